This is an optimization exercise on Yosys and OpenROAD, whose aim is small area and few clock cycles, not a production implementation. The RTL was checked by simulation tests, not by an equivalence proof against the original design. Order is by start time. A run may have started before the one above it ended, and the first run may already hold edits. Some runs may be left out. An edit can pass the tests and still lose a function that they never use.

==> run.sh <==
#!/bin/bash
# synth_recipe.tcl (not shown) runs the flow's synth.tcl, then flattens the netlist and writes it again
# the make line also repeats each setting of config.mk as NAME=value (left out here)
make -C /OpenROAD-flow-scripts/flow DESIGN_CONFIG=/design/flow/config.mk WORK_HOME=/design/flow/orfs CLKGATE_MAP_FILE= SYNTH_SCRIPT=/design/flow/synth_recipe.tcl finish
==> config.mk <==
export PLATFORM = sky130hd
export DESIGN_NAME = slmp_record
export DESIGN_NICKNAME = slmp_record
export VERILOG_FILES = /design/flow/design.v
export SDC_FILE = /design/flow/constraint.sdc
export NUM_CORES = 4
export LEC_CHECK = 0
export CAP_MARGIN = 20
export CORE_MARGIN = 2
export CORE_UTILIZATION = 40
export SLEW_MARGIN = 20
==> constraint.sdc <==
create_clock -name core_clock -period 6.0 [get_ports {clk}]
set_input_delay 1.2000 -clock core_clock [delete_from_list [all_inputs] [get_ports {clk}]]
set_output_delay 1.2000 -clock core_clock [all_outputs]
set_load 0.01 [all_outputs]
==> design.v <==
module slmp_record (
    input  wire        clk,
    input  wire        rst,
    input  wire        cmd_valid,
    output wire        cmd_ready,
    input  wire [7:0]  cmd_op,
    input  wire [15:0] cmd_n,
    input  wire        in_valid,
    output wire        in_ready,
    input  wire [23:0] in_data,
    output wire        out_valid,
    input  wire        out_ready,
    output wire [5:0]  out_field,
    output wire [2:0]  out_kind,
    output wire [31:0] out_data,
    output reg         done,
    output reg  [3:0]  st_err,
    output reg  [3:0]  st_sub,
    output reg  [15:0] olen,
    output reg  [15:0] res
);
    localparam [7:0] OP_LAYOUT = 8'h60;
    localparam [7:0] OP_SIZEOF = 8'h61;
    localparam [7:0] OP_DEC    = 8'h62;
    localparam [2:0] C_OK      = 3'd0;
    localparam [2:0] C_UNSUP   = 3'd1;   
    localparam [2:0] C_MISSING = 3'd2;   
    localparam [2:0] C_WCOUNT  = 3'd3;   
    localparam [2:0] C_NOLAY   = 3'd4;   
    localparam [2:0] C_ILLEGAL = 3'd5;   
    localparam [2:0] C_FLIMIT  = 3'd6;   
    localparam [2:0] C_LSIZE   = 3'd7;   
    localparam [1:0] ST_IDLE   = 2'd0;
    localparam [1:0] ST_LAYOUT = 2'd1;
    localparam [1:0] ST_DEC    = 2'd2;
    reg [1:0]  state;
    reg        done_q;
    reg [2:0]  code;
    reg [6:0]  olen_q;
    reg [15:0] lt_res;      
    reg [16:0] ring [0:63];
    reg [5:0]  p0;          
    reg        lt_valid;
    reg [5:0]  lt_last;     
    reg [15:0] lt_size;     
    reg [5:0]  fi;          
    reg [15:0] cnt;         
    reg [15:0] hold;        
    reg [1:0]  l_err;       
    reg        big;         
    wire [5:0]  cp = p0 + fi;
    wire [16:0] ent = ring[cp];
    wire        e_s = ent[16];
    wire [15:0] e_v = ent[15:0];
    wire        e_32 = !e_s && e_v[2];
    wire [15:0] word = in_data[15:0];
    wire        h = cnt[0];
    wire [15:0] cnt_inc = cnt + 16'd1;
    wire        lastc = (cnt_inc == e_v);
    wire in_lay = (state == ST_LAYOUT);
    wire in_dec = (state == ST_DEC);
    reg dv, dr;         
    always @(*) begin
        if (e_s && h && !lastc) begin
            dv = 1'b1;      dr = 1'b0;
        end else if (e_32 && !h) begin
            dv = 1'b0;      dr = 1'b1;
        end else begin
            dv = in_valid;  dr = out_ready;
        end
    end
    wire in_move  = in_valid && in_ready;
    wire out_move = out_valid && out_ready;
    wire f_end    = in_dec && (e_s ? (lastc && (h ? in_move : out_move)) : out_move);
    wire d_done   = f_end && (fi == lt_last);
    assign out_valid = in_dec && dv;
    assign in_ready  = in_lay ? (big || cp == 6'd0) : (in_dec && dr);
    assign cmd_ready = (state == ST_IDLE) || d_done;
    assign out_field = fi;
    assign out_kind  = e_s ? 3'd6 : e_v[2:0];
    wire   k_i16 = !e_s && (e_v[2:0] == 3'd2);
    wire   k_u16 = !e_s && (e_v[2:0] == 3'd3);
    wire   k_b   = !e_s && (e_v[2:0] == 3'd1);
    assign out_data[31:16] = e_32 ? word : (k_i16 ? {16{word[15]}} : 16'd0);
    assign out_data[15:8]  = e_32 ? hold[15:8] : ((k_i16 || k_u16) ? word[15:8] : 8'd0);
    assign out_data[7:1]   = e_32 ? hold[7:1] : e_s ? (h ? hold[7:1] : word[7:1]) :
                             (k_b ? 7'd0 : word[7:1]);
    assign out_data[0]     = e_32 ? hold[0] : e_s ? (h ? hold[0] : word[0]) :
                             (k_b ? (word != 16'd0) : word[0]);
    always @(*) begin
        done = done_q || d_done;
        olen = {9'd0, d_done ? ({1'b0, lt_last} + 7'd1) : olen_q};
        res  = lt_res;
        if (d_done) begin
            st_err = 4'd0; st_sub = 4'd0;
        end else begin
            case (code)
                C_UNSUP:   begin st_err = 4'd7;  st_sub = 4'd0; end
                C_MISSING: begin st_err = 4'd8;  st_sub = 4'd0; end
                C_WCOUNT:  begin st_err = 4'd11; st_sub = 4'd3; end
                C_NOLAY:   begin st_err = 4'd11; st_sub = 4'd7; end
                C_ILLEGAL: begin st_err = 4'd12; st_sub = 4'd0; end
                C_FLIMIT:  begin st_err = 4'd13; st_sub = 4'd4; end
                C_LSIZE:   begin st_err = 4'd13; st_sub = 4'd5; end
                default:   begin st_err = 4'd0;  st_sub = 4'd0; end
            endcase
        end
    end
    wire [7:0]  d_kind = in_data[7:0];
    wire [15:0] d_clen = in_data[23:8];
    wire        d_str  = (d_kind == 8'd6);
    wire [15:0] d_w    = d_str ? ({1'b0, d_clen[15:1]} + 16'd1) :
                         ((d_kind == 8'd4 || d_kind == 8'd5) ? 16'd2 : 16'd1);
    wire [16:0] size_next = {1'b0, lt_size} + {1'b0, d_w};
    wire [1:0]  d_err = (d_kind == 8'd0 || d_kind > 8'd6) ? 2'd1 :
                        (d_str && d_clen == 16'd0) ? 2'd2 :
                        size_next[16] ? 2'd3 : 2'd0;
    wire [1:0]  l_err_next = (l_err != 2'd0) ? l_err : d_err;
    wire ring_wr = in_lay && (cp == 6'd0);
    integer i;
    always @(posedge clk) begin
        for (i = 0; i < 63; i = i + 1)
            ring[i] <= ring[i + 1];
        ring[63] <= ring_wr ? {d_str, d_clen[15:3], d_str ? d_clen[2:0] : d_kind[2:0]} : ring[0];
    end
    always @(posedge clk) begin
        p0 <= p0 - 6'd1;
        if (rst) begin
            state    <= ST_IDLE;
            done_q   <= 1'b0;
            code     <= C_OK;
            olen_q   <= 7'd0;
            lt_res   <= 16'd0;
            lt_valid <= 1'b0;
        end else begin
            done_q <= 1'b0;
            if (in_lay && in_move) begin
                cnt     <= cnt - 16'd1;
                fi      <= fi + 6'd1;
                lt_size <= size_next[15:0];
                l_err   <= l_err_next;
                if (cnt == 16'd1) begin
                    state  <= ST_IDLE;
                    done_q <= 1'b1;
                    olen_q <= 7'd0;
                    if (big)
                        code <= C_FLIMIT;
                    else begin
                        case (l_err_next)
                            2'd1: code <= C_UNSUP;
                            2'd2: code <= C_MISSING;
                            2'd3: code <= C_LSIZE;
                            default: code <= C_OK;
                        endcase
                        lt_valid <= (l_err_next == 2'd0);
                    end
                end
            end
            if (in_dec) begin
                if (e_32 && !h) begin
                    if (in_valid) begin
                        hold <= word;
                        cnt  <= 16'd1;
                    end
                end else if (e_s && !h) begin
                    if (out_move) begin
                        hold[7:0] <= word[15:8];
                        cnt <= cnt_inc;
                    end
                end else if (e_s && !lastc) begin
                    if (out_move)
                        cnt <= cnt_inc;
                end
                if (f_end) begin
                    fi  <= fi + 6'd1;
                    cnt <= 16'd0;
                end
                if (d_done) begin
                    state  <= ST_IDLE;
                    code   <= C_OK;
                    olen_q <= {1'b0, lt_last} + 7'd1;
                end
            end
            if (cmd_valid && cmd_ready) begin
                case (cmd_op)
                    OP_LAYOUT: begin
                        lt_valid <= 1'b0;
                        lt_size  <= 16'd0;
                        lt_last  <= cmd_n[5:0] - 6'd1;
                        big      <= (cmd_n > 16'd64);
                        cnt      <= cmd_n;
                        fi       <= 6'd0;
                        p0       <= 6'd0;
                        l_err    <= 2'd0;
                        if (cmd_n == 16'd0) begin
                            state    <= ST_IDLE;
                            done_q   <= 1'b1;
                            code     <= C_OK;
                            olen_q   <= 7'd0;
                            lt_valid <= 1'b1;
                        end else
                            state <= ST_LAYOUT;
                    end
                    OP_SIZEOF: begin
                        state  <= ST_IDLE;
                        done_q <= 1'b1;
                        olen_q <= 7'd0;
                        if (lt_valid) begin
                            code   <= C_OK;
                            lt_res <= lt_size;
                        end else
                            code <= C_NOLAY;
                    end
                    OP_DEC: begin
                        fi  <= 6'd0;
                        cnt <= 16'd0;
                        if (!lt_valid || cmd_n != lt_size || lt_size == 16'd0) begin
                            state  <= ST_IDLE;
                            done_q <= 1'b1;
                            olen_q <= 7'd0;
                            code   <= !lt_valid ? C_NOLAY :
                                      (cmd_n != lt_size) ? C_WCOUNT : C_OK;
                        end else
                            state <= ST_DEC;
                    end
                    default: begin
                        state  <= ST_IDLE;
                        done_q <= 1'b1;
                        olen_q <= 7'd0;
                        code   <= C_ILLEGAL;
                    end
                endcase
            end
        end
    end
endmodule
==> flow_metrics.py, run 1 <==
metrics = {
    "outcome": {
        "status": "failed layout checks",
        "so_faults": "setup timing",
    },
    "floorplanning": {
        "die_width_microns": 327,
        "floorplan.core_area_sq_um": 104000,
        "fp.dieH_microns": 327,
        "fp.dieArea_sq_um": 107000,
        "top_level_ports": 138,
        "floorplan.initialDensity_pct": 40.4,
        "row_cnt": 118,
    },
    "final_layout": {
        "finish.utilization_pct": 52.8,
        "layout-drive-gt1-share_pct": 24.3,
        "nFillCells": 9181,
        "final_cells": 6099,
        "nNetsFinal": 4704,
        "syn2layout_area_growth_pct": 30.9,
    },
    "drt": {
        "postRouteWirelength_microns": 164000,
        "wl_per_cell_microns": 26.9,
        "via_count": 36200,
        "drt-initial-drc-count": 4575,
        "drt-pass1-iter-count": 7,
        "route.antenna.remaining_nets": 0,
        "detail_route.drc_violations": 0,
        "vias_per_cell": 5.94,
    },
    "critical_path": {
        "timing.critical_path.required_ns": 4.80,
        "family_of_cells_with_the_greatest_summed_delay_on_the_critical_path": "compound AO/OA/AOI/OAI gates",
        "timing.critical_path.buf_inv": 9,
        "most_repeated_library_cell_on_the_critical_path": "sky130_fd_sc_hd__buf_6",
        "endpoint_kind": "output pin",
        "critPathSlowestCell": "sky130_fd_sc_hd__fa_4",
        "crit_path_max_fanout": 6,
        "worstSetupPathType": "flop to output pin",
        "critical-path-max-stage-delay_ns": 0.58,
        "cp_data_arrival_time_ns": 6.11,
        "worstSetupStartpointType": "flop",
    },
    "timing": {
        "clock.fmax_mhz": 137,
        "tcrit_tclk_final_pct": 122,
        "worst-slew-pin-transition_ns": 0.912,
        "unrepaired_setup_endpoints_after_global_routing": "yes",
        "timing.final.ws_setup_ns": -1.31,
        "period_minus_slack_ns": 7.31,
        "fin_skew_ns": 0.0226,
        "timing.final.hold_violations": 0,
        "relSlewSlack_pct": 38.3,
        "final_max_slew_viol_count": 0,
        "timing.final.setup_violations": 118,
        "fin_worst_hold_slack_ns": 0.335,
    },
    "yosys": {
        "yosys.cell_count.top_type": "sky130_fd_sc_hd__dfxtp_1",
        "postSynth.topFlopCell": "sky130_fd_sc_hd__dfxtp_1",
        "synth_top_cells_by_count": "1124 x sky130_fd_sc_hd__dfxtp_1, 345 x sky130_fd_sc_hd__nand2_1, 242 x sky130_fd_sc_hd__nand3_1",
        "number_of_cells_produced_by_synthesis": 3969,
        "ys_ff_latch": 1187,
        "yosys-top-cells-area": "sky130_fd_sc_hd__dfxtp_1 54%, sky130_fd_sc_hd__edfxtp_1 4.5%, sky130_fd_sc_hd__nand2_1 3.1%",
        "synth_top_area_share_pct": 53.8,
        "yosysWarnings": 2,
        "synth.cell_area_sq_um": 41900,
        "synthDominantAreaCellType": "sky130_fd_sc_hd__dfxtp_1",
        "synth-seq-area-share_pct": 58.3,
        "syn_avg_cell_area_sq_um": 10.5,
        "synth_edf_count": 63,
        "ys_types": 106,
        "async_reset_ff_share_pct": 0,
    },
    "clock_network": {
        "insertion_delay_ns": 0.72,
        "cts_htree_levels": 3,
        "numClockSinks": 1187,
        "clkSlewWorstSetupHoldPaths_ns": 0.07,
        "cts-buffers-inserted": 115,
        "root_buffer": "sky130_fd_sc_hd__clkbuf_16",
        "cts_max_path_buffers": 3,
        "tritoncts": "built",
        "ctsHoldBuffers": 0,
    },
    "place": {
        "dpl_worst_slack_ns": -1.35,
        "buffer_ports.inserted": 127,
        "place_hpwl_microns": 119000,
        "globalplace.congestion": 0.994,
        "dp_cells": 5800,
    },
    "worst_hold_path": {
        "timing.hold.worst.class": "flop to flop",
    },
    "global_route": {
        "antenna_violations_before_repair": 2,
        "grt_pass1_wl_microns": 239000,
        "grt_start_max_net_pins": 38,
        "track_usage_pct": 29.8,
        "final_global_route_overflow_total": 0,
        "grt_pass1_vias": 35400,
    },
    "flow_run": {
        "timing.max_cap.violations": 0,
    },
}
layout by cell type, fill, tap and decap left out, types with 17 or more instances in the layout:
cell type | synthesis | layout
sky130_fd_sc_hd__a211oi_1 | 39 | 34
sky130_fd_sc_hd__buf_6 | 14 | 47
sky130_fd_sc_hd__a32oi_1 | 20 | 19
sky130_fd_sc_hd__clkdlybuf4s50_1 | 0 | 94
sky130_fd_sc_hd__clkinv_2 | 0 | 21
sky130_fd_sc_hd__nor4_1 | 32 | 30
sky130_fd_sc_hd__mux2_2 | 31 | 28
sky130_fd_sc_hd__nor3_1 | 68 | 67
sky130_fd_sc_hd__nand4_1 | 65 | 65
sky130_fd_sc_hd__clkbuf_8 | 0 | 17
sky130_fd_sc_hd__a221o_1 | 17 | 17
sky130_fd_sc_hd__xnor2_1 | 59 | 59
sky130_fd_sc_hd__nand2b_1 | 29 | 25
sky130_fd_sc_hd__inv_1 | 33 | 32
sky130_fd_sc_hd__mux2i_1 | 125 | 123
sky130_fd_sc_hd__a311oi_1 | 23 | 21
sky130_fd_sc_hd__clkbuf_16 | 0 | 121
sky130_fd_sc_hd__o22ai_1 | 31 | 29
sky130_fd_sc_hd__edfxtp_1 | 63 | 63
sky130_fd_sc_hd__and3_1 | 81 | 77
sky130_fd_sc_hd__dfxtp_1 | 1124 | 1124
sky130_fd_sc_hd__a22o_1 | 37 | 37
sky130_fd_sc_hd__nand3_1 | 242 | 239
sky130_fd_sc_hd__buf_2 | 132 | 18
sky130_fd_sc_hd__nand2_1 | 345 | 329
sky130_fd_sc_hd__o211ai_1 | 39 | 39
sky130_fd_sc_hd__nor2_1 | 172 | 153
sky130_fd_sc_hd__ha_1 | 29 | 26
sky130_fd_sc_hd__clkbuf_1 | 116 | 19
sky130_fd_sc_hd__a22oi_1 | 87 | 86
sky130_fd_sc_hd__buf_12 | 0 | 80
sky130_fd_sc_hd__xor2_1 | 36 | 35
sky130_fd_sc_hd__a21oi_1 | 193 | 185
sky130_fd_sc_hd__buf_4 | 23 | 579
sky130_fd_sc_hd__a221oi_1 | 31 | 25
sky130_fd_sc_hd__a21o_1 | 27 | 27
sky130_fd_sc_hd__a31oi_1 | 71 | 66
sky130_fd_sc_hd__o21ai_0 | 156 | 146
routing by layer:
metal	part of all wire (%)	GRT usage, %
met1	40	39.2
met4	5.7	14.5
met2	44	45.6
met3	10	7.51
met5	0.027	0
through the flow:
stage | instance area, sq um | setup TNS (ns)
2_1_floorplan | 41900 | 0
3_3_place_gp | 49100 | -67.41
3_5_place_dp | 49100 | -73.55
4_1_cts | 54200 | -55.92
5_1_grt | 54800 | -85.49
6_report | 54800 | -69.61
sequential cells by signal, summed over array words and instances (netlist names), 3 cells and up:
name and count:
p0 6, fi 6, lt_last 6, code 3, cnt 16, olen_q 7
lt_size 16, lt_res 16, ring 1088, hold 16
worst reg2reg max path, delay by kind of cell (launching register included):
family	cells	cell delay, ns
AO/OA/AOI/OAI	9	2.44
XOR/XNOR	1	0.18
adder cells (fa/ha/maj)	2	0.77
buffers and inverters	19	2.41
flip-flops	1	0.43
AND/OR/NAND/NOR	4	0.64
final timing paths:
path / from / endpoint / slack, ns / cells after the start
worst max-delay path: fi[0]$_DFFE_PN_ / st_err[1] / -1.31 / 25
worst min-delay path: ring[19][16]$_DFF_P_ / ring[18][16]$_DFF_P_ / 0.34 / 0
worst max register to register: fi[0]$_DFFE_PN_ / cnt[4]$_DFFE_PN_ / -1.13 / 35
worst min register to register: ring[19][16]$_DFF_P_ / ring[18][16]$_DFF_P_ / 0.34 / 0
final cells by class:
class	instances	area, sq um	share of cell area (%)
Antenna cell	1	2.50	0.00457
Timing Repair Buffer	839	7820	14.3
Sequential cell	1187	24400	44.5
Clock buffer	155	3280	5.99
Tap cell	1380	1730	3.15
Inverter	35	131	0.240
Multi-Input combinational cell	2442	16600	30.3
Clock inverter	60	787	1.44
cell families (layout without fill, tap and decap cells):
group,count (synthesis),in the layout,share of synthesized area (%)
compound gates,1004,1004,17.1
xor+xnor,97,97,2.07
fa+ha+maj,32,32,0.987
buf+inv,349,1089,3.98
flops,1187,1187,58.3
mux,166,166,4.31
other cells,1,11,0.00896
simple gates,1133,1133,13.2
repair_timing:
item / 4_1_cts / 5_1_grt
hold endpoints to repair: 0 / 0
setup buffers: 59 / 23
gates cloned: 2 / 2
pin swaps: 49 / 38
gates resized for setup: 232 / 87
endpoints found under the setup margin: 134 / 135
Testbench counts, summed over its fixed seeds: cycles 21,641.
Power of run 1 is not shown: the default activity estimate is doubtful for this run.
==> run 2: changes to the inputs <==
--- a/design.v
+++ b/design.v
@@ -38,31 +38,35 @@
     reg [2:0]  code;
     reg [6:0]  olen_q;
-    reg [15:0] lt_res;      
-    reg [16:0] ring [0:63];
-    reg [5:0]  p0;          
+    reg [15:0] res_q;
+    reg [15:0] ring [0:63];
+    reg        sa_v, sb_v;    
+    reg [5:0]  sa_i, sb_i;
+    reg [1:0]  sa_l, sb_l;
+    reg [5:0]  p0;            
     reg        lt_valid;
-    reg [5:0]  lt_last;     
-    reg [15:0] lt_size;     
-    reg [5:0]  fi;          
-    reg [15:0] cnt;         
-    reg [15:0] hold;        
-    reg [1:0]  l_err;       
-    reg        big;         
-    wire [5:0]  cp = p0 + fi;
-    wire [16:0] ent = ring[cp];
-    wire        e_s = ent[16];
-    wire [15:0] e_v = ent[15:0];
-    wire        e_32 = !e_s && e_v[2];
-    wire [15:0] word = in_data[15:0];
-    wire        h = cnt[0];
-    wire [15:0] cnt_inc = cnt + 16'd1;
-    wire        lastc = (cnt_inc == e_v);
+    reg [5:0]  lt_last;       
+    reg [15:0] lt_size;       
+    reg [5:0]  fi;            
+    reg [15:0] rem;           
+    reg        last;          
+    reg        h;             
+    reg [2:0]  kind;          
+    reg        lastf;         
+    reg [15:0] hold;          
+    reg [1:0]  l_err;         
+    reg        big;           
     wire in_lay = (state == ST_LAYOUT);
     wire in_dec = (state == ST_DEC);
+    wire [15:0] word = in_data[15:0];
+    wire k_b   = (kind == 3'd1);
+    wire k_i16 = (kind == 3'd2);
+    wire k_u16 = (kind == 3'd3);
+    wire k_32  = (kind[2:1] == 2'b10);
+    wire k_s   = (kind == 3'd6);
     reg dv, dr;         
     always @(*) begin
-        if (e_s && h && !lastc) begin
+        if (k_s && h && !last) begin
             dv = 1'b1;      dr = 1'b0;
-        end else if (e_32 && !h) begin
+        end else if (k_32 && !h) begin
             dv = 1'b0;      dr = 1'b1;
         end else begin
@@ -72,24 +76,32 @@
     wire in_move  = in_valid && in_ready;
     wire out_move = out_valid && out_ready;
-    wire f_end    = in_dec && (e_s ? (lastc && (h ? in_move : out_move)) : out_move);
-    wire d_done   = f_end && (fi == lt_last);
+    wire c_move   = in_dec && out_move;                  
+    wire f_end    = in_dec && (k_s ? (last && (h ? in_move : out_move)) : out_move);
+    wire d_done   = f_end && lastf;
+    wire [5:0] wslot = p0 + fi;
     assign out_valid = in_dec && dv;
-    assign in_ready  = in_lay ? (big || cp == 6'd0) : (in_dec && dr);
+    assign in_ready  = in_lay ? (big || wslot == 6'd0) : (in_dec && dr);
     assign cmd_ready = (state == ST_IDLE) || d_done;
     assign out_field = fi;
-    assign out_kind  = e_s ? 3'd6 : e_v[2:0];
-    wire   k_i16 = !e_s && (e_v[2:0] == 3'd2);
-    wire   k_u16 = !e_s && (e_v[2:0] == 3'd3);
-    wire   k_b   = !e_s && (e_v[2:0] == 3'd1);
-    assign out_data[31:16] = e_32 ? word : (k_i16 ? {16{word[15]}} : 16'd0);
-    assign out_data[15:8]  = e_32 ? hold[15:8] : ((k_i16 || k_u16) ? word[15:8] : 8'd0);
-    assign out_data[7:1]   = e_32 ? hold[7:1] : e_s ? (h ? hold[7:1] : word[7:1]) :
-                             (k_b ? 7'd0 : word[7:1]);
-    assign out_data[0]     = e_32 ? hold[0] : e_s ? (h ? hold[0] : word[0]) :
-                             (k_b ? (word != 16'd0) : word[0]);
+    assign out_kind  = kind;
+    assign out_data[31:16] = k_32 ? word : (k_i16 ? {16{word[15]}} : 16'd0);
+    assign out_data[15:8]  = k_32 ? hold[15:8] : ((k_i16 || k_u16) ? word[15:8] : 8'd0);
+    assign out_data[7:1]   = (k_32 || (k_s && h)) ? hold[7:1] : (k_b ? 7'd0 : word[7:1]);
+    assign out_data[0]     = (k_32 || (k_s && h)) ? hold[0] : (k_b ? (word != 16'd0) : word[0]);
+    wire        nx_more = in_dec && !lastf;
+    wire [5:0]  nx_f    = nx_more ? fi + 6'd1 : 6'd0;
+    wire [15:0] raw     = ring[p0 + nx_f];
+    wire        esc_a   = sa_v && (sa_i == nx_f);
+    wire        esc_b   = sb_v && (sb_i == nx_f);
+    wire        esc     = esc_a || esc_b;
+    wire        r_b     = (raw == 16'd0);
+    wire        r_n     = &raw[15:2];
+    wire        nx_s    = esc || !(r_b || r_n);
+    wire [15:0] nx_clen = esc ? {14'h3fff, esc_a ? sa_l : sb_l} : raw;
+    wire [2:0]  nx_kind = nx_s ? 3'd6 : r_b ? 3'd1 : {raw[1], !raw[1], raw[0]};
     always @(*) begin
         done = done_q || d_done;
         olen = {9'd0, d_done ? ({1'b0, lt_last} + 7'd1) : olen_q};
-        res  = lt_res;
+        res  = res_q;
         if (d_done) begin
             st_err = 4'd0; st_sub = 4'd0;
@@ -117,11 +129,13 @@
                         size_next[16] ? 2'd3 : 2'd0;
     wire [1:0]  l_err_next = (l_err != 2'd0) ? l_err : d_err;
-    wire ring_wr = in_lay && (cp == 6'd0);
+    wire ring_wr = in_lay && (wslot == 6'd0);
     integer i;
     always @(posedge clk) begin
         for (i = 0; i < 63; i = i + 1)
             ring[i] <= ring[i + 1];
-        ring[63] <= ring_wr ? {d_str, d_clen[15:3], d_str ? d_clen[2:0] : d_kind[2:0]} : ring[0];
-    end
+        ring[63] <= !ring_wr ? ring[0] : d_str ? d_clen :
+                    (d_kind[2:0] == 3'd1) ? 16'd0 : {14'h3fff, d_kind[1:0] - 2'd2};
+    end
+    wire [15:0] rem_dec = rem - 16'd1;
     always @(posedge clk) begin
         p0 <= p0 - 6'd1;
@@ -131,14 +145,22 @@
             code     <= C_OK;
             olen_q   <= 7'd0;
-            lt_res   <= 16'd0;
+            res_q    <= 16'd0;
             lt_valid <= 1'b0;
         end else begin
             done_q <= 1'b0;
             if (in_lay && in_move) begin
-                cnt     <= cnt - 16'd1;
+                rem     <= rem_dec;
+                last    <= (rem == 16'd2);
                 fi      <= fi + 6'd1;
                 lt_size <= size_next[15:0];
                 l_err   <= l_err_next;
-                if (cnt == 16'd1) begin
+                if (d_str && (&d_clen[15:2])) begin
+                    if (!sa_v) begin
+                        sa_v <= 1'b1; sa_i <= fi; sa_l <= d_clen[1:0];
+                    end else begin
+                        sb_v <= 1'b1; sb_i <= fi; sb_l <= d_clen[1:0];
+                    end
+                end
+                if (last) begin
                     state  <= ST_IDLE;
                     done_q <= 1'b1;
@@ -158,21 +180,15 @@
             end
             if (in_dec) begin
-                if (e_32 && !h) begin
+                if (k_32 && !h) begin
                     if (in_valid) begin
                         hold <= word;
-                        cnt  <= 16'd1;
-                    end
-                end else if (e_s && !h) begin
-                    if (out_move) begin
+                        h    <= 1'b1;
+                    end
+                end else if (k_s && c_move) begin
+                    if (!h)
                         hold[7:0] <= word[15:8];
-                        cnt <= cnt_inc;
-                    end
-                end else if (e_s && !lastc) begin
-                    if (out_move)
-                        cnt <= cnt_inc;
-                end
-                if (f_end) begin
-                    fi  <= fi + 6'd1;
-                    cnt <= 16'd0;
+                    h    <= !h;
+                    rem  <= rem_dec;
+                    last <= (rem == 16'd2);
                 end
                 if (d_done) begin
@@ -181,4 +197,12 @@
                     olen_q <= {1'b0, lt_last} + 7'd1;
                 end
+            end
+            if (f_end || (cmd_valid && cmd_ready && cmd_op == OP_DEC)) begin
+                fi    <= nx_f;
+                kind  <= nx_kind;
+                rem   <= nx_clen;
+                last  <= (nx_clen == 16'd1);
+                lastf <= (nx_f == lt_last);
+                h     <= 1'b0;
             end
             if (cmd_valid && cmd_ready) begin
@@ -189,8 +213,11 @@
                         lt_last  <= cmd_n[5:0] - 6'd1;
                         big      <= (cmd_n > 16'd64);
-                        cnt      <= cmd_n;
+                        rem      <= cmd_n;
+                        last     <= (cmd_n == 16'd1);
                         fi       <= 6'd0;
                         p0       <= 6'd0;
                         l_err    <= 2'd0;
+                        sa_v     <= 1'b0;
+                        sb_v     <= 1'b0;
                         if (cmd_n == 16'd0) begin
                             state    <= ST_IDLE;
@@ -207,12 +234,10 @@
                         olen_q <= 7'd0;
                         if (lt_valid) begin
-                            code   <= C_OK;
-                            lt_res <= lt_size;
+                            code  <= C_OK;
+                            res_q <= lt_size;
                         end else
                             code <= C_NOLAY;
                     end
                     OP_DEC: begin
-                        fi  <= 6'd0;
-                        cnt <= 16'd0;
                         if (!lt_valid || cmd_n != lt_size || lt_size == 16'd0) begin
                             state  <= ST_IDLE;
==> run 2 against run 1 <==
Now clean on timing, DRC and antenna. First-iteration DRC count shrank 21%. Via count shrank 17%. Sequential cell count shrank 40. Count of clock-buffer cells in the layout shrank 1. Sequential share of layout area grew 6.9 points. Critical path depth shrank 4. Non-clock buffer count shrank 499. Critical endpoint is now kind[1]$_SDFFCE_PP1P_.
==> flow_metrics.py, run 2 <==
metrics = {
    "outcome": {
        "status": "no timing/DRC/antenna violations",
    },
    "global_route": {
        "grt_start_max_net_pins": 61,
        "antenna_violations_before_repair": 1,
        "final_global_route_overflow_total": 0,
        "grt_pass1_wl_microns": 198000,
        "grt_pass1_vias": 29300,
        "track_usage_pct": 26.8,
    },
    "final_layout": {
        "syn2layout_area_growth_pct": 20.2,
        "final_cells": 5071,
        "top_register": "ring",
        "finish.utilization_pct": 48.6,
        "layout_common_cells": "1060 x sky130_fd_sc_hd__dfxtp_1, 242 x sky130_fd_sc_hd__nand2_1, 212 x sky130_fd_sc_hd__a21oi_1, 190 x sky130_fd_sc_hd__buf_4, 154 x sky130_fd_sc_hd__nor2_1",
        "nNetsFinal": 3804,
        "final_common_cell": "sky130_fd_sc_hd__dfxtp_1",
        "largest_reg_flops": 1024,
        "layout-drive-gt1-share_pct": 13.4,
    },
    "yosys": {
        "synth_edf_count": 87,
        "postSynth.topFlopCell": "sky130_fd_sc_hd__dfxtp_1",
        "synth.cell_area_sq_um": 38600,
        "yosys.cell_count.top_type": "sky130_fd_sc_hd__dfxtp_1",
        "yosysWarnings": 2,
        "ys_ff_latch": 1147,
        "number_of_cells_produced_by_synthesis": 3511,
        "async_reset_ff_share_pct": 0,
        "synth_top_cells_by_count": "1060 x sky130_fd_sc_hd__dfxtp_1, 244 x sky130_fd_sc_hd__nand2_1, 220 x sky130_fd_sc_hd__a21oi_1",
        "synth_top_area_share_pct": 55.0,
        "ys_types": 101,
        "yosys-top-cells-area": "sky130_fd_sc_hd__dfxtp_1 55%, sky130_fd_sc_hd__edfxtp_1 6.8%, sky130_fd_sc_hd__a21oi_1 2.9%",
        "synth-seq-area-share_pct": 61.8,
        "synthDominantAreaCellType": "sky130_fd_sc_hd__dfxtp_1",
        "syn_avg_cell_area_sq_um": 11.0,
    },
    "clock_network": {
        "ctsHoldBuffers": 0,
        "cts_max_path_buffers": 3,
        "clkSlewWorstSetupHoldPaths_ns": 0.06,
        "cts_htree_levels": 3,
        "root_buffer": "sky130_fd_sc_hd__clkbuf_16",
        "cts-buffers-inserted": 110,
        "numClockSinks": 1147,
        "insertion_delay_ns": 0.71,
        "tritoncts": "built",
    },
    "floorplanning": {
        "floorplan.initialDensity_pct": 40.5,
        "floorplan.core_area_sq_um": 95300,
        "die_width_microns": 315,
        "fp.dieArea_sq_um": 98900,
        "fp.dieH_microns": 315,
        "row_cnt": 113,
        "top_level_ports": 138,
    },
    "drt": {
        "detail_route.drc_violations": 0,
        "postRouteWirelength_microns": 136000,
        "wl_per_cell_microns": 26.8,
        "vias_per_cell": 5.95,
        "drt-pass1-iter-count": 6,
        "route.antenna.remaining_nets": 0,
        "via_count": 30200,
        "drt-initial-drc-count": 3602,
    },
    "flow_run": {
        "timing.max_cap.violations": 0,
    },
    "timing": {
        "final_max_slew_viol_count": 0,
        "clock.fmax_mhz": 170,
        "fin_skew_ns": 0.0460,
        "timing.final.setup_violations": 0,
        "timing.final.hold_violations": 0,
        "worst-slew-pin-transition_ns": 1.12,
        "fin_worst_hold_slack_ns": 0.317,
        "period_minus_slack_ns": 5.87,
        "relSlewSlack_pct": 25.3,
        "timing.setup.tns_ns": 0,
        "tcrit_tclk_final_pct": 97.9,
    },
    "critical_path": {
        "worstSetupPathType": "flop to flop",
        "worstSetupStartpointType": "flop",
        "critical_path.cell_chain": "ha_1 > xor2_1 > nand2_1 > inv_1 > ha_1 > buf_4 > nand3_1 > and3b_1 > o21ai_4 > buf_4 > a21oi_2 > buf_4 > o2bb2ai_1 > a2111oi_0 > o211ai_1 > a21oi_2 > nand2_1 > o31ai_1 > and4b_1 > and4_4 > o2bb2a_4",
        "most_repeated_library_cell_on_the_critical_path": "sky130_fd_sc_hd__buf_4",
        "cp_data_arrival_time_ns": 6.33,
        "critical-path-max-stage-delay_ns": 0.71,
        "endpoint_kind": "flop",
        "crit_path_max_fanout": 11,
        "timing.critical_path.required_ns": 6.46,
        "critPathSlowestCell": "sky130_fd_sc_hd__a2111oi_0",
    },
    "place": {
        "dp_cells": 4862,
        "buffer_ports.inserted": 127,
        "globalplace.congestion": 0.932,
        "place_hpwl_microns": 91200,
    },
    "worst_hold_path": {
        "timing.hold.worst.class": "flop to flop",
    },
}
[run 2: changes by cell type in the layout (fill, tap and decap cells not counted), sizes merged, moves of 33 or more]
cell | previous run | this run
nand2 | 347 | 246
a22oi | 87 | 124
mux2i | 126 | 42
nand3 | 242 | 106
buf | 730 | 212
dfxtp | 1124 | 1060
a221oi | 33 | 77
clkdlybuf4s50 | 94 | 127
[run 2: layout make-up]
cell class              instances  area [sq um]
flip-flops and latches       1147         23800
diodes                          2          5.00
inverters                      33           124
repair buffers                340          3140
well taps                    1265          1580
clock buffers                 154          3290
fillers                      8679         48900
multi-input cells            2083         13900
clock inverters                47           523
[run 2: worst max-delay path, delay by kind of cell, from the launching register on]
kind                     cells  cell delay, ns
AO/OA/AOI/OAI                8            2.54
AND/OR/NAND/NOR              6            1.23
buffers and inverters        4            0.77
adder cells (fa/ha/maj)      2            0.56
flip-flops                   1            0.38
XOR/XNOR                     1            0.16
[run 2: final timing paths]
check                      startpoint                     to  slack, ns  cells past startpoint
setup / recovery      fi[0]$_DFFE_PN_  kind[1]$_SDFFCE_PP1P_       0.13                     21
hold / removal    ring[52][4]$_DFF_P_    ring[51][4]$_DFF_P_       0.32                      0
setup reg to reg      fi[0]$_DFFE_PN_  kind[1]$_SDFFCE_PP1P_       0.13                     21
hold reg to reg   ring[52][4]$_DFF_P_    ring[51][4]$_DFF_P_       0.32                      0
[run 2: cells by family (layout without fill, tap and decap cells)]
| kind of cell | count (synthesis) | count (layout) | synth area share (%) |
|---|---|---|---|
| AOI/OAI and AO/OA | 997 | 997 | 18.1 |
| xor gates and xnor gates | 97 | 97 | 2.27 |
| adders and majority gates | 37 | 37 | 1.25 |
| buffers and inverters | 290 | 574 | 3.24 |
| DFF | 1147 | 1147 | 61.8 |
| muxes | 70 | 70 | 2.00 |
| other | 1 | 12 | 0.00972 |
| and+or+nand+nor | 872 | 872 | 11.3 |
[run 2: timing repair]
item	4_1_cts	5_1_grt
setup buffers	0	5
resized for setup	0	20
hold endpoints to repair	0	0
setup endpoints to repair	0	9
[run 2: routing by layer]
layer	vias up	routed length, microns	global-route usage (%)
met2	1583	60700	41.9
met5	-	0	0
met3	336	11700	4.80
li1	13500	-	-
met1	14800	57800	36.5
met4	0	5870	11.0
[run 2: stage by stage]
step                setup slack (ns)  area (sq um)
finish                         0.128         46400
global route                 -0.0114         46300
CTS                           0.0789         46200
detailed placement            0.0628         42400
global placement               0.164         42400
floorplan                      0.823         38600
Testbench counts for the RTL of run 2, summed over its fixed seeds: cycles 21,641.
Power of run 2 is not shown: the default activity estimate is doubtful for this run.
==> run 3: changes to the inputs <==
--- a/config.mk
+++ b/config.mk
@@ -6,6 +6,10 @@
 export NUM_CORES = 4
 export LEC_CHECK = 0
+export ABC_AREA = 1
 export CAP_MARGIN = 20
 export CORE_MARGIN = 2
-export CORE_UTILIZATION = 40
+export CORE_UTILIZATION = 55
+export CTS_BUF_LIST = sky130_fd_sc_hd__clkbuf_16
+export CTS_CLUSTER_DIAMETER = 60
+export CTS_CLUSTER_SIZE = 30
 export SLEW_MARGIN = 20
==> run 3 against run 2 <==
Highest routed layer unchanged. Sequential cell count did not move. Fmax rose by 3.5%. Largest cell class unchanged. First-iteration DRC count fell by 9.2%. Design area fell by 2.8%. Critical path type unchanged.
==> flow_metrics.py, run 3 <==
metrics = {
    "yosys": {
        "synth-seq-area-share_pct": 60.0,
        "synth.cell_area_sq_um": 39700,
        "synth_top_area_share_pct": 53.4,
        "synthDominantAreaCellType": "sky130_fd_sc_hd__dfxtp_1",
        "ys_ff_latch": 1147,
        "syn_avg_cell_area_sq_um": 8.63,
        "ys_types": 52,
        "yosysWarnings": 2,
        "yosys-top-cells-area": "sky130_fd_sc_hd__dfxtp_1 53%, sky130_fd_sc_hd__nand2_1 12%, sky130_fd_sc_hd__nand3_1 6.7%",
        "synth_top_cells_by_count": "1257 x sky130_fd_sc_hd__nand2_1, 1060 x sky130_fd_sc_hd__dfxtp_1, 535 x sky130_fd_sc_hd__nand3_1",
        "number_of_cells_produced_by_synthesis": 4605,
        "yosys.cell_count.top_type": "sky130_fd_sc_hd__nand2_1",
        "postSynth.topFlopCell": "sky130_fd_sc_hd__dfxtp_1",
        "async_reset_ff_share_pct": 0,
        "synth_edf_count": 87,
    },
    "critical_path": {
        "endpoint_kind": "flop",
        "family_of_cells_with_the_greatest_summed_delay_on_the_critical_path": "simple AND/OR/NAND/NOR gates",
        "timing.critical_path.buf_inv": 7,
        "critPathSlowestCell": "sky130_fd_sc_hd__nor2_4",
        "cp_data_arrival_time_ns": 6.04,
        "timing.critical_path.required_ns": 6.37,
        "critical-path-max-stage-delay_ns": 0.66,
        "timing.critical_path.depth": 32,
        "worstSetupStartpointType": "flop",
        "crit_path_max_fanout": 36,
        "worstSetupPathType": "flop to flop",
        "ff2ff_path_depth": 32,
        "most_repeated_library_cell_on_the_critical_path": "sky130_fd_sc_hd__nand2_1",
    },
    "drt": {
        "postRouteWirelength_microns": 130000,
        "via_count": 32200,
        "drt-initial-drc-count": 3272,
        "route.antenna.remaining_nets": 0,
        "drt-pass1-iter-count": 6,
        "wl_per_cell_microns": 22.7,
        "detail_route.drc_violations": 0,
        "vias_per_cell": 5.63,
    },
    "global_route": {
        "final_global_route_overflow_total": 0,
        "track_usage_pct": 34.3,
        "grt_start_max_net_pins": 83,
        "grt_pass1_wl_microns": 191000,
        "grt_pass1_vias": 29900,
        "antenna_violations_before_repair": 2,
    },
    "timing": {
        "timing.final.setup_violations": 0,
        "fin_skew_ns": 0.0484,
        "period_minus_slack_ns": 5.67,
        "tcrit_tclk_final_pct": 94.5,
        "clock.fmax_mhz": 176,
        "timing.final.ws_setup_ns": 0.327,
        "worst-slew-pin-transition_ns": 1.11,
        "final_max_slew_viol_count": 0,
        "timing.final.hold_violations": 0,
        "relSlewSlack_pct": 24.9,
    },
    "worst_hold_path": {
        "hold-path-cell-count": 0,
        "timing.hold.worst.class": "flop to flop",
    },
    "floorplanning": {
        "row_cnt": 98,
        "floorplan.initialDensity_pct": 55.6,
        "floorplan.core_area_sq_um": 71500,
        "fp.dieH_microns": 273,
        "die_width_microns": 273,
        "top_level_ports": 138,
        "fp.dieArea_sq_um": 74400,
    },
    "clock_network": {
        "root_buffer": "sky130_fd_sc_hd__clkbuf_16",
        "tritoncts": "built",
        "cts_htree_levels": 3,
        "insertion_delay_ns": 0.66,
        "clkSlewWorstSetupHoldPaths_ns": 0.11,
        "cts_max_path_buffers": 3,
        "numClockSinks": 1147,
        "cts-buffers-inserted": 69,
    },
    "place": {
        "dpl_worst_slack_ns": 0.150,
        "place_hpwl_microns": 86800,
        "buffer_ports.inserted": 127,
        "globalplace.congestion": 0.948,
    },
    "final_layout": {
        "final_common_cell": "sky130_fd_sc_hd__nand2_1",
        "largest_reg_flops": 1024,
        "top_register": "ring",
        "layout_common_cells": "1257 x sky130_fd_sc_hd__nand2_1, 1060 x sky130_fd_sc_hd__dfxtp_1, 534 x sky130_fd_sc_hd__nand3_1, 506 x sky130_fd_sc_hd__nor2_1, 254 x sky130_fd_sc_hd__nand4_1",
        "syn2layout_area_growth_pct": 13.4,
        "nNetsFinal": 4814,
        "layout-drive-gt1-share_pct": 6.95,
        "finish.utilization_pct": 63.0,
    },
    "outcome": {
        "status": "no timing/DRC/antenna violations",
    },
    "flow_run": {
        "timing.max_cap.violations": 0,
    },
}
## run 3: changes by cell type after synthesis, moves of 140 or more
cell | previous run | this run
sky130_fd_sc_hd__nand3_1 | 105 | 535
sky130_fd_sc_hd__nand4_1 | 62 | 254
sky130_fd_sc_hd__a21oi_1 | 220 | 80
sky130_fd_sc_hd__nand2_1 | 244 | 1257
sky130_fd_sc_hd__nor2_1 | 165 | 526
sky130_fd_sc_hd__inv_1 | 33 | 206
## run 3: area by class of cell
cell class,count,area [sq um]
antenna,3,7.51
timing repair buffer,260,2390
clock inverter,52,687
multi-input combinational,3034,14400
clock buffer,71,1780
tap,950,1190
inverter,213,806
sequential,1147,23800
fill,6233,26400
## run 3: worst paths after layout
kind         slack [ns]                     to                 start
max                0.33  kind[2]$_SDFFCE_PP1P_   state[1]$_SDFF_PP0_
min                0.33   ring[33][13]$_DFF_P_  ring[34][13]$_DFF_P_
max reg2reg        0.33  kind[2]$_SDFFCE_PP1P_   state[1]$_SDFF_PP0_
min reg2reg        0.33   ring[33][13]$_DFF_P_  ring[34][13]$_DFF_P_
## run 3: worst register-to-register path: cells and delay by family (launching register included)
kind / cells / cell delay (ns)
compound gates: 1 / 0.06
fa+ha+maj: 2 / 0.62
buf+inv: 7 / 1.27
flops: 1 / 0.40
simple gates: 22 / 3.10
## run 3: logic make-up after synthesis
kind of cell	count (synthesis)	synth area share, %
xor+xnor	66	1.46
simple gates	2661	29.0
mux	11	0.312
other cells	1	0.00944
flops	1147	60.0
buf+inv	436	4.47
compound gates	247	3.55
fa+ha+maj	36	1.19
## run 3: stage by stage
step | cell area, sq um | hold slack [ns] | TNS, ns | std cells
finish | 45100 | 0.327 | 0 | 5730
CTS | 45000 | 0.323 | 0 | 5722
detailed placement | 42500 | 0.335 | 0 | 5599
global placement | 42500 | 0.332 | 0 | 5599
global route | 45100 | 0.333 | -0.00974 | 5727
floorplan | 39800 | 0.331 | 0 | 4614
## run 3: timing repair
| action | in CTS | in global routing |
|---|---|---|
| hold buffers | 0 | 0 |
| resized for setup | 0 | 6 |
| endpoints found under the setup margin | 0 | 9 |
| setup buffers | 0 | 2 |
## run 3: layer usage
| layer | routed length [microns] | vias up | global-route usage (%) |
|---|---|---|---|
| met4 | 5480 | 0 | 14.4 |
| li1 | - | 15400 | - |
| met1 | 55300 | 15300 | 46.8 |
| met2 | 58800 | 1319 | 54.7 |
| met5 | 0 | - | 0 |
| met3 | 10600 | 255 | 5.10 |
Power of run 3 is not shown: the default activity estimate is doubtful for this run.
==> run 4: changes to the inputs <==
--- a/design.v
+++ b/design.v
@@ -43,5 +43,6 @@
     reg [5:0]  sa_i, sb_i;
     reg [1:0]  sa_l, sb_l;
-    reg [5:0]  p0;            
+    reg [7:0]  p0_lo, p0_hi;  
+    reg [7:0]  np_lo, np_hi;  
     reg        lt_valid;
     reg [5:0]  lt_last;       
@@ -79,7 +80,7 @@
     wire f_end    = in_dec && (k_s ? (last && (h ? in_move : out_move)) : out_move);
     wire d_done   = f_end && lastf;
-    wire [5:0] wslot = p0 + fi;
+    wire wslot0 = np_lo[0] && np_hi[0];
     assign out_valid = in_dec && dv;
-    assign in_ready  = in_lay ? (big || wslot == 6'd0) : (in_dec && dr);
+    assign in_ready  = in_lay ? (big || wslot0) : (in_dec && dr);
     assign cmd_ready = (state == ST_IDLE) || d_done;
     assign out_field = fi;
@@ -91,5 +92,15 @@
     wire        nx_more = in_dec && !lastf;
     wire [5:0]  nx_f    = nx_more ? fi + 6'd1 : 6'd0;
-    wire [15:0] raw     = ring[p0 + nx_f];
+    reg  [15:0] raw, grp;
+    integer g, j;
+    always @(*) begin
+        raw = 16'd0;
+        for (g = 0; g < 8; g = g + 1) begin
+            grp = 16'd0;
+            for (j = 0; j < 8; j = j + 1)
+                grp = grp | (ring[8 * g + j] & {16{np_lo[j]}});
+            raw = raw | (grp & {16{np_hi[g]}});
+        end
+    end
     wire        esc_a   = sa_v && (sa_i == nx_f);
     wire        esc_b   = sb_v && (sb_i == nx_f);
@@ -129,5 +140,5 @@
                         size_next[16] ? 2'd3 : 2'd0;
     wire [1:0]  l_err_next = (l_err != 2'd0) ? l_err : d_err;
-    wire ring_wr = in_lay && (wslot == 6'd0);
+    wire ring_wr = in_lay && wslot0;
     integer i;
     always @(posedge clk) begin
@@ -138,6 +149,27 @@
     end
     wire [15:0] rem_dec = rem - 16'd1;
+    wire [7:0] p0_lo_r = {p0_lo[0], p0_lo[7:1]};
+    wire [7:0] p0_hi_r = p0_lo[0] ? {p0_hi[0], p0_hi[7:1]} : p0_hi;
+    wire [7:0] np_lo_r = {np_lo[0], np_lo[7:1]};
+    wire [7:0] np_hi_r = np_lo[0] ? {np_hi[0], np_hi[7:1]} : np_hi;
+    wire       dec_go  = cmd_valid && cmd_ready && (cmd_op == OP_DEC) &&
+                         lt_valid && (cmd_n == lt_size) && (lt_size != 16'd0);
+    wire       start   = (f_end && !lastf) || dec_go;
     always @(posedge clk) begin
-        p0 <= p0 - 6'd1;
+        p0_lo <= p0_lo_r;
+        p0_hi <= p0_hi_r;
+        if (in_lay && in_move && last) begin
+            np_lo <= p0_lo_r;
+            np_hi <= p0_hi_r;
+        end else if (in_lay && in_move) begin
+            np_lo <= np_lo;
+            np_hi <= np_hi;
+        end else if (start) begin
+            np_lo <= (nx_f == lt_last) ? p0_lo_r : np_lo;
+            np_hi <= (nx_f == lt_last) ? p0_hi_r : np_hi;
+        end else begin
+            np_lo <= np_lo_r;
+            np_hi <= np_hi_r;
+        end
         if (rst) begin
             state    <= ST_IDLE;
@@ -198,5 +230,5 @@
                 end
             end
-            if (f_end || (cmd_valid && cmd_ready && cmd_op == OP_DEC)) begin
+            if (start) begin
                 fi    <= nx_f;
                 kind  <= nx_kind;
@@ -216,5 +248,8 @@
                         last     <= (cmd_n == 16'd1);
                         fi       <= 6'd0;
-                        p0       <= 6'd0;
+                        p0_lo    <= 8'd1;
+                        p0_hi    <= 8'd1;
+                        np_lo    <= 8'd1;
+                        np_hi    <= 8'd1;
                         l_err    <= 2'd0;
                         sa_v     <= 1'b0;
@@ -240,5 +275,5 @@
                     end
                     OP_DEC: begin
-                        if (!lt_valid || cmd_n != lt_size || lt_size == 16'd0) begin
+                        if (!dec_go) begin
                             state  <= ST_IDLE;
                             done_q <= 1'b1;
==> config.mk (replaced) <==
export PLATFORM = sky130hd
export DESIGN_NAME = slmp_record
export DESIGN_NICKNAME = slmp_record
export VERILOG_FILES = /design/flow/design.v
export SDC_FILE = /design/flow/constraint.sdc
export NUM_CORES = 4
export LEC_CHECK = 0
export CAP_MARGIN = 20
export CORE_MARGIN = 2
export CORE_UTILIZATION = 40
export SLEW_MARGIN = 20
==> run 4 against run 3 <==
Still clean on timing, DRC and antenna. Clock skew increased by 0.0015 ns. Non-clock buffer count decreased by 88. Via count decreased by 24%. Critical path depth decreased by 18. Design area decreased by 6.3%. Cell count decreased by 24%. Register-to-register slack improved by 1.7 ns. Critical path type is now input port to flop.
==> flow_metrics.py, run 4 <==
metrics = {
    "outcome": {
        "status": "no timing/DRC/antenna violations",
    },
    "yosys": {
        "synth_top_cells_by_count": "1086 x sky130_fd_sc_hd__dfxtp_1, 568 x sky130_fd_sc_hd__a22oi_1, 164 x sky130_fd_sc_hd__clkbuf_1",
        "yosys.cell_count.top_type": "sky130_fd_sc_hd__dfxtp_1",
        "yosysWarnings": 2,
        "ys_ff_latch": 1173,
        "ys_types": 78,
        "yosys-top-cells-area": "sky130_fd_sc_hd__dfxtp_1 60%, sky130_fd_sc_hd__a22oi_1 12%, sky130_fd_sc_hd__edfxtp_1 7.2%",
        "synth_edf_count": 87,
        "syn_avg_cell_area_sq_um": 12.0,
        "synth_top_area_share_pct": 60.3,
        "synth.cell_area_sq_um": 36000,
        "synthDominantAreaCellType": "sky130_fd_sc_hd__dfxtp_1",
        "postSynth.topFlopCell": "sky130_fd_sc_hd__dfxtp_1",
        "synth-seq-area-share_pct": 67.6,
        "async_reset_ff_share_pct": 0,
        "number_of_cells_produced_by_synthesis": 2996,
    },
    "drt": {
        "wl_per_cell_microns": 22.5,
        "drt-pass1-iter-count": 5,
        "postRouteWirelength_microns": 97700,
        "vias_per_cell": 5.66,
        "via_count": 24600,
        "drt-initial-drc-count": 2084,
        "detail_route.drc_violations": 0,
        "route.antenna.remaining_nets": 0,
    },
    "clock_network": {
        "cts_max_path_buffers": 3,
        "cts-buffers-inserted": 111,
        "postCtsSetupRepairBufs": 0,
        "ctsHoldBuffers": 0,
        "clkSlewWorstSetupHoldPaths_ns": 0.06,
        "numClockSinks": 1173,
        "root_buffer": "sky130_fd_sc_hd__clkbuf_16",
        "insertion_delay_ns": 0.68,
        "post_cts.resized_instances": 0,
        "cts_htree_levels": 3,
        "tritoncts": "built",
    },
    "floorplanning": {
        "fp.dieH_microns": 304,
        "die_width_microns": 304,
        "row_cnt": 110,
        "top_level_ports": 138,
        "fp.dieArea_sq_um": 92500,
        "floorplan.initialDensity_pct": 40.2,
        "floorplan.core_area_sq_um": 89600,
    },
    "timing": {
        "timing.final.hold_violations": 0,
        "relSlewSlack_pct": 28.1,
        "timing.final.setup_violations": 0,
        "worst-slew-pin-transition_ns": 1.08,
        "fin_skew_ns": 0.0498,
        "unrepaired_setup_endpoints_after_global_routing": "no",
        "final_max_slew_viol_count": 0,
        "tcrit_tclk_final_pct": 80.6,
        "timing.setup.tns_ns": 0,
        "clock.fmax_mhz": 207,
        "period_minus_slack_ns": 4.84,
    },
    "final_layout": {
        "layout-drive-gt1-share_pct": 8.58,
        "nNetsFinal": 3156,
        "syn2layout_area_growth_pct": 17.1,
        "top_register": "ring",
        "layout_common_cells": "1071 x sky130_fd_sc_hd__dfxtp_1, 568 x sky130_fd_sc_hd__a22oi_1, 144 x sky130_fd_sc_hd__nand4_1, 137 x sky130_fd_sc_hd__nor2_1, 132 x sky130_fd_sc_hd__nand2_1",
        "multiInputGateArea_sq_um": 10800,
        "final_common_cell": "sky130_fd_sc_hd__dfxtp_1",
        "nFillCells": 7792,
        "layout.area.seq_sq_um": 24400,
        "largest_reg_flops": 1024,
    },
    "global_route": {
        "grt_start_max_net_pins": 108,
        "grt_pass1_vias": 25300,
        "grt_pass1_wl_microns": 151000,
        "final_global_route_overflow_total": 0,
        "track_usage_pct": 20.5,
        "antenna_violations_before_repair": 3,
    },
    "critical_path": {
        "cp_data_arrival_time_ns": 5.43,
        "worstSetupStartpointType": "input port",
        "worstSetupPathType": "input port to flop",
        "endpoint_kind": "flop",
        "crit_path_max_fanout": 10,
        "timing.critical_path.required_ns": 6.59,
    },
    "place": {
        "globalplace.congestion": 0.878,
        "buffer_ports.inserted": 127,
        "place_hpwl_microns": 58200,
    },
    "flow_run": {
        "timing.max_cap.violations": 0,
    },
    "worst_hold_path": {
        "timing.hold.worst.class": "flop to flop",
    },
}
## run 4: cell count changes after synthesis, sizes merged, moves of 17 or more
cell / before / now
xnor2: 26 / 43
nor2: 536 / 137
dfxtp: 1060 / 1086
o21ai: 93 / 51
nand3: 538 / 31
and3: 1 / 20
mux2i: 0 / 46
nand4: 255 / 145
a21o: 2 / 39
clkbuf: 119 / 164
a22oi: 1 / 568
nand2: 1266 / 133
buf: 104 / 47
inv: 211 / 17
## run 4: layout make-up
class                      instances  area share (%)
sequential                      1173            57.8
clock inverter                    49            1.41
multi-input combinational       1604            25.6
timing repair buffer             172            3.84
clock buffer                     154            7.71
inverter                          17           0.151
tap                             1176            3.49
antenna                            2          0.0119
## run 4: per-layer routing
metal / wire length [microns] / track usage (%) / vias to the layer above
li1: - / - / 11300
met1: 43200 / 27.0 / 12200
met2: 46200 / 34.0 / 866
met3: 5690 / 3.47 / 185
met4: 2630 / 7.42 / 2
met5: 13 / 0 / -
## run 4: cell families (layout without fill, tap and decap cells)
logic type | Yosys count | in the layout | share of synthesized area (%)
fa+ha+maj | 24 | 24 | 0.854
flops | 1173 | 1173 | 67.6
other cells | 1 | 12 | 0.0104
buf+inv | 228 | 392 | 2.61
simple gates | 608 | 608 | 8.88
compound gates | 841 | 841 | 17.0
mux | 46 | 46 | 1.29
xor+xnor | 75 | 75 | 1.82
## run 4: critical path, cell delays in order
cell and delay, ns:
sky130_fd_sc_hd__clkdlybuf4s50_1 0.48, sky130_fd_sc_hd__or4_1 0.57, sky130_fd_sc_hd__nor2_1 0.16, sky130_fd_sc_hd__nand4b_1 0.24, sky130_fd_sc_hd__buf_4 0.26, sky130_fd_sc_hd__nor2_1 0.12
sky130_fd_sc_hd__ha_1 0.28, sky130_fd_sc_hd__and3_1 0.19, sky130_fd_sc_hd__a2111oi_2 0.57, sky130_fd_sc_hd__o31ai_1 0.23, sky130_fd_sc_hd__a41o_1 0.34, sky130_fd_sc_hd__and2_1 0.16
sky130_fd_sc_hd__or3_1 0.37, sky130_fd_sc_hd__a311oi_1 0.26
## run 4: worst paths after layout
path / slack [ns] / startpoint / depth (start not counted) / end
hold reg to reg: 0.32 / ring[12][14]$_DFF_P_ / 0 / ring[11][14]$_DFF_P_
setup reg to reg: 2.00 / np_lo[0]$_DFF_P_ / 10 / kind[1]$_SDFFCE_PP1P_
hold / removal: 0.32 / ring[12][14]$_DFF_P_ / 0 / ring[11][14]$_DFF_P_
setup / recovery: 1.16 / in_data[5] / 14 / lt_valid$_SDFF_PP0_
## run 4: per-stage QoR
step / setup slack (ns) / hold WS (ns) / instance area, sq um / util, % / instances
after floorplan: 1.29 / 0.331 / 36100 / - / 3005
after global placement: 0.471 / 0.333 / 38300 / 42.8 / 4142
after detailed placement: 0.468 / 0.336 / 38300 / 42.8 / 4142
after CTS: 1.17 / 0.310 / 42200 / 47.1 / 4345
after global routing: 0.892 / 0.329 / 42200 / 47.1 / 4347
final: 1.16 / 0.321 / 42200 / 47.1 / 4347
Testbench counts for the RTL of run 4, summed over its fixed seeds: cycles 21,641.
Power of run 4 is not shown: the default activity estimate is doubtful for this run.
==> run 5: changes to the inputs <==
--- a/config.mk
+++ b/config.mk
@@ -8,4 +8,7 @@
 export CAP_MARGIN = 20
 export CORE_MARGIN = 2
-export CORE_UTILIZATION = 40
+export CORE_UTILIZATION = 55
+export CTS_BUF_LIST = sky130_fd_sc_hd__clkbuf_16
+export CTS_CLUSTER_DIAMETER = 60
+export CTS_CLUSTER_SIZE = 30
 export SLEW_MARGIN = 20
==> run 5 against run 4 <==
Die area shrank 27%. Design area down 5.4%. Critical path depth grew 1. Largest cell class unchanged. First-iteration DRC count shrank 3.1%. Register-to-register slack better by 0.11 ns. Hold slack improved by 0.018 ns. Utilization up 15 points. Synthesized cell count unchanged. Setup slack got worse by 0.27 ns. Global-route usage is 6.6 points higher. Synthesized area unchanged. Clock skew grew 0.0030 ns.
==> flow_metrics.py, run 5 <==
metrics = {
    "clock_network": {
        "root_buffer": "sky130_fd_sc_hd__clkbuf_16",
        "clkSlewWorstSetupHoldPaths_ns": 0.10,
        "cts_max_path_buffers": 3,
        "cts-buffers-inserted": 56,
        "post_cts.resized_instances": 0,
        "postCtsSetupRepairBufs": 0,
        "numClockSinks": 1173,
        "insertion_delay_ns": 0.66,
        "cts_htree_levels": 2,
        "ctsHoldBuffers": 0,
        "tritoncts": "built",
    },
    "timing": {
        "relSlewSlack_pct": 32.0,
        "timing.final.hold_violations": 0,
        "timing.final.setup_violations": 0,
        "unrepaired_setup_endpoints_after_global_routing": "no",
        "final_max_slew_viol_count": 0,
        "timing.setup.tns_ns": 0,
        "period_minus_slack_ns": 5.10,
        "timing.final.ws_setup_ns": 0.898,
        "tcrit_tclk_final_pct": 85.0,
        "clock.fmax_mhz": 196,
        "worst-slew-pin-transition_ns": 1.02,
        "fin_skew_ns": 0.0528,
    },
    "yosys": {
        "synth_top_area_share_pct": 60.3,
        "synth-seq-area-share_pct": 67.6,
        "synth_edf_count": 87,
        "yosys-top-cells-area": "sky130_fd_sc_hd__dfxtp_1 60%, sky130_fd_sc_hd__a22oi_1 12%, sky130_fd_sc_hd__edfxtp_1 7.2%",
        "ys_types": 78,
        "yosysWarnings": 2,
        "yosys.cell_count.top_type": "sky130_fd_sc_hd__dfxtp_1",
        "synth.cell_area_sq_um": 36000,
        "async_reset_ff_share_pct": 0,
        "synth_top_cells_by_count": "1086 x sky130_fd_sc_hd__dfxtp_1, 568 x sky130_fd_sc_hd__a22oi_1, 164 x sky130_fd_sc_hd__clkbuf_1",
        "synthDominantAreaCellType": "sky130_fd_sc_hd__dfxtp_1",
        "ys_ff_latch": 1173,
        "number_of_cells_produced_by_synthesis": 2996,
        "postSynth.topFlopCell": "sky130_fd_sc_hd__dfxtp_1",
        "syn_avg_cell_area_sq_um": 12.0,
    },
    "final_layout": {
        "largest_reg_flops": 1024,
        "top_register": "ring",
        "antennaDiodeCount": 0,
        "layout-drive-gt1-share_pct": 5.46,
        "syn2layout_area_growth_pct": 10.8,
        "layout_common_cells": "1072 x sky130_fd_sc_hd__dfxtp_1, 568 x sky130_fd_sc_hd__a22oi_1, 144 x sky130_fd_sc_hd__nand4_1, 137 x sky130_fd_sc_hd__nor2_1, 132 x sky130_fd_sc_hd__nand2_1",
        "nNetsFinal": 3095,
        "final_cells": 3915,
        "final_common_cell": "sky130_fd_sc_hd__dfxtp_1",
    },
    "critical_path": {
        "cp_data_arrival_time_ns": 5.62,
        "ff2ff_setup_slack_ns": 2.11,
        "timing.critical_path.to": "code[2]$_SDFF_PP0_",
        "critical-path-max-stage-delay_ns": 0.61,
        "worstSetupPathType": "input port to flop",
        "worst_setup_path_startpoint": "in_data[5]",
        "most_repeated_library_cell_on_the_critical_path": "sky130_fd_sc_hd__nor2_1",
        "critical_path.cell_chain": "clkdlybuf4s50_1 > or4_1 > nor2_1 > nand4b_1 > buf_4 > nor2_1 > ha_1 > and3_1 > a2111oi_2 > o31ai_1 > a41o_1 > a21bo_2 > a21boi_0 > o21ai_0 > o2bb2ai_1",
        "worstSetupStartpointType": "input port",
        "timing.critical_path.required_ns": 6.52,
        "critical_path.reg2reg.startpoint": "np_lo[0]$_DFF_P_",
        "endpoint_kind": "flop",
        "crit_path_max_fanout": 12,
        "worst_r2r_dst": "np_hi[5]$_DFF_P_",
        "critPathSlowestCell": "sky130_fd_sc_hd__or4_1",
        "ff2ff_path_depth": 8,
    },
    "flow_run": {
        "timing.max_cap.violations": 0,
    },
    "floorplanning": {
        "floorplan.initialDensity_pct": 55.8,
        "die_width_microns": 260,
        "floorplan.core_area_sq_um": 64600,
        "fp.dieH_microns": 260,
        "row_cnt": 93,
        "fp.dieArea_sq_um": 67600,
        "top_level_ports": 138,
    },
    "global_route": {
        "grt_start_max_net_pins": 108,
        "final_global_route_overflow_total": 0,
        "track_usage_pct": 27.1,
        "grt_pass1_vias": 24400,
        "grt_pass1_wl_microns": 144000,
        "antenna_violations_before_repair": 0,
    },
    "drt": {
        "drt-pass1-iter-count": 5,
        "wl_per_cell_microns": 23.7,
        "detail_route.drc_violations": 0,
        "drt-initial-drc-count": 2019,
        "postRouteWirelength_microns": 92800,
        "via_count": 24100,
        "vias_per_cell": 6.15,
        "route.antenna.remaining_nets": 0,
    },
    "place": {
        "buffer_ports.inserted": 127,
        "dp_cells": 3815,
        "globalplace.congestion": 0.891,
        "dpl_worst_slack_ns": 0.304,
        "place_hpwl_microns": 54100,
    },
    "worst_hold_path": {
        "timing.hold.worst.class": "flop to flop",
    },
    "outcome": {
        "status": "no timing/DRC/antenna violations",
    },
}
[run 5: cell counts after synthesis]
Identical to the previous run, type by type.
[run 5: logic make-up after synthesis]
logic type | Yosys count | share of synthesized area [%]
adder cells (fa/ha/maj) | 24 | 0.854
buffers and inverters | 228 | 2.61
multiplexers | 46 | 1.29
other | 1 | 0.0104
flip-flops | 1173 | 67.6
AO/OA/AOI/OAI | 841 | 17.0
AND/OR/NAND/NOR | 608 | 8.88
XOR/XNOR | 75 | 1.82
[run 5: area by class of cell]
type,count,area [sq um]
fill,5084,24600
sequential,1173,24400
multi-input combinational,1604,10800
timing repair buffer,166,1640
clock buffer,58,1450
tap,855,1070
clock inverter,42,518
inverter,17,63.8
[run 5: critical path, delay by kind of cell]
| kind | cells | cell delay [ns] |
|---|---|---|
| AO/OA/AOI/OAI | 7 | 1.91 |
| AND/OR/NAND/NOR | 5 | 1.46 |
| buffers and inverters | 2 | 0.76 |
| adder cells (fa/ha/maj) | 1 | 0.28 |
[run 5: layer usage]
metal	track usage, %	vias to the layer above	wire (microns)	part of all wire, %
li1	-	11100	-	-
met1	37.9	12100	42100	45
met2	44.6	700	43900	47
met3	2.97	125	4600	5.0
met4	7.74	0	2210	2.4
met5	0	-	0	0
[run 5: worst min path at each step]
stage                           endpoint  cells past startpoint                 start  slack, ns
floorplan            ring[0][14]$_DFF_P_                      0   ring[1][14]$_DFF_P_       0.33
global placement    ring[34][15]$_DFF_P_                      0  ring[35][15]$_DFF_P_       0.33
detailed placement  ring[18][13]$_DFF_P_                      0  ring[19][13]$_DFF_P_       0.34
CTS                   ring[5][7]$_DFF_P_                      0    ring[6][7]$_DFF_P_       0.34
global route          ring[8][4]$_DFF_P_                      0    ring[9][4]$_DFF_P_       0.34
finish                ring[8][4]$_DFF_P_                      0    ring[9][4]$_DFF_P_       0.34
[run 5: per-stage QoR]
step           utilization, %  hold WS, ns  instance area [sq um]
4_1_cts                  61.8        0.341                  39900
3_5_place_dp             58.8        0.336                  38000
5_1_grt                  61.8        0.336                  39900
3_3_place_gp             58.8        0.332                  38000
6_report                 61.8        0.339                  39900
2_1_floorplan               -        0.331                  36100
Power of run 5 is not shown: the default activity estimate is doubtful for this run.
==> run 6: changes to the inputs <==
--- a/design.v
+++ b/design.v
@@ -54,5 +54,7 @@
     reg [2:0]  kind;          
     reg        lastf;         
-    reg [15:0] hold;          
+    reg [15:0] bw;            
+    reg        bv;            
+    reg [7:0]  hb;            
     reg [1:0]  l_err;         
     reg        big;           
@@ -65,12 +67,15 @@
     wire k_32  = (kind[2:1] == 2'b10);
     wire k_s   = (kind == 3'd6);
+    wire [15:0] cw  = bv ? bw : word;
+    wire        cwv = bv || in_valid;
+    wire        s_hi = k_s && h && !last;    
     reg dv, dr;         
     always @(*) begin
-        if (k_s && h && !last) begin
-            dv = 1'b1;      dr = 1'b0;
-        end else if (k_32 && !h) begin
-            dv = 1'b0;      dr = 1'b1;
+        if (s_hi) begin
+            dv = 1'b1;            dr = !bv;
+        end else if (k_32) begin
+            dv = bv && in_valid;  dr = !bv || out_ready;
         end else begin
-            dv = in_valid;  dr = out_ready;
+            dv = cwv;             dr = !bv || out_ready;
         end
     end
@@ -78,6 +83,7 @@
     wire out_move = out_valid && out_ready;
     wire c_move   = in_dec && out_move;                  
-    wire f_end    = in_dec && (k_s ? (last && (h ? in_move : out_move)) : out_move);
+    wire f_end    = in_dec && (k_s ? (last && out_move) : out_move);
     wire d_done   = f_end && lastf;
+    wire bypass   = !bv && out_move && !s_hi && !k_32;
     wire wslot0 = np_lo[0] && np_hi[0];
     assign out_valid = in_dec && dv;
@@ -86,8 +92,8 @@
     assign out_field = fi;
     assign out_kind  = kind;
-    assign out_data[31:16] = k_32 ? word : (k_i16 ? {16{word[15]}} : 16'd0);
-    assign out_data[15:8]  = k_32 ? hold[15:8] : ((k_i16 || k_u16) ? word[15:8] : 8'd0);
-    assign out_data[7:1]   = (k_32 || (k_s && h)) ? hold[7:1] : (k_b ? 7'd0 : word[7:1]);
-    assign out_data[0]     = (k_32 || (k_s && h)) ? hold[0] : (k_b ? (word != 16'd0) : word[0]);
+    assign out_data[31:16] = k_32 ? word : (k_i16 ? {16{cw[15]}} : 16'd0);
+    assign out_data[15:8]  = (k_32 || k_i16 || k_u16) ? cw[15:8] : 8'd0;
+    assign out_data[7:1]   = (k_s && h) ? hb[7:1] : (k_b ? 7'd0 : cw[7:1]);
+    assign out_data[0]     = (k_s && h) ? hb[0] : (k_b ? (cw != 16'd0) : cw[0]);
     wire        nx_more = in_dec && !lastf;
     wire [5:0]  nx_f    = nx_more ? fi + 6'd1 : 6'd0;
@@ -212,12 +218,15 @@
             end
             if (in_dec) begin
-                if (k_32 && !h) begin
-                    if (in_valid) begin
-                        hold <= word;
-                        h    <= 1'b1;
-                    end
-                end else if (k_s && c_move) begin
+                if (k_32 && bv) begin
+                    if (out_move)
+                        bv <= 1'b0;
+                end else if (in_move && !bypass) begin
+                    bw <= word;
+                    bv <= 1'b1;
+                end else if (bv && out_move && !s_hi)
+                    bv <= 1'b0;
+                if (k_s && c_move) begin
                     if (!h)
-                        hold[7:0] <= word[15:8];
+                        hb <= cw[15:8];
                     h    <= !h;
                     rem  <= rem_dec;
@@ -283,4 +292,5 @@
                         end else
                             state <= ST_DEC;
+                        bv <= 1'b0;
                     end
                     default: begin
==> run 6 against run 5 <==
Non-clock buffer count rose by 3. Die area rose by 1.5%. Critical endpoint is now olen[0]. Sequential cell count grew 9. Utilization shrank 0.52 points. Via count is 2.7% higher. Design area rose by 0.95%. Hold slack lost 0.0090 ns. Cell count up 1.8%. Setup slack better by 0.22 ns.
==> flow_metrics.py, run 6 <==
metrics = {
    "global_route": {
        "grt_pass1_vias": 24400,
        "antenna_violations_before_repair": 5,
        "final_global_route_overflow_total": 0,
        "grt_start_max_net_pins": 94,
        "grt_pass1_wl_microns": 146000,
        "track_usage_pct": 27.4,
    },
    "yosys": {
        "number_of_cells_produced_by_synthesis": 3059,
        "syn_avg_cell_area_sq_um": 12.0,
        "postSynth.topFlopCell": "sky130_fd_sc_hd__dfxtp_1",
        "ys_types": 81,
        "async_reset_ff_share_pct": 0,
        "yosys-top-cells-area": "sky130_fd_sc_hd__dfxtp_1 59%, sky130_fd_sc_hd__a22oi_1 12%, sky130_fd_sc_hd__edfxtp_1 7.9%",
        "synth-seq-area-share_pct": 67.3,
        "synthDominantAreaCellType": "sky130_fd_sc_hd__dfxtp_1",
        "synth_top_area_share_pct": 59.4,
        "ys_ff_latch": 1182,
        "yosys.cell_count.top_type": "sky130_fd_sc_hd__dfxtp_1",
        "synth_top_cells_by_count": "1086 x sky130_fd_sc_hd__dfxtp_1, 574 x sky130_fd_sc_hd__a22oi_1, 152 x sky130_fd_sc_hd__nand4_1",
        "yosysWarnings": 2,
        "synth_edf_count": 96,
        "synth.cell_area_sq_um": 36600,
    },
    "drt": {
        "vias_per_cell": 6.20,
        "drt-pass1-iter-count": 6,
        "wl_per_cell_microns": 24.0,
        "postRouteWirelength_microns": 95600,
        "route.antenna.remaining_nets": 0,
        "detail_route.drc_violations": 0,
        "via_count": 24700,
        "drt-initial-drc-count": 2400,
    },
    "floorplanning": {
        "floorplan.core_area_sq_um": 65700,
        "fp.dieArea_sq_um": 68600,
        "row_cnt": 94,
        "floorplan.initialDensity_pct": 55.6,
        "fp.dieH_microns": 262,
        "die_width_microns": 262,
        "top_level_ports": 138,
    },
    "critical_path": {
        "endpoint_kind": "output pin",
        "ff2ff_path_depth": 9,
        "critPathSlowestCell": "sky130_fd_sc_hd__or3_1",
        "crit_path_max_fanout": 22,
        "timing.critical_path.buf_inv": 2,
        "ff2ff_setup_slack_ns": 1.95,
        "critical-path-max-stage-delay_ns": 0.69,
        "family_of_cells_with_the_greatest_summed_delay_on_the_critical_path": "buffers and inverters",
        "critical_path.reg2reg.startpoint": "np_lo[2]$_DFF_P_",
        "critical_path.cell_chain": "clkdlybuf4s50_1 > nor2_1 > o21a_4 > or3_1 > nor2_1 > a21o_1 > clkdlybuf4s50_1",
        "timing.critical_path.required_ns": 4.80,
        "worst_r2r_dst": "kind[2]$_SDFFCE_PP1P_",
        "worstSetupPathType": "input port to output pin",
        "cp_data_arrival_time_ns": 3.68,
        "worstSetupStartpointType": "input port",
    },
    "final_layout": {
        "nNetsFinal": 3161,
        "largest_reg_flops": 1024,
        "layout_common_cells": "1074 x sky130_fd_sc_hd__dfxtp_1, 574 x sky130_fd_sc_hd__a22oi_1, 152 x sky130_fd_sc_hd__nand4_1, 147 x sky130_fd_sc_hd__nand2_1, 127 x sky130_fd_sc_hd__clkdlybuf4s50_1",
        "postLayoutCellArea_sq_um": 40300,
        "finish.utilization_pct": 61.3,
        "final_common_cell": "sky130_fd_sc_hd__dfxtp_1",
        "top_register": "ring",
        "layout-drive-gt1-share_pct": 5.38,
        "syn2layout_area_growth_pct": 10.2,
    },
    "clock_network": {
        "clkSlewWorstSetupHoldPaths_ns": 0.10,
        "cts_max_path_buffers": 3,
        "insertion_delay_ns": 0.66,
        "cts_htree_levels": 2,
        "ctsHoldBuffers": 0,
        "numClockSinks": 1182,
        "root_buffer": "sky130_fd_sc_hd__clkbuf_16",
        "postCtsSetupRepairBufs": 0,
        "tritoncts": "built",
        "post_cts.resized_instances": 0,
        "cts-buffers-inserted": 55,
    },
    "worst_hold_path": {
        "whs_endpoint": "ring[59][8]$_DFF_P_",
        "hold-path-cell-count": 0,
        "timing.hold.worst.class": "flop to flop",
        "holdCritStartpoint": "ring[60][8]$_DFF_P_",
    },
    "timing": {
        "unrepaired_setup_endpoints_after_global_routing": "no",
        "worst-slew-pin-transition_ns": 1.09,
        "final_max_slew_viol_count": 0,
        "period_minus_slack_ns": 4.88,
        "clock.fmax_mhz": 205,
        "timing.final.setup_violations": 0,
        "relSlewSlack_pct": 26.7,
        "timing.final.hold_violations": 0,
        "tcrit_tclk_final_pct": 81.3,
        "timing.setup.tns_ns": 0,
        "fin_skew_ns": 0.0301,
    },
    "place": {
        "placed_cell_area_sq_um": 38500,
        "buffer_ports.inserted": 127,
        "place_hpwl_microns": 58100,
        "globalplace.congestion": 0.897,
    },
    "outcome": {
        "status": "no timing/DRC/antenna violations",
    },
    "flow_run": {
        "timing.max_cap.violations": 0,
    },
}
[run 6: changes by cell type after synthesis, sizes merged, moves of 10 or more]
cell    delta
o31ai     +12
nand2     +15
nor2      -18
a21oi     +20
o21ai     +22
a311oi    -13
a31oi     -11
o211ai    +11
buf       +50
clkbuf    -51
nand3     +21
mux2i     -14
a21o      -10
[run 6: through the flow]
stage	setup WS [ns]	instances	hold WS (ns)
after floorplan	1.42	3068	0.331
after global placement	0.676	3891	0.333
after detailed placement	0.638	3891	0.336
after CTS	1.11	3984	0.326
after global routing	0.925	3984	0.321
final	1.12	3985	0.330
[run 6: area by class of cell]
| cell class | instances | area, sq um |
|---|---|---|
| Multi-Input combinational cell | 1654 | 11000 |
| Clock inverter | 35 | 389 |
| Antenna cell | 1 | 2.50 |
| Timing Repair Buffer | 169 | 1620 |
| Fill cell | 5155 | 25400 |
| Tap cell | 864 | 1080 |
| Clock buffer | 58 | 1450 |
| Sequential cell | 1182 | 24700 |
| Inverter | 22 | 82.6 |
[run 6: logic make-up (layout without fill, tap and decap cells)]
group | Yosys count | in the layout | synth area share [%]
compound gates | 874 | 874 | 17.1
xor+xnor | 73 | 73 | 1.75
fa+ha+maj | 25 | 25 | 0.869
buf+inv | 232 | 284 | 2.67
flops | 1182 | 1182 | 67.3
mux | 39 | 39 | 1.09
other cells | 1 | 11 | 0.0103
simple gates | 633 | 633 | 9.15
[run 6: worst max path at each step]
stage | from | end | slack, ns | depth (start not counted)
2_1_floorplan | in_data[6] | code[1]$_SDFF_PP0_ | 1.42 | 15
3_3_place_gp | in_data[3] | code[1]$_SDFF_PP0_ | 0.68 | 14
3_5_place_dp | in_data[3] | code[2]$_SDFF_PP0_ | 0.64 | 15
4_1_cts | in_valid | olen[0] | 1.11 | 7
5_1_grt | in_valid | olen[0] | 0.92 | 7
6_report | in_valid | olen[0] | 1.12 | 7
[run 6: metal layers]
layer | wire length, microns | GRT usage (%)
met5 | 0 | 0
met2 | 44200 | 44.0
met4 | 2060 | 7.05
met3 | 5900 | 3.08
met1 | 43500 | 39.5
Testbench counts for the RTL of run 6, summed over its fixed seeds: cycles 21,097.
Power of run 6 is not shown: the default activity estimate is doubtful for this run.
==> run 7: changes to the inputs <==
--- a/design.v
+++ b/design.v
@@ -37,5 +37,5 @@
     reg        done_q;
     reg [2:0]  code;
-    reg [6:0]  olen_q;
+    reg        olen_f;        
     reg [15:0] res_q;
     reg [15:0] ring [0:63];
@@ -43,5 +43,5 @@
     reg [5:0]  sa_i, sb_i;
     reg [1:0]  sa_l, sb_l;
-    reg [7:0]  p0_lo, p0_hi;  
+    reg [5:0]  p0;            
     reg [7:0]  np_lo, np_hi;  
     reg        lt_valid;
@@ -119,5 +119,5 @@
     always @(*) begin
         done = done_q || d_done;
-        olen = {9'd0, d_done ? ({1'b0, lt_last} + 7'd1) : olen_q};
+        olen = {9'd0, (d_done || olen_f) ? ({1'b0, lt_last} + 7'd1) : 7'd0};
         res  = res_q;
         if (d_done) begin
@@ -139,7 +139,8 @@
     wire [15:0] d_clen = in_data[23:8];
     wire        d_str  = (d_kind == 8'd6);
-    wire [15:0] d_w    = d_str ? ({1'b0, d_clen[15:1]} + 16'd1) :
-                         ((d_kind == 8'd4 || d_kind == 8'd5) ? 16'd2 : 16'd1);
-    wire [16:0] size_next = {1'b0, lt_size} + {1'b0, d_w};
+    wire [15:0] d_add  = d_str ? {1'b0, d_clen[15:1]} :
+                         ((d_kind == 8'd4 || d_kind == 8'd5) ? 16'd1 : 16'd0);
+    wire [17:0] size_sum  = {1'b0, lt_size, 1'b1} + {1'b0, d_add, 1'b1};
+    wire [16:0] size_next = size_sum[17:1];
     wire [1:0]  d_err = (d_kind == 8'd0 || d_kind > 8'd6) ? 2'd1 :
                         (d_str && d_clen == 16'd0) ? 2'd2 :
@@ -155,6 +156,7 @@
     end
     wire [15:0] rem_dec = rem - 16'd1;
-    wire [7:0] p0_lo_r = {p0_lo[0], p0_lo[7:1]};
-    wire [7:0] p0_hi_r = p0_lo[0] ? {p0_hi[0], p0_hi[7:1]} : p0_hi;
+    wire [5:0] p0_r    = p0 - 6'd1;
+    wire [7:0] p0_lo_r = 8'd1 << p0_r[2:0];
+    wire [7:0] p0_hi_r = 8'd1 << p0_r[5:3];
     wire [7:0] np_lo_r = {np_lo[0], np_lo[7:1]};
     wire [7:0] np_hi_r = np_lo[0] ? {np_hi[0], np_hi[7:1]} : np_hi;
@@ -163,6 +165,5 @@
     wire       start   = (f_end && !lastf) || dec_go;
     always @(posedge clk) begin
-        p0_lo <= p0_lo_r;
-        p0_hi <= p0_hi_r;
+        p0 <= p0_r;
         if (in_lay && in_move && last) begin
             np_lo <= p0_lo_r;
@@ -182,5 +183,5 @@
             done_q   <= 1'b0;
             code     <= C_OK;
-            olen_q   <= 7'd0;
+            olen_f   <= 1'b0;
             res_q    <= 16'd0;
             lt_valid <= 1'b0;
@@ -201,7 +202,8 @@
                 end
                 if (last) begin
+                    lt_last <= fi;
                     state  <= ST_IDLE;
                     done_q <= 1'b1;
-                    olen_q <= 7'd0;
+                    olen_f <= 1'b0;
                     if (big)
                         code <= C_FLIMIT;
@@ -236,5 +238,5 @@
                     state  <= ST_IDLE;
                     code   <= C_OK;
-                    olen_q <= {1'b0, lt_last} + 7'd1;
+                    olen_f <= 1'b1;
                 end
             end
@@ -252,11 +254,9 @@
                         lt_valid <= 1'b0;
                         lt_size  <= 16'd0;
-                        lt_last  <= cmd_n[5:0] - 6'd1;
                         big      <= (cmd_n > 16'd64);
                         rem      <= cmd_n;
                         last     <= (cmd_n == 16'd1);
                         fi       <= 6'd0;
-                        p0_lo    <= 8'd1;
-                        p0_hi    <= 8'd1;
+                        p0       <= 6'd0;
                         np_lo    <= 8'd1;
                         np_hi    <= 8'd1;
@@ -268,5 +268,5 @@
                             done_q   <= 1'b1;
                             code     <= C_OK;
-                            olen_q   <= 7'd0;
+                            olen_f   <= 1'b0;
                             lt_valid <= 1'b1;
                         end else
@@ -276,5 +276,5 @@
                         state  <= ST_IDLE;
                         done_q <= 1'b1;
-                        olen_q <= 7'd0;
+                        olen_f <= 1'b0;
                         if (lt_valid) begin
                             code  <= C_OK;
@@ -287,5 +287,5 @@
                             state  <= ST_IDLE;
                             done_q <= 1'b1;
-                            olen_q <= 7'd0;
+                            olen_f <= 1'b0;
                             code   <= !lt_valid ? C_NOLAY :
                                       (cmd_n != lt_size) ? C_WCOUNT : C_OK;
@@ -297,5 +297,5 @@
                         state  <= ST_IDLE;
                         done_q <= 1'b1;
-                        olen_q <= 7'd0;
+                        olen_f <= 1'b0;
                         code   <= C_ILLEGAL;
                     end
==> run 7 against run 6 <==
First-iteration DRC count decreased by 12%. Critical path depth increased by 1. Die area decreased by 2.9%. Global-route usage decreased by 0.40 points. Fmax increased by 0.41%. Design area decreased by 2.1%. Cell count decreased by 3.7%. Synthesized area decreased by 3.0%. Setup slack improved by 0.020 ns. Register-to-register slack improved by 0.35 ns. Sequential cell count decreased by 16. Clock skew increased by 0.026 ns. Largest cell class unchanged. Highest routed layer is now met5.
==> flow_metrics.py, run 7 <==
metrics = {
    "place": {
        "buffer_ports.inserted": 127,
        "globalplace.congestion": 0.910,
        "place_hpwl_microns": 54200,
        "placed_cell_area_sq_um": 37500,
        "dp_cells": 3739,
    },
    "floorplanning": {
        "floorplan.initialDensity_pct": 55.4,
        "die_width_microns": 258,
        "row_cnt": 93,
        "fp.dieArea_sq_um": 66600,
        "fp.dieH_microns": 258,
        "floorplan.core_area_sq_um": 64100,
        "top_level_ports": 138,
    },
    "clock_network": {
        "post_cts.resized_instances": 0,
        "numClockSinks": 1166,
        "ctsHoldBuffers": 0,
        "clkSlewWorstSetupHoldPaths_ns": 0.10,
        "cts_max_path_buffers": 3,
        "cts_htree_levels": 2,
        "insertion_delay_ns": 0.66,
        "cts-buffers-inserted": 58,
        "root_buffer": "sky130_fd_sc_hd__clkbuf_16",
        "tritoncts": "built",
        "postCtsSetupRepairBufs": 0,
    },
    "global_route": {
        "grt_pass1_vias": 23900,
        "grt_pass1_wl_microns": 141000,
        "track_usage_pct": 26.9,
        "grt_start_max_net_pins": 135,
        "final_global_route_overflow_total": 0,
        "antenna_violations_before_repair": 4,
    },
    "critical_path": {
        "endpoint_kind": "output pin",
        "worstSetupPathType": "input port to output pin",
        "timing.critical_path.required_ns": 4.80,
        "cp_data_arrival_time_ns": 3.66,
        "crit_path_max_fanout": 4,
        "worstSetupStartpointType": "input port",
    },
    "final_layout": {
        "multiInputGateArea_sq_um": 10300,
        "final_common_cell": "sky130_fd_sc_hd__dfxtp_1",
        "layout-drive-gt1-share_pct": 5.80,
        "layout_common_cells": "1054 x sky130_fd_sc_hd__dfxtp_1, 583 x sky130_fd_sc_hd__a22oi_1, 148 x sky130_fd_sc_hd__nand4_1, 129 x sky130_fd_sc_hd__nor2_1, 127 x sky130_fd_sc_hd__clkdlybuf4s50_1",
        "largest_reg_flops": 1024,
        "postLayoutCellArea_sq_um": 39500,
        "nNetsFinal": 3022,
        "top_register": "ring",
        "final_cells": 3837,
        "nFillCells": 5128,
        "antennaDiodeCount": 0,
        "syn2layout_area_growth_pct": 11.2,
        "layout.area.seq_sq_um": 24300,
    },
    "timing": {
        "timing.final.setup_violations": 0,
        "timing.final.hold_violations": 0,
        "fin_skew_ns": 0.0560,
        "unrepaired_setup_endpoints_after_global_routing": "no",
        "clock.fmax_mhz": 206,
        "timing.setup.tns_ns": 0,
        "tcrit_tclk_final_pct": 81.0,
        "relSlewSlack_pct": 26.9,
        "final_max_slew_viol_count": 0,
        "period_minus_slack_ns": 4.86,
        "worst-slew-pin-transition_ns": 1.09,
    },
    "yosys": {
        "ys_types": 83,
        "number_of_cells_produced_by_synthesis": 2900,
        "synth_edf_count": 96,
        "synth_top_area_share_pct": 60.4,
        "postSynth.topFlopCell": "sky130_fd_sc_hd__dfxtp_1",
        "yosys.cell_count.top_type": "sky130_fd_sc_hd__dfxtp_1",
        "synth-seq-area-share_pct": 68.5,
        "synthDominantAreaCellType": "sky130_fd_sc_hd__dfxtp_1",
        "yosysWarnings": 2,
        "synth.cell_area_sq_um": 35500,
        "async_reset_ff_share_pct": 0,
        "ys_ff_latch": 1166,
        "yosys-top-cells-area": "sky130_fd_sc_hd__dfxtp_1 60%, sky130_fd_sc_hd__a22oi_1 12%, sky130_fd_sc_hd__edfxtp_1 8.1%",
        "syn_avg_cell_area_sq_um": 12.2,
        "synth_top_cells_by_count": "1070 x sky130_fd_sc_hd__dfxtp_1, 583 x sky130_fd_sc_hd__a22oi_1, 148 x sky130_fd_sc_hd__nand4_1",
    },
    "drt": {
        "drt-pass1-iter-count": 5,
        "drt-initial-drc-count": 2108,
        "route.antenna.remaining_nets": 0,
        "postRouteWirelength_microns": 91100,
        "vias_per_cell": 6.12,
        "detail_route.drc_violations": 0,
        "wl_per_cell_microns": 23.8,
        "via_count": 23500,
    },
    "flow_run": {
        "timing.max_cap.violations": 0,
    },
    "outcome": {
        "status": "no timing/DRC/antenna violations",
    },
    "worst_hold_path": {
        "timing.hold.worst.class": "flop to flop",
    },
}
-- run 7: cell families (layout without fill, tap and decap cells) --
logic type	after synthesis	in the layout	synth area share, %
flops	1166	1166	68.5
simple gates	550	550	8.35
buf+inv	225	298	2.59
other cells	1	10	0.0106
xor+xnor	70	70	1.73
compound gates	823	823	16.8
mux	38	38	1.10
fa+ha+maj	27	27	0.962
-- run 7: metrics by stage --
stage	setup WS, ns	utilization (%)	hold slack (ns)
6_report	1.14	61.5	0.327
5_1_grt	0.942	61.5	0.328
4_1_cts	1.14	61.5	0.322
3_5_place_dp	0.672	58.5	0.336
3_3_place_gp	0.779	58.5	0.332
2_1_floorplan	1.65	-	0.331
-- run 7: layout make-up --
class,instances,share of cell area (%)
clock buffers,59,3.74
clock inverters,39,1.27
flip-flops and latches,1166,61.7
well taps,855,2.71
repair buffers,157,3.98
inverters,43,0.409
multi-input cells,1518,26.2
-- run 7: worst paths after layout --
check | slack [ns] | end | start | depth (start not counted)
worst max register to register | 2.30 | kind[2]$_SDFFCE_PP1P_ | np_lo[1]$_DFF_P_ | 9
worst max-delay path | 1.14 | out_data[0] | in_data[5] | 8
worst min-delay path | 0.33 | ring[56][7]$_DFF_P_ | ring[57][7]$_DFF_P_ | 0
worst min register to register | 0.33 | ring[56][7]$_DFF_P_ | ring[57][7]$_DFF_P_ | 0
-- run 7: layer usage --
layer	vias up	GRT usage, %	share of wire, %
met4	2	7.92	2.7
met2	653	43.9	46
li1	10900	-	-
met5	-	0	0.012
met1	11800	37.9	46
met3	144	3.35	5.0
-- run 7: critical path, cell delays in order --
cell and delay, ns:
sky130_fd_sc_hd__clkdlybuf4s50_1 0.48, sky130_fd_sc_hd__nor3_1 0.45, sky130_fd_sc_hd__a22oi_1 0.17, sky130_fd_sc_hd__nor4_1 0.33
sky130_fd_sc_hd__nand2_1 0.11, sky130_fd_sc_hd__a221oi_1 0.29, sky130_fd_sc_hd__o21ai_0 0.12, sky130_fd_sc_hd__clkdlybuf4s50_1 0.52
Testbench counts for the RTL of run 7, summed over its fixed seeds: cycles 21,097.
Power of run 7 is not shown: the default activity estimate is doubtful for this run.
==> run 8: changes to the inputs <==
--- a/config.mk
+++ b/config.mk
@@ -12,3 +12,4 @@
 export CTS_CLUSTER_DIAMETER = 60
 export CTS_CLUSTER_SIZE = 30
+export GPL_TIMING_DRIVEN = 0
 export SLEW_MARGIN = 20
==> run 8 against run 7 <==
Still clean. Synthesized area unchanged. Setup slack got worse by 0.67 ns. Wire length is 28% higher. Global-route usage is 7.2 points higher.
==> flow_metrics.py, run 8 <==
metrics = {
    "critical_path": {
        "worstSetupStartpointType": "input port",
        "critical-path-max-stage-delay_ns": 0.63,
        "endpoint_kind": "flop",
        "family_of_cells_with_the_greatest_summed_delay_on_the_critical_path": "simple AND/OR/NAND/NOR gates",
        "crit_path_max_fanout": 7,
        "critPathSlowestCell": "sky130_fd_sc_hd__a2111oi_0",
        "cp_data_arrival_time_ns": 6.03,
        "worstSetupPathType": "input port to flop",
        "timing.critical_path.required_ns": 6.50,
        "timing.critical_path.buf_inv": 2,
        "most_repeated_library_cell_on_the_critical_path": "sky130_fd_sc_hd__nor3_1",
        "critical_path.cell_chain": "clkdlybuf4s50_1 > nor3_1 > nand3_1 > nor3_1 > nand2_1 > inv_1 > ha_1 > nor2b_1 > o31a_1 > o211ai_1 > a31oi_1 > a41oi_1 > nand2_1 > a2111oi_0 > nor3_1",
    },
    "yosys": {
        "adder_and_majority_gate_portion_of_the_synthesized_area_pct": 0.962,
        "yosys.area_share.simple_pct": 8.35,
        "synth_top_cells_by_count": "1070 x sky130_fd_sc_hd__dfxtp_1, 583 x sky130_fd_sc_hd__a22oi_1, 148 x sky130_fd_sc_hd__nand4_1",
        "synth.cell_area_sq_um": 35500,
        "yosys.cell_count.top_type": "sky130_fd_sc_hd__dfxtp_1",
        "yosys-top-cells-area": "sky130_fd_sc_hd__dfxtp_1 60%, sky130_fd_sc_hd__a22oi_1 12%, sky130_fd_sc_hd__edfxtp_1 8.1%",
        "synth_top_area_share_pct": 60.4,
        "synth_edf_count": 96,
        "synth-seq-area-share_pct": 68.5,
        "number_of_cells_produced_by_synthesis": 2900,
        "postSynth.topFlopCell": "sky130_fd_sc_hd__dfxtp_1",
        "synthXorXnorAreaFrac_pct": 1.73,
        "synth_compound_area_share_pct": 16.8,
        "ys_types": 83,
        "synthDominantAreaCellType": "sky130_fd_sc_hd__dfxtp_1",
        "syn_avg_cell_area_sq_um": 12.2,
        "yosys-mux-area-fraction_pct": 1.10,
        "yosysWarnings": 2,
        "async_reset_ff_share_pct": 0,
        "synth_comb_area_leader": "compound AO/OA/AOI/OAI gates",
        "ys_ff_latch": 1166,
    },
    "drt": {
        "postRouteWirelength_microns": 117000,
        "wl_per_cell_microns": 29.2,
        "drt-pass1-iter-count": 6,
        "via_count": 25500,
        "route.antenna.remaining_nets": 0,
        "vias_per_cell": 6.39,
        "detail_route.drc_violations": 0,
        "drt-initial-drc-count": 3168,
    },
    "floorplanning": {
        "top_level_ports": 138,
        "die_width_microns": 258,
        "floorplan.initialDensity_pct": 55.4,
        "fp.dieArea_sq_um": 66600,
        "fp.dieH_microns": 258,
        "row_cnt": 93,
        "floorplan.core_area_sq_um": 64100,
    },
    "timing": {
        "fin_worst_hold_slack_ns": 0.309,
        "timing.final.setup_violations": 0,
        "period_minus_slack_ns": 5.53,
        "timing.setup.tns_ns": 0,
        "unrepaired_setup_endpoints_after_global_routing": "no",
        "fin_skew_ns": 0.0538,
        "final_max_slew_viol_count": 0,
        "timing.final.hold_violations": 0,
        "tcrit_tclk_final_pct": 92.1,
        "worst-slew-pin-transition_ns": 1.30,
        "relSlewSlack_pct": 13.1,
        "clock.fmax_mhz": 181,
    },
    "final_layout": {
        "largest_reg_flops": 1024,
        "finish.utilization_pct": 62.3,
        "nNetsFinal": 3179,
        "layout-drive-gt1-share_pct": 5.19,
        "top_register": "ring",
        "syn2layout_area_growth_pct": 12.5,
        "antennaDiodeCount": 0,
        "layout_common_cells": "1070 x sky130_fd_sc_hd__dfxtp_1, 583 x sky130_fd_sc_hd__a22oi_1, 148 x sky130_fd_sc_hd__nand4_1, 140 x sky130_fd_sc_hd__clkbuf_1, 130 x sky130_fd_sc_hd__nor2_1",
        "final_common_cell": "sky130_fd_sc_hd__dfxtp_1",
    },
    "clock_network": {
        "insertion_delay_ns": 0.69,
        "postCtsSetupRepairBufs": 0,
        "post_cts.resized_instances": 0,
        "cts_htree_levels": 2,
        "tritoncts": "built",
        "ctsHoldBuffers": 0,
        "clkSlewWorstSetupHoldPaths_ns": 0.11,
        "root_buffer": "sky130_fd_sc_hd__clkbuf_16",
        "cts_max_path_buffers": 3,
        "numClockSinks": 1166,
        "cts-buffers-inserted": 57,
    },
    "place": {
        "globalplace.congestion": 0.938,
        "buffer_ports.inserted": 126,
        "place_hpwl_microns": 81100,
    },
    "flow_run": {
        "timing.max_cap.violations": 0,
    },
    "outcome": {
        "status": "no timing/DRC/antenna violations",
    },
    "global_route": {
        "grt_pass1_wl_microns": 168000,
        "grt_pass1_vias": 25000,
        "final_global_route_overflow_total": 0,
        "grt_start_max_net_pins": 32,
        "track_usage_pct": 34.2,
        "antenna_violations_before_repair": 1,
    },
    "worst_hold_path": {
        "timing.hold.worst.class": "flop to flop",
    },
}
run 8: cell counts after synthesis:
Identical to the previous run, type by type.
run 8: worst reg2reg max path, delay by kind of cell (launching register included):
| kind | cells | cell delay [ns] |
|---|---|---|
| DFF | 1 | 0.45 |
| and+or+nand+nor | 2 | 1.35 |
| AOI/OAI and AO/OA | 1 | 0.46 |
| buffers and inverters | 3 | 2.35 |
run 8: per-stage QoR:
stage / area [sq um] / cells / setup slack, ns
final: 39900 / 3994 / 0.473
after global routing: 39900 / 3994 / 0.0680
after detailed placement: 37900 / 3894 / -0.149
after floorplan: 35500 / 2909 / 1.65
after CTS: 39900 / 3991 / 0.492
after global placement: 37900 / 3890 / 0.00727
run 8: layout make-up:
class	count	area, sq um
Sequential cell	1166	24300
Fill cell	5137	24200
Multi-Input combinational cell	1518	10300
Clock buffer	57	1430
Timing Repair Buffer	133	1350
Tap cell	855	1070
Buffer	182	766
Clock inverter	40	526
Inverter	43	161
run 8: per-layer routing:
layer / global-route usage (%) / up-vias / routed length [microns]
li1: - / 11200 / -
met1: 48.5 / 12700 / 50100
met2: 52.3 / 1329 / 51200
met3: 6.26 / 257 / 10600
met4: 13.1 / 0 / 4600
met5: 0 / - / 0
run 8: cells by family after synthesis:
kind of cell	count (synthesis)
AO/OA/AOI/OAI	823
XOR/XNOR	70
adder cells (fa/ha/maj)	27
buffers and inverters	225
flip-flops	1166
multiplexers	38
other	1
AND/OR/NAND/NOR	550
run 8: path summary, 6_finish.rpt:
path                                           start                    to  slack, ns  depth (start not counted)
worst max-delay path                      in_data[3]    code[1]$_SDFF_PP0_       0.47                         15
worst min-delay path            ring[63][15]$_DFF_P_  ring[62][15]$_DFF_P_       0.31                          0
worst max register to register      np_hi[0]$_DFF_P_   ring[63][0]$_DFF_P_       1.14                          6
worst min register to register  ring[63][15]$_DFF_P_  ring[62][15]$_DFF_P_       0.31                          0
Power of run 8 is not shown: the default activity estimate is doubtful for this run.
==> run 9: changes to the inputs <==
--- a/config.mk
+++ b/config.mk
@@ -8,8 +8,7 @@
 export CAP_MARGIN = 20
 export CORE_MARGIN = 2
-export CORE_UTILIZATION = 55
+export CORE_UTILIZATION = 65
 export CTS_BUF_LIST = sky130_fd_sc_hd__clkbuf_16
 export CTS_CLUSTER_DIAMETER = 60
 export CTS_CLUSTER_SIZE = 30
-export GPL_TIMING_DRIVEN = 0
 export SLEW_MARGIN = 20
==> run 9 against run 8 <==
Utilization increased by 9.9 points. Global-route usage decreased by 3.4 points. Critical path type is now input port to output pin. Fmax increased by 12%. Hold slack improved by 0.0095 ns. Die area decreased by 15%. Critical path depth decreased by 7. Design area decreased by 2.6%. Synthesized area unchanged. Sequential share of layout area increased by 1.7 points. Synthesized cell count unchanged. Setup slack improved by 0.61 ns.
==> flow_metrics.py, run 9 <==
metrics = {
    "yosys": {
        "synth.cell_area_sq_um": 35500,
        "synth-seq-area-share_pct": 68.5,
        "synthDominantAreaCellType": "sky130_fd_sc_hd__dfxtp_1",
        "synth_edf_count": 96,
        "postSynth.topFlopCell": "sky130_fd_sc_hd__dfxtp_1",
        "ys_types": 83,
        "ys_ff_latch": 1166,
        "synth_top_area_share_pct": 60.4,
        "yosys-top-cells-area": "sky130_fd_sc_hd__dfxtp_1 60%, sky130_fd_sc_hd__a22oi_1 12%, sky130_fd_sc_hd__edfxtp_1 8.1%",
        "yosysWarnings": 2,
        "async_reset_ff_share_pct": 0,
        "number_of_cells_produced_by_synthesis": 2900,
        "yosys.cell_count.top_type": "sky130_fd_sc_hd__dfxtp_1",
        "syn_avg_cell_area_sq_um": 12.2,
        "synth_top_cells_by_count": "1070 x sky130_fd_sc_hd__dfxtp_1, 583 x sky130_fd_sc_hd__a22oi_1, 148 x sky130_fd_sc_hd__nand4_1",
    },
    "clock_network": {
        "clkSlewWorstSetupHoldPaths_ns": 0.11,
        "post_cts.resized_instances": 0,
        "numClockSinks": 1166,
        "postCtsSetupRepairBufs": 0,
        "root_buffer": "sky130_fd_sc_hd__clkbuf_16",
        "cts_max_path_buffers": 3,
        "cts_htree_levels": 2,
        "cts-buffers-inserted": 52,
        "insertion_delay_ns": 0.66,
        "tritoncts": "built",
        "ctsHoldBuffers": 0,
    },
    "final_layout": {
        "multiInputGateArea_sq_um": 10300,
        "top_register": "ring",
        "nNetsFinal": 3016,
        "nFillCells": 3772,
        "postLayoutCellArea_sq_um": 38900,
        "layout-drive-gt1-share_pct": 5.16,
        "largest_reg_flops": 1024,
        "layout_common_cells": "1055 x sky130_fd_sc_hd__dfxtp_1, 583 x sky130_fd_sc_hd__a22oi_1, 148 x sky130_fd_sc_hd__nand4_1, 129 x sky130_fd_sc_hd__nor2_1, 127 x sky130_fd_sc_hd__clkdlybuf4s50_1",
        "syn2layout_area_growth_pct": 9.59,
        "layout.area.seq_sq_um": 24300,
        "final_common_cell": "sky130_fd_sc_hd__dfxtp_1",
    },
    "timing": {
        "relSlewSlack_pct": 24.6,
        "clock.fmax_mhz": 203,
        "final_max_slew_viol_count": 0,
        "period_minus_slack_ns": 4.92,
        "tcrit_tclk_final_pct": 82.0,
        "timing.setup.tns_ns": 0,
        "fin_skew_ns": 0.0376,
        "unrepaired_setup_endpoints_after_global_routing": "no",
        "timing.final.setup_violations": 0,
        "timing.final.hold_violations": 0,
        "worst-slew-pin-transition_ns": 1.13,
    },
    "critical_path": {
        "crit_path_max_fanout": 4,
        "worst_r2r_dst": "kind[1]$_SDFFCE_PP1P_",
        "timing.critical_path.buf_inv": 2,
        "worstSetupStartpointType": "input port",
        "critical-path-max-stage-delay_ns": 0.52,
        "timing.critical_path.required_ns": 4.80,
        "endpoint_kind": "output pin",
        "cp_data_arrival_time_ns": 3.72,
        "ff2ff_path_depth": 9,
        "critPathSlowestCell": "sky130_fd_sc_hd__clkdlybuf4s50_1",
        "most_repeated_library_cell_on_the_critical_path": "sky130_fd_sc_hd__clkdlybuf4s50_1",
        "critical_path.reg2reg.startpoint": "np_lo[0]$_DFF_P_",
        "critical_path.cell_chain": "clkdlybuf4s50_1 > nor3_1 > a22oi_1 > nor4_1 > nand2_1 > a221oi_1 > o21ai_0 > clkdlybuf4s50_1",
        "family_of_cells_with_the_greatest_summed_delay_on_the_critical_path": "buffers and inverters",
        "worstSetupPathType": "input port to output pin",
        "ff2ff_setup_slack_ns": 2.32,
    },
    "worst_hold_path": {
        "whs_endpoint": "ring[4][11]$_DFF_P_",
        "hold-path-cell-count": 0,
        "holdCritStartpoint": "ring[5][11]$_DFF_P_",
        "timing.hold.worst.class": "flop to flop",
    },
    "floorplanning": {
        "fp.dieH_microns": 238,
        "floorplan.core_area_sq_um": 53900,
        "floorplan.initialDensity_pct": 65.8,
        "top_level_ports": 138,
        "row_cnt": 85,
        "fp.dieArea_sq_um": 56500,
        "die_width_microns": 238,
    },
    "global_route": {
        "grt_pass1_wl_microns": 137000,
        "grt_start_max_net_pins": 115,
        "antenna_violations_before_repair": 1,
        "final_global_route_overflow_total": 0,
        "grt_pass1_vias": 23900,
        "track_usage_pct": 30.8,
    },
    "drt": {
        "postRouteWirelength_microns": 87800,
        "detail_route.drc_violations": 0,
        "drt-initial-drc-count": 2286,
        "route.antenna.remaining_nets": 0,
        "wl_per_cell_microns": 24.0,
        "drt-pass1-iter-count": 8,
        "vias_per_cell": 6.50,
        "via_count": 23800,
    },
    "outcome": {
        "status": "no timing/DRC/antenna violations",
    },
    "place": {
        "buffer_ports.inserted": 127,
        "placed_cell_area_sq_um": 37200,
        "place_hpwl_microns": 52800,
        "globalplace.congestion": 0.935,
    },
    "flow_run": {
        "timing.max_cap.violations": 0,
    },
}
run 9: cell counts after synthesis:
Identical to the previous run, type by type.
run 9: stage by stage:
step / setup WS (ns) / util [%] / cells / hold WS (ns)
6_report: 1.08 / 72.1 / 3664 / 0.318
5_1_grt: 0.981 / 72.1 / 3662 / 0.318
4_1_cts: 1.18 / 72.1 / 3662 / 0.317
3_5_place_dp: 0.813 / 69.1 / 3580 / 0.336
3_3_place_gp: 0.954 / 69.1 / 3580 / 0.332
2_1_floorplan: 1.65 / - / 2909 / 0.331
run 9: cell families after synthesis:
group / count (synthesis) / share of synthesized area (%)
AO/OA/AOI/OAI: 823 / 16.8
XOR/XNOR: 70 / 1.73
adder cells (fa/ha/maj): 27 / 0.962
flip-flops: 1166 / 68.5
other: 1 / 0.0106
buffers and inverters: 225 / 2.59
multiplexers: 38 / 1.10
AND/OR/NAND/NOR: 550 / 8.35
run 9: final cells by class:
type,count,share of cell area [%]
Sequential cell,1166,62.6
Tap cell,696,2.24
Clock inverter,29,0.801
Timing Repair Buffer,157,3.94
Multi-Input combinational cell,1518,26.6
Antenna cell,2,0.0129
Inverter,43,0.415
Clock buffer,53,3.41
run 9: worst max-delay path by stage:
stage / start / end / slack, ns / cells after the start
floorplan: in_data[6] / lt_size[13]$_DFFE_PN_ / 1.65 / 15
global placement: in_data[3] / code[1]$_SDFF_PP0_ / 0.95 / 16
finish: in_data[5] / out_data[0] / 1.08 / 8
detailed placement: in_data[5] / code[1]$_SDFF_PP0_ / 0.81 / 16
global route: in_data[5] / code[1]$_SDFF_PP0_ / 0.98 / 16
CTS: in_data[5] / out_data[0] / 1.18 / 8
run 9: layer usage:
layer	vias up	global-route usage (%)	part of all wire, %
met1	12000	43.7	45
met5	-	0	0
met4	0	8.98	2.6
met3	134	5.23	6.7
met2	869	48.9	46
li1	10800	-	-
Power of run 9 is not shown: the default activity estimate is doubtful for this run.
==> run 10: changes to the inputs <==
--- a/config.mk
+++ b/config.mk
@@ -8,7 +8,7 @@
 export CAP_MARGIN = 20
 export CORE_MARGIN = 2
-export CORE_UTILIZATION = 65
+export CORE_UTILIZATION = 55
 export CTS_BUF_LIST = sky130_fd_sc_hd__clkbuf_16
-export CTS_CLUSTER_DIAMETER = 60
+export CTS_CLUSTER_DIAMETER = 90
 export CTS_CLUSTER_SIZE = 30
 export SLEW_MARGIN = 20
==> run 10 against run 9 <==
Utilization decreased by 12 points. Wire length increased by 3.8%. Sequential cell count unchanged. Cell count increased by 3.7%. Synthesized area unchanged. Critical path depth unchanged. Still clean on timing, DRC and antenna. Hold slack improved by 0.025 ns.
==> flow_metrics.py, run 10 <==
metrics = {
    "yosys": {
        "postSynth.topFlopCell": "sky130_fd_sc_hd__dfxtp_1",
        "async_reset_ff_share_pct": 0,
        "yosysWarnings": 2,
        "number_of_cells_produced_by_synthesis": 2900,
        "yosys.cell_count.top_type": "sky130_fd_sc_hd__dfxtp_1",
        "synth_edf_count": 96,
        "synth_top_cells_by_count": "1070 x sky130_fd_sc_hd__dfxtp_1, 583 x sky130_fd_sc_hd__a22oi_1, 148 x sky130_fd_sc_hd__nand4_1",
        "yosys-top-cells-area": "sky130_fd_sc_hd__dfxtp_1 60%, sky130_fd_sc_hd__a22oi_1 12%, sky130_fd_sc_hd__edfxtp_1 8.1%",
        "synth-seq-area-share_pct": 68.5,
        "synthDominantAreaCellType": "sky130_fd_sc_hd__dfxtp_1",
        "ys_ff_latch": 1166,
        "synth.cell_area_sq_um": 35500,
        "syn_avg_cell_area_sq_um": 12.2,
        "ys_types": 83,
        "synth_top_area_share_pct": 60.4,
    },
    "timing": {
        "worst-slew-pin-transition_ns": 1.08,
        "fin_skew_ns": 0.0288,
        "unrepaired_setup_endpoints_after_global_routing": "no",
        "period_minus_slack_ns": 4.84,
        "final_max_slew_viol_count": 0,
        "timing.setup.tns_ns": 0,
        "clock.fmax_mhz": 207,
        "tcrit_tclk_final_pct": 80.6,
        "timing.final.setup_violations": 0,
        "timing.final.hold_violations": 0,
        "relSlewSlack_pct": 27.8,
    },
    "place": {
        "place_hpwl_microns": 54200,
        "buffer_ports.inserted": 127,
        "globalplace.congestion": 0.910,
    },
    "drt": {
        "vias_per_cell": 6.14,
        "drt-initial-drc-count": 2025,
        "detail_route.drc_violations": 0,
        "via_count": 23300,
        "drt-pass1-iter-count": 5,
        "route.antenna.remaining_nets": 0,
        "postRouteWirelength_microns": 91100,
        "wl_per_cell_microns": 24.0,
    },
    "critical_path": {
        "timing.critical_path.required_ns": 4.80,
        "ff2ff_setup_slack_ns": 2.34,
        "worst_setup_path_startpoint": "in_data[6]",
        "cp_data_arrival_time_ns": 3.64,
        "worstSetupStartpointType": "input port",
        "worstSetupPathType": "input port to output pin",
        "ff2ff_path_depth": 9,
        "crit_path_max_fanout": 4,
        "critical_path.reg2reg.startpoint": "np_lo[6]$_DFF_P_",
        "worst_r2r_dst": "kind[1]$_SDFFCE_PP1P_",
        "endpoint_kind": "output pin",
    },
    "clock_network": {
        "postCtsSetupRepairBufs": 0,
        "tritoncts": "built",
        "cts-buffers-inserted": 46,
        "numClockSinks": 1166,
        "insertion_delay_ns": 0.65,
        "ctsHoldBuffers": 0,
        "post_cts.resized_instances": 0,
        "cts_max_path_buffers": 3,
        "cts_htree_levels": 2,
        "clkSlewWorstSetupHoldPaths_ns": 0.10,
        "root_buffer": "sky130_fd_sc_hd__clkbuf_16",
    },
    "final_layout": {
        "antennaDiodeCount": 0,
        "layout_common_cells": "1054 x sky130_fd_sc_hd__dfxtp_1, 583 x sky130_fd_sc_hd__a22oi_1, 148 x sky130_fd_sc_hd__nand4_1, 129 x sky130_fd_sc_hd__nor2_1, 127 x sky130_fd_sc_hd__clkdlybuf4s50_1",
        "largest_reg_flops": 1024,
        "layout.area.seq_sq_um": 24300,
        "top_register": "ring",
        "nFillCells": 5188,
        "nNetsFinal": 3010,
        "syn2layout_area_growth_pct": 9.35,
        "layout-drive-gt1-share_pct": 4.65,
        "final_common_cell": "sky130_fd_sc_hd__dfxtp_1",
        "multiInputGateArea_sq_um": 10300,
    },
    "global_route": {
        "grt_pass1_wl_microns": 141000,
        "final_global_route_overflow_total": 0,
        "grt_start_max_net_pins": 135,
        "track_usage_pct": 26.9,
        "antenna_violations_before_repair": 5,
        "grt_pass1_vias": 23700,
    },
    "floorplanning": {
        "row_cnt": 93,
        "fp.dieArea_sq_um": 66600,
        "die_width_microns": 258,
        "fp.dieH_microns": 258,
        "floorplan.core_area_sq_um": 64100,
        "top_level_ports": 138,
        "floorplan.initialDensity_pct": 55.4,
    },
    "outcome": {
        "status": "no timing/DRC/antenna violations",
    },
    "worst_hold_path": {
        "whs_endpoint": "ring[46][5]$_DFF_P_",
        "holdCritStartpoint": "ring[47][5]$_DFF_P_",
        "hold-path-cell-count": 0,
        "timing.hold.worst.class": "flop to flop",
    },
    "flow_run": {
        "timing.max_cap.violations": 0,
    },
}
## run 10: cells by family (layout without fill, tap and decap cells)
group / Yosys count / after routing / synth area share [%]
AO/OA/AOI/OAI: 823 / 823 / 16.8
XOR/XNOR: 70 / 70 / 1.73
adder cells (fa/ha/maj): 27 / 27 / 0.962
buffers and inverters: 225 / 261 / 2.59
flip-flops: 1166 / 1166 / 68.5
multiplexers: 38 / 38 / 1.10
other: 1 / 10 / 0.0106
AND/OR/NAND/NOR: 550 / 550 / 8.35
## run 10: worst max-delay path by stage
stage                       endpoint  cells after the start
2_1_floorplan  lt_size[13]$_DFFE_PN_                     15
3_3_place_gp      code[1]$_SDFF_PP0_                     15
3_5_place_dp      code[1]$_SDFF_PP0_                     15
4_1_cts                  out_data[0]                      8
5_1_grt           code[1]$_SDFF_PP0_                     15
6_report                 out_data[0]                      8
## run 10: per-stage QoR
| stage | setup WS (ns) | instances | cell area [sq um] | util, % | hold slack, ns |
|---|---|---|---|---|---|
| 6_report | 1.16 | 3800 | 38800 | 60.5 | 0.344 |
| 5_1_grt | 0.974 | 3800 | 38800 | 60.5 | 0.348 |
| 4_1_cts | 1.14 | 3800 | 38800 | 60.5 | 0.344 |
| 3_5_place_dp | 0.672 | 3739 | 37500 | 58.5 | 0.336 |
| 3_3_place_gp | 0.779 | 3739 | 37500 | 58.5 | 0.332 |
| 2_1_floorplan | 1.65 | 2909 | 35500 | - | 0.331 |
## run 10: cell type report
cell class	count	share of cell area, %
clock buffers	48	3.09
inverters	43	0.416
clock inverters	13	0.322
flip-flops and latches	1166	62.7
repair buffers	157	4.05
well taps	855	2.76
multi-input cells	1518	26.6
## run 10: routing by layer
metal | track usage, % | vias up | share of wire, %
met5 | 0 | - | 0.015
met4 | 9.60 | 4 | 3.4
met3 | 3.89 | 149 | 5.5
met2 | 42.7 | 670 | 45
met1 | 37.8 | 11700 | 46
li1 | - | 10800 | -
## run 10: worst max-delay path, stage by stage
cell and delay, ns:
sky130_fd_sc_hd__clkdlybuf4s50_1 0.47, sky130_fd_sc_hd__nor3_1 0.45, sky130_fd_sc_hd__a22oi_1 0.16, sky130_fd_sc_hd__nor4_1 0.32
sky130_fd_sc_hd__nand2_1 0.10, sky130_fd_sc_hd__a221oi_1 0.29, sky130_fd_sc_hd__o21ai_0 0.12, sky130_fd_sc_hd__clkdlybuf4s50_1 0.52
Power of run 10 is not shown: the default activity estimate is doubtful for this run.
==> run 11: changes to the inputs <==
==> flow/run.sh (new file) <==
#!/bin/bash
# The standard layout, except that synthesis maps the logic with ABC's area
# mapper (flow/area.abc) instead of ORFS's delay-oriented ABC script.
# Everything else in synthesis (synth_recipe.tcl, ORFS synth.tcl) is unchanged,
# so the registers are the standard synthesis's.
set -euo pipefail
here=$(pwd)
{
  cat <<TCL
proc abc {args} {
  set i [lsearch -exact \$args -script]
  if { \$i >= 0 } { set args [lreplace \$args \$i [expr {\$i + 1}]] }
  set i [lsearch -exact \$args -D]
  if { \$i >= 0 } { set args [lreplace \$args \$i [expr {\$i + 1}]] }
  yosys abc -script $here/flow/area.abc {*}\$args
}
TCL
  cat synth_recipe.tcl
} > area_synth.tcl
sed "s#SYNTH_SCRIPT=[^ ]*#SYNTH_SCRIPT=$here/area_synth.tcl#" standard.sh > area_standard.sh
grep -q "SYNTH_SCRIPT=$here/area_synth.tcl" area_standard.sh
bash area_standard.sh > flow_make.log 2>&1
==> flow/area.abc (new file) <==
strash
dc2
dch -f
amap
topo
==> standard.sh (new file) <==
#!/bin/bash
# synth_recipe.tcl (not shown) runs the flow's synth.tcl, then flattens the netlist and writes it again
# the make line also repeats each setting of config.mk as NAME=value (left out here)
make -C /OpenROAD-flow-scripts/flow DESIGN_CONFIG=/design/flow/config.mk WORK_HOME=/design/flow/orfs CLKGATE_MAP_FILE= SYNTH_SCRIPT=/design/flow/synth_recipe.tcl "${@:-finish}"
removed: run.sh
==> run 11 against run 10 <==
Still clean on timing, DRC and antenna. Design area up 0.12%. First-iteration DRC count rose by 46%. Utilization is 2.6 points higher. Clock skew up 0.0019 ns. Cell count grew 0.95%. Die area decreased by 3.5%. Via count up 2.9%. Count of clock-buffer cells in the layout is 1 lower. Sequential cell count did not move. Non-clock buffer count up 87. Global-route usage rose by 2.1 points. Fmax fell by 14%. Highest routed layer unchanged.
==> flow_metrics.py, run 11 <==
metrics = {
    "timing": {
        "period_minus_slack_ns": 5.62,
        "worst-slew-pin-transition_ns": 1.07,
        "tcrit_tclk_final_pct": 93.6,
        "clock.fmax_mhz": 178,
        "timing.final.setup_violations": 0,
        "final_max_slew_viol_count": 0,
        "fin_skew_ns": 0.0308,
        "timing.final.hold_violations": 0,
        "unrepaired_setup_endpoints_after_global_routing": "no",
        "fin_worst_hold_slack_ns": 0.345,
        "relSlewSlack_pct": 28.9,
        "timing.final.ws_setup_ns": 0.383,
    },
    "floorplanning": {
        "fp.dieH_microns": 253,
        "floorplan.initialDensity_pct": 55.6,
        "row_cnt": 91,
        "fp.dieArea_sq_um": 64200,
        "floorplan.core_area_sq_um": 61600,
        "die_width_microns": 253,
        "top_level_ports": 138,
    },
    "place": {
        "buffer_ports.inserted": 127,
        "globalplace.congestion": 0.897,
        "dp_cells": 3774,
        "place_hpwl_microns": 60500,
        "dpl_worst_slack_ns": -0.791,
    },
    "worst_hold_path": {
        "timing.hold.worst.class": "flop to flop",
        "holdCritStartpoint": "ring[30][2]$_DFF_P_",
    },
    "drt": {
        "wl_per_cell_microns": 24.6,
        "vias_per_cell": 6.26,
        "postRouteWirelength_microns": 94500,
        "via_count": 24000,
        "met2WireLength_microns": 43500,
        "wl_met3_microns": 6450,
        "detail_route.drc_violations": 0,
        "drt-initial-drc-count": 2962,
        "wirelength_met1_microns": 42400,
        "highest-signal-layer": "met5",
        "route.antenna.remaining_nets": 0,
        "drt-pass1-iter-count": 9,
    },
    "final_layout": {
        "layout_common_cells": "1062 x sky130_fd_sc_hd__dfxtp_1, 191 x sky130_fd_sc_hd__a222oi_1, 171 x sky130_fd_sc_hd__nor2_1, 150 x sky130_fd_sc_hd__nand2_1, 135 x sky130_fd_sc_hd__clkinv_1",
        "top_register": "ring",
        "final_cells": 3836,
        "nFillCells": 4835,
        "syn2layout_area_growth_pct": 13.5,
        "antennaDiodeCount": 0,
        "finish.utilization_pct": 63.1,
        "largest_reg_flops": 1024,
        "nNetsFinal": 3068,
        "layout-drive-gt1-share_pct": 6.84,
        "final_common_cell": "sky130_fd_sc_hd__dfxtp_1",
    },
    "critical_path": {
        "critical-path-max-stage-delay_ns": 0.50,
        "critPathSlowestCell": "sky130_fd_sc_hd__clkdlybuf4s50_1",
        "worstSetupPathType": "input port to flop",
        "crit_path_max_fanout": 2,
        "endpoint_kind": "flop",
        "critical_path.reg2reg.startpoint": "np_lo[0]$_DFF_P_",
        "worst_setup_path_startpoint": "in_data[0]",
        "cp_data_arrival_time_ns": 6.13,
        "worstSetupStartpointType": "input port",
        "timing.critical_path.required_ns": 6.52,
    },
    "yosys": {
        "yosys.cell_count.top_type": "sky130_fd_sc_hd__dfxtp_1",
        "synthDominantAreaCellType": "sky130_fd_sc_hd__dfxtp_1",
        "synth-seq-area-share_pct": 71.0,
        "number_of_cells_produced_by_synthesis": 2699,
        "synth_edf_count": 96,
        "synth_top_cells_by_count": "1070 x sky130_fd_sc_hd__dfxtp_1, 191 x sky130_fd_sc_hd__a222oi_1, 179 x sky130_fd_sc_hd__nor2_1",
        "synth.cell_area_sq_um": 34200,
        "postSynth.topFlopCell": "sky130_fd_sc_hd__dfxtp_1",
        "yosys-top-cells-area": "sky130_fd_sc_hd__dfxtp_1 63%, sky130_fd_sc_hd__edfxtp_1 8.4%, sky130_fd_sc_hd__a222oi_1 5.6%",
        "syn_avg_cell_area_sq_um": 12.7,
        "ys_ff_latch": 1166,
        "synth_top_area_share_pct": 62.6,
        "yosysWarnings": 2,
        "async_reset_ff_share_pct": 0,
        "ys_types": 52,
    },
    "global_route": {
        "track_usage_pct": 29.1,
        "final_global_route_overflow_total": 0,
        "grt_start_max_net_pins": 72,
        "grt_pass1_wl_microns": 145000,
        "antenna_violations_before_repair": 1,
        "grt_pass1_vias": 23900,
    },
    "clock_network": {
        "root_buffer": "sky130_fd_sc_hd__clkbuf_16",
        "tritoncts": "built",
        "clkSlewWorstSetupHoldPaths_ns": 0.11,
        "cts_htree_levels": 2,
        "insertion_delay_ns": 0.64,
        "cts_max_path_buffers": 3,
        "numClockSinks": 1166,
        "cts-buffers-inserted": 46,
    },
    "flow_run": {
        "timing.max_cap.violations": 0,
    },
    "outcome": {
        "status": "no timing/DRC/antenna violations",
    },
}
run 11: cell types whose count changed after synthesis, moves of 82 or more:
cell                       change
sky130_fd_sc_hd__clkinv_1    +140
sky130_fd_sc_hd__a31oi_1      +82
sky130_fd_sc_hd__nand4_1     -123
sky130_fd_sc_hd__clkbuf_1    -145
sky130_fd_sc_hd__a22oi_1     -490
sky130_fd_sc_hd__a222oi_1    +191
run 11: kinds of logic (layout without fill, tap and decap cells):
logic type | Yosys count | in the layout | synth area share [%]
compound gates | 809 | 809 | 18.9
xor+xnor | 2 | 2 | 0.0512
fa+ha+maj | 25 | 25 | 0.936
buf+inv | 150 | 441 | 1.75
flops | 1166 | 1166 | 71.0
other cells | 1 | 10 | 0.0110
simple gates | 546 | 546 | 7.36
run 11: cell type report:
class	instances	area (sq um)	share of cell area, %
multi-input cells	1392	9460	24.3
clock buffers	47	1180	3.03
repair buffers	244	2200	5.67
well taps	837	1050	2.70
flip-flops and latches	1166	24300	62.6
clock inverters	10	114	0.293
inverters	140	527	1.36
run 11: worst max-delay path, delay by kind of cell:
| kind | cells | cell delay [ns] |
|---|---|---|
| compound gates | 14 | 2.21 |
| fa+ha+maj | 2 | 0.44 |
| buf+inv | 6 | 0.95 |
| simple gates | 16 | 1.31 |
run 11: per-layer routing:
metal  GRT usage (%)  vias up
met4            8.35        2
li1                -    11000
met1            41.0    11900
met3            3.84      135
met2            47.0      946
met5               0        -
run 11: final timing paths:
check                                      endpoint  slack (ns)  cells past startpoint
worst max-delay path             code[0]$_SDFF_PP0_        0.38                     38
worst min register to register  ring[29][2]$_DFF_P_        0.34                      0
worst max register to register   code[0]$_SDFF_PP0_        0.39                     17
worst min-delay path            ring[29][2]$_DFF_P_        0.34                      0
run 11: timing repair:
action | CTS | global route
setup endpoints to repair | 1 | 7
hold buffers | 0 | 0
gates cloned | 0 | 0
pin swaps | 1 | 10
setup buffers | 0 | 5
gates resized for setup | 4 | 28
run 11: per-stage QoR:
step	setup TNS, ns	cell area (sq um)
after floorplan	0	34300
after global placement	-2.60	37400
after detailed placement	-3.09	37400
after CTS	0	38700
after global routing	0	38900
final	0	38900
Power of run 11 is not shown: the default activity estimate is doubtful for this run.
==> run 12: changes to the inputs <==
==> run.sh (new file) <==
#!/bin/bash
# synth_recipe.tcl (not shown) runs the flow's synth.tcl, then flattens the netlist and writes it again
# the make line also repeats each setting of config.mk as NAME=value (left out here)
make -C /OpenROAD-flow-scripts/flow DESIGN_CONFIG=/design/flow/config.mk WORK_HOME=/design/flow/orfs CLKGATE_MAP_FILE= SYNTH_SCRIPT=/design/flow/synth_recipe.tcl finish
--- a/config.mk
+++ b/config.mk
@@ -8,5 +8,5 @@
 export CAP_MARGIN = 20
 export CORE_MARGIN = 2
-export CORE_UTILIZATION = 55
+export CORE_UTILIZATION = 65
 export CTS_BUF_LIST = sky130_fd_sc_hd__clkbuf_16
 export CTS_CLUSTER_DIAMETER = 90
removed: flow/run.sh
removed: flow/area.abc
removed: standard.sh
==> run 12 against run 11 <==
Sequential share of layout area is 0.43 points higher. Die area decreased by 12%. Clock skew fell by 0.0066 ns. Cell count shrank 5.1%. Critical endpoint is now out_data[0]. Highest routed layer is now met4.
==> flow_metrics.py, run 12 <==
metrics = {
    "clock_network": {
        "root_buffer": "sky130_fd_sc_hd__clkbuf_16",
        "clkSlewWorstSetupHoldPaths_ns": 0.11,
        "cts_htree_levels": 2,
        "postCtsSetupRepairBufs": 0,
        "insertion_delay_ns": 0.63,
        "cts-buffers-inserted": 46,
        "cts_max_path_buffers": 3,
        "tritoncts": "built",
        "post_cts.resized_instances": 0,
        "numClockSinks": 1166,
        "ctsHoldBuffers": 0,
    },
    "yosys": {
        "ys_types": 83,
        "synth.cell_area_sq_um": 35500,
        "postSynth.topFlopCell": "sky130_fd_sc_hd__dfxtp_1",
        "synthDominantAreaCellType": "sky130_fd_sc_hd__dfxtp_1",
        "synth-seq-area-share_pct": 68.5,
        "yosysWarnings": 2,
        "async_reset_ff_share_pct": 0,
        "number_of_cells_produced_by_synthesis": 2900,
        "ys_ff_latch": 1166,
        "synth_top_area_share_pct": 60.4,
        "synth_top_cells_by_count": "1070 x sky130_fd_sc_hd__dfxtp_1, 583 x sky130_fd_sc_hd__a22oi_1, 148 x sky130_fd_sc_hd__nand4_1",
        "syn_avg_cell_area_sq_um": 12.2,
        "yosys-top-cells-area": "sky130_fd_sc_hd__dfxtp_1 60%, sky130_fd_sc_hd__a22oi_1 12%, sky130_fd_sc_hd__edfxtp_1 8.1%",
        "synth_edf_count": 96,
        "yosys.cell_count.top_type": "sky130_fd_sc_hd__dfxtp_1",
    },
    "critical_path": {
        "worstSetupPathType": "input port to output pin",
        "cp_data_arrival_time_ns": 3.66,
        "timing.critical_path.required_ns": 4.80,
        "endpoint_kind": "output pin",
        "worstSetupStartpointType": "input port",
        "crit_path_max_fanout": 4,
    },
    "global_route": {
        "grt_pass1_vias": 23800,
        "final_global_route_overflow_total": 0,
        "grt_start_max_net_pins": 115,
        "grt_pass1_wl_microns": 137000,
        "track_usage_pct": 30.7,
        "antenna_violations_before_repair": 0,
    },
    "drt": {
        "met2WireLength_microns": 40600,
        "drt-initial-drc-count": 2388,
        "drt-pass1-iter-count": 8,
        "via_count": 23800,
        "vias_per_cell": 6.54,
        "wl_met3_microns": 5990,
        "wl_per_cell_microns": 24.1,
        "highest-signal-layer": "met4",
        "wirelength_met1_microns": 38900,
        "postRouteWirelength_microns": 87800,
        "route.antenna.remaining_nets": 0,
        "detail_route.drc_violations": 0,
    },
    "final_layout": {
        "antennaDiodeCount": 0,
        "final_common_cell": "sky130_fd_sc_hd__dfxtp_1",
        "layout-drive-gt1-share_pct": 4.62,
        "layout_common_cells": "1055 x sky130_fd_sc_hd__dfxtp_1, 583 x sky130_fd_sc_hd__a22oi_1, 148 x sky130_fd_sc_hd__nand4_1, 129 x sky130_fd_sc_hd__nor2_1, 127 x sky130_fd_sc_hd__clkdlybuf4s50_1",
        "top_register": "ring",
        "finish.utilization_pct": 71.6,
        "largest_reg_flops": 1024,
        "syn2layout_area_growth_pct": 8.78,
        "nNetsFinal": 3010,
    },
    "timing": {
        "clock.fmax_mhz": 206,
        "timing.final.ws_setup_ns": 1.14,
        "fin_skew_ns": 0.0241,
        "timing.final.hold_violations": 0,
        "unrepaired_setup_endpoints_after_global_routing": "no",
        "final_max_slew_viol_count": 0,
        "timing.final.setup_violations": 0,
        "relSlewSlack_pct": 28.4,
        "timing.setup.tns_ns": 0,
        "worst-slew-pin-transition_ns": 1.07,
        "tcrit_tclk_final_pct": 81.0,
        "period_minus_slack_ns": 4.86,
    },
    "floorplanning": {
        "die_width_microns": 238,
        "floorplan.initialDensity_pct": 65.8,
        "floorplan.core_area_sq_um": 53900,
        "row_cnt": 85,
        "fp.dieArea_sq_um": 56500,
        "top_level_ports": 138,
        "fp.dieH_microns": 238,
    },
    "place": {
        "dpl_worst_slack_ns": 0.813,
        "globalplace.congestion": 0.935,
        "buffer_ports.inserted": 127,
        "place_hpwl_microns": 52800,
    },
    "outcome": {
        "status": "no timing/DRC/antenna violations",
    },
    "flow_run": {
        "timing.max_cap.violations": 0,
    },
    "worst_hold_path": {
        "timing.hold.worst.class": "flop to flop",
    },
}
run 12: changes by cell type in the layout (fill, tap and decap cells not counted), moves of 37 or more:
cell                       previous run  this run
sky130_fd_sc_hd__nand2_1            150        96
sky130_fd_sc_hd__a22oi_1             93       583
sky130_fd_sc_hd__clkinv_1           135         1
sky130_fd_sc_hd__o22ai_1             56         7
sky130_fd_sc_hd__a31oi_1             86         6
sky130_fd_sc_hd__nor2b_1             47         8
sky130_fd_sc_hd__nor2_1             171       129
sky130_fd_sc_hd__xnor2_1              1        49
sky130_fd_sc_hd__inv_1                2        48
sky130_fd_sc_hd__o221a_1             37         0
sky130_fd_sc_hd__nand4_1             25       148
sky130_fd_sc_hd__a222oi_1           191         0
sky130_fd_sc_hd__buf_4              113        27
run 12: metrics by stage:
| stage | hold WS (ns) | cells | area, sq um |
|---|---|---|---|
| CTS | 0.340 | 3641 | 38600 |
| detailed placement | 0.336 | 3580 | 37200 |
| floorplan | 0.331 | 2909 | 35500 |
| global route | 0.347 | 3641 | 38600 |
| finish | 0.344 | 3641 | 38600 |
| global placement | 0.332 | 3580 | 37200 |
run 12: cells by family after synthesis:
| group | share of synthesized area [%] |
|---|---|
| adders and majority gates | 0.962 |
| and+or+nand+nor | 8.35 |
| buffers and inverters | 2.59 |
| DFF | 68.5 |
| xor gates and xnor gates | 1.73 |
| other | 0.0106 |
| AOI/OAI and AO/OA | 16.8 |
| muxes | 1.10 |
run 12: routing by layer:
metal | up-vias | track usage (%)
met4 | 0 | 8.75
met2 | 902 | 49.0
li1 | 10800 | -
met1 | 11900 | 43.7
met5 | - | 0
met3 | 156 | 4.60
run 12: area by class of cell:
| cell class | count | area [sq um] |
|---|---|---|
| repair buffers | 157 | 1530 |
| well taps | 696 | 871 |
| multi-input cells | 1518 | 10300 |
| inverters | 43 | 161 |
| clock inverters | 12 | 131 |
| fillers | 3801 | 15300 |
| flip-flops and latches | 1166 | 24300 |
| clock buffers | 49 | 1230 |
run 12: path summary, 6_finish.rpt:
kind                                              end  cells after the start          startpoint  slack (ns)
worst max-delay path                      out_data[0]                      8          in_data[5]        1.14
worst min-delay path               ring[0][3]$_DFF_P_                      0  ring[1][3]$_DFF_P_        0.34
worst min register to register     ring[0][3]$_DFF_P_                      0  ring[1][3]$_DFF_P_        0.34
worst max register to register  kind[1]$_SDFFCE_PP1P_                      9    np_lo[0]$_DFF_P_        2.34
run 12: worst max-delay path, cell delays in order:
cell                              delay, ns
sky130_fd_sc_hd__clkdlybuf4s50_1       0.49
sky130_fd_sc_hd__nor3_1                0.47
sky130_fd_sc_hd__a22oi_1               0.17
sky130_fd_sc_hd__nor4_1                0.32
sky130_fd_sc_hd__nand2_1               0.11
sky130_fd_sc_hd__a221oi_1              0.26
sky130_fd_sc_hd__o21ai_0               0.12
sky130_fd_sc_hd__clkdlybuf4s50_1       0.52
Power of run 12 is not shown: the default activity estimate is doubtful for this run.
==> run 13: changes to the inputs <==
--- a/config.mk
+++ b/config.mk
@@ -6,5 +6,5 @@
 export NUM_CORES = 4
 export LEC_CHECK = 0
-export CAP_MARGIN = 20
+export CAP_MARGIN = 0
 export CORE_MARGIN = 2
 export CORE_UTILIZATION = 65
@@ -12,3 +12,3 @@
 export CTS_CLUSTER_DIAMETER = 90
 export CTS_CLUSTER_SIZE = 30
-export SLEW_MARGIN = 20
+export SLEW_MARGIN = 0
==> run 13 against run 12 <==
Die area did not move. Non-clock buffer count is the same. Synthesized cell count unchanged. Utilization is 0.24 points lower. Design area fell by 0.34%. First-iteration DRC count is 11% lower. Synthesized area unchanged. Fmax increased by 0.60%. Setup slack better by 0.029 ns. Register-to-register slack improved by 0.05 ns. Wire length decreased by 0.41%. Still clean. Via count is 0.82% lower. Highest routed layer unchanged.
==> flow_metrics.py, run 13 <==
metrics = {
    "clock_network": {
        "cts_htree_levels": 2,
        "post_cts.resized_instances": 0,
        "tritoncts": "built",
        "postCtsSetupRepairBufs": 0,
        "cts-buffers-inserted": 45,
        "insertion_delay_ns": 0.63,
        "cts_max_path_buffers": 3,
        "root_buffer": "sky130_fd_sc_hd__clkbuf_16",
        "ctsHoldBuffers": 0,
        "numClockSinks": 1166,
        "clkSlewWorstSetupHoldPaths_ns": 0.11,
    },
    "yosys": {
        "synth-seq-area-share_pct": 68.5,
        "synth_edf_count": 96,
        "yosysWarnings": 2,
        "yosys-top-cells-area": "sky130_fd_sc_hd__dfxtp_1 60%, sky130_fd_sc_hd__a22oi_1 12%, sky130_fd_sc_hd__edfxtp_1 8.1%",
        "synth.cell_area_sq_um": 35500,
        "ys_ff_latch": 1166,
        "number_of_cells_produced_by_synthesis": 2900,
        "syn_avg_cell_area_sq_um": 12.2,
        "async_reset_ff_share_pct": 0,
        "synthDominantAreaCellType": "sky130_fd_sc_hd__dfxtp_1",
        "ys_types": 83,
        "synth_top_area_share_pct": 60.4,
        "postSynth.topFlopCell": "sky130_fd_sc_hd__dfxtp_1",
        "synth_top_cells_by_count": "1070 x sky130_fd_sc_hd__dfxtp_1, 583 x sky130_fd_sc_hd__a22oi_1, 148 x sky130_fd_sc_hd__nand4_1",
        "yosys.cell_count.top_type": "sky130_fd_sc_hd__dfxtp_1",
    },
    "timing": {
        "timing.setup.tns_ns": 0,
        "final_max_slew_viol_count": 0,
        "timing.final.hold_violations": 0,
        "relSlewSlack_pct": 12.7,
        "unrepaired_setup_endpoints_after_global_routing": "no",
        "clock.fmax_mhz": 207,
        "worst-slew-pin-transition_ns": 1.30,
        "tcrit_tclk_final_pct": 80.5,
        "fin_skew_ns": 0.0288,
        "timing.final.setup_violations": 0,
        "period_minus_slack_ns": 4.83,
    },
    "place": {
        "buffer_ports.inserted": 127,
        "place_hpwl_microns": 52900,
        "globalplace.congestion": 0.935,
    },
    "global_route": {
        "antenna_violations_before_repair": 1,
        "final_global_route_overflow_total": 0,
        "grt_pass1_vias": 23700,
        "track_usage_pct": 30.5,
        "grt_start_max_net_pins": 115,
        "grt_pass1_wl_microns": 136000,
    },
    "final_layout": {
        "layout-drive-gt1-share_pct": 4.45,
        "syn2layout_area_growth_pct": 8.42,
        "layout_common_cells": "1055 x sky130_fd_sc_hd__dfxtp_1, 583 x sky130_fd_sc_hd__a22oi_1, 148 x sky130_fd_sc_hd__nand4_1, 129 x sky130_fd_sc_hd__nor2_1, 127 x sky130_fd_sc_hd__clkdlybuf4s50_1",
        "final_common_cell": "sky130_fd_sc_hd__dfxtp_1",
        "antennaDiodeCount": 0,
        "top_register": "ring",
        "nNetsFinal": 3009,
        "largest_reg_flops": 1024,
    },
    "floorplanning": {
        "floorplan.core_area_sq_um": 53900,
        "die_width_microns": 238,
        "top_level_ports": 138,
        "fp.dieH_microns": 238,
        "fp.dieArea_sq_um": 56500,
        "floorplan.initialDensity_pct": 65.8,
        "row_cnt": 85,
    },
    "critical_path": {
        "endpoint_kind": "output pin",
        "worstSetupStartpointType": "input port",
        "critical_path.reg2reg.startpoint": "np_lo[0]$_DFF_P_",
        "worst_setup_path_startpoint": "in_valid",
        "worst_r2r_dst": "kind[1]$_SDFFCE_PP1P_",
        "worstSetupPathType": "input port to output pin",
        "cp_data_arrival_time_ns": 3.63,
        "crit_path_max_fanout": 14,
        "timing.critical_path.to": "olen[6]",
        "ff2ff_setup_slack_ns": 2.39,
        "ff2ff_path_depth": 9,
        "timing.critical_path.required_ns": 4.80,
    },
    "drt": {
        "drt-pass1-iter-count": 6,
        "postRouteWirelength_microns": 87500,
        "route.antenna.remaining_nets": 0,
        "via_count": 23600,
        "detail_route.drc_violations": 0,
        "drt-initial-drc-count": 2119,
        "wl_per_cell_microns": 24.0,
        "vias_per_cell": 6.49,
    },
    "flow_run": {
        "timing.max_cap.violations": 0,
    },
    "worst_hold_path": {
        "timing.hold.worst.class": "flop to flop",
    },
    "outcome": {
        "status": "no timing/DRC/antenna violations",
    },
}
[run 13: area by class of cell]
class,count,area [sq um]
well taps,696,871
clock inverters,12,86.3
fillers,3834,15400
flip-flops and latches,1166,24300
repair buffers,157,1530
multi-input cells,1518,10300
clock buffers,46,1150
inverters,43,161
[run 13: worst min-delay path by stage]
stage	endpoint	cells after the start	slack [ns]	startpoint
3_5_place_dp	ring[19][7]$_DFF_P_	0	0.34	ring[20][7]$_DFF_P_
2_1_floorplan	ring[0][14]$_DFF_P_	0	0.33	ring[1][14]$_DFF_P_
6_report	ring[37][7]$_DFF_P_	0	0.35	ring[38][7]$_DFF_P_
5_1_grt	ring[2][7]$_DFF_P_	0	0.36	ring[3][7]$_DFF_P_
4_1_cts	ring[5][2]$_DFF_P_	0	0.35	ring[6][2]$_DFF_P_
3_3_place_gp	ring[56][13]$_DFF_P_	0	0.33	ring[57][13]$_DFF_P_
[run 13: layer usage]
metal  up-vias  routed length [microns]  track usage (%)
li1      10800                        -                -
met1     11800                    38800             43.2
met2       921                    40500             48.8
met3       129                     6170             4.96
met4         0                     2050             8.50
met5         -                        0                0
[run 13: through the flow]
step	instances	hold slack (ns)	instance area [sq um]	worst slack [ns]	util [%]
final	3638	0.348	38500	1.17	71.4
after global routing	3638	0.355	38500	1.01	71.4
after CTS	3638	0.348	38500	1.16	71.4
after detailed placement	3580	0.336	37200	0.843	69.1
after global placement	3580	0.332	37200	0.954	69.1
after floorplan	2909	0.331	35500	1.65	-
[run 13: worst max-delay path, stage by stage]
cell and delay, ns:
sky130_fd_sc_hd__clkdlybuf4s50_1 0.56, sky130_fd_sc_hd__inv_1 0.15, sky130_fd_sc_hd__maj3_2 0.37, sky130_fd_sc_hd__nor3_4 0.16, sky130_fd_sc_hd__buf_4 0.22, sky130_fd_sc_hd__nor2_1 0.15, sky130_fd_sc_hd__nor3_1 0.22, sky130_fd_sc_hd__clkdlybuf4s50_1 0.58
[run 13: cells by family after synthesis]
family                   share of synthesized area (%)
multiplexers                                      1.10
XOR/XNOR                                          1.73
buffers and inverters                             2.59
AO/OA/AOI/OAI                                     16.8
flip-flops                                        68.5
other                                           0.0106
AND/OR/NAND/NOR                                   8.35
adder cells (fa/ha/maj)                          0.962
Power of run 13 is not shown: the default activity estimate is doubtful for this run.
==> run 14: changes to the inputs <==
--- a/config.mk
+++ b/config.mk
@@ -7,4 +7,6 @@
 export LEC_CHECK = 0
 export CAP_MARGIN = 0
+export CELL_PAD_IN_SITES_DETAIL_PLACEMENT = 0
+export CELL_PAD_IN_SITES_GLOBAL_PLACEMENT = 0
 export CORE_MARGIN = 2
 export CORE_UTILIZATION = 65
==> run 14 against run 13 <==
Utilization unchanged. Sequential cell count unchanged. Via count unchanged.
==> flow_metrics.py, run 14 <==
metrics = {
    "outcome": {
        "status": "no timing/DRC/antenna violations",
    },
    "yosys": {
        "yosysWarnings": 2,
        "synth_edf_count": 96,
        "ys_ff_latch": 1166,
        "synth_top_cells_by_count": "1070 x sky130_fd_sc_hd__dfxtp_1, 583 x sky130_fd_sc_hd__a22oi_1, 148 x sky130_fd_sc_hd__nand4_1",
        "postSynth.topFlopCell": "sky130_fd_sc_hd__dfxtp_1",
        "synth-seq-area-share_pct": 68.5,
        "number_of_cells_produced_by_synthesis": 2900,
        "syn_avg_cell_area_sq_um": 12.2,
        "synth_top_area_share_pct": 60.4,
        "yosys-top-cells-area": "sky130_fd_sc_hd__dfxtp_1 60%, sky130_fd_sc_hd__a22oi_1 12%, sky130_fd_sc_hd__edfxtp_1 8.1%",
        "async_reset_ff_share_pct": 0,
        "ys_types": 83,
        "synth.cell_area_sq_um": 35500,
        "synthDominantAreaCellType": "sky130_fd_sc_hd__dfxtp_1",
        "yosys.cell_count.top_type": "sky130_fd_sc_hd__dfxtp_1",
    },
    "clock_network": {
        "post_cts.resized_instances": 0,
        "cts_htree_levels": 2,
        "ctsHoldBuffers": 0,
        "cts-buffers-inserted": 45,
        "insertion_delay_ns": 0.63,
        "numClockSinks": 1166,
        "clkSlewWorstSetupHoldPaths_ns": 0.11,
        "root_buffer": "sky130_fd_sc_hd__clkbuf_16",
        "postCtsSetupRepairBufs": 0,
        "cts_max_path_buffers": 3,
        "tritoncts": "built",
    },
    "final_layout": {
        "layout-drive-gt1-share_pct": 4.45,
        "nNetsFinal": 3009,
        "finish.utilization_pct": 71.4,
        "top_register": "ring",
        "nFillCells": 3834,
        "layout_common_cells": "1055 x sky130_fd_sc_hd__dfxtp_1, 583 x sky130_fd_sc_hd__a22oi_1, 148 x sky130_fd_sc_hd__nand4_1, 129 x sky130_fd_sc_hd__nor2_1, 127 x sky130_fd_sc_hd__clkdlybuf4s50_1",
        "final_common_cell": "sky130_fd_sc_hd__dfxtp_1",
        "largest_reg_flops": 1024,
        "syn2layout_area_growth_pct": 8.42,
        "antennaDiodeCount": 0,
        "layout.area.seq_sq_um": 24300,
        "multiInputGateArea_sq_um": 10300,
    },
    "drt": {
        "vias_per_cell": 6.49,
        "route.antenna.remaining_nets": 0,
        "wl_per_cell_microns": 24.0,
        "via_count": 23600,
        "postRouteWirelength_microns": 87500,
        "drt-pass1-iter-count": 6,
        "drt-initial-drc-count": 2119,
        "detail_route.drc_violations": 0,
    },
    "place": {
        "place_hpwl_microns": 52900,
        "buffer_ports.inserted": 127,
        "globalplace.congestion": 0.935,
    },
    "floorplanning": {
        "fp.dieArea_sq_um": 56500,
        "floorplan.initialDensity_pct": 65.8,
        "die_width_microns": 238,
        "top_level_ports": 138,
        "fp.dieH_microns": 238,
        "row_cnt": 85,
        "floorplan.core_area_sq_um": 53900,
    },
    "critical_path": {
        "worst_setup_path_startpoint": "in_valid",
        "worst_r2r_dst": "kind[1]$_SDFFCE_PP1P_",
        "ff2ff_path_depth": 9,
        "timing.critical_path.required_ns": 4.80,
        "crit_path_max_fanout": 14,
        "ff2ff_setup_slack_ns": 2.39,
        "cp_data_arrival_time_ns": 3.63,
        "endpoint_kind": "output pin",
        "timing.critical_path.to": "olen[6]",
        "critical_path.reg2reg.startpoint": "np_lo[0]$_DFF_P_",
        "worstSetupStartpointType": "input port",
        "worstSetupPathType": "input port to output pin",
    },
    "timing": {
        "timing.setup.tns_ns": 0,
        "timing.final.hold_violations": 0,
        "timing.final.setup_violations": 0,
        "relSlewSlack_pct": 12.7,
        "clock.fmax_mhz": 207,
        "unrepaired_setup_endpoints_after_global_routing": "no",
        "final_max_slew_viol_count": 0,
        "fin_skew_ns": 0.0288,
        "worst-slew-pin-transition_ns": 1.30,
        "period_minus_slack_ns": 4.83,
        "tcrit_tclk_final_pct": 80.5,
    },
    "global_route": {
        "antenna_violations_before_repair": 1,
        "final_global_route_overflow_total": 0,
        "track_usage_pct": 30.5,
        "grt_start_max_net_pins": 115,
        "grt_pass1_vias": 23700,
        "grt_pass1_wl_microns": 136000,
    },
    "flow_run": {
        "timing.max_cap.violations": 0,
    },
    "worst_hold_path": {
        "timing.hold.worst.class": "flop to flop",
    },
}
[run 14: cell counts after synthesis]
No cell type changed its count.
[run 14: layout make-up]
class,instances,area share [%]
Tap cell,696,2.26
Sequential cell,1166,63.3
Clock inverter,12,0.224
Inverter,43,0.419
Clock buffer,46,2.99
Multi-Input combinational cell,1518,26.9
Timing Repair Buffer,157,3.99
[run 14: worst min path at each step]
stage,from,end,slack [ns],cells past startpoint
final,ring[38][7]$_DFF_P_,ring[37][7]$_DFF_P_,0.35,0
after global routing,ring[3][7]$_DFF_P_,ring[2][7]$_DFF_P_,0.36,0
after CTS,ring[6][2]$_DFF_P_,ring[5][2]$_DFF_P_,0.35,0
after detailed placement,ring[20][7]$_DFF_P_,ring[19][7]$_DFF_P_,0.34,0
after global placement,ring[57][13]$_DFF_P_,ring[56][13]$_DFF_P_,0.33,0
after floorplan,ring[1][14]$_DFF_P_,ring[0][14]$_DFF_P_,0.33,0
[run 14: cells by family after synthesis]
kind of cell	after synthesis	share of synthesized area, %
flops	1166	68.5
compound gates	823	16.8
simple gates	550	8.35
buf+inv	225	2.59
xor+xnor	70	1.73
mux	38	1.10
fa+ha+maj	27	0.962
other cells	1	0.0106
[run 14: metrics by stage]
stage,setup WS (ns),hold slack [ns],cell area (sq um),cells
2_1_floorplan,1.65,0.331,35500,2909
3_3_place_gp,0.954,0.332,37200,3580
3_5_place_dp,0.843,0.336,37200,3580
4_1_cts,1.16,0.348,38500,3638
5_1_grt,1.01,0.355,38500,3638
6_report,1.17,0.348,38500,3638
[run 14: worst max-delay path, cell delays in order]
cell and delay [ns]:
sky130_fd_sc_hd__clkdlybuf4s50_1 0.56, sky130_fd_sc_hd__inv_1 0.15, sky130_fd_sc_hd__maj3_2 0.37, sky130_fd_sc_hd__nor3_4 0.16
sky130_fd_sc_hd__buf_4 0.22, sky130_fd_sc_hd__nor2_1 0.15, sky130_fd_sc_hd__nor3_1 0.22, sky130_fd_sc_hd__clkdlybuf4s50_1 0.58
[run 14: layer usage]
metal | up-vias | global-route usage (%) | wire length (microns)
li1 | 10800 | - | -
met1 | 11800 | 43.2 | 38800
met2 | 921 | 48.8 | 40500
met3 | 129 | 4.96 | 6170
met4 | 0 | 8.50 | 2050
met5 | - | 0 | 0
Power of run 14 is not shown: the default activity estimate is doubtful for this run.
==> run 15: changes to the inputs <==
--- a/config.mk
+++ b/config.mk
@@ -7,8 +7,6 @@
 export LEC_CHECK = 0
 export CAP_MARGIN = 0
-export CELL_PAD_IN_SITES_DETAIL_PLACEMENT = 0
-export CELL_PAD_IN_SITES_GLOBAL_PLACEMENT = 0
 export CORE_MARGIN = 2
-export CORE_UTILIZATION = 65
+export CORE_UTILIZATION = 70
 export CTS_BUF_LIST = sky130_fd_sc_hd__clkbuf_16
 export CTS_CLUSTER_DIAMETER = 90
==> run 15 against run 14 <==
Still clean on timing, DRC and antenna. Design area barely moved. Global-route usage grew 2.3 points. Via count is 0.42% higher. Wire length fell by 0.22%. Highest routed layer unchanged.
==> flow_metrics.py, run 15 <==
metrics = {
    "drt": {
        "vias_per_cell": 6.55,
        "route.antenna.remaining_nets": 0,
        "wl_per_cell_microns": 24.1,
        "drt-pass1-iter-count": 7,
        "postRouteWirelength_microns": 87300,
        "drt-initial-drc-count": 2315,
        "detail_route.drc_violations": 0,
        "via_count": 23700,
    },
    "floorplanning": {
        "floorplan.initialDensity_pct": 70.9,
        "floorplan.core_area_sq_um": 50100,
        "row_cnt": 82,
        "fp.dieH_microns": 229,
        "fp.dieArea_sq_um": 52500,
        "top_level_ports": 138,
        "die_width_microns": 229,
    },
    "critical_path": {
        "timing.critical_path.required_ns": 4.80,
        "cp_data_arrival_time_ns": 4.00,
        "worstSetupStartpointType": "flop",
        "critPathSlowestCell": "sky130_fd_sc_hd__edfxtp_1",
        "critical-path-max-stage-delay_ns": 1.09,
        "ff2ff_setup_slack_ns": 1.66,
        "worstSetupPathType": "flop to output pin",
        "critical_path.cell_chain": "inv_1 > maj3_2 > nor3_4 > nor2_1 > nor3_1 > clkdlybuf4s50_1",
        "endpoint_kind": "output pin",
        "crit_path_max_fanout": 24,
    },
    "clock_network": {
        "clkSlewWorstSetupHoldPaths_ns": 0.12,
        "cts_max_path_buffers": 3,
        "insertion_delay_ns": 0.65,
        "ctsHoldBuffers": 0,
        "postCtsSetupRepairBufs": 0,
        "root_buffer": "sky130_fd_sc_hd__clkbuf_16",
        "tritoncts": "built",
        "post_cts.resized_instances": 0,
        "numClockSinks": 1166,
        "cts-buffers-inserted": 45,
        "cts_htree_levels": 2,
    },
    "place": {
        "place_hpwl_microns": 53000,
        "buffer_ports.inserted": 127,
        "globalplace.congestion": 0.935,
    },
    "timing": {
        "timing.final.setup_violations": 0,
        "relSlewSlack_pct": 24.6,
        "timing.setup.tns_ns": 0,
        "worst-slew-pin-transition_ns": 1.12,
        "period_minus_slack_ns": 5.20,
        "clock.fmax_mhz": 192,
        "timing.final.hold_violations": 0,
        "fin_skew_ns": 0.0544,
        "tcrit_tclk_final_pct": 86.7,
        "unrepaired_setup_endpoints_after_global_routing": "no",
        "final_max_slew_viol_count": 0,
    },
    "yosys": {
        "synth-seq-area-share_pct": 68.5,
        "synth.cell_area_sq_um": 35500,
        "syn_avg_cell_area_sq_um": 12.2,
        "synth_top_cells_by_count": "1070 x sky130_fd_sc_hd__dfxtp_1, 583 x sky130_fd_sc_hd__a22oi_1, 148 x sky130_fd_sc_hd__nand4_1",
        "yosys-top-cells-area": "sky130_fd_sc_hd__dfxtp_1 60%, sky130_fd_sc_hd__a22oi_1 12%, sky130_fd_sc_hd__edfxtp_1 8.1%",
        "yosysWarnings": 2,
        "number_of_cells_produced_by_synthesis": 2900,
        "ys_ff_latch": 1166,
        "async_reset_ff_share_pct": 0,
        "synth_top_area_share_pct": 60.4,
        "postSynth.topFlopCell": "sky130_fd_sc_hd__dfxtp_1",
        "yosys.cell_count.top_type": "sky130_fd_sc_hd__dfxtp_1",
        "synthDominantAreaCellType": "sky130_fd_sc_hd__dfxtp_1",
        "ys_types": 83,
        "synth_edf_count": 96,
    },
    "global_route": {
        "grt_busiest_layer": "met2",
        "grt_use_met1_pct": 45.7,
        "antenna_violations_before_repair": 4,
        "track_usage_pct": 32.8,
        "grt_start_max_net_pins": 122,
        "grt_pass1_wl_microns": 137000,
        "final_global_route_overflow_total": 0,
        "grtUsageMet2_pct": 52.0,
        "met3_routing_resource_usage_after_global_routing_pct": 4.86,
        "grt_pass1_vias": 23900,
    },
    "worst_hold_path": {
        "timing.hold.worst.class": "flop to flop",
    },
    "final_layout": {
        "layout_common_cells": "1057 x sky130_fd_sc_hd__dfxtp_1, 583 x sky130_fd_sc_hd__a22oi_1, 148 x sky130_fd_sc_hd__nand4_1, 130 x sky130_fd_sc_hd__nor2_1, 127 x sky130_fd_sc_hd__clkdlybuf4s50_1",
        "layout-drive-gt1-share_pct": 4.34,
        "syn2layout_area_growth_pct": 8.47,
        "final_common_cell": "sky130_fd_sc_hd__dfxtp_1",
        "nNetsFinal": 3011,
        "largest_reg_flops": 1024,
        "top_register": "ring",
    },
    "outcome": {
        "status": "no timing/DRC/antenna violations",
    },
    "flow_run": {
        "timing.max_cap.violations": 0,
    },
}
run 15: logic make-up after synthesis:
group	Yosys count	share of synthesized area, %
xor+xnor	70	1.73
other cells	1	0.0106
compound gates	823	16.8
buf+inv	225	2.59
flops	1166	68.5
mux	38	1.10
simple gates	550	8.35
fa+ha+maj	27	0.962
run 15: per-stage QoR:
step / instances / worst slack [ns] / instance area (sq um) / util [%] / hold WS [ns]
floorplan: 2909 / 1.65 / 35500 / - / 0.331
global placement: 3558 / 0.848 / 37200 / 74.3 / 0.332
detailed placement: 3558 / 0.738 / 37200 / 74.3 / 0.336
CTS: 3618 / 0.809 / 38500 / 76.9 / 0.329
global route: 3618 / 0.589 / 38500 / 76.9 / 0.335
finish: 3619 / 0.801 / 38500 / 76.9 / 0.326
run 15: metal layers:
metal  wire, microns  vias to the layer above
met5               0                        -
met3            6270                      183
met4            3330                        0
met1           37700                    11700
li1                -                    10800
met2           40000                     1027
run 15: final cells by class:
cell class	count	area [sq um]
multi-input combinational	1518	10300
inverter	43	161
fill	3295	11600
clock buffer	47	1180
clock inverter	13	105
antenna	1	2.50
tap	672	841
sequential	1166	24300
timing repair buffer	159	1550
run 15: worst paths after layout:
kind              cells past startpoint             endpoint                start
hold / removal                        0  ring[13][0]$_DFF_P_  ring[14][0]$_DFF_P_
hold reg to reg                       0  ring[13][0]$_DFF_P_  ring[14][0]$_DFF_P_
setup reg to reg                      9     rem[5]$_DFFE_PN_         bv$_DFFE_PN_
setup / recovery                      6              olen[6]         bv$_DFFE_PN_
run 15: critical path: cells and delay by family (launching register included):
family / cells / cell delay (ns)
and+or+nand+nor: 3 / 0.95
buffers and inverters: 2 / 0.88
adders and majority gates: 1 / 0.46
DFF: 1 / 1.09
Power of run 15 is not shown: the default activity estimate is doubtful for this run.
==> run 16: changes to the inputs <==
--- a/design.v
+++ b/design.v
@@ -39,8 +39,8 @@
     reg        olen_f;        
     reg [15:0] res_q;
-    reg [15:0] ring [0:63];
-    reg        sa_v, sb_v;    
-    reg [5:0]  sa_i, sb_i;
-    reg [1:0]  sa_l, sb_l;
+    reg [14:0] ring [0:63];
+    reg [3:0]  s_v;           
+    reg [5:0]  s_i [0:3];
+    reg [3:0]  s_h;
     reg [5:0]  p0;            
     reg [7:0]  np_lo, np_hi;  
@@ -98,22 +98,22 @@
     wire        nx_more = in_dec && !lastf;
     wire [5:0]  nx_f    = nx_more ? fi + 6'd1 : 6'd0;
-    reg  [15:0] raw, grp;
+    reg  [14:0] raw, grp;
     integer g, j;
     always @(*) begin
-        raw = 16'd0;
+        raw = 15'd0;
         for (g = 0; g < 8; g = g + 1) begin
-            grp = 16'd0;
+            grp = 15'd0;
             for (j = 0; j < 8; j = j + 1)
-                grp = grp | (ring[8 * g + j] & {16{np_lo[j]}});
-            raw = raw | (grp & {16{np_hi[g]}});
+                grp = grp | (ring[8 * g + j] & {15{np_lo[j]}});
+            raw = raw | (grp & {15{np_hi[g]}});
         end
     end
-    wire        esc_a   = sa_v && (sa_i == nx_f);
-    wire        esc_b   = sb_v && (sb_i == nx_f);
-    wire        esc     = esc_a || esc_b;
-    wire        r_b     = (raw == 16'd0);
-    wire        r_n     = &raw[15:2];
+    wire [3:0]  esc_m   = s_v & {s_i[3] == nx_f, s_i[2] == nx_f,
+                                 s_i[1] == nx_f, s_i[0] == nx_f};
+    wire        esc     = |esc_m;
+    wire        r_b     = (raw == 15'd0);
+    wire        r_n     = &raw[14:2];
     wire        nx_s    = esc || !(r_b || r_n);
-    wire [15:0] nx_clen = esc ? {14'h3fff, esc_a ? sa_l : sb_l} : raw;
+    wire [15:0] nx_clen = {|(esc_m & s_h), raw};
     wire [2:0]  nx_kind = nx_s ? 3'd6 : r_b ? 3'd1 : {raw[1], !raw[1], raw[0]};
     always @(*) begin
@@ -152,6 +152,6 @@
         for (i = 0; i < 63; i = i + 1)
             ring[i] <= ring[i + 1];
-        ring[63] <= !ring_wr ? ring[0] : d_str ? d_clen :
-                    (d_kind[2:0] == 3'd1) ? 16'd0 : {14'h3fff, d_kind[1:0] - 2'd2};
+        ring[63] <= !ring_wr ? ring[0] : d_str ? d_clen[14:0] :
+                    (d_kind[2:0] == 3'd1) ? 15'd0 : {13'h1fff, d_kind[1:0] - 2'd2};
     end
     wire [15:0] rem_dec = rem - 16'd1;
@@ -194,9 +194,13 @@
                 lt_size <= size_next[15:0];
                 l_err   <= l_err_next;
-                if (d_str && (&d_clen[15:2])) begin
-                    if (!sa_v) begin
-                        sa_v <= 1'b1; sa_i <= fi; sa_l <= d_clen[1:0];
+                if (d_str && (d_clen[15] || (&d_clen[14:2]))) begin
+                    if (!s_v[0]) begin
+                        s_v[0] <= 1'b1; s_i[0] <= fi; s_h[0] <= d_clen[15];
+                    end else if (!s_v[1]) begin
+                        s_v[1] <= 1'b1; s_i[1] <= fi; s_h[1] <= d_clen[15];
+                    end else if (!s_v[2]) begin
+                        s_v[2] <= 1'b1; s_i[2] <= fi; s_h[2] <= d_clen[15];
                     end else begin
-                        sb_v <= 1'b1; sb_i <= fi; sb_l <= d_clen[1:0];
+                        s_v[3] <= 1'b1; s_i[3] <= fi; s_h[3] <= d_clen[15];
                     end
                 end
@@ -262,6 +266,5 @@
                         np_hi    <= 8'd1;
                         l_err    <= 2'd0;
-                        sa_v     <= 1'b0;
-                        sb_v     <= 1'b0;
+                        s_v      <= 4'd0;
                         if (cmd_n == 16'd0) begin
                             state    <= ST_IDLE;
--- a/config.mk
+++ b/config.mk
@@ -8,5 +8,5 @@
 export CAP_MARGIN = 0
 export CORE_MARGIN = 2
-export CORE_UTILIZATION = 70
+export CORE_UTILIZATION = 65
 export CTS_BUF_LIST = sky130_fd_sc_hd__clkbuf_16
 export CTS_CLUSTER_DIAMETER = 90
==> run 16 against run 15 <==
Wire length is 0.70% lower. Count of clock-buffer cells in the layout stayed put. Critical path type is now input port to flop. Global-route usage is 2.1 points lower. Largest cell class unchanged. Still clean. Cell count is 0.91% lower. Design area is 2.0% lower. Register-to-register slack better by 0.30 ns. Die area is 5.2% higher. First-iteration DRC count is 2.4% lower. Sequential share of layout area is 1.0 points lower. Non-clock buffer count is 9 higher. Highest routed layer unchanged.
==> flow_metrics.py, run 16 <==
metrics = {
    "critical_path": {
        "family_of_cells_with_the_greatest_summed_delay_on_the_critical_path": "compound AO/OA/AOI/OAI gates",
        "cp_data_arrival_time_ns": 5.61,
        "timing.critical_path.depth": 15,
        "worstSetupPathType": "input port to flop",
        "worstSetupStartpointType": "input port",
        "crit_path_max_fanout": 9,
        "timing.critical_path.buf_inv": 2,
        "timing.critical_path.required_ns": 6.49,
        "endpoint_kind": "flop",
        "critPathSlowestCell": "sky130_fd_sc_hd__nor4b_4",
        "critical-path-max-stage-delay_ns": 0.54,
        "most_repeated_library_cell_on_the_critical_path": "sky130_fd_sc_hd__o21ai_0",
        "ff2ff_path_depth": 9,
        "critical_path.cell_chain": "clkdlybuf4s50_1 > or3_1 > nor3_1 > nor4b_4 > nand2_1 > inv_1 > ha_1 > nor2b_1 > o21a_1 > o21ai_0 > a21oi_1 > o21ai_0 > o21ai_0 > a221oi_1 > o32ai_1",
    },
    "clock_network": {
        "cts_max_path_buffers": 3,
        "insertion_delay_ns": 0.64,
        "cts-buffers-inserted": 45,
        "ctsHoldBuffers": 0,
        "root_buffer": "sky130_fd_sc_hd__clkbuf_16",
        "clkSlewWorstSetupHoldPaths_ns": 0.11,
        "post_cts.resized_instances": 0,
        "cts_htree_levels": 2,
        "tritoncts": "built",
        "numClockSinks": 1116,
        "postCtsSetupRepairBufs": 0,
    },
    "worst_hold_path": {
        "timing.hold.worst.class": "flop to flop",
        "hold-path-cell-count": 0,
    },
    "final_layout": {
        "final_common_cell": "sky130_fd_sc_hd__dfxtp_1",
        "layout-drive-gt1-share_pct": 4.49,
        "largestRegisters": "ring x960, s_i x24",
        "largest_reg_flops": 960,
        "nNetsFinal": 2961,
        "top_register": "ring",
        "layout_common_cells": "998 x sky130_fd_sc_hd__dfxtp_1, 500 x sky130_fd_sc_hd__a22oi_1, 129 x sky130_fd_sc_hd__nor2_1, 127 x sky130_fd_sc_hd__clkdlybuf4s50_1, 120 x sky130_fd_sc_hd__nand2_1",
        "syn2layout_area_growth_pct": 8.74,
    },
    "timing": {
        "relSlewSlack_pct": 18.4,
        "worst-slew-pin-transition_ns": 1.21,
        "timing.final.hold_violations": 0,
        "unrepaired_setup_endpoints_after_global_routing": "no",
        "timing.setup.tns_ns": 0,
        "clock.fmax_mhz": 195,
        "final_max_slew_viol_count": 0,
        "tcrit_tclk_final_pct": 85.3,
        "fin_skew_ns": 0.0419,
        "period_minus_slack_ns": 5.12,
        "timing.final.setup_violations": 0,
    },
    "floorplanning": {
        "row_cnt": 84,
        "die_width_microns": 235,
        "floorplan.initialDensity_pct": 65.9,
        "fp.dieArea_sq_um": 55300,
        "floorplan.core_area_sq_um": 52700,
        "top_level_ports": 138,
        "fp.dieH_microns": 235,
    },
    "yosys": {
        "ys_types": 85,
        "yosysWarnings": 3,
        "synth-seq-area-share_pct": 67.5,
        "synth_top_area_share_pct": 58.0,
        "yosys-top-cells-area": "sky130_fd_sc_hd__dfxtp_1 58%, sky130_fd_sc_hd__a22oi_1 11%, sky130_fd_sc_hd__edfxtp_1 9.5%",
        "synth_top_cells_by_count": "1006 x sky130_fd_sc_hd__dfxtp_1, 500 x sky130_fd_sc_hd__a22oi_1, 129 x sky130_fd_sc_hd__nor2_1",
        "synth_edf_count": 110,
        "number_of_cells_produced_by_synthesis": 2845,
        "postSynth.topFlopCell": "sky130_fd_sc_hd__dfxtp_1",
        "yosys.cell_count.top_type": "sky130_fd_sc_hd__dfxtp_1",
        "ys_ff_latch": 1116,
        "synth.cell_area_sq_um": 34700,
        "synthDominantAreaCellType": "sky130_fd_sc_hd__dfxtp_1",
        "syn_avg_cell_area_sq_um": 12.2,
        "async_reset_ff_share_pct": 0,
    },
    "drt": {
        "via_count": 23300,
        "route.antenna.remaining_nets": 0,
        "postRouteWirelength_microns": 86700,
        "met2WireLength_microns": 40300,
        "wl_met3_microns": 5080,
        "drt-initial-drc-count": 2259,
        "wirelength_met1_microns": 38600,
        "highest-signal-layer": "met4",
        "drt-pass1-iter-count": 6,
        "detail_route.drc_violations": 0,
        "wl_per_cell_microns": 24.2,
        "vias_per_cell": 6.49,
    },
    "global_route": {
        "grt_pass1_wl_microns": 135000,
        "final_global_route_overflow_total": 0,
        "grt_pass1_vias": 23600,
        "grt_start_max_net_pins": 129,
        "track_usage_pct": 30.7,
        "antenna_violations_before_repair": 1,
    },
    "place": {
        "place_hpwl_microns": 54000,
        "globalplace.congestion": 0.906,
        "buffer_ports.inserted": 127,
    },
    "flow_run": {
        "timing.max_cap.violations": 0,
    },
    "outcome": {
        "status": "no timing/DRC/antenna violations",
    },
}
-- run 16: cells by family after synthesis --
family                   count (synthesis)  share of synthesized area, %
flip-flops                            1116                          67.5
AO/OA/AOI/OAI                          846                          17.7
other                                    1                        0.0108
AND/OR/NAND/NOR                        505                          7.55
adder cells (fa/ha/maj)                 27                         0.984
multiplexers                            40                          1.23
buffers and inverters                  231                          2.97
XOR/XNOR                                79                          1.99
-- run 16: cell type report --
| cell class | instances | area, sq um |
|---|---|---|
| clock buffers | 47 | 1180 |
| repair buffers | 168 | 1650 |
| fillers | 3691 | 14900 |
| clock inverters | 14 | 125 |
| diodes | 1 | 2.50 |
| inverters | 45 | 169 |
| well taps | 688 | 861 |
| flip-flops and latches | 1116 | 23500 |
| multi-input cells | 1507 | 10300 |
-- run 16: worst register-to-register path: stages (launching register included) --
cell and delay [ns]:
sky130_fd_sc_hd__dfxtp_4 0.62, sky130_fd_sc_hd__buf_4 0.42, sky130_fd_sc_hd__a22oi_1 0.26, sky130_fd_sc_hd__a41oi_1 0.18, sky130_fd_sc_hd__a2111oi_0 0.74, sky130_fd_sc_hd__nand3_1 0.41, sky130_fd_sc_hd__nand4b_1 0.33, sky130_fd_sc_hd__nor4_2 0.53
sky130_fd_sc_hd__nand2_1 0.15, sky130_fd_sc_hd__o31a_1 0.15
-- run 16: metal layers --
layer / track usage [%] / vias up
met5: 0 / -
met4: 10.8 / 0
met3: 3.62 / 156
met2: 49.1 / 823
met1: 43.5 / 11700
li1: - / 10600
-- run 16: metrics by stage --
stage / hold WS, ns / utilization (%) / area (sq um) / worst slack, ns / instances
CTS: 0.331 / 71.7 / 37700 / 0.902 / 3585
global placement: 0.332 / 69.2 / 36400 / 0.476 / 3524
detailed placement: 0.336 / 69.2 / 36400 / 0.336 / 3524
finish: 0.338 / 71.7 / 37700 / 0.881 / 3586
global route: 0.334 / 71.7 / 37700 / 0.537 / 3585
floorplan: 0.331 / - / 34700 / 0.994 / 2854
-- run 16: path summary, 6_finish.rpt --
check,startpoint,to,slack [ns]
hold / removal,ring[59][13]$_DFF_P_,ring[58][13]$_DFF_P_,0.34
setup reg to reg,np_lo[3]$_DFF_P_,kind[1]$_SDFFCE_PP1P_,1.96
hold reg to reg,ring[59][13]$_DFF_P_,ring[58][13]$_DFF_P_,0.34
setup / recovery,in_data[6],code[2]$_SDFF_PP0_,0.88
Testbench counts for the RTL of run 16, summed over its fixed seeds: cycles 21,097.
Power of run 16 is not shown: the default activity estimate is doubtful for this run.
==> run 17: changes to the inputs <==
--- a/design.v
+++ b/design.v
@@ -112,9 +112,8 @@
                                  s_i[1] == nx_f, s_i[0] == nx_f};
     wire        esc     = |esc_m;
-    wire        r_b     = (raw == 15'd0);
-    wire        r_n     = &raw[14:2];
-    wire        nx_s    = esc || !(r_b || r_n);
+    wire        r_n     = &raw[14:3];
+    wire        nx_s    = esc || !r_n;
     wire [15:0] nx_clen = {|(esc_m & s_h), raw};
-    wire [2:0]  nx_kind = nx_s ? 3'd6 : r_b ? 3'd1 : {raw[1], !raw[1], raw[0]};
+    wire [2:0]  nx_kind = nx_s ? 3'd6 : raw[2:0];
     always @(*) begin
         done = done_q || d_done;
@@ -152,6 +151,5 @@
         for (i = 0; i < 63; i = i + 1)
             ring[i] <= ring[i + 1];
-        ring[63] <= !ring_wr ? ring[0] : d_str ? d_clen[14:0] :
-                    (d_kind[2:0] == 3'd1) ? 15'd0 : {13'h1fff, d_kind[1:0] - 2'd2};
+        ring[63] <= !ring_wr ? ring[0] : d_str ? d_clen[14:0] : {12'hfff, d_kind[2:0]};
     end
     wire [15:0] rem_dec = rem - 16'd1;
@@ -194,5 +192,5 @@
                 lt_size <= size_next[15:0];
                 l_err   <= l_err_next;
-                if (d_str && (d_clen[15] || (&d_clen[14:2]))) begin
+                if (d_str && (d_clen[15] || (&d_clen[14:3]))) begin
                     if (!s_v[0]) begin
                         s_v[0] <= 1'b1; s_i[0] <= fi; s_h[0] <= d_clen[15];
==> run 17 against run 16 <==
Still clean on timing, DRC and antenna. Non-clock buffer count fell by 4. Hold slack improved by 0.0064 ns. Die area fell by 0.28%. Design area fell by 0.52%. Register-to-register slack got worse by 0.16 ns. Synthesized cell count rose by 1.0%. Synthesized area fell by 0.29%. Utilization fell by 0.37 points. Critical path type is now input port to output pin.
==> flow_metrics.py, run 17 <==
metrics = {
    "outcome": {
        "status": "no timing/DRC/antenna violations",
    },
    "clock_network": {
        "postCtsSetupRepairBufs": 0,
        "numClockSinks": 1116,
        "cts_htree_levels": 2,
        "cts_max_path_buffers": 3,
        "clkSlewWorstSetupHoldPaths_ns": 0.11,
        "insertion_delay_ns": 0.63,
        "root_buffer": "sky130_fd_sc_hd__clkbuf_16",
        "cts-buffers-inserted": 43,
        "post_cts.resized_instances": 0,
        "tritoncts": "built",
        "ctsHoldBuffers": 0,
    },
    "yosys": {
        "synth.cell_area_sq_um": 34600,
        "yosys.cell_count.top_type": "sky130_fd_sc_hd__dfxtp_1",
        "number_of_cells_produced_by_synthesis": 2874,
        "yosysWarnings": 3,
        "synth-seq-area-share_pct": 67.7,
        "ys_types": 89,
        "synth_top_area_share_pct": 58.2,
        "postSynth.topFlopCell": "sky130_fd_sc_hd__dfxtp_1",
        "async_reset_ff_share_pct": 0,
        "ys_ff_latch": 1116,
        "synth_edf_count": 110,
        "synth_top_cells_by_count": "1006 x sky130_fd_sc_hd__dfxtp_1, 489 x sky130_fd_sc_hd__a22oi_1, 141 x sky130_fd_sc_hd__nand2_1",
        "synthDominantAreaCellType": "sky130_fd_sc_hd__dfxtp_1",
        "syn_avg_cell_area_sq_um": 12.0,
        "yosys-top-cells-area": "sky130_fd_sc_hd__dfxtp_1 58%, sky130_fd_sc_hd__a22oi_1 11%, sky130_fd_sc_hd__edfxtp_1 9.5%",
    },
    "final_layout": {
        "nFillCells": 3718,
        "multiInputGateArea_sq_um": 10300,
        "nNetsFinal": 2979,
        "layout.area.seq_sq_um": 23500,
        "layout_common_cells": "998 x sky130_fd_sc_hd__dfxtp_1, 489 x sky130_fd_sc_hd__a22oi_1, 141 x sky130_fd_sc_hd__nand2_1, 127 x sky130_fd_sc_hd__clkdlybuf4s50_1, 126 x sky130_fd_sc_hd__nor2_1",
        "largest_reg_flops": 960,
        "top_register": "ring",
        "layout-drive-gt1-share_pct": 4.36,
        "final_common_cell": "sky130_fd_sc_hd__dfxtp_1",
        "antennaDiodeCount": 0,
        "syn2layout_area_growth_pct": 8.49,
        "largestRegisters": "ring x960, s_i x24",
    },
    "drt": {
        "postRouteWirelength_microns": 88000,
        "via_count": 23400,
        "route.antenna.remaining_nets": 0,
        "detail_route.drc_violations": 0,
        "vias_per_cell": 6.51,
        "drt-initial-drc-count": 2214,
        "drt-pass1-iter-count": 5,
        "wl_per_cell_microns": 24.4,
    },
    "global_route": {
        "antenna_violations_before_repair": 1,
        "track_usage_pct": 31.1,
        "grt_pass1_wl_microns": 136000,
        "grt_pass1_vias": 23700,
        "grt_start_max_net_pins": 81,
        "final_global_route_overflow_total": 0,
    },
    "place": {
        "place_hpwl_microns": 54200,
        "buffer_ports.inserted": 127,
        "globalplace.congestion": 0.908,
    },
    "floorplanning": {
        "row_cnt": 84,
        "fp.dieArea_sq_um": 55100,
        "fp.dieH_microns": 235,
        "top_level_ports": 138,
        "floorplan.core_area_sq_um": 52700,
        "floorplan.initialDensity_pct": 65.7,
        "die_width_microns": 235,
    },
    "timing": {
        "clock.fmax_mhz": 188,
        "unrepaired_setup_endpoints_after_global_routing": "no",
        "relSlewSlack_pct": 10.1,
        "tcrit_tclk_final_pct": 88.6,
        "period_minus_slack_ns": 5.31,
        "timing.final.setup_violations": 0,
        "worst-slew-pin-transition_ns": 1.34,
        "fin_skew_ns": 0.0284,
        "timing.setup.tns_ns": 0,
        "final_max_slew_viol_count": 0,
        "timing.final.hold_violations": 0,
    },
    "flow_run": {
        "timing.max_cap.violations": 0,
    },
    "critical_path": {
        "critical-path-max-stage-delay_ns": 0.62,
        "crit_path_max_fanout": 12,
        "worstSetupStartpointType": "input port",
        "most_repeated_library_cell_on_the_critical_path": "sky130_fd_sc_hd__clkdlybuf4s50_1",
        "worstSetupPathType": "input port to output pin",
        "cp_data_arrival_time_ns": 4.11,
        "endpoint_kind": "output pin",
        "critical_path.cell_chain": "clkdlybuf4s50_1 > nand2_1 > a21oi_1 > o21ai_0 > nor3b_1 > buf_4 > nor2_1 > nor3_1 > clkdlybuf4s50_1",
        "timing.critical_path.required_ns": 4.80,
        "critPathSlowestCell": "sky130_fd_sc_hd__clkdlybuf4s50_1",
    },
    "worst_hold_path": {
        "timing.hold.worst.class": "flop to flop",
    },
}
-- run 17: changes by cell type in the layout (fill, tap and decap cells not counted), moves of 14 or more --
cell,previous run,this run
sky130_fd_sc_hd__xnor2_1,47,33
sky130_fd_sc_hd__nand2_1,120,141
sky130_fd_sc_hd__xor2_1,32,47
sky130_fd_sc_hd__a21oi_1,101,123
sky130_fd_sc_hd__mux2i_1,31,14
-- run 17: worst max-delay path: cells and delay by family --
kind,cells,cell delay [ns]
simple gates,4,0.75
buf+inv,3,1.42
compound gates,2,0.74
-- run 17: per-layer routing --
layer / vias to the layer above / global-route usage [%] / part of all wire [%]
met2: 899 / 50.3 / 47
met4: 0 / 10.4 / 3.1
li1: 10700 / - / -
met5: - / 0 / 0
met3: 163 / 4.63 / 7.0
met1: 11700 / 43.2 / 43
-- run 17: worst paths after layout --
path	startpoint	end	slack [ns]	depth (start not counted)
worst max-delay path	in_valid	olen[6]	0.69	9
worst min-delay path	ring[35][6]$_DFF_P_	ring[34][6]$_DFF_P_	0.34	0
worst max register to register	fi[0]$_DFFE_PN_	last$_DFFE_PN_	1.80	8
worst min register to register	ring[35][6]$_DFF_P_	ring[34][6]$_DFF_P_	0.34	0
-- run 17: logic make-up (layout without fill, tap and decap cells) --
logic type                 Yosys count  count (layout)  share of synthesized area, %
xor gates and xnor gates            80              80                          2.02
AOI/OAI and AO/OA                  855             855                          17.8
other                                1              10                        0.0108
and+or+nand+nor                    549             549                          8.17
muxes                               19              19                         0.575
DFF                               1116            1116                          67.7
adders and majority gates           26              26                         0.954
buffers and inverters              228             258                          2.74
-- run 17: area by class of cell --
| type | count | area share (%) |
|---|---|---|
| inverters | 37 | 0.370 |
| clock buffers | 44 | 2.93 |
| well taps | 688 | 2.29 |
| multi-input cells | 1539 | 27.3 |
| flip-flops and latches | 1116 | 62.5 |
| clock inverters | 13 | 0.223 |
| repair buffers | 164 | 4.32 |
-- run 17: metrics by stage --
| stage | setup slack (ns) | hold WS, ns | instance area, sq um | instances | util (%) |
|---|---|---|---|---|---|
| after floorplan | 1.13 | 0.331 | 34600 | 2883 | - |
| after global placement | 0.484 | 0.332 | 36400 | 3544 | 69.1 |
| after detailed placement | 0.429 | 0.336 | 36400 | 3544 | 69.1 |
| after CTS | 0.717 | 0.349 | 37600 | 3601 | 71.3 |
| after global routing | 0.426 | 0.346 | 37600 | 3601 | 71.3 |
| final | 0.687 | 0.344 | 37600 | 3601 | 71.3 |
Testbench counts for the RTL of run 17, summed over its fixed seeds: cycles 21,097.
Power of run 17 is not shown: the default activity estimate is doubtful for this run.
==> run 18: changes to the inputs <==
--- a/config.mk
+++ b/config.mk
@@ -11,4 +11,4 @@
 export CTS_BUF_LIST = sky130_fd_sc_hd__clkbuf_16
 export CTS_CLUSTER_DIAMETER = 90
-export CTS_CLUSTER_SIZE = 30
+export CTS_CLUSTER_SIZE = 26
 export SLEW_MARGIN = 0
==> run 18 against run 17 <==
Synthesized area unchanged. Fmax is 0.41% lower. Clock skew grew 0.0027 ns. Design area increased by 0.42%. Non-clock buffer count is the same. Count of clock-buffer cells in the layout rose by 5.
==> flow_metrics.py, run 18 <==
metrics = {
    "timing": {
        "final_max_slew_viol_count": 0,
        "unrepaired_setup_endpoints_after_global_routing": "no",
        "timing.final.hold_violations": 0,
        "worst-slew-pin-transition_ns": 1.31,
        "relSlewSlack_pct": 12.1,
        "fin_skew_ns": 0.0310,
        "timing.final.setup_violations": 0,
        "clock.fmax_mhz": 187,
        "timing.setup.tns_ns": 0,
        "tcrit_tclk_final_pct": 88.9,
        "period_minus_slack_ns": 5.34,
    },
    "drt": {
        "postRouteWirelength_microns": 88100,
        "via_count": 23600,
        "detail_route.drc_violations": 0,
        "drt-pass1-iter-count": 6,
        "route.antenna.remaining_nets": 0,
        "wl_per_cell_microns": 24.4,
        "vias_per_cell": 6.54,
        "drt-initial-drc-count": 2083,
    },
    "place": {
        "buffer_ports.inserted": 127,
        "globalplace.congestion": 0.908,
        "place_hpwl_microns": 54200,
    },
    "global_route": {
        "grt_pass1_wl_microns": 137000,
        "track_usage_pct": 31.1,
        "final_global_route_overflow_total": 0,
        "antenna_violations_before_repair": 2,
        "grt_start_max_net_pins": 81,
        "grt_pass1_vias": 23800,
    },
    "floorplanning": {
        "die_width_microns": 235,
        "row_cnt": 84,
        "fp.dieArea_sq_um": 55100,
        "top_level_ports": 138,
        "floorplan.core_area_sq_um": 52700,
        "floorplan.initialDensity_pct": 65.7,
        "fp.dieH_microns": 235,
    },
    "critical_path": {
        "critical-path-max-stage-delay_ns": 0.62,
        "worstSetupStartpointType": "input port",
        "family_of_cells_with_the_greatest_summed_delay_on_the_critical_path": "buffers and inverters",
        "timing.critical_path.buf_inv": 3,
        "timing.critical_path.required_ns": 4.80,
        "most_repeated_library_cell_on_the_critical_path": "sky130_fd_sc_hd__clkdlybuf4s50_1",
        "worstSetupPathType": "input port to output pin",
        "cp_data_arrival_time_ns": 4.14,
        "endpoint_kind": "output pin",
        "critical_path.cell_chain": "clkdlybuf4s50_1 > nand2_1 > a21oi_1 > o21ai_0 > nor3b_1 > buf_4 > nor2_1 > nor3_1 > clkdlybuf4s50_1",
        "critPathSlowestCell": "sky130_fd_sc_hd__clkdlybuf4s50_1",
        "crit_path_max_fanout": 12,
    },
    "final_layout": {
        "final_common_cell": "sky130_fd_sc_hd__dfxtp_1",
        "syn2layout_area_growth_pct": 8.94,
        "layout-drive-gt1-share_pct": 4.59,
        "antennaDiodeCount": 0,
        "top_register": "ring",
        "nFillCells": 3702,
        "layout_common_cells": "998 x sky130_fd_sc_hd__dfxtp_1, 489 x sky130_fd_sc_hd__a22oi_1, 141 x sky130_fd_sc_hd__nand2_1, 127 x sky130_fd_sc_hd__clkdlybuf4s50_1, 126 x sky130_fd_sc_hd__nor2_1",
        "nNetsFinal": 2985,
        "largest_reg_flops": 960,
        "largestRegisters": "ring x960, s_i x24",
    },
    "clock_network": {
        "post_cts.resized_instances": 0,
        "postCtsSetupRepairBufs": 0,
        "clkSlewWorstSetupHoldPaths_ns": 0.10,
        "root_buffer": "sky130_fd_sc_hd__clkbuf_16",
        "numClockSinks": 1116,
        "cts_htree_levels": 2,
        "tritoncts": "built",
        "insertion_delay_ns": 0.64,
        "cts-buffers-inserted": 49,
        "cts_max_path_buffers": 3,
        "ctsHoldBuffers": 0,
    },
    "yosys": {
        "syn_avg_cell_area_sq_um": 12.0,
        "ys_ff_latch": 1116,
        "yosysWarnings": 3,
        "synthDominantAreaCellType": "sky130_fd_sc_hd__dfxtp_1",
        "yosys-top-cells-area": "sky130_fd_sc_hd__dfxtp_1 58%, sky130_fd_sc_hd__a22oi_1 11%, sky130_fd_sc_hd__edfxtp_1 9.5%",
        "synth.cell_area_sq_um": 34600,
        "postSynth.topFlopCell": "sky130_fd_sc_hd__dfxtp_1",
        "yosys.cell_count.top_type": "sky130_fd_sc_hd__dfxtp_1",
        "number_of_cells_produced_by_synthesis": 2874,
        "synth_top_area_share_pct": 58.2,
        "synth-seq-area-share_pct": 67.7,
        "async_reset_ff_share_pct": 0,
        "ys_types": 89,
        "synth_top_cells_by_count": "1006 x sky130_fd_sc_hd__dfxtp_1, 489 x sky130_fd_sc_hd__a22oi_1, 141 x sky130_fd_sc_hd__nand2_1",
        "synth_edf_count": 110,
    },
    "worst_hold_path": {
        "timing.hold.worst.class": "flop to flop",
    },
    "flow_run": {
        "timing.max_cap.violations": 0,
    },
    "outcome": {
        "status": "no timing/DRC/antenna violations",
    },
}
-- run 18: cell counts after synthesis --
No cell type changed its count.
-- run 18: per-layer routing --
metal  wire length, microns  GRT usage [%]  share of wire [%]
met3                   6480           5.43                7.3
met2                  41000           49.9                 47
met5                      8              0             0.0091
met1                  37900           43.0                 43
met4                   2720           10.4                3.1
-- run 18: logic make-up after synthesis --
family / Yosys count / synth area share (%)
DFF: 1116 / 67.7
other: 1 / 0.0108
buffers and inverters: 228 / 2.74
and+or+nand+nor: 549 / 8.17
xor gates and xnor gates: 80 / 2.02
adders and majority gates: 26 / 0.954
muxes: 19 / 0.575
AOI/OAI and AO/OA: 855 / 17.8
-- run 18: final timing paths --
check	slack, ns	cells after the start	endpoint	startpoint
max	0.66	9	olen[6]	in_valid
min	0.33	0	ring[13][13]$_DFF_P_	ring[14][13]$_DFF_P_
max reg2reg	1.84	8	rem[15]$_DFFE_PN_	bv$_DFFE_PN_
min reg2reg	0.33	0	ring[13][13]$_DFF_P_	ring[14][13]$_DFF_P_
-- run 18: cell type report --
class                           count  area (sq um)  share of cell area, %
Timing Repair Buffer              164          1620                   4.31
Clock buffer                       49          1230                   3.25
Multi-Input combinational cell   1539         10300                   27.2
Clock inverter                     16           116                  0.309
Tap cell                          688           861                   2.28
Inverter                           37           139                  0.368
Sequential cell                  1116         23500                   62.2
-- run 18: through the flow --
stage | util (%) | cell area, sq um | setup slack (ns) | cells | hold WS [ns]
final | 71.6 | 37700 | 0.665 | 3609 | 0.334
after global routing | 71.6 | 37700 | 0.418 | 3609 | 0.347
after CTS | 71.6 | 37700 | 0.717 | 3609 | 0.338
after detailed placement | 69.1 | 36400 | 0.429 | 3544 | 0.336
after global placement | 69.1 | 36400 | 0.484 | 3544 | 0.332
after floorplan | - | 34600 | 1.13 | 2883 | 0.331
-- run 18: worst reg2reg max path, cell delays in order, from the launching register on --
cell,delay [ns]
sky130_fd_sc_hd__edfxtp_1,1.13
sky130_fd_sc_hd__nand2_1,0.11
sky130_fd_sc_hd__a21oi_1,0.44
sky130_fd_sc_hd__a32oi_2,0.36
sky130_fd_sc_hd__nor3_2,0.66
sky130_fd_sc_hd__or2_2,0.26
sky130_fd_sc_hd__o221ai_1,0.11
sky130_fd_sc_hd__a211oi_1,0.68
sky130_fd_sc_hd__nor3_1,0.14
Power of run 18 is not shown: the default activity estimate is doubtful for this run.
==> run 19: changes to the inputs <==
--- a/config.mk
+++ b/config.mk
@@ -10,5 +10,5 @@
 export CORE_UTILIZATION = 65
 export CTS_BUF_LIST = sky130_fd_sc_hd__clkbuf_16
-export CTS_CLUSTER_DIAMETER = 90
-export CTS_CLUSTER_SIZE = 26
+export CTS_CLUSTER_DIAMETER = 60
+export CTS_CLUSTER_SIZE = 30
 export SLEW_MARGIN = 0
==> run 19 against run 18 <==
Design area rose by 1.1%. Setup slack lost 0.030 ns. Fmax shrank 0.55%. Count of clock-buffer cells in the layout up 4. Wire length increased by 0.49%.
==> flow_metrics.py, run 19 <==
metrics = {
    "global_route": {
        "track_usage_pct": 31.3,
        "grt_start_max_net_pins": 81,
        "antenna_violations_before_repair": 0,
        "grt_pass1_wl_microns": 137000,
        "grt_pass1_vias": 23900,
        "final_global_route_overflow_total": 0,
    },
    "final_layout": {
        "layout_common_cells": "998 x sky130_fd_sc_hd__dfxtp_1, 489 x sky130_fd_sc_hd__a22oi_1, 141 x sky130_fd_sc_hd__nand2_1, 127 x sky130_fd_sc_hd__clkdlybuf4s50_1, 126 x sky130_fd_sc_hd__nor2_1",
        "largestRegisters": "ring x960, s_i x24",
        "layout-drive-gt1-share_pct": 5.34,
        "nNetsFinal": 2987,
        "largest_reg_flops": 960,
        "top_register": "ring",
        "nFillCells": 3635,
        "final_common_cell": "sky130_fd_sc_hd__dfxtp_1",
        "antennaDiodeCount": 0,
        "syn2layout_area_growth_pct": 10.1,
    },
    "clock_network": {
        "tritoncts": "built",
        "cts_htree_levels": 2,
        "insertion_delay_ns": 0.65,
        "post_cts.resized_instances": 0,
        "clkSlewWorstSetupHoldPaths_ns": 0.11,
        "numClockSinks": 1116,
        "postCtsSetupRepairBufs": 0,
        "ctsHoldBuffers": 0,
        "cts-buffers-inserted": 51,
        "cts_max_path_buffers": 3,
        "root_buffer": "sky130_fd_sc_hd__clkbuf_16",
    },
    "yosys": {
        "synth_top_cells_by_count": "1006 x sky130_fd_sc_hd__dfxtp_1, 489 x sky130_fd_sc_hd__a22oi_1, 141 x sky130_fd_sc_hd__nand2_1",
        "synth_edf_count": 110,
        "synth-seq-area-share_pct": 67.7,
        "async_reset_ff_share_pct": 0,
        "yosys.cell_count.top_type": "sky130_fd_sc_hd__dfxtp_1",
        "postSynth.topFlopCell": "sky130_fd_sc_hd__dfxtp_1",
        "number_of_cells_produced_by_synthesis": 2874,
        "yosysWarnings": 3,
        "ys_types": 89,
        "synth_top_area_share_pct": 58.2,
        "synthDominantAreaCellType": "sky130_fd_sc_hd__dfxtp_1",
        "ys_ff_latch": 1116,
        "yosys-top-cells-area": "sky130_fd_sc_hd__dfxtp_1 58%, sky130_fd_sc_hd__a22oi_1 11%, sky130_fd_sc_hd__edfxtp_1 9.5%",
        "synth.cell_area_sq_um": 34600,
        "syn_avg_cell_area_sq_um": 12.0,
    },
    "floorplanning": {
        "floorplan.initialDensity_pct": 65.7,
        "row_cnt": 84,
        "fp.dieH_microns": 235,
        "die_width_microns": 235,
        "floorplan.core_area_sq_um": 52700,
        "fp.dieArea_sq_um": 55100,
        "top_level_ports": 138,
    },
    "drt": {
        "drt-pass1-iter-count": 5,
        "detail_route.drc_violations": 0,
        "via_count": 23500,
        "vias_per_cell": 6.48,
        "postRouteWirelength_microns": 88600,
        "drt-initial-drc-count": 2167,
        "wl_per_cell_microns": 24.4,
        "route.antenna.remaining_nets": 0,
    },
    "critical_path": {
        "ff2ff_path_depth": 8,
        "worstSetupStartpointType": "input port",
        "critical_path.reg2reg.startpoint": "fi[0]$_DFFE_PN_",
        "timing.critical_path.required_ns": 4.80,
        "cp_data_arrival_time_ns": 4.16,
        "timing.critical_path.buf_inv": 3,
        "critical-path-max-stage-delay_ns": 0.62,
        "worst_r2r_dst": "last$_DFFE_PN_",
        "most_repeated_library_cell_on_the_critical_path": "sky130_fd_sc_hd__clkdlybuf4s50_1",
        "endpoint_kind": "output pin",
        "critical_path.cell_chain": "clkdlybuf4s50_1 > nand2_1 > a21oi_1 > o21ai_0 > nor3b_1 > buf_4 > nor2_1 > nor3_1 > clkdlybuf4s50_1",
        "worstSetupPathType": "input port to output pin",
        "ff2ff_setup_slack_ns": 1.72,
        "family_of_cells_with_the_greatest_summed_delay_on_the_critical_path": "buffers and inverters",
        "crit_path_max_fanout": 12,
        "critPathSlowestCell": "sky130_fd_sc_hd__clkdlybuf4s50_1",
    },
    "timing": {
        "period_minus_slack_ns": 5.36,
        "timing.final.hold_violations": 0,
        "fin_skew_ns": 0.0218,
        "worst-slew-pin-transition_ns": 1.16,
        "tcrit_tclk_final_pct": 89.4,
        "clock.fmax_mhz": 186,
        "timing.setup.tns_ns": 0,
        "final_max_slew_viol_count": 0,
        "relSlewSlack_pct": 22.4,
        "unrepaired_setup_endpoints_after_global_routing": "no",
        "timing.final.setup_violations": 0,
    },
    "worst_hold_path": {
        "whs_endpoint": "ring[8][10]$_DFF_P_",
        "timing.hold.worst.class": "flop to flop",
        "hold-path-cell-count": 0,
        "holdCritStartpoint": "ring[9][10]$_DFF_P_",
    },
    "flow_run": {
        "timing.max_cap.violations": 0,
    },
    "place": {
        "place_hpwl_microns": 54200,
        "buffer_ports.inserted": 127,
        "globalplace.congestion": 0.908,
    },
    "outcome": {
        "status": "no timing/DRC/antenna violations",
    },
}
[run 19: changes by cell type in the layout (fill, tap and decap cells not counted), moves of 2 or more]
cell / before / now
sky130_fd_sc_hd__clkinvlp_4: 0 / 3
sky130_fd_sc_hd__inv_2: 3 / 1
sky130_fd_sc_hd__bufinv_16: 0 / 2
sky130_fd_sc_hd__clkbuf_16: 49 / 53
sky130_fd_sc_hd__clkinv_1: 1 / 3
sky130_fd_sc_hd__clkinv_2: 0 / 3
sky130_fd_sc_hd__inv_1: 44 / 38
sky130_fd_sc_hd__inv_6: 0 / 2
sky130_fd_sc_hd__inv_12: 0 / 5
sky130_fd_sc_hd__clkinv_16: 1 / 4
[run 19: layout make-up]
| cell class | instances | area (sq um) | area share, % |
|---|---|---|---|
| sequential | 1116 | 23500 | 61.6 |
| multi-input combinational | 1539 | 10300 | 27.0 |
| timing repair buffer | 164 | 1620 | 4.26 |
| clock buffer | 53 | 1330 | 3.48 |
| tap | 688 | 861 | 2.26 |
| clock inverter | 31 | 415 | 1.09 |
| inverter | 37 | 139 | 0.364 |
[run 19: through the flow]
step	instances	hold WS, ns	utilization [%]	area [sq um]	worst slack, ns
floorplan	2883	0.331	-	34600	1.13
global placement	3544	0.332	69.1	36400	0.484
detailed placement	3544	0.336	69.1	36400	0.429
CTS	3628	0.347	72.4	38100	0.712
global route	3628	0.350	72.4	38100	0.439
finish	3628	0.342	72.4	38100	0.635
[run 19: worst max path at each step]
stage	from	end	slack, ns	cells past startpoint
after detailed placement	in_data[6]	lt_valid$_SDFF_PP0_	0.43	16
final	in_valid	olen[6]	0.64	9
after global routing	bv$_DFFE_PN_	olen[6]	0.44	8
after CTS	in_valid	olen[6]	0.71	9
after floorplan	in_data[6]	lt_valid$_SDFF_PP0_	1.13	14
after global placement	in_data[6]	lt_valid$_SDFF_PP0_	0.48	16
[run 19: layer usage]
layer  vias up  GRT usage [%]  share of wire [%]
met5         -              0                  0
li1      10700              -                  -
met1     11700           43.0                 42
met4         0           11.0                3.2
met2       910           50.5                 47
met3       185           5.39                7.4
[run 19: cell families (layout without fill, tap and decap cells)]
kind of cell               Yosys count  after routing  synth area share [%]
adders and majority gates           26             26                 0.954
buffers and inverters              228            285                  2.74
and+or+nand+nor                    549            549                  8.17
muxes                               19             19                 0.575
other                                1             10                0.0108
AOI/OAI and AO/OA                  855            855                  17.8
DFF                               1116           1116                  67.7
xor gates and xnor gates            80             80                  2.02
[run 19: worst reg2reg max path, delay by kind of cell, from the launching register on]
family | cells | cell delay, ns
adders and majority gates | 1 | 0.33
AOI/OAI and AO/OA | 2 | 0.65
muxes | 1 | 0.76
and+or+nand+nor | 3 | 1.23
DFF | 1 | 0.87
xor gates and xnor gates | 1 | 0.20
Power of run 19 is not shown: the default activity estimate is doubtful for this run.

-- afterwards: timing with drivers on the ports --
How much do the figures lean on ideal ports? The routed layouts below were timed once more, with nothing changed but the port constraints.
Step 1 sets driving cells, clkbuf_16 on the clock port and buf_2 on the other inputs (assumed; they add their load-dependent delay and slew).
Step 2, shift: input delay + t, output delay - t, t = (earliest + latest rising clock arrival at the registers) / 2. This alone moves slack from input paths to output paths.
Slacks: ideal ports / drivers / drivers and shift; pairs: ideal ports / drivers.
| run | t, ns | setup slack, ns | worst slew at a driven data input, ns |
|---|---|---|---|
| run 1 | 0.778 | -1.315 / -1.387 / -1.125 | 0.06 |
| run 2 | 0.756 | 0.128 / 0.128 / 0.128 | 0.08 |
| run 3 | 0.708 | 0.327 / 0.327 / 0.101 | 0.06 |
| run 4 | 0.720 | 1.165 / 1.164 / 0.485 | 0.09 |
| run 5 | 0.705 | 0.898 / 0.936 / 0.232 | 0.09 |
| run 6 | 0.708 | 1.120 / 1.086 / 0.581 | 0.05 |
| run 7 | 0.703 | 1.140 / 1.113 / 0.538 | 0.08 |
| run 8 | 0.724 | 0.473 / 0.510 / -0.214 | 0.08 |
| run 9 | 0.701 | 1.079 / 1.049 / 0.642 | 0.08 |
| run 10 | 0.701 | 1.164 / 1.136 / 0.576 | 0.08 |
| run 11 | 0.692 | 0.383 / 0.389 / -0.279 | 0.10 |
| run 12 | 0.679 | 1.140 / 1.109 / 0.694 | 0.07 |
| run 13 | 0.681 | 1.169 / 1.133 / 0.756 | 0.07 |
| run 14 | 0.681 | 1.169 / 1.133 / 0.756 | 0.07 |
| run 15 | 0.688 | 0.801 / 0.737 / 0.588 | 0.08 |
| run 16 | 0.676 | 0.881 / 0.918 / 0.242 | 0.07 |
| run 17 | 0.678 | 0.687 / 0.633 / 0.376 | 0.07 |
| run 18 | 0.688 | 0.665 / 0.612 / 0.359 | 0.07 |
| run 19 | 0.702 | 0.635 / 0.580 / 0.339 | 0.08 |
Met with ideal ports but missed after step 2: setup timing in run 8 and run 11. For run 8, which loses most, drivers alone change the setup slack by +0.037 ns; drivers and shift together by -0.687 ns.
